This is an optimization exercise on Yosys and OpenROAD, whose aim is small area, a short achievable clock period and few clock cycles, not a production implementation. At most, simulation tests tie the RTL to the original design; equivalence was not proved. Order is by start time. A run may have started before the one above it ended, and the first run may already hold edits. The series may have gaps, and a smaller design here may also do less where the tests do not look. For runs 5 to 8, 10 and 12, only the layout was checked, not whether the RTL still works. Power figures rest on the tool's default switching activity, not on a simulated workload.

**flow/config.mk**
```make
export PLATFORM = sky130hd
export DESIGN_NAME = iommu_ptw
export DESIGN_NICKNAME = iommu_ptw
export VERILOG_FILES = /design/flow/design.v
export SDC_FILE = /design/flow/constraint.sdc
export NUM_CORES = 4
export LEC_CHECK = 0
export CAP_MARGIN = 20
export CORE_MARGIN = 2
export CORE_UTILIZATION = 40
export SLEW_MARGIN = 20
```
**flow/constraint.sdc**
```tcl
create_clock -name core_clock -period 10.0 [get_ports {clk}]
set_input_delay 2.0000 -clock core_clock [delete_from_list [all_inputs] [get_ports {clk}]]
set_output_delay 2.0000 -clock core_clock [all_outputs]
set_load 0.01 [all_outputs]
```
**flow/design.v**
```verilog
module iommu_ptw (
    input  wire        clk,
    input  wire        rst,             
    input  wire        req_valid,
    output wire        req_ready,
    input  wire [63:0] req_iova,
    input  wire [63:0] req_gatp,
    input  wire [63:0] req_satp,
    input  wire        req_stage1,      
    input  wire [1:0]  req_access,      
    output wire        mem_req_valid,
    input  wire        mem_req_ready,
    output wire [63:0] mem_req_addr,
    output wire        mem_req_size,    
    input  wire        mem_rsp_valid,
    input  wire [63:0] mem_rsp_data,
    input  wire        mem_rsp_err,
    output reg         rsp_valid,
    output reg         rsp_fault,
    output reg  [11:0] rsp_cause,
    output reg  [63:0] rsp_phys,
    output reg  [63:0] rsp_pa,
    output reg  [63:0] rsp_mask,
    output reg  [1:0]  rsp_perm         
);
    localparam [11:0] PAGE_FAULT_READ        = 12'd13;
    localparam [11:0] PAGE_FAULT_WRITE       = 12'd15;
    localparam [11:0] GUEST_PAGE_FAULT_READ  = 12'd21;
    localparam [11:0] GUEST_PAGE_FAULT_WRITE = 12'd23;
    localparam [11:0] DMA_DISABLED           = 12'd256;
    localparam [11:0] DDT_UNSUPPORTED        = 12'd259;
    localparam [11:0] PDT_FAULT              = 12'd265;
    localparam [11:0] PDT_INVALID            = 12'd266;
    localparam [3:0] MODE_BARE = 4'd0;
    localparam [3:0] MODE_SV32 = 4'd1;
    localparam [3:0] MODE_SV39 = 4'd8;
    localparam [3:0] MODE_SV48 = 4'd9;
    localparam [3:0] MODE_SV57 = 4'd10;
    localparam [2:0] S_IDLE  = 3'd0;
    localparam [2:0] S_START = 3'd1;    
    localparam [2:0] S_ISSUE = 3'd2;    
    localparam [2:0] S_WAIT  = 3'd3;    
    localparam [2:0] S_EVAL  = 3'd4;    
    localparam [2:0] S_DONE  = 3'd5;    
    reg  [2:0]  state;
    reg  [63:0] iova;        
    reg  [63:0] gatp;
    reg  [63:0] satp;
    reg         stage1;      
    reg  [1:0]  access;
    reg  [1:0]  perm_s1;     
    reg  [2:0]  levels;
    reg  [3:0]  b;           
    reg         pte8;        
    reg  [2:0]  lvl;         
    reg  [43:0] base_ppn;    
    reg  [63:0] pte;
    reg         pte_err;
    wire [63:0] atp      = stage1 ? satp : gatp;
    wire [3:0]  atp_mode = atp[63:60];
    wire [1:0]  w        = stage1 ? 2'd0 : 2'd2;
    wire [63:0] ph0      = stage1 ? 64'd0 : iova;
    reg         mode_ok;
    reg  [2:0]  mode_levels;
    reg  [3:0]  mode_b;
    reg         mode_pte8;
    always @(*) begin
        mode_ok     = 1'b1;
        mode_levels = 3'd3;
        mode_b      = 4'd9;
        mode_pte8   = 1'b1;
        case (atp_mode)
            MODE_SV32: begin mode_levels = 3'd2; mode_b = 4'd10; mode_pte8 = 1'b0; end
            MODE_SV39: begin mode_levels = 3'd3; end
            MODE_SV48: begin mode_levels = 3'd4; end
            MODE_SV57: begin mode_levels = 3'd5; end
            default:   mode_ok = 1'b0;
        endcase
    end
    wire [6:0]  width     = mode_levels * mode_b + 7'd12 + w;
    wire        width_bad = (iova >> width) != 64'd0;
    wire        top      = (lvl == levels - 3'd1);
    wire [3:0]  ib       = top ? b + w : b;
    wire [6:0]  shamt    = 7'd12 + lvl * b;
    wire [63:0] idx      = (iova >> shamt) & ((64'd1 << ib) - 64'd1);
    wire [63:0] pte_addr = ({20'd0, base_ppn} << 12) + (pte8 ? idx << 3 : idx << 2);
    assign mem_req_valid = (state == S_ISSUE);
    assign mem_req_addr  = pte_addr;
    assign mem_req_size  = pte8;
    assign req_ready     = (state == S_IDLE);
    wire [63:0] pte_v    = pte8 ? pte : {32'd0, pte[31:0]};
    wire [43:0] pte_ppn  = pte8 ? pte_v[53:10] : {22'd0, pte_v[31:10]};
    wire        pte_V    = pte_v[0];
    wire        pte_R    = pte_v[1];
    wire        pte_W    = pte_v[2];
    wire        pte_X    = pte_v[3];
    wire        nonleaf  = !pte_R && !pte_W && !pte_X;
    wire [6:0]  sp_bits  = lvl * b;
    wire        misalign = (lvl != 3'd0) &&
                           (({20'd0, pte_ppn} & ((64'd1 << sp_bits) - 64'd1)) != 64'd0);
    wire        need_r   = access[0];
    wire        need_w   = access[1];
    wire [63:0] leaf_pa  = ({20'd0, pte_ppn} << 12) | (iova & ((64'd1 << shamt) - 64'd1));
    wire [1:0]  leaf_perm = {pte_W, pte_R};
    wire        chain    = stage1 && (gatp[63:60] != MODE_BARE);
    task finish_fault(input [11:0] cause, input [63:0] phys);
        begin
            rsp_fault <= 1'b1;
            rsp_cause <= cause;
            rsp_phys  <= phys;
            rsp_pa    <= 64'd0;
            rsp_mask  <= 64'd0;
            rsp_perm  <= 2'b00;
            state     <= S_DONE;
        end
    endtask
    task finish_ok(input [63:0] pa, input [63:0] mask, input [1:0] perm);
        begin
            rsp_fault <= 1'b0;
            rsp_cause <= 12'd0;
            rsp_phys  <= 64'd0;
            rsp_pa    <= pa;
            rsp_mask  <= mask;
            rsp_perm  <= perm;
            state     <= S_DONE;
        end
    endtask
    always @(posedge clk) begin
        if (rst) begin
            state     <= S_IDLE;
            rsp_valid <= 1'b0;
            rsp_fault <= 1'b0;
            rsp_cause <= 12'd0;
            rsp_phys  <= 64'd0;
            rsp_pa    <= 64'd0;
            rsp_mask  <= 64'd0;
            rsp_perm  <= 2'b00;
        end else begin
            rsp_valid <= 1'b0;
            case (state)
                S_IDLE: begin
                    if (req_valid) begin
                        iova    <= req_iova;
                        gatp    <= req_gatp;
                        satp    <= req_satp;
                        stage1  <= req_stage1;
                        access  <= req_access;
                        perm_s1 <= 2'b11;
                        state   <= S_START;
                    end
                end
                S_START: begin
                    levels   <= mode_levels;
                    b        <= mode_b;
                    pte8     <= mode_pte8;
                    lvl      <= mode_levels - 3'd1;
                    base_ppn <= atp[43:0];
                    if (atp_mode == MODE_BARE)
                        finish_ok(iova, ~64'd0, 2'b11);
                    else if (!mode_ok)
                        finish_fault(DDT_UNSUPPORTED, ph0);
                    else if (width_bad)
                        finish_fault(DMA_DISABLED, ph0);
                    else
                        state <= S_ISSUE;
                end
                S_ISSUE: begin
                    if (mem_req_ready)
                        state <= S_WAIT;
                end
                S_WAIT: begin
                    if (mem_rsp_valid) begin
                        pte     <= mem_rsp_data;
                        pte_err <= mem_rsp_err;
                        state   <= S_EVAL;
                    end
                end
                S_EVAL: begin
                    if (pte_err)
                        finish_fault(PDT_FAULT, ph0);
                    else if (!pte_V)
                        finish_fault(PDT_INVALID, ph0);
                    else if (nonleaf) begin
                        if (lvl == 3'd0)
                            finish_fault(PDT_INVALID, ph0);
                        else begin
                            base_ppn <= pte_ppn;
                            lvl      <= lvl - 3'd1;
                            state    <= S_ISSUE;
                        end
                    end
                    else if (!pte_R && pte_W)
                        finish_fault(PDT_INVALID, ph0);
                    else if (misalign)
                        finish_fault(PDT_INVALID, ph0);
                    else if (need_r && !pte_R)
                        finish_fault(stage1 ? GUEST_PAGE_FAULT_READ : PAGE_FAULT_READ, ph0);
                    else if (need_w && !pte_W)
                        finish_fault(stage1 ? GUEST_PAGE_FAULT_WRITE : PAGE_FAULT_WRITE, ph0);
                    else if (chain) begin
                        iova    <= leaf_pa;
                        stage1  <= 1'b0;
                        perm_s1 <= leaf_perm;
                        state   <= S_START;
                    end
                    else
                        finish_ok(leaf_pa, 64'hFFF, leaf_perm & perm_s1);
                end
                S_DONE: begin
                    rsp_valid <= 1'b1;
                    state     <= S_IDLE;
                end
                default: state <= S_IDLE;
            endcase
        end
    end
endmodule
```
**flow/run.sh**
```bash
#!/bin/bash
# synth_recipe.tcl (not shown) runs the flow's synth.tcl, then flattens the netlist and writes it again
# the make line also repeats each setting of config.mk as NAME=value (left out here)
make -C /OpenROAD-flow-scripts/flow DESIGN_CONFIG=/design/flow/config.mk WORK_HOME=/design/flow/orfs CLKGATE_MAP_FILE= SYNTH_SCRIPT=/design/flow/synth_recipe.tcl finish
```
==> flow_summary.yaml, run 1 <==
status:
  status: "finished clean"
sta:
  fin_ws_ns: 0.343
  fin_crit_sh_pct: 96.6
  hold_viol: 0
  slew_headroom_pct: 24.3
  worst_slew_pin_slew_ns: 1.13
  rsz0062_at_grt: "yes"
  maxSlewViolCount: 0
  skew_ns: 0.0180
  min_period_ns: 9.66
  fmax_ghz: 0.104
  holdWs_ns: 0.448
  finalSetupViolations: 0
critical_path:
  worstSetupStartpointType: "flop"
  arrival_ns: 7.66
  end_kind: "output pin"
  crit_type: "reg -> out"
  ff2ff_path_depth: 24
  required_ns: 8.00
  cp_max_fo: 7
  slowest_stage: "clkdlybuf4s50_1"
  slowest_delay_ns: 0.50
  crit_top_cell: "buf_4"
yosys:
  yosys_warnings: 1
  post-synth-top-area-cell: "edfxtp_1"
  synth_area_per_cell_um2: 8.88
  synth_cells: 3238
  synth_area_leaders: "edfxtp_1, dfxtp_1, mux2i_1, nand2_1, o21ai_0"
  yosysMostFrequentCell: "nand2_1"
  async_reset_ff_share_pct: 0
  synth_flop_cell: "edfxtp_1"
  synth_edf_count: 266
  synth-seq-cells: 409
  syn-cell-area_mm2: 0.0288
  post-synth-top-area-fraction_pct: 27.8
  synth_seq_area_share_pct: 37.7
  synth_cell_type_count: 109
  synthTopCellsByCount: "nand2_1, nor2_1, edfxtp_1, mux2i_1, o21ai_0"
global_route:
  grt_max_degree: 93
  grt_pass1_vias: 26100
  antenna_found_initial: 8
  grt_util_all_layers_pct: 34.0
  grt_pass1_wl_um: 184000
  gr-total-overflow: 0
placement:
  dp_slack_ns: 0.412
  portBuffers: 483
  routabilityCongestion: 1.03
  dp_hpwl_um: 101000
  dp.cells: 4498
die:
  rows: 98
  dieArea_mm2: 0.0740
  core_mm2: 0.0714
  die_h_um: 272
  dieWidth_um: 272
  start_util_pct: 40.3
  ioPinCount: 540
clock_network:
  clkSlewWorstSetupHoldPaths_ns: 0.06
  numCtsBuffers: 46
  clkLatencyLatePin_ns: 0.62
  cts_tree: "built"
  clockRootBuffer: "clkbuf_16"
  clk_path_buf_depth: 3
  htreeDepth: 2
  numClockSinks: 409
detailed_routing:
  drcViolationCount: 0
  post_drt_wl_per_cell_um: 28.7
  vias: 28200
  drtIter0Drc: 3796
  antenna_left: 0
  dr.pass1.iters: 7
  drt_wl_total_um: 132000
  viasPerCell: 6.15
cells_and_area:
  fin_nets: 3931
  stdcell_count: 4588
  drive_gt1_share_pct: 9.79
  fill_cells: 6800
  syn2layout_area_growth_pct: 26.0
job:
  max_cap_viol_count: 0
worst_hold_path:
  hold_class: "reg -> reg"
  hold_path_depth: 2
power:
  p_per_area_mw_per_mm2: 157
  total_leakage_power_nw: 13.9
  power_mw: 5.68
  vdd_drop_max_mv: 0.126
[per-layer routing]
layer,vias to the layer above,wire length [um],part of all wire (%),global-route usage (%)
li1,12600,-,-,-
met5,-,23,0.017,0
met1,13700,54700,41,47.0
met4,4,6010,4.6,13.9
met2,1569,59500,45,53.2
met3,313,11700,8.8,5.24
[sequential cells by signal, indices dropped and copies added, names as in the netlist, 2 cells and up]
name,cells
access,2
satp,48
gatp,48
pte,48
b,2
lvl,3
rsp_phys,64
rsp_perm,2
levels,3
perm_s1,2
state,3
iova,64
rsp_mask,2
rsp_pa,64
base_ppn,44
rsp_cause,6
[metrics by stage]
| step | cell area, um2 | utilization, % | TNS, ns |
|---|---|---|---|
| floorplan | 28800 | - | 0 |
| global route | 36200 | 50.8 | -0.0438 |
| global placement | 34500 | 48.3 | 0 |
| detailed placement | 34500 | 48.3 | 0 |
| CTS | 36100 | 50.6 | 0 |
| finish | 36200 | 50.8 | 0 |
[cell usage in the layout, fill, tap and decap left out, types with 70 or more instances in the layout]
cell	instances
dfxtp_1	142
buf_4	143
nor3_1	92
edfxtp_1	266
nor2_1	274
a22o_1	70
o21ai_0	247
nand2_1	386
a21oi_1	179
nand3_1	71
clkdlybuf4s50_1	477
mux2i_1	263
[critical path, delay by kind of cell, from the launching register on]
family | cells | cell delay, ns
AOI/OAI and AO/OA | 16 | 3.19
adders and majority gates | 3 | 0.98
buffers and inverters | 5 | 1.18
DFF | 1 | 0.40
and+or+nand+nor | 7 | 1.31
[final timing paths]
kind	start	endpoint	slack [ns]
worst max-delay path	b[1]	mem_req_addr[59]	0.34
worst min-delay path	rsp_perm[0]	rsp_perm[0]	0.45
worst max register to register	lvl[1]	rsp_phys[31]	2.18
worst min register to register	rsp_perm[0]	rsp_perm[0]	0.45
[cell families (layout without fill, tap and decap cells)]
logic type,after synthesis,count (layout),share of synthesized area [%]
and+or+nand+nor,1068,1068,17.2
AOI/OAI and AO/OA,903,903,20.7
DFF,409,409,37.7
buffers and inverters,391,783,6.38
muxes,307,307,12.0
xor gates and xnor gates,92,92,2.92
adders and majority gates,66,66,2.95
other,2,10,0.0261
[cell type report]
cell class / count / area [um2] / share of cell area [%]
clock buffers: 64 / 1320 / 3.65
clock inverters: 21 / 288 / 0.794
flip-flops and latches: 409 / 10900 / 30.0
well taps: 950 / 1190 / 3.28
multi-input cells: 2445 / 16300 / 45.0
diodes: 1 / 2.50 / 0.00691
repair buffers: 634 / 6040 / 16.7
inverters: 64 / 240 / 0.663
[power breakdown]
group | total, mW | internal [mW] | switching (mW)
sequential | 1.99 | 1.89 | 0.102
clock | 1.80 | 1.04 | 0.761
combinational | 1.89 | 0.745 | 1.14
[repair_timing]
action / CTS / global route
gates resized for setup: 8 / 32
hold buffers: 0 / 0
setup buffers: 0 / 3
endpoints found under the setup margin: 4 / 15
pin swaps: 0 / 7
Testbench counts, summed over its fixed seeds: cycles 65,811.
==> inputs of run 2 (changes only) <==
==> flow/design.v (replaced) <==
module iommu_ptw (
    input  wire        clk,
    input  wire        rst,             
    input  wire        req_valid,
    output wire        req_ready,
    input  wire [63:0] req_iova,
    input  wire [63:0] req_gatp,
    input  wire [63:0] req_satp,
    input  wire        req_stage1,      
    input  wire [1:0]  req_access,      
    output wire        mem_req_valid,
    input  wire        mem_req_ready,
    output wire [63:0] mem_req_addr,
    output wire        mem_req_size,    
    input  wire        mem_rsp_valid,
    input  wire [63:0] mem_rsp_data,
    input  wire        mem_rsp_err,
    output reg         rsp_valid,
    output wire        rsp_fault,
    output wire [11:0] rsp_cause,
    output wire [63:0] rsp_phys,
    output wire [63:0] rsp_pa,
    output wire [63:0] rsp_mask,
    output wire [1:0]  rsp_perm         
);
    localparam [3:0] MODE_BARE = 4'd0;
    localparam [3:0] MODE_SV32 = 4'd1;
    localparam [3:0] MODE_SV39 = 4'd8;
    localparam [3:0] MODE_SV48 = 4'd9;
    localparam [3:0] MODE_SV57 = 4'd10;
    reg         rdy;         
    reg         rd;          
    reg         s2s;         
    reg         mreq;        
    reg  [63:0] va;          
    reg  [3:0]  gmode;
    reg  [43:0] gppn;
    reg  [1:0]  acc;
    reg         s1pass;      
    reg         chain;       
    reg  [1:0]  perm1;       
    reg  [2:0]  lvl;
    reg         pte8;
    reg  [56:2] addr;
    reg         r_ok;        
    reg         r_bare;      
    reg         r_ph;        
    reg         r_fault;
    reg  [1:0]  r_perm;
    reg         c8, c4, c3, c2, c1, c0;    
    assign req_ready     = rdy;
    assign mem_req_valid = mreq;
    assign mem_req_addr  = {7'd0, addr, 2'b00};
    assign mem_req_size  = pte8;
    assign rsp_fault     = r_fault;
    assign rsp_cause     = {3'd0, c8, 3'd0, c4, c3, c2, c1, c0};
    assign rsp_pa        = va & {64{r_ok}};
    assign rsp_phys      = va & {64{r_ph}};
    assign rsp_mask      = {{52{r_bare}}, {12{r_ok}}};
    assign rsp_perm      = r_perm;
    wire [3:0]  s_mode  = req_satp[63:60];
    wire        s_bare  = (s_mode == MODE_BARE);
    wire        s_32    = (s_mode == MODE_SV32);
    wire        s_39    = (s_mode == MODE_SV39);
    wire        s_48    = (s_mode == MODE_SV48);
    wire        s_57    = (s_mode == MODE_SV57);
    wire        s_ok    = s_32 | s_39 | s_48 | s_57;
    wire        s_wbad  = (|req_iova[63:57]) |
                          ((s_32 | s_39 | s_48) & (|req_iova[56:48])) |
                          ((s_32 | s_39) & (|req_iova[47:39])) |
                          (s_32 & (|req_iova[38:32]));
    reg  [11:2] s_idx;
    always @(*) begin
        s_idx = {req_iova[38:30], 1'b0};
        if (s_32) s_idx = req_iova[31:22];
        if (s_48) s_idx = {req_iova[47:39], 1'b0};
        if (s_57) s_idx = {req_iova[56:48], 1'b0};
    end
    wire [2:0]  s_lvl   = s_32 ? 3'd1 : s_39 ? 3'd2 : s_48 ? 3'd3 : 3'd4;
    wire        g_bare  = (gmode == MODE_BARE);
    wire        g_32    = (gmode == MODE_SV32);
    wire        g_39    = (gmode == MODE_SV39);
    wire        g_48    = (gmode == MODE_SV48);
    wire        g_57    = (gmode == MODE_SV57);
    wire        g_ok    = g_32 | g_39 | g_48 | g_57;
    wire        g_wbad  = (|va[63:59]) |
                          ((g_32 | g_39 | g_48) & (|va[58:50])) |
                          ((g_32 | g_39) & (|va[49:41])) |
                          (g_32 & (|va[40:34]));
    reg  [13:2] g_off;       
    always @(*) begin
        g_off = {va[40:30], 1'b0};
        if (g_32) g_off = va[33:22];
        if (g_48) g_off = {va[49:39], 1'b0};
        if (g_57) g_off = {va[58:48], 1'b0};
    end
    wire [44:0] g_hi    = {1'b0, gppn} + {43'd0, g_off[13:12]};
    wire [2:0]  g_lvl   = g_32 ? 3'd1 : g_39 ? 3'd2 : g_48 ? 3'd3 : 3'd4;
    reg  [11:2] n_idx;
    always @(*) begin
        case (lvl)
            3'd2:    n_idx = {va[29:21], 1'b0};
            3'd3:    n_idx = {va[38:30], 1'b0};
            3'd4:    n_idx = {va[47:39], 1'b0};
            default: n_idx = {va[20:12], 1'b0};
        endcase
        if (!pte8) n_idx = va[21:12];
    end
    reg  [55:12] offm;
    always @(*) begin
        offm = 44'd0;
        if (pte8) begin
            if (lvl >= 3'd1) offm[20:12] = 9'h1FF;
            if (lvl >= 3'd2) offm[29:21] = 9'h1FF;
            if (lvl >= 3'd3) offm[38:30] = 9'h1FF;
            if (lvl >= 3'd4) offm[47:39] = 9'h1FF;
        end else begin
            if (lvl >= 3'd1) offm[21:12] = 10'h3FF;
        end
    end
    wire [55:12] p_ppn   = pte8 ? mem_rsp_data[53:10] : {22'd0, mem_rsp_data[31:10]};
    wire         p_V     = mem_rsp_data[0];
    wire         p_R     = mem_rsp_data[1];
    wire         p_W     = mem_rsp_data[2];
    wire         p_X     = mem_rsp_data[3];
    wire         p_ptr   = !p_R && !p_W && !p_X;
    wire         p_mis   = |(p_ppn & offm);
    wire         p_next  = !mem_rsp_err && p_V && p_ptr && (lvl != 3'd0);
    wire         p_inv   = !p_V || (p_ptr && lvl == 3'd0) || (!p_R && p_W) || (!p_ptr && p_mis);
    wire         p_fr    = acc[0] && !p_R;
    wire         p_fw    = acc[1] && !p_W;
    wire         p_leaf  = !mem_rsp_err && p_V && !p_ptr;
    wire         p_ok    = p_leaf && !p_inv && !p_fr && !p_fw;
    wire [63:0]  p_pa    = {8'd0, (p_ppn & ~offm) | (va[55:12] & offm), va[11:0]};
    wire         accept  = rdy && req_valid;
    wire         rsp_in  = rd && !mreq && mem_rsp_valid;
    always @(posedge clk) begin
        if (rdy) begin
            va    <= req_iova;
            gmode <= req_gatp[63:60];
            gppn  <= req_gatp[43:0];
            acc   <= req_access;
            perm1 <= 2'b11;
            addr  <= {1'b0, req_satp[43:0], s_idx};
            lvl   <= s_lvl;
            pte8  <= !s_32;
        end else if (s2s) begin
            addr  <= {g_hi, g_off[11:2]};
            lvl   <= g_lvl;
            pte8  <= !g_32;
        end else if (rd && !mreq) begin
            addr  <= {1'b0, p_ppn, n_idx};
            if (mem_rsp_valid) begin
                if (p_next)
                    lvl <= lvl - 3'd1;
                if (p_ok || (s1pass && p_leaf)) begin
                    va    <= p_pa;
                    perm1 <= {p_W, p_R} & perm1;
                end
            end
        end
        if (rdy) begin
            s1pass <= req_stage1;
            chain  <= req_stage1 && (req_gatp[63:60] != MODE_BARE);
        end else if (rsp_in && p_ok && chain && s1pass) begin
            s1pass <= 1'b0;
        end
        if (rst) begin
            rdy       <= 1'b1;
            rd        <= 1'b0;
            s2s       <= 1'b0;
            mreq      <= 1'b0;
            rsp_valid <= 1'b0;
        end else begin
            rsp_valid <= 1'b0;
            if (mreq && mem_req_ready)
                mreq <= 1'b0;
            if (accept) begin
                rdy <= 1'b0;
                r_fault <= 1'b0;
                r_ok    <= 1'b0;
                r_bare  <= 1'b0;
                r_ph    <= 1'b0;
                r_perm  <= 2'b11;
                {c8, c4, c3, c2, c1, c0} <= 6'd0;
                if (!req_stage1) begin
                    s2s <= 1'b1;
                end else if (s_bare) begin
                    rdy <= 1'b1; rsp_valid <= 1'b1;
                    r_ok <= 1'b1; r_bare <= 1'b1;
                end else if (!s_ok) begin        
                    rdy <= 1'b1; rsp_valid <= 1'b1;
                    r_fault <= 1'b1; r_perm <= 2'b00;
                    {c8, c4, c3, c2, c1, c0} <= 6'b100011;
                end else if (s_wbad) begin       
                    rdy <= 1'b1; rsp_valid <= 1'b1;
                    r_fault <= 1'b1; r_perm <= 2'b00;
                    {c8, c4, c3, c2, c1, c0} <= 6'b100000;
                end else begin
                    rd   <= 1'b1;
                    mreq <= 1'b1;
                end
            end
            if (s2s) begin
                s2s <= 1'b0;
                r_perm <= perm1;
                if (g_bare) begin
                    rdy <= 1'b1; rsp_valid <= 1'b1;
                    r_ok <= 1'b1; r_bare <= 1'b1;
                end else if (!g_ok) begin
                    rdy <= 1'b1; rsp_valid <= 1'b1;
                    r_fault <= 1'b1; r_ph <= 1'b1; r_perm <= 2'b00;
                    {c8, c4, c3, c2, c1, c0} <= 6'b100011;
                end else if (g_wbad) begin
                    rdy <= 1'b1; rsp_valid <= 1'b1;
                    r_fault <= 1'b1; r_ph <= 1'b1; r_perm <= 2'b00;
                    {c8, c4, c3, c2, c1, c0} <= 6'b100000;
                end else begin
                    rd   <= 1'b1;
                    mreq <= 1'b1;
                end
            end
            if (rsp_in) begin
                if (p_next) begin
                    mreq <= 1'b1;
                end else if (p_ok && chain && s1pass) begin
                    rd  <= 1'b0;
                    s2s <= 1'b1;
                end else begin
                    rd <= 1'b0; rdy <= 1'b1; rsp_valid <= 1'b1;
                    r_fault <= !p_ok;
                    r_ok    <= p_ok;
                    r_ph    <= !p_ok && !s1pass;
                    r_perm  <= p_ok ? ({p_W, p_R} & perm1) : 2'b00;
                    if (mem_rsp_err)                   
                        {c8, c4, c3, c2, c1, c0} <= 6'b101001;
                    else if (p_inv)                    
                        {c8, c4, c3, c2, c1, c0} <= 6'b101010;
                    else if (p_fr)                     
                        {c8, c4, c3, c2, c1, c0} <= s1pass ? 6'b010101 : 6'b001101;
                    else if (p_fw)                     
                        {c8, c4, c3, c2, c1, c0} <= s1pass ? 6'b010111 : 6'b001111;
                    else
                        {c8, c4, c3, c2, c1, c0} <= 6'd0;
                end
            end
        end
    end
endmodule
==> run 2 against run 1 <==
Combinational power decreased by 64%; register-to-register slack improved by 3.0 ns; highest routed layer unchanged; clock skew decreased by 0.0077 ns; wire length decreased by 65%; sequential share of layout area increased by 3.4 points; die area decreased by 57%.
==> flow_summary.yaml, run 2 <==
cells_and_area:
  drive_gt1_share_pct: 4.06
  layout_commonest_cell: "clkdlybuf4s50_1"
  final_cell_mix: "clkdlybuf4s50_1, edfxtp_1, and2_1"
  fin_nets: 1887
  syn2layout_area_growth_pct: 42.2
critical_path:
  slowest_stage: "nand2b_1"
  end_kind: "flop"
  crit_type: "in -> reg"
  worstSetupStartpointType: "input port"
  slowest_delay_ns: 0.64
  critPathBufInv: 1
  timing.rr.start: "gmode[3]"
  reg2reg_to: "addr[54]"
  ff2ff_path_depth: 14
  cpLargestDelayFamily: "simple AND/OR/NAND/NOR gates"
  cp_max_fo: 16
  arrival_ns: 4.96
  r2r_slack_ns: 5.18
  crit_chain: "clkdlybuf4s50_1 > or4_1 > nor4_2 > o22ai_2 > nor4_4 > o21ai_1 > nand2b_1"
  required_ns: 10.07
clock_network:
  clkSlewWorstSetupHoldPaths_ns: 0.07
  numCtsBuffers: 17
  clockRootBuffer: "clkbuf_16"
  numClockSinks: 194
  htreeDepth: 4
  clkLatencyLatePin_ns: 0.44
  post_cts_buffers: 0
  cts.repair.resized: 0
  cts_tree: "built"
  clk_path_buf_depth: 2
  hold_buffers: 0
yosys:
  async_reset_ff_share_pct: 0
  synth_flop_cell: "edfxtp_1"
  syn-cell-area_mm2: 0.0121
  synth_cells: 1252
  synth_seq_area_share_pct: 47.4
  synth_area_leaders: "edfxtp_1, and2_1, buf_4, nand2_1, o21ai_0"
  synth_edf_count: 186
  synth_area_per_cell_um2: 9.68
  post-synth-top-area-fraction_pct: 46.1
  yosysMostFrequentCell: "edfxtp_1"
  post-synth-top-area-cell: "edfxtp_1"
  synth-seq-cells: 194
  synthTopCellsByCount: "edfxtp_1, and2_1, nand2_1, buf_4, nor2_1"
  synth_cell_type_count: 67
  yosys_warnings: 1
sta:
  worst_slew_pin_slew_ns: 0.998
  rsz0062_at_grt: "no"
  fin_crit_sh_pct: 48.9
  skew_ns: 0.0104
  fmax_ghz: 0.204
  slew_headroom_pct: 32.8
  finalSetupViolations: 0
  hold_viol: 0
  maxSlewViolCount: 0
  min_period_ns: 4.89
  tns_ns: 0
die:
  ioPinCount: 540
  dieWidth_um: 178
  dieArea_mm2: 0.0317
  die_h_um: 178
  core_mm2: 0.0297
  start_util_pct: 40.8
  rows: 63
detailed_routing:
  viasPerCell: 5.45
  post_drt_wl_per_cell_um: 23.0
  drcViolationCount: 0
  drt_wl_total_um: 46600
  drtIter0Drc: 965
  antenna_left: 0
  vias: 11000
  dr.pass1.iters: 9
power:
  vdd_drop_max_mv: 0.0869
  total_leakage_power_nw: 6.30
  power_mw: 2.48
  p_per_area_mw_per_mm2: 144
placement:
  routabilityCongestion: 0.918
  portBuffers: 476
  dp_hpwl_um: 36900
worst_hold_path:
  hold_start: "addr[56]"
  hold_path_depth: 2
  hold_end: "addr[56]"
  hold_class: "reg -> reg"
global_route:
  grt_max_degree: 98
  gr-total-overflow: 0
  grt_pass1_wl_um: 66500
  grt_util_all_layers_pct: 28.8
  antenna_found_initial: 10
  grt_pass1_vias: 10400
job:
  max_cap_viol_count: 0
status:
  status: "finished clean"
[run 2: how the worst max path moves through the flow]
stage                startpoint  cells after the start        to  slack (ns)
2_1_floorplan              mreq                      1  addr[10]        5.25
3_3_place_gp   mem_rsp_data[15]                      7    va[55]        4.66
3_5_place_dp   mem_rsp_data[15]                      7    va[60]        4.67
4_1_cts        mem_rsp_data[15]                      7    va[55]        5.11
5_1_grt                gmode[3]                     14  addr[50]        4.85
6_report       mem_rsp_data[15]                      7    va[50]        5.11
[run 2: layer usage]
| metal | GRT usage (%) | vias up | share of wire, % |
|---|---|---|---|
| li1 | - | 5150 | - |
| met1 | 36.1 | 5261 | 40 |
| met2 | 48.6 | 560 | 50 |
| met3 | 6.39 | 72 | 8.3 |
| met4 | 10.5 | 2 | 2.5 |
| met5 | 0 | - | 0.024 |
[run 2: final cells by class]
type	instances	area [um2]
Multi-Input combinational cell	896	5460
Clock inverter	12	158
Antenna cell	9	22.5
Timing Repair Buffer	487	4850
Sequential cell	194	5750
Clock buffer	20	437
Inverter	18	67.6
Fill cell	2707	12500
Tap cell	390	488
[run 2: through the flow]
step	cell area [um2]	setup WS (ns)	utilization (%)	cells	hold WS, ns
4_1_cts	17200	5.11	57.9	2017	0.481
6_report	17200	5.11	58.0	2026	0.474
3_3_place_gp	16600	4.66	55.9	1985	0.460
2_1_floorplan	12200	5.25	-	1266	0.444
3_5_place_dp	16600	4.67	55.9	1985	0.467
5_1_grt	17200	4.85	58.0	2026	0.522
[run 2: cells by family after synthesis]
kind of cell | synth area share [%]
simple gates | 23.1
compound gates | 14.9
flops | 47.4
buf+inv | 8.18
xor+xnor | 3.04
mux | 2.48
fa+ha+maj | 0.888
other cells | 0.0309
[run 2: tightest hold or removal path: cells and delay by family, from the launching register on]
| family | cells | cell delay, ns |
|---|---|---|
| AO/OA/AOI/OAI | 1 | 0.07 |
| flip-flops | 1 | 0.31 |
| buffers and inverters | 1 | 0.04 |
[run 2: where the power goes]
group          total, mW  switching, mW  internal, mW  leakage (nW)
clock network      0.707          0.312         0.395         0.284
registers           1.10         0.0970          1.00          2.00
logic              0.674          0.323         0.351          4.02
total               2.48          0.731          1.75          6.30
Testbench counts for the RTL of run 2, summed over its fixed seeds: cycles 47,628.
==> inputs of run 3 (changes only) <==
--- a/flow/config.mk
+++ b/flow/config.mk
@@ -7,2 +7,3 @@
 export LEC_CHECK = 0
+export ABC_CLOCK_PERIOD_IN_PS = 2000
 export CAP_MARGIN = 20
@@ -10,2 +11,3 @@
 export CORE_UTILIZATION = 40
+export SETUP_SLACK_MARGIN = 5
 export SLEW_MARGIN = 20
==> run 3 against run 2 <==
Still clean; critical path depth did not move; utilization grew 0.084 points; power hardly changed; global-route usage is the same; combinational power up 0.6%; worst hold slack is essentially flat; synthesized cell count unchanged; register-to-register slack better by 0.33 ns; count of clock-buffer cells in the layout unchanged; critical path type unchanged; largest cell class unchanged.
==> flow_summary.yaml, run 3 <==
status:
  status: "finished clean"
critical_path:
  required_ns: 10.10
  crit_type: "in -> reg"
  end_kind: "flop"
  worstSetupStartpointType: "input port"
  arrival_ns: 4.89
  cp_max_fo: 9
die:
  start_util_pct: 40.8
  dieArea_mm2: 0.0317
  die_h_um: 178
  dieWidth_um: 178
  ioPinCount: 540
  core_mm2: 0.0297
  rows: 63
detailed_routing:
  vias: 11000
  drcViolationCount: 0
  dr.pass1.iters: 5
  viasPerCell: 5.42
  post_drt_wl_per_cell_um: 23.0
  antenna_left: 0
  drtIter0Drc: 905
  drt_wl_total_um: 46600
placement:
  dp.cells: 1985
  portBuffers: 476
  dp_hpwl_um: 36900
  dp_slack_ns: 4.67
  placed_area_mm2: 0.0166
  routabilityCongestion: 0.918
yosys:
  post-synth-top-area-fraction_pct: 46.1
  synth_seq_area_share_pct: 47.4
  synth_cell_type_count: 67
  synth-seq-cells: 194
  synth_area_per_cell_um2: 9.68
  synth_cells: 1252
  synth_fa_ha_area_share_pct: 0.888
  syn-cell-area_mm2: 0.0121
  synth_area_leaders: "edfxtp_1, and2_1, buf_4, nand2_1, o21ai_0"
  synth_flop_cell: "edfxtp_1"
  post-synth-top-area-cell: "edfxtp_1"
  async_reset_ff_share_pct: 0
  yosys.area_share.xor_xnor_pct: 3.04
  yosys_warnings: 1
  synth_comb_area_leader: "simple AND/OR/NAND/NOR gates"
  synth_compound_area_share_pct: 14.9
  synthMuxAreaShare_pct: 2.48
  post_synth_and_or_nand_nor_area_fraction_pct: 23.1
  synthTopCellsByCount: "edfxtp_1, and2_1, nand2_1, buf_4, nor2_1"
  yosysMostFrequentCell: "edfxtp_1"
  synth_edf_count: 186
cells_and_area:
  drive_gt1_share_pct: 4.29
  final_area_mm2: 0.0173
  fin_nets: 1890
  syn2layout_area_growth_pct: 42.4
  final_cell_mix: "clkdlybuf4s50_1, edfxtp_1, and2_1"
  stdcell_count: 2029
  layout_commonest_cell: "clkdlybuf4s50_1"
sta:
  slew_headroom_pct: 34.8
  fin_ws_ns: 5.21
  min_period_ns: 4.79
  holdWs_ns: 0.474
  maxSlewViolCount: 0
  worst_slew_pin_slew_ns: 0.973
  fmax_ghz: 0.209
  rsz0062_at_grt: "no"
  fin_crit_sh_pct: 47.9
  hold_viol: 0
  skew_ns: 0.0106
  tns_ns: 0
  finalSetupViolations: 0
worst_hold_path:
  hold_class: "reg -> reg"
power:
  total_leakage_power_nw: 6.31
  p_per_area_mw_per_mm2: 144
  vdd_drop_max_mv: 0.0869
job:
  max_cap_viol_count: 0
global_route:
  grt_pass1_vias: 10400
  grt_pass1_wl_um: 66500
  busiest_layer: "met2"
  grt_util_all_layers_pct: 28.8
  grtUsageMet1_pct: 36.1
  use_met3_pct: 6.39
  antenna_found_initial: 10
  gr-total-overflow: 0
  grt_max_degree: 98
  grt_use_met2_pct: 48.6
clock_network:
  clkLatencyLatePin_ns: 0.44
  cts_tree: "built"
  hold_buffers: 0
  numCtsBuffers: 17
  clockRootBuffer: "clkbuf_16"
  htreeDepth: 4
  clk_path_buf_depth: 2
  numClockSinks: 194
  clkSlewWorstSetupHoldPaths_ns: 0.07
-- run 3: cell types whose count changed in the layout (fill, tap and decap cells not counted), sizes merged --
cell | before | now
buf | 11 | 14
-- run 3: worst paths after layout --
kind                    to             start  cells after the start  slack (ns)
hold / removal    addr[56]          addr[56]                      2        0.47
hold reg to reg   addr[56]          addr[56]                      2        0.47
setup / recovery      flop  mem_rsp_data[15]                      7        5.21
setup reg to reg  addr[54]          gmode[2]                     13        5.51
-- run 3: per-layer routing --
metal,part of all wire (%),up-vias
li1,-,5157
met1,40,5220
met2,49,543
met3,8.1,72
met4,2.7,2
met5,0.024,-
-- run 3: final cells by class --
cell class	count	area [um2]
tap	390	488
multi-input combinational	896	5470
fill	2707	12500
inverter	18	67.6
antenna	9	22.5
clock inverter	12	158
sequential	194	5750
timing repair buffer	490	4870
clock buffer	20	437
-- run 3: kinds of logic after synthesis --
kind of cell    after synthesis
other cells                   1
mux                          30
simple gates                526
flops                       194
fa+ha+maj                     8
buf+inv                     176
xor+xnor                     42
compound gates              275
-- run 3: power by group --
part	switching (mW)	total, mW	internal (mW)	leakage [nW]
Combinational	0.326	0.678	0.352	4.03
Sequential	0.0940	1.10	1.00	2.00
Clock	0.311	0.707	0.395	0.284
Total	0.731	2.48	1.75	6.31
-- run 3: timing repair --
item,CTS,global route
endpoints found under the setup margin,0,24
setup buffers,0,3
gates resized for setup,0,3
-- run 3: critical path: stages --
cell and delay, ns:
clkdlybuf4s50_1 0.46, or4_1 0.56, nor4_2 0.44, o22ai_2 0.21, nor4_4 0.44, o21a_1 0.38
a21o_1 0.40
-- run 3: metrics by stage --
step / power, mW / util (%)
CTS: 2.49 / 57.9
floorplan: 1.40 / -
detailed placement: 1.79 / 55.9
finish: 2.48 / 58.1
global route: 2.58 / 58.1
global placement: 1.78 / 55.9
==> inputs of run 4 (changes only) <==
==> flow/flow/run.sh (new file) <==
#!/bin/bash
set -euo pipefail
bash standard.sh \
  "BUFFER_PORTS_ARGS=-buffer_cell sky130_fd_sc_hd__buf_1" \
  "SETUP_SLACK_MARGIN=6.5" \
  finish > flow_make.log 2>&1
==> flow/standard.sh (new file) <==
#!/bin/bash
# synth_recipe.tcl (not shown) runs the flow's synth.tcl, then flattens the netlist and writes it again
# the make line also repeats each setting of config.mk as NAME=value (left out here)
make -C /OpenROAD-flow-scripts/flow DESIGN_CONFIG=/design/flow/config.mk WORK_HOME=/design/flow/orfs CLKGATE_MAP_FILE= SYNTH_SCRIPT=/design/flow/synth_recipe.tcl "${@:-finish}"
--- a/flow/config.mk
+++ b/flow/config.mk
@@ -7,3 +7,2 @@
 export LEC_CHECK = 0
-export ABC_CLOCK_PERIOD_IN_PS = 2000
 export CAP_MARGIN = 20
@@ -11,3 +10,2 @@
 export CORE_UTILIZATION = 40
-export SETUP_SLACK_MARGIN = 5
 export SLEW_MARGIN = 20
removed: flow/run.sh
==> run 4 against run 3 <==
Register-to-register slack better by 1.0 ns; utilization down 4.8 points; sequential power barely moved; cell area decreased by 8.3%; power fell by 4.2%; first-iteration DRC count fell by 1.5%; critical path type unchanged; largest power group unchanged.
==> flow_summary.yaml, run 4 <==
yosys:
  synth_area_per_cell_um2: 9.68
  synthMuxAreaShare_pct: 2.48
  async_reset_ff_share_pct: 0
  yosysMostFrequentCell: "edfxtp_1"
  synth_compound_area_share_pct: 14.9
  syn-cell-area_mm2: 0.0121
  synth_edf_count: 186
  post_synth_and_or_nand_nor_area_fraction_pct: 23.1
  synth-seq-cells: 194
  synth_seq_area_share_pct: 47.4
  synth_comb_area_leader: "simple AND/OR/NAND/NOR gates"
  synth_area_leaders: "edfxtp_1, and2_1, buf_4, nand2_1, o21ai_0"
  synth_flop_cell: "edfxtp_1"
  synth_cell_type_count: 67
  yosys_warnings: 1
  post-synth-top-area-fraction_pct: 46.1
  synth_fa_ha_area_share_pct: 0.888
  synthTopCellsByCount: "edfxtp_1, and2_1, nand2_1, buf_4, nor2_1"
  synth_cells: 1252
  post-synth-top-area-cell: "edfxtp_1"
  yosys.area_share.xor_xnor_pct: 3.04
critical_path:
  end_kind: "flop"
  crit_chain: "buf_6 > or4_4 > nor4_4 > buf_4 > o221ai_4 > nor4_4 > o21a_4 > a21o_4"
  r2r_slack_ns: 6.55
  required_ns: 10.15
  cp_max_fo: 9
  arrival_ns: 3.92
  timing.rr.start: "lvl[2]"
  crit_type: "in -> reg"
  crit_top_cell: "nor4_4"
  slowest_delay_ns: 0.53
  slowest_stage: "or4_4"
  cp-startpoint: "mem_rsp_data[32]"
  ff2ff_path_depth: 7
  reg2reg_to: "addr[7]"
  worstSetupStartpointType: "input port"
clock_network:
  numCtsBuffers: 17
  clkLatencyLatePin_ns: 0.45
  clkSlewWorstSetupHoldPaths_ns: 0.07
  hold_buffers: 0
  numClockSinks: 194
  htreeDepth: 4
  clockRootBuffer: "clkbuf_16"
  cts_tree: "built"
  clk_path_buf_depth: 2
detailed_routing:
  viasPerCell: 5.56
  drtIter0Drc: 891
  vias: 11600
  post_drt_wl_per_cell_um: 24.3
  drt_wl_total_um: 50800
  drcViolationCount: 0
  antenna_left: 0
  dr.pass1.iters: 5
job:
  max_cap_viol_count: 0
cells_and_area:
  final_cell_mix: "buf_1, edfxtp_1, nand2_1"
  seqCellArea_mm2: 0.00575
  drive_gt1_share_pct: 16.4
  layout_commonest_cell: "buf_1"
  fill_cells: 2778
  fin_nets: 1954
  multiInputGateArea_mm2: 0.00602
  syn2layout_area_growth_pct: 30.7
placement:
  portBuffers: 476
  dp_hpwl_um: 37300
  routabilityCongestion: 0.945
power:
  p_int_mw: 1.58
  p_sw_mw: 0.797
  p_per_area_mw_per_mm2: 150
  total_leakage_power_nw: 5.91
  switching_share_pct: 33.5
  combPwrFrac_pct: 25.7
  vdd_drop_max_mv: 0.0977
  seqPwrFrac_pct: 46.6
  clkPwrFrac_pct: 27.7
global_route:
  grt_max_degree: 184
  antenna_found_initial: 8
  grt_pass1_wl_um: 69000
  gr-total-overflow: 0
  grt_util_all_layers_pct: 30.4
  grt_pass1_vias: 10800
die:
  dieWidth_um: 178
  rows: 63
  core_mm2: 0.0297
  start_util_pct: 40.8
  dieArea_mm2: 0.0317
  die_h_um: 178
  ioPinCount: 540
sta:
  fmax_ghz: 0.265
  worst_slew_pin_slew_ns: 0.918
  holdWs_ns: 0.471
  rsz0062_at_grt: "yes"
  tns_ns: 0
  slew_headroom_pct: 38.4
  fin_crit_sh_pct: 37.7
  maxSlewViolCount: 0
  skew_ns: 0.0130
  finalSetupViolations: 0
  hold_viol: 0
  min_period_ns: 3.77
status:
  status: "finished clean"
worst_hold_path:
  hold_class: "reg -> reg"
[run 4: cell types whose count changed in the layout (fill, tap and decap cells not counted), moves of 7 or more]
cell / change
clkbuf_2: +8
buf_12: +8
clkdlybuf4s50_1: -476
clkbuf_16: +7
buf_1: +421
buf_6: +35
and2_4: +36
buf_2: +22
and2_1: -36
buf_4: +26
[run 4: cell type report]
cell class,count,share of cell area [%]
well taps,390,3.08
flip-flops and latches,194,36.3
multi-input cells,901,38.0
diodes,3,0.0474
clock inverters,15,0.766
repair buffers,549,18.7
inverters,18,0.427
clock buffers,17,2.69
[run 4: stage by stage]
step                      std cells  setup slack [ns]  power (mW)  utilization, %  cell area [um2]
after CTS                      2056              6.29        2.33            50.9            15100
after floorplan                1266              5.93        1.40               -            12300
after global placement         1984              5.18        1.62            46.2            13700
final                          2087              6.23        2.38            53.3            15800
after detailed placement       1984              5.17        1.62            46.3            13700
after global routing           2085              6.16        2.47            53.3            15800
[run 4: logic make-up (layout without fill, tap and decap cells)]
kind of cell             after synthesis  in the layout
XOR/XNOR                              42             42
multiplexers                          30             30
other                                  1             18
adder cells (fa/ha/maj)                8              8
buffers and inverters                176            599
AO/OA/AOI/OAI                        275            277
flip-flops                           194            194
AND/OR/NAND/NOR                      526            529
[run 4: critical path: cells and delay by family]
| family | cells | cell delay [ns] |
|---|---|---|
| and+or+nand+nor | 3 | 1.00 |
| AOI/OAI and AO/OA | 3 | 0.61 |
| buffers and inverters | 2 | 0.28 |
[run 4: power by group through the flow]
| stage | Sequential (mW) | Clock, mW | Combinational (mW) |
|---|---|---|---|
| floorplan | 1.09 | 0 | 0.314 |
| global placement | 1.12 | 0 | 0.498 |
| detailed placement | 1.12 | 0 | 0.503 |
| CTS | 1.10 | 0.669 | 0.555 |
| global route | 1.11 | 0.694 | 0.663 |
| finish | 1.11 | 0.658 | 0.611 |
[run 4: repair_timing]
| action | CTS | global route |
|---|---|---|
| cloned | 9 | 11 |
| resized for setup | 113 | 118 |
| setup buffers | 31 | 17 |
| endpoints found under the setup margin | 239 | 285 |
| pin swaps | 25 | 16 |
[run 4: how the worst min path moves through the flow]
| stage | from | endpoint | slack [ns] | depth (start not counted) |
|---|---|---|---|---|
| floorplan | perm1[0] | perm1[0] | 0.44 | 2 |
| global placement | perm1[0] | perm1[0] | 0.46 | 2 |
| detailed placement | perm1[0] | perm1[0] | 0.46 | 2 |
| CTS | perm1[0] | perm1[0] | 0.47 | 2 |
| global route | addr[56] | addr[56] | 0.50 | 2 |
| finish | addr[56] | addr[56] | 0.47 | 2 |
[run 4: per-layer routing]
layer / GRT usage, % / wire length (um) / vias to the layer above
li1: - / - / 5288
met1: 35.5 / 18700 / 5545
met2: 52.6 / 25500 / 617
met3: 7.59 / 4360 / 140
met4: 13.8 / 2230 / 10
met5: 0 / 63 / -
==> inputs of run 5 (changes only) <==
--- a/flow/design.v
+++ b/flow/design.v
@@ -33,2 +33,3 @@
     reg         s2s;         
+    reg         sp;          
     reg         mreq;        
@@ -41,5 +42,6 @@
     reg  [1:0]  perm1;       
-    reg  [2:0]  lvl;
+    reg  [4:0]  lv;          
     reg         pte8;
     reg  [56:2] addr;
+    reg         l_r, l_w;    
     reg         r_ok;        
@@ -78,3 +80,3 @@
     end
-    wire [2:0]  s_lvl   = s_32 ? 3'd1 : s_39 ? 3'd2 : s_48 ? 3'd3 : 3'd4;
+    wire [4:0]  s_lv    = {s_57, s_48, s_39, s_32, 1'b0};
     wire        g_bare  = (gmode == MODE_BARE);
@@ -97,25 +99,10 @@
     wire [44:0] g_hi    = {1'b0, gppn} + {43'd0, g_off[13:12]};
-    wire [2:0]  g_lvl   = g_32 ? 3'd1 : g_39 ? 3'd2 : g_48 ? 3'd3 : 3'd4;
-    reg  [11:2] n_idx;
-    always @(*) begin
-        case (lvl)
-            3'd2:    n_idx = {va[29:21], 1'b0};
-            3'd3:    n_idx = {va[38:30], 1'b0};
-            3'd4:    n_idx = {va[47:39], 1'b0};
-            default: n_idx = {va[20:12], 1'b0};
-        endcase
-        if (!pte8) n_idx = va[21:12];
-    end
-    reg  [55:12] offm;
-    always @(*) begin
-        offm = 44'd0;
-        if (pte8) begin
-            if (lvl >= 3'd1) offm[20:12] = 9'h1FF;
-            if (lvl >= 3'd2) offm[29:21] = 9'h1FF;
-            if (lvl >= 3'd3) offm[38:30] = 9'h1FF;
-            if (lvl >= 3'd4) offm[47:39] = 9'h1FF;
-        end else begin
-            if (lvl >= 3'd1) offm[21:12] = 10'h3FF;
-        end
-    end
+    wire [4:0]  g_lv    = {g_57, g_48, g_39, g_32, 1'b0};
+    wire [11:2] n_idx   = !pte8 ? va[21:12] :
+                          {({9{lv[1]}} & va[20:12]) | ({9{lv[2]}} & va[29:21]) |
+                           ({9{lv[3]}} & va[38:30]) | ({9{lv[4]}} & va[47:39]), 1'b0};
+    wire         ge2     = lv[2] | lv[3] | lv[4];
+    wire         ge3     = lv[3] | lv[4];
+    wire [55:12] offm    = pte8 ? {8'd0, {9{lv[4]}}, {9{ge3}}, {9{ge2}}, {9{!lv[0]}}}
+                                : {34'd0, {10{!lv[0]}}};
     wire [55:12] p_ppn   = pte8 ? mem_rsp_data[53:10] : {22'd0, mem_rsp_data[31:10]};
@@ -126,11 +113,15 @@
     wire         p_ptr   = !p_R && !p_W && !p_X;
-    wire         p_mis   = |(p_ppn & offm);
-    wire         p_next  = !mem_rsp_err && p_V && p_ptr && (lvl != 3'd0);
-    wire         p_inv   = !p_V || (p_ptr && lvl == 3'd0) || (!p_R && p_W) || (!p_ptr && p_mis);
+    wire         p_live  = !mem_rsp_err && p_V;
+    wire         p_next  = p_live && p_ptr && !lv[0];
+    wire         p_leaf0 = p_live && !p_ptr && lv[0];      
+    wire         p_sp    = p_live && !p_ptr && !lv[0];     
+    wire         p_inv   = !p_V || p_ptr || (!p_R && p_W);  
     wire         p_fr    = acc[0] && !p_R;
     wire         p_fw    = acc[1] && !p_W;
-    wire         p_leaf  = !mem_rsp_err && p_V && !p_ptr;
-    wire         p_ok    = p_leaf && !p_inv && !p_fr && !p_fw;
-    wire [63:0]  p_pa    = {8'd0, (p_ppn & ~offm) | (va[55:12] & offm), va[11:0]};
-    wire         accept  = rdy && req_valid;
+    wire         p_ok    = p_leaf0 && !(!p_R && p_W) && !p_fr && !p_fw;
+    wire         q_mis   = |(addr[55:12] & offm);
+    wire         q_inv   = (!l_r && l_w) || q_mis;
+    wire         q_fr    = acc[0] && !l_r;
+    wire         q_fw    = acc[1] && !l_w;
+    wire         q_ok    = !q_inv && !q_fr && !q_fw;
     wire         rsp_in  = rd && !mreq && mem_rsp_valid;
@@ -144,3 +135,3 @@
             addr  <= {1'b0, req_satp[43:0], s_idx};
-            lvl   <= s_lvl;
+            lv    <= s_lv;
             pte8  <= !s_32;
@@ -148,11 +139,18 @@
             addr  <= {g_hi, g_off[11:2]};
-            lvl   <= g_lvl;
+            lv    <= g_lv;
             pte8  <= !g_32;
+        end else if (sp) begin
+            if (q_ok) begin
+                va    <= {8'd0, addr[55:12] | (va[55:12] & offm), va[11:0]};
+                perm1 <= {l_w, l_r} & perm1;
+            end
         end else if (rd && !mreq) begin
             addr  <= {1'b0, p_ppn, n_idx};
+            l_r   <= p_R;
+            l_w   <= p_W;
             if (mem_rsp_valid) begin
                 if (p_next)
-                    lvl <= lvl - 3'd1;
-                if (p_ok || (s1pass && p_leaf)) begin
-                    va    <= p_pa;
+                    lv <= {1'b0, lv[4:1]};
+                if (p_ok || (s1pass && p_leaf0)) begin
+                    va    <= {8'd0, p_ppn, va[11:0]};
                     perm1 <= {p_W, p_R} & perm1;
@@ -164,3 +162,3 @@
             chain  <= req_stage1 && (req_gatp[63:60] != MODE_BARE);
-        end else if (rsp_in && p_ok && chain && s1pass) begin
+        end else if ((rsp_in && p_ok && chain && s1pass) || (sp && q_ok && chain && s1pass)) begin
             s1pass <= 1'b0;
@@ -171,2 +169,3 @@
             s2s       <= 1'b0;
+            sp        <= 1'b0;
             mreq      <= 1'b0;
@@ -177,3 +176,3 @@
                 mreq <= 1'b0;
-            if (accept) begin
+            if (rdy && req_valid) begin
                 rdy <= 1'b0;
@@ -222,2 +221,22 @@
             end
+            if (sp) begin
+                sp <= 1'b0;
+                if (q_ok && chain && s1pass) begin
+                    s2s <= 1'b1;
+                end else begin
+                    rdy <= 1'b1; rsp_valid <= 1'b1;
+                    r_fault <= !q_ok;
+                    r_ok    <= q_ok;
+                    r_ph    <= !q_ok && !s1pass;
+                    r_perm  <= q_ok ? ({l_w, l_r} & perm1) : 2'b00;
+                    if (q_inv)                         
+                        {c8, c4, c3, c2, c1, c0} <= 6'b101010;
+                    else if (q_fr)                     
+                        {c8, c4, c3, c2, c1, c0} <= s1pass ? 6'b010101 : 6'b001101;
+                    else if (q_fw)                     
+                        {c8, c4, c3, c2, c1, c0} <= s1pass ? 6'b010111 : 6'b001111;
+                    else
+                        {c8, c4, c3, c2, c1, c0} <= 6'd0;
+                end
+            end
             if (rsp_in) begin
@@ -225,2 +244,5 @@
                     mreq <= 1'b1;
+                end else if (p_sp) begin
+                    rd <= 1'b0;
+                    sp <= 1'b1;
                 end else if (p_ok && chain && s1pass) begin
==> run 5 against run 4 <==
Still clean; first-iteration DRC count is 22% higher; sequential share of layout area is 0.13 points higher; wire length is 4.8% higher; register-to-register slack better by 0.07 ns; via count is 5.5% higher; maximum frequency is 4.8% higher; synthesized cell count is 8.4% higher; global-route usage is 0.78 points lower; power is 2.7% higher; setup slack better by 0.17 ns; sequential power is 5% higher; final cell count is 4.1% higher; largest cell class unchanged.
==> flow_summary.yaml, run 5 <==
clock_network:
  numCtsBuffers: 17
  clkSlewWorstSetupHoldPaths_ns: 0.09
  cts_tree: "built"
  clk_path_buf_depth: 2
  clkLatencyLatePin_ns: 0.47
  htreeDepth: 4
  hold_buffers: 0
  numClockSinks: 199
  clockRootBuffer: "clkbuf_16"
cells_and_area:
  final_cell_mix: "buf_1, edfxtp_1, nand2_1"
  fin_nets: 2021
  top_regs: "va (64), addr (55), gppn (44)"
  largest_reg_flops: 64
  regMostFlops: "va"
  drive_gt1_share_pct: 14.6
  final_area_mm2: 0.0161
  syn2layout_area_growth_pct: 26.1
  layout_commonest_cell: "buf_1"
worst_hold_path:
  hold_path_depth: 2
  hold_start: "addr[56]"
  hold_class: "reg -> reg"
  hold_end: "addr[56]"
detailed_routing:
  highest_layer: "met5"
  drtIter0Drc: 1083
  drt_wl_total_um: 53200
  dr_wl_met3_um: 4610
  drcViolationCount: 0
  dr.pass1.iters: 6
  wl_met2_um: 25100
  viasPerCell: 5.64
  post_drt_wl_per_cell_um: 24.5
  vias: 12200
  antenna_left: 0
  met1_length_um: 21600
yosys:
  synth_edf_count: 189
  synthTopCellsByCount: "edfxtp_1, and2_1, nand2_1, o21ai_0, buf_4"
  syn-cell-area_mm2: 0.0128
  yosysMostFrequentCell: "edfxtp_1"
  synth-seq-cells: 199
  synth_cell_type_count: 71
  async_reset_ff_share_pct: 0
  synth_flop_cell: "edfxtp_1"
  yosys_warnings: 1
  synth_cells: 1357
  synth_area_per_cell_um2: 9.43
  synth_seq_area_share_pct: 45.9
  synth_area_leaders: "edfxtp_1, and2_1, buf_4, nand2_1, o21ai_0"
  post-synth-top-area-fraction_pct: 44.4
  post-synth-top-area-cell: "edfxtp_1"
sta:
  holdWs_ns: 0.481
  maxSlewViolCount: 0
  hold_viol: 0
  worst_slew_pin_slew_ns: 1.19
  fin_crit_sh_pct: 36.0
  finalSetupViolations: 0
  skew_ns: 0.0160
  slew_headroom_pct: 20.3
  fmax_ghz: 0.278
  rsz0062_at_grt: "yes"
  tns_ns: 0
  min_period_ns: 3.60
global_route:
  grt_pass1_wl_um: 72500
  grt_max_degree: 104
  gr-total-overflow: 0
  grt_pass1_vias: 11000
  antenna_found_initial: 4
  grt_util_all_layers_pct: 29.6
power:
  switching_share_pct: 34.6
  combPwrFrac_pct: 23.5
  p_int_mw: 1.60
  power_mw: 2.44
  p_per_area_mw_per_mm2: 151
  seqPwrFrac_pct: 47.4
  total_leakage_power_nw: 5.76
  clkPwrFrac_pct: 29.2
  vdd_drop_max_mv: 0.124
  p_sw_mw: 0.844
placement:
  placed_area_mm2: 0.0144
  routabilityCongestion: 0.923
  dp_hpwl_um: 38600
  portBuffers: 476
critical_path:
  worstSetupStartpointType: "flop"
  arrival_ns: 1.60
  reg2reg_to: "va[52]"
  ff2ff_path_depth: 5
  required_ns: 8.00
  cp_max_fo: 16
  r2r_slack_ns: 6.62
  crit_type: "reg -> out"
  timing.rr.start: "addr[16]"
  cp-startpoint: "r_ph"
  end_kind: "output pin"
die:
  core_mm2: 0.0316
  dieWidth_um: 183
  start_util_pct: 40.5
  die_h_um: 183
  dieArea_mm2: 0.0334
  ioPinCount: 540
  rows: 65
status:
  status: "finished clean"
job:
  max_cap_viol_count: 0
run 5: critical path, cell delays in order (launching register included):
cell and delay (ns):
edfxtp_1 0.46, buf_4 0.18, buf_12 0.15, and2_1 0.19, clkbuf_2 0.14
run 5: final cells by class:
cell class	count	area (um2)
tap	402	503
inverter	21	78.8
timing repair buffer	531	2700
clock inverter	15	161
sequential	199	5880
clock buffer	17	425
antenna	4	10.0
fill	3089	15400
multi-input combinational	983	6380
run 5: worst max-delay path by stage:
stage / endpoint / slack [ns] / depth (start not counted)
after floorplan: addr[10] / 6.50 / 7
after global placement: r_perm[1] / 5.42 / 6
after detailed placement: r_perm[1] / 5.39 / 6
after CTS: rsp_phys[3] / 6.42 / 3
after global routing: rsp_phys[9] / 6.39 / 4
final: rsp_phys[46] / 6.40 / 4
run 5: cell families (layout without fill, tap and decap cells):
group	count (synthesis)	count (layout)	share of synthesized area (%)
AOI/OAI and AO/OA	334	336	16.7
xor gates and xnor gates	40	40	2.74
adders and majority gates	3	3	0.352
buffers and inverters	192	584	8.20
DFF	199	199	45.9
muxes	55	55	4.42
other	1	19	0.0293
and+or+nand+nor	533	534	21.7
run 5: metrics by stage:
stage / std cells / setup WS, ns / utilization, %
4_1_cts: 2141 / 6.42 / 48.3
3_3_place_gp: 2094 / 5.42 / 45.6
5_1_grt: 2170 / 6.39 / 51.1
2_1_floorplan: 1371 / 6.50 / -
6_report: 2172 / 6.40 / 51.1
3_5_place_dp: 2094 / 5.39 / 45.6
run 5: power groups by stage:
stage / combinational [mW] / sequential [mW] / clock (mW)
2_1_floorplan: 0.311 / 1.12 / 0
3_3_place_gp: 0.484 / 1.17 / 0
3_5_place_dp: 0.489 / 1.17 / 0
4_1_cts: 0.503 / 1.15 / 0.719
5_1_grt: 0.621 / 1.16 / 0.751
6_report: 0.573 / 1.16 / 0.712
run 5: what timing repair did:
action	in CTS	in global routing
endpoints found under the setup margin	243	184
pin swaps	4	15
cloned	1	11
setup buffers	14	16
resized for setup	38	226
run 5: layer usage:
metal  vias up  global-route usage (%)
li1       5660                       -
met1      5787                    39.7
met2       681                    48.0
met3       111                    5.36
met4         2                    11.4
met5         -                       0
==> inputs of run 6 (changes only) <==
--- a/flow/config.mk
+++ b/flow/config.mk
@@ -7,5 +7,6 @@
 export LEC_CHECK = 0
+export ABC_CLOCK_PERIOD_IN_PS = 2500
 export CAP_MARGIN = 20
 export CORE_MARGIN = 2
-export CORE_UTILIZATION = 40
+export CORE_UTILIZATION = 60
 export SLEW_MARGIN = 20
==> run 6 against run 5 <==
The run now fails in I/O pin placement; area after synthesis unchanged; synthesized cell count unchanged.
==> flow_summary.yaml, run 6 <==
status:
  lastStage: "I/O pin placement"
  error: "[ERROR PPL-0024] Number of IO pins (540) exceeds maximum number of available positions (534). Increase the die perimeter from 600.12um to 734.40um."
  status: "aborted with a tool error"
yosys:
  synth_area_leaders: "edfxtp_1, and2_1, buf_4, nand2_1, o21ai_0"
  post-synth-top-area-fraction_pct: 44.4
  synth_area_per_cell_um2: 9.43
  yosysMostFrequentCell: "edfxtp_1"
  synth_cells: 1357
  yosys_warnings: 1
  syn-cell-area_mm2: 0.0128
  post-synth-top-area-cell: "edfxtp_1"
  async_reset_ff_share_pct: 0
  synth_seq_area_share_pct: 45.9
  synth-seq-cells: 199
  synthTopCellsByCount: "edfxtp_1, and2_1, nand2_1, o21ai_0, buf_4"
  synth_flop_cell: "edfxtp_1"
  synth_cell_type_count: 71
  synth_edf_count: 189
die:
  die_h_um: 150
  rows: 53
  start_util_pct: 61.1
  dieWidth_um: 150
## run 6: cell counts after synthesis
Identical to the previous run, type by type.
## run 6: cells by family after synthesis
logic type | share of synthesized area (%)
flip-flops | 45.9
adder cells (fa/ha/maj) | 0.352
other | 0.0293
AND/OR/NAND/NOR | 21.7
XOR/XNOR | 2.74
multiplexers | 4.42
buffers and inverters | 8.20
AO/OA/AOI/OAI | 16.7
==> inputs of run 7 (changes only) <==
--- a/flow/design.v
+++ b/flow/design.v
@@ -35,3 +35,4 @@
     reg         mreq;        
-    reg  [63:0] va;          
+    reg  [63:0] vn;          
+    wire [63:0] va = ~vn;
     reg  [3:0]  gmode;
@@ -40,3 +41,2 @@
     reg         s1pass;      
-    reg         chain;       
     reg  [1:0]  perm1;       
@@ -48,4 +48,4 @@
     reg         r_bare;      
-    reg         r_ph;        
-    reg         r_fault;
+    reg         r_phn;       
+    reg         r_fault;     
     reg  [1:0]  r_perm;
@@ -58,4 +58,4 @@
     assign rsp_cause     = {3'd0, c8, 3'd0, c4, c3, c2, c1, c0};
-    assign rsp_pa        = va & {64{r_ok}};
-    assign rsp_phys      = va & {64{r_ph}};
+    assign rsp_pa        = ~(vn | {64{r_fault}});
+    assign rsp_phys      = ~(vn | {64{r_phn}});
     assign rsp_mask      = {{52{r_bare}}, {12{r_ok}}};
@@ -127,5 +127,55 @@
     wire         rsp_in  = rd && !mreq && mem_rsp_valid;
+    wire         go2     = s1pass && !g_bare;    
+    wire         e_acc   = req_stage1 && (s_bare || !s_ok || s_wbad);
+    wire         e_s2s   = g_bare || !g_ok || g_wbad;
+    wire         e_sp    = !(q_ok && go2);
+    wire         e_rsp   = !p_next && !p_sp && !(p_ok && go2);
+    reg          n_ok, n_bare, n_phn;
+    reg  [1:0]   n_perm;
+    reg  [5:0]   n_cause;                        
+    always @(*) begin
+        if (rdy) begin
+            n_ok    = s_bare;
+            n_bare  = s_bare;
+            n_phn   = 1'b1;
+            n_perm  = {2{s_bare}};
+            n_cause = s_bare ? 6'd0 : !s_ok ? 6'b100011 : 6'b100000;    
+        end else if (s2s) begin
+            n_ok    = g_bare;
+            n_bare  = g_bare;
+            n_phn   = g_bare;
+            n_perm  = g_bare ? perm1 : 2'b00;
+            n_cause = g_bare ? 6'd0 : !g_ok ? 6'b100011 : 6'b100000;
+        end else if (sp) begin
+            n_ok    = q_ok;
+            n_bare  = 1'b0;
+            n_phn   = q_ok || s1pass;
+            n_perm  = q_ok ? ({l_w, l_r} & perm1) : 2'b00;
+            n_cause = q_inv ? 6'b101010 :                                
+                      q_fr  ? (s1pass ? 6'b010101 : 6'b001101) :         
+                      q_fw  ? (s1pass ? 6'b010111 : 6'b001111) :         
+                      6'd0;
+        end else begin
+            n_ok    = p_ok;
+            n_bare  = 1'b0;
+            n_phn   = p_ok || s1pass;
+            n_perm  = p_ok ? ({p_W, p_R} & perm1) : 2'b00;
+            n_cause = mem_rsp_err ? 6'b101001 :                          
+                      p_inv ? 6'b101010 :                                
+                      p_fr  ? (s1pass ? 6'b010101 : 6'b001101) :
+                      p_fw  ? (s1pass ? 6'b010111 : 6'b001111) :
+                      6'd0;
+        end
+    end
     always @(posedge clk) begin
+        r_ok    <= n_ok;
+        r_fault <= !n_ok;
+        r_bare  <= n_bare;
+        r_phn   <= n_phn;
+        r_perm  <= n_perm;
+        {c8, c4, c3, c2, c1, c0} <= n_cause;
+        l_r     <= p_R;
+        l_w     <= p_W;
         if (rdy) begin
-            va    <= req_iova;
+            vn    <= ~req_iova;
             gmode <= req_gatp[63:60];
@@ -137,2 +187,3 @@
             pte8  <= !s_32;
+            s1pass <= req_stage1;
         end else if (s2s) begin
@@ -143,4 +194,6 @@
             if (q_ok) begin
-                va    <= {8'd0, addr[55:12] | (va[55:12] & offm), va[11:0]};
+                vn    <= ~{8'd0, addr[55:12] | (va[55:12] & offm), va[11:0]};
                 perm1 <= {l_w, l_r} & perm1;
+                if (go2)
+                    s1pass <= 1'b0;
             end
@@ -148,4 +201,2 @@
             addr  <= {1'b0, p_ppn, n_idx};
-            l_r   <= p_R;
-            l_w   <= p_W;
             if (mem_rsp_valid) begin
@@ -154,12 +205,8 @@
                 if (p_ok || (s1pass && p_leaf0)) begin
-                    va    <= {8'd0, p_ppn, va[11:0]};
+                    vn    <= ~{8'd0, p_ppn, va[11:0]};
                     perm1 <= {p_W, p_R} & perm1;
                 end
-            end
-        end
-        if (rdy) begin
-            s1pass <= req_stage1;
-            chain  <= req_stage1 && (req_gatp[63:60] != MODE_BARE);
-        end else if ((rsp_in && p_ok && chain && s1pass) || (sp && q_ok && chain && s1pass)) begin
-            s1pass <= 1'b0;
+                if (p_ok && go2)
+                    s1pass <= 1'b0;
+            end
         end
@@ -177,92 +224,28 @@
             if (rdy && req_valid) begin
-                rdy <= 1'b0;
-                r_fault <= 1'b0;
-                r_ok    <= 1'b0;
-                r_bare  <= 1'b0;
-                r_ph    <= 1'b0;
-                r_perm  <= 2'b11;
-                {c8, c4, c3, c2, c1, c0} <= 6'd0;
-                if (!req_stage1) begin
-                    s2s <= 1'b1;
-                end else if (s_bare) begin
-                    rdy <= 1'b1; rsp_valid <= 1'b1;
-                    r_ok <= 1'b1; r_bare <= 1'b1;
-                end else if (!s_ok) begin        
-                    rdy <= 1'b1; rsp_valid <= 1'b1;
-                    r_fault <= 1'b1; r_perm <= 2'b00;
-                    {c8, c4, c3, c2, c1, c0} <= 6'b100011;
-                end else if (s_wbad) begin       
-                    rdy <= 1'b1; rsp_valid <= 1'b1;
-                    r_fault <= 1'b1; r_perm <= 2'b00;
-                    {c8, c4, c3, c2, c1, c0} <= 6'b100000;
-                end else begin
-                    rd   <= 1'b1;
-                    mreq <= 1'b1;
-                end
+                rsp_valid <= e_acc;
+                rdy  <= e_acc;
+                s2s  <= !req_stage1;
+                rd   <= !e_acc && req_stage1;
+                mreq <= !e_acc && req_stage1;
             end
             if (s2s) begin
-                s2s <= 1'b0;
-                r_perm <= perm1;
-                if (g_bare) begin
-                    rdy <= 1'b1; rsp_valid <= 1'b1;
-                    r_ok <= 1'b1; r_bare <= 1'b1;
-                end else if (!g_ok) begin
-                    rdy <= 1'b1; rsp_valid <= 1'b1;
-                    r_fault <= 1'b1; r_ph <= 1'b1; r_perm <= 2'b00;
-                    {c8, c4, c3, c2, c1, c0} <= 6'b100011;
-                end else if (g_wbad) begin
-                    rdy <= 1'b1; rsp_valid <= 1'b1;
-                    r_fault <= 1'b1; r_ph <= 1'b1; r_perm <= 2'b00;
-                    {c8, c4, c3, c2, c1, c0} <= 6'b100000;
-                end else begin
-                    rd   <= 1'b1;
-                    mreq <= 1'b1;
-                end
+                s2s  <= 1'b0;
+                rsp_valid <= e_s2s;
+                rdy  <= e_s2s;
+                rd   <= !e_s2s;
+                mreq <= !e_s2s;
             end
             if (sp) begin
-                sp <= 1'b0;
-                if (q_ok && chain && s1pass) begin
-                    s2s <= 1'b1;
-                end else begin
-                    rdy <= 1'b1; rsp_valid <= 1'b1;
-                    r_fault <= !q_ok;
-                    r_ok    <= q_ok;
-                    r_ph    <= !q_ok && !s1pass;
-                    r_perm  <= q_ok ? ({l_w, l_r} & perm1) : 2'b00;
-                    if (q_inv)                         
-                        {c8, c4, c3, c2, c1, c0} <= 6'b101010;
-                    else if (q_fr)                     
-                        {c8, c4, c3, c2, c1, c0} <= s1pass ? 6'b010101 : 6'b001101;
-                    else if (q_fw)                     
-                        {c8, c4, c3, c2, c1, c0} <= s1pass ? 6'b010111 : 6'b001111;
-                    else
-                        {c8, c4, c3, c2, c1, c0} <= 6'd0;
-                end
+                sp   <= 1'b0;
+                rsp_valid <= e_sp;
+                rdy  <= e_sp;
+                s2s  <= !e_sp;
             end
             if (rsp_in) begin
-                if (p_next) begin
-                    mreq <= 1'b1;
-                end else if (p_sp) begin
-                    rd <= 1'b0;
-                    sp <= 1'b1;
-                end else if (p_ok && chain && s1pass) begin
-                    rd  <= 1'b0;
-                    s2s <= 1'b1;
-                end else begin
-                    rd <= 1'b0; rdy <= 1'b1; rsp_valid <= 1'b1;
-                    r_fault <= !p_ok;
-                    r_ok    <= p_ok;
-                    r_ph    <= !p_ok && !s1pass;
-                    r_perm  <= p_ok ? ({p_W, p_R} & perm1) : 2'b00;
-                    if (mem_rsp_err)                   
-                        {c8, c4, c3, c2, c1, c0} <= 6'b101001;
-                    else if (p_inv)                    
-                        {c8, c4, c3, c2, c1, c0} <= 6'b101010;
-                    else if (p_fr)                     
-                        {c8, c4, c3, c2, c1, c0} <= s1pass ? 6'b010101 : 6'b001101;
-                    else if (p_fw)                     
-                        {c8, c4, c3, c2, c1, c0} <= s1pass ? 6'b010111 : 6'b001111;
-                    else
-                        {c8, c4, c3, c2, c1, c0} <= 6'd0;
-                end
+                rsp_valid <= e_rsp;
+                rdy  <= e_rsp;
+                mreq <= p_next;
+                rd   <= p_next;
+                sp   <= p_sp;
+                s2s  <= !p_next && !p_sp && p_ok && go2;
             end
--- a/flow/config.mk
+++ b/flow/config.mk
@@ -7,6 +7,5 @@
 export LEC_CHECK = 0
-export ABC_CLOCK_PERIOD_IN_PS = 2500
 export CAP_MARGIN = 20
 export CORE_MARGIN = 2
-export CORE_UTILIZATION = 60
+export CORE_UTILIZATION = 40
 export SLEW_MARGIN = 20
==> run 7 against run 6 <==
The run now finishes clean; area after synthesis decreased by 5.7%; synthesized cell count down 1.5%.
==> flow_summary.yaml, run 7 <==
cells_and_area:
  regMostFlops: "vn"
  syn2layout_area_growth_pct: 24.9
  largest_reg_flops: 64
  fill_cells: 2914
  layout_commonest_cell: "buf_1"
  final_cell_mix: "buf_1, nor2_1, edfxtp_1"
  fin_nets: 2014
  drive_gt1_share_pct: 10.8
  stdcell_count: 2151
  top_regs: "vn (64), addr (55), gppn (44)"
die:
  ioPinCount: 540
  dieArea_mm2: 0.0316
  die_h_um: 178
  start_util_pct: 40.7
  dieWidth_um: 178
  rows: 63
  core_mm2: 0.0296
yosys:
  synth_area_per_cell_um2: 9.03
  async_reset_ff_share_pct: 0
  synth_flop_cell: "edfxtp_1"
  yosysMostFrequentCell: "nor2_1"
  yosys_warnings: 1
  synth_seq_area_share_pct: 47.3
  synthTopCellsByCount: "nor2_1, edfxtp_1, nand2_1, o21ai_0, buf_4"
  synth_edf_count: 174
  synth_area_leaders: "edfxtp_1, nor2_1, buf_4, o21ai_0, dfxtp_1"
  post-synth-top-area-cell: "edfxtp_1"
  synth-seq-cells: 198
  synth_cell_type_count: 68
  post-synth-top-area-fraction_pct: 43.3
  syn-cell-area_mm2: 0.0121
  synth_cells: 1336
clock_network:
  hold_buffers: 0
  numCtsBuffers: 17
  clkLatencyLatePin_ns: 0.46
  numClockSinks: 198
  clockRootBuffer: "clkbuf_16"
  htreeDepth: 4
  clkSlewWorstSetupHoldPaths_ns: 0.08
  cts_tree: "built"
  clk_path_buf_depth: 2
status:
  status: "finished clean"
critical_path:
  arrival_ns: 3.94
  slowest_delay_ns: 0.43
  crit_chain: "buf_4 > or3b_4 > nor2_4 > buf_4 > nor2_1 > a21oi_2 > ha_2 > fa_2 > and3_4 > nand4_1 > nor3_2 > buf_6 > nand4_1 > xor2_2 > o21ai_1"
  critPathBufInv: 3
  crit_type: "reg -> reg"
  slowest_stage: "edfxtp_1"
  worstSetupStartpointType: "flop"
  cpLargestDelayFamily: "simple AND/OR/NAND/NOR gates"
  required_ns: 10.20
  end_kind: "flop"
  cp_max_fo: 13
detailed_routing:
  drtIter0Drc: 1448
  antenna_left: 0
  vias: 12400
  drcViolationCount: 0
  dr.pass1.iters: 6
  viasPerCell: 5.78
  drt_wl_total_um: 53600
  post_drt_wl_per_cell_um: 24.9
job:
  max_cap_viol_count: 0
sta:
  tns_ns: 0
  worst_slew_pin_slew_ns: 1.26
  skew_ns: 0.0152
  min_period_ns: 3.75
  maxSlewViolCount: 0
  rsz0062_at_grt: "yes"
  fmax_ghz: 0.267
  hold_viol: 0
  fin_crit_sh_pct: 37.5
  finalSetupViolations: 0
  slew_headroom_pct: 15.8
worst_hold_path:
  hold_class: "reg -> reg"
global_route:
  gr-total-overflow: 0
  grt_util_all_layers_pct: 32.6
  antenna_found_initial: 2
  grt_pass1_vias: 11100
  grt_pass1_wl_um: 74000
  grt_max_degree: 214
placement:
  portBuffers: 476
  dp_hpwl_um: 39300
  dp.cells: 2064
  routabilityCongestion: 0.981
power:
  vdd_drop_max_mv: 0.119
  power_mw: 2.62
  p_per_area_mw_per_mm2: 174
  total_leakage_power_nw: 5.47
-- run 7: per-layer routing --
metal  routed length, um  vias up  GRT usage, %
met2               24300      897          52.0
met5                   0        -             0
met3                6030      128          6.53
met4                2350        0          13.5
met1               21000     5848          43.4
li1                    -     5550             -
-- run 7: repair_timing --
item | 4_1_cts | 5_1_grt
setup buffers | 23 | 23
cloned | 4 | 2
gates resized for setup | 70 | 38
pin swaps | 13 | 7
hold endpoints to repair | 0 | 0
setup endpoints to repair | 259 | 156
-- run 7: cell families (layout without fill, tap and decap cells) --
group                    count (synthesis)  in the layout  synth area share, %
other                                    1             17               0.0311
multiplexers                            48             48                 3.98
flip-flops                             198            198                 47.3
adder cells (fa/ha/maj)                  3              3                0.373
AO/OA/AOI/OAI                          304            308                 15.6
buffers and inverters                  184            588                 8.49
AND/OR/NAND/NOR                        558            559                 21.3
XOR/XNOR                                40             40                 2.90
-- run 7: final timing paths --
kind,startpoint,endpoint,slack (ns),cells after the start
max,gmode[2],addr[38],6.25,15
min,perm1[0],perm1[0],0.49,2
max reg2reg,gmode[2],addr[38],6.25,15
min reg2reg,perm1[0],perm1[0],0.49,2
-- run 7: tightest hold or removal path: stages, from the launching register on --
cell and delay, ns:
dfxtp_1 0.32, nor2_1 0.09, a31oi_1 0.04
-- run 7: report_power, final --
group	internal (mW)	switching [mW]
logic	0.236	0.431
registers	1.07	0.192
clock network	0.330	0.356
-- run 7: stage by stage --
stage | hold WS, ns | setup slack [ns] | util, % | area, um2
after global placement | 0.481 | 5.33 | 45.9 | 13600
final | 0.494 | 6.25 | 50.8 | 15100
after CTS | 0.494 | 6.32 | 49.6 | 14700
after floorplan | 0.462 | 6.50 | - | 12100
after detailed placement | 0.483 | 5.22 | 45.9 | 13600
after global routing | 0.532 | 6.16 | 50.8 | 15100
-- run 7: cell type report --
cell class,instances,area [um2],area share [%]
antenna,2,5.00,0.0332
clock buffer,17,425,2.83
multi-input combinational,973,5800,38.5
inverter,16,60.1,0.399
tap,390,488,3.24
timing repair buffer,540,2420,16.1
sequential,198,5720,38.0
clock inverter,15,143,0.947
==> inputs of run 8 (changes only) <==
==> flow/flow/run.sh (replaced) <==
#!/bin/bash
set -euo pipefail
bash standard.sh \
  "BUFFER_PORTS_ARGS=-buffer_cell sky130_fd_sc_hd__buf_1" \
  "SETUP_SLACK_MARGIN=6.0" \
  finish > flow_make.log 2>&1
==> run 8 against run 7 <==
Global-route usage fell by 1.7 points; cell area fell by 5.1%; sequential power barely moved; via count is 3.9% lower; critical endpoint is now rdy; highest routed layer unchanged.
==> flow_summary.yaml, run 8 <==
detailed_routing:
  dr_wl_met3_um: 5450
  drt_wl_total_um: 50500
  wl_met2_um: 23600
  met1_length_um: 19600
  antenna_left: 0
  viasPerCell: 5.67
  highest_layer: "met4"
  vias: 11900
  drcViolationCount: 0
  drtIter0Drc: 1256
  post_drt_wl_per_cell_um: 24.0
  dr.pass1.iters: 6
die:
  ioPinCount: 540
  dieArea_mm2: 0.0316
  start_util_pct: 40.7
  rows: 63
  core_mm2: 0.0296
  dieWidth_um: 178
  die_h_um: 178
power:
  vdd_drop_max_mv: 0.117
  total_leakage_power_nw: 5.11
  power_mw: 2.56
  p_per_area_mw_per_mm2: 179
critical_path:
  cp-startpoint: "req_iova[35]"
  end_kind: "flop"
  crit_type: "in -> reg"
  arrival_ns: 4.22
  cp_max_fo: 3
  timing.rr.start: "gmode[2]"
  worstSetupStartpointType: "input port"
  required_ns: 10.32
global_route:
  antenna_found_initial: 1
  gr-total-overflow: 0
  grt_max_degree: 91
  grt_util_all_layers_pct: 31.0
  grt_pass1_vias: 10700
  grt_pass1_wl_um: 70100
cells_and_area:
  syn2layout_area_growth_pct: 18.5
  final_cell_mix: "buf_1, nor2_1, edfxtp_1"
  regMostFlops: "vn"
  layout_commonest_cell: "buf_1"
  final_area_mm2: 0.0143
  largest_reg_flops: 64
  fin_nets: 1971
  antenna_cells: 0
  top_regs: "vn (64), addr (55), gppn (44)"
  post-route-util_pct: 48.2
  drive_gt1_share_pct: 5.07
yosys:
  post-synth-top-area-cell: "edfxtp_1"
  yosysMostFrequentCell: "nor2_1"
  yosys_warnings: 1
  post-synth-top-area-fraction_pct: 43.3
  synth_flop_cell: "edfxtp_1"
  synth_cells: 1336
  synth_cell_type_count: 68
  synth_area_per_cell_um2: 9.03
  synthTopCellsByCount: "nor2_1, edfxtp_1, nand2_1, o21ai_0, buf_4"
  syn-cell-area_mm2: 0.0121
  synth_area_leaders: "edfxtp_1, nor2_1, buf_4, o21ai_0, dfxtp_1"
  synth_edf_count: 174
  synth_seq_area_share_pct: 47.3
  async_reset_ff_share_pct: 0
  synth-seq-cells: 198
clock_network:
  clockRootBuffer: "clkbuf_16"
  clk_path_buf_depth: 2
  clkLatencyLatePin_ns: 0.46
  numCtsBuffers: 17
  cts_tree: "built"
  htreeDepth: 4
  numClockSinks: 198
  clkSlewWorstSetupHoldPaths_ns: 0.07
  hold_buffers: 0
sta:
  min_period_ns: 3.90
  finalSetupViolations: 0
  fin_ws_ns: 6.10
  fmax_ghz: 0.256
  rsz0062_at_grt: "yes"
  hold_viol: 0
  maxSlewViolCount: 0
  skew_ns: 0.0149
  slew_headroom_pct: 34.7
  worst_slew_pin_slew_ns: 0.980
  tns_ns: 0
  fin_crit_sh_pct: 39.0
worst_hold_path:
  hold_start: "perm1[1]"
  hold_class: "reg -> reg"
placement:
  dp_slack_ns: 5.15
  placed_area_mm2: 0.0136
  routabilityCongestion: 0.970
  portBuffers: 476
  dp_hpwl_um: 39100
job:
  max_cap_viol_count: 0
status:
  status: "finished clean"
-- run 8: logic make-up (layout without fill, tap and decap cells) --
logic type | Yosys count | after routing | share of synthesized area [%]
flip-flops | 198 | 198 | 47.3
other | 1 | 15 | 0.0311
buffers and inverters | 184 | 550 | 8.49
multiplexers | 48 | 48 | 3.98
XOR/XNOR | 40 | 40 | 2.90
AND/OR/NAND/NOR | 558 | 558 | 21.3
AO/OA/AOI/OAI | 304 | 304 | 15.6
adder cells (fa/ha/maj) | 3 | 3 | 0.373
-- run 8: timing repair --
item                                    CTS  global route
endpoints found under the setup margin   49            59
hold endpoints to repair                  0             0
pin swaps                                 1             0
resized for setup                         3             5
setup buffers                             3             3
-- run 8: layer usage --
| layer | vias to the layer above | global-route usage, % |
|---|---|---|
| met4 | 0 | 10.7 |
| met1 | 5619 | 40.4 |
| met3 | 98 | 7.41 |
| li1 | 5441 | - |
| met2 | 780 | 50.3 |
| met5 | - | 0 |
-- run 8: final cells by class --
cell class | count | area [um2]
Timing Repair Buffer | 502 | 2000
Sequential cell | 198 | 5710
Clock inverter | 15 | 168
Clock buffer | 17 | 425
Multi-Input combinational cell | 968 | 5440
Fill cell | 2978 | 15300
Inverter | 16 | 60.1
Tap cell | 390 | 488
-- run 8: power breakdown --
group | switching, mW | total [mW] | internal, mW
clock network | 0.362 | 0.718 | 0.356
logic | 0.388 | 0.581 | 0.193
registers | 0.193 | 1.26 | 1.07
total | 0.942 | 2.56 | 1.62
-- run 8: final timing paths --
path	endpoint	slack, ns	cells after the start
setup / recovery	rdy	6.10	7
hold / removal	perm1[1]	0.49	2
setup reg to reg	addr[36]	6.11	13
hold reg to reg	perm1[1]	0.49	2
-- run 8: worst max-delay path, stage by stage --
cell and delay (ns):
buf_1 0.11, nor4_1 0.67, nand2_1 0.19, a221oi_1 0.54, a21boi_0 0.18, nor4_1 0.39
o21ai_0 0.14
-- run 8: stage by stage --
stage          hold slack, ns  std cells
2_1_floorplan           0.462       1350
3_3_place_gp            0.467       2068
3_5_place_dp            0.483       2068
4_1_cts                 0.492       2103
5_1_grt                 0.530       2106
6_report                0.493       2106
==> inputs of run 9 (changes only) <==
--- a/flow/design.v
+++ b/flow/design.v
@@ -37,3 +37,3 @@
     wire [63:0] va = ~vn;
-    reg  [3:0]  gmode;
+    reg         g_bare, g_32, g_39, g_48, g_57;    
     reg  [43:0] gppn;
@@ -81,7 +81,2 @@
     wire [4:0]  s_lv    = {s_57, s_48, s_39, s_32, 1'b0};
-    wire        g_bare  = (gmode == MODE_BARE);
-    wire        g_32    = (gmode == MODE_SV32);
-    wire        g_39    = (gmode == MODE_SV39);
-    wire        g_48    = (gmode == MODE_SV48);
-    wire        g_57    = (gmode == MODE_SV57);
     wire        g_ok    = g_32 | g_39 | g_48 | g_57;
@@ -91,10 +86,7 @@
                           (g_32 & (|va[40:34]));
-    reg  [13:2] g_off;       
-    always @(*) begin
-        g_off = {va[40:30], 1'b0};
-        if (g_32) g_off = va[33:22];
-        if (g_48) g_off = {va[49:39], 1'b0};
-        if (g_57) g_off = {va[58:48], 1'b0};
-    end
-    wire [44:0] g_hi    = {1'b0, gppn} + {43'd0, g_off[13:12]};
+    wire [13:2] g_off   = ({12{g_32}} & va[33:22]) | ({12{g_39}} & {va[40:30], 1'b0}) |
+                          ({12{g_48}} & {va[49:39], 1'b0}) | ({12{g_57}} & {va[58:48], 1'b0});
+    wire [2:0]  g_lo    = {1'b0, gppn[1:0]} + {1'b0, g_off[13:12]};
+    wire [42:0] g_inc   = {1'b0, gppn[43:2]} + 43'd1;
+    wire [44:0] g_hi    = {g_lo[2] ? g_inc : {1'b0, gppn[43:2]}, g_lo[1:0]};
     wire [4:0]  g_lv    = {g_57, g_48, g_39, g_32, 1'b0};
@@ -180,3 +172,7 @@
             vn    <= ~req_iova;
-            gmode <= req_gatp[63:60];
+            g_bare <= (req_gatp[63:60] == MODE_BARE);
+            g_32   <= (req_gatp[63:60] == MODE_SV32);
+            g_39   <= (req_gatp[63:60] == MODE_SV39);
+            g_48   <= (req_gatp[63:60] == MODE_SV48);
+            g_57   <= (req_gatp[63:60] == MODE_SV57);
             gppn  <= req_gatp[43:0];
==> flow/flow/run.sh (replaced) <==
#!/bin/bash
set -euo pipefail
bash standard.sh \
  "BUFFER_PORTS_ARGS=-buffer_cell sky130_fd_sc_hd__buf_1" \
  "SETUP_SLACK_MARGIN=6.5" \
  finish > flow_make.log 2>&1
==> run 9 against run 8 <==
Still clean on timing, DRC and antenna; cell area increased by 0.76%; die area decreased by 1.1%; setup slack improved by 0.45 ns; via count decreased by 1.3%; area after synthesis decreased by 1.1%; critical path depth decreased by 4; global-route usage decreased by 0.97 points; sequential share of layout area decreased by 0.076 points; combinational power increased by 2%; non-clock buffer count increased by 2; final cell count decreased by 0.38%; power increased by 0.23%; critical path type is now reg -> out.
==> flow_summary.yaml, run 9 <==
status:
  status: "finished clean"
detailed_routing:
  drt_wl_total_um: 48300
  antenna_left: 0
  post_drt_wl_per_cell_um: 23.0
  viasPerCell: 5.62
  drcViolationCount: 0
  drtIter0Drc: 1175
  vias: 11800
  dr.pass1.iters: 6
sta:
  finalSetupViolations: 0
  maxSlewViolCount: 0
  slew_headroom_pct: 28.5
  tns_ns: 0
  skew_ns: 0.0242
  fmax_ghz: 0.290
  fin_crit_sh_pct: 34.5
  rsz0062_at_grt: "yes"
  hold_viol: 0
  worst_slew_pin_slew_ns: 1.06
  min_period_ns: 3.45
global_route:
  grt_util_all_layers_pct: 30.0
  grt_pass1_vias: 10600
  gr-total-overflow: 0
  grt_max_degree: 162
  grt_pass1_wl_um: 68500
  antenna_found_initial: 2
clock_network:
  clk_path_buf_depth: 2
  clkSlewWorstSetupHoldPaths_ns: 0.08
  htreeDepth: 4
  hold_buffers: 0
  numCtsBuffers: 17
  clockRootBuffer: "clkbuf_16"
  numClockSinks: 199
  clkLatencyLatePin_ns: 0.46
  cts_tree: "built"
yosys:
  post-synth-top-area-fraction_pct: 44.0
  synth_edf_count: 175
  synth_area_leaders: "edfxtp_1, nor2_1, buf_4, dfxtp_1, o21ai_0"
  yosysMostFrequentCell: "nor2_1"
  synth_cell_type_count: 74
  synth_area_per_cell_um2: 9.09
  syn-cell-area_mm2: 0.0119
  synth_flop_cell: "edfxtp_1"
  synth-seq-cells: 199
  synth_cells: 1313
  synthTopCellsByCount: "nor2_1, edfxtp_1, nand2_1, o21ai_0, buf_4"
  post-synth-top-area-cell: "edfxtp_1"
  synth_seq_area_share_pct: 48.1
  yosys_warnings: 1
  async_reset_ff_share_pct: 0
cells_and_area:
  fin_nets: 1960
  top_regs: "vn (64), addr (55), gppn (44)"
  largest_reg_flops: 64
  syn2layout_area_growth_pct: 20.7
  final_cell_mix: "buf_1, nor2_1, edfxtp_1"
  fill_cells: 2949
  drive_gt1_share_pct: 6.16
  post-route-util_pct: 48.8
  regMostFlops: "vn"
  layout_commonest_cell: "buf_1"
critical_path:
  ff2ff_path_depth: 7
  cpLargestDelayFamily: "buffers and inverters"
  arrival_ns: 1.45
  slowest_delay_ns: 0.33
  crit_type: "reg -> out"
  required_ns: 8.00
  r2r_slack_ns: 6.69
  slowest_stage: "dfxtp_2"
  worstSetupStartpointType: "flop"
  cp_max_fo: 64
  crit_chain: "buf_12 > nor2_1 > buf_1"
  critPathBufInv: 2
  cp.depth: 3
  end_kind: "output pin"
die:
  die_h_um: 177
  core_mm2: 0.0295
  rows: 63
  dieArea_mm2: 0.0312
  start_util_pct: 40.5
  ioPinCount: 540
  dieWidth_um: 177
power:
  total_leakage_power_nw: 5.08
  p_per_area_mw_per_mm2: 178
  vdd_drop_max_mv: 0.108
job:
  max_cap_viol_count: 0
placement:
  routabilityCongestion: 0.935
  dp_hpwl_um: 36000
  portBuffers: 476
worst_hold_path:
  hold_path_depth: 2
  hold_class: "reg -> reg"
run 9: kinds of logic after synthesis:
logic type | share of synthesized area [%]
compound gates | 17.7
xor+xnor | 2.94
fa+ha+maj | 0.378
buf+inv | 9.08
flops | 48.1
mux | 1.93
other cells | 0.0314
simple gates | 19.9
run 9: area by class of cell:
cell class	instances	area [um2]	share of cell area (%)
flip-flops and latches	199	5750	39.9
inverters	40	158	1.09
diodes	3	7.51	0.0521
multi-input cells	930	5330	37.0
well taps	390	488	3.39
clock inverters	14	169	1.17
repair buffers	504	2070	14.4
clock buffers	18	439	3.05
run 9: power breakdown:
part / internal (mW) / total, mW / switching [mW]
registers: 1.08 / 1.26 / 0.186
clock network: 0.345 / 0.712 / 0.368
logic: 0.200 / 0.593 / 0.393
total: 1.62 / 2.57 / 0.946
run 9: through the flow:
step	worst slack, ns	power [mW]	cell area (um2)	hold slack, ns	std cells
floorplan	6.43	1.55	12000	0.473	1327
global placement	5.72	1.84	13500	0.479	2046
detailed placement	5.71	1.84	13500	0.473	2046
CTS	6.51	2.56	14300	0.497	2091
global route	6.47	2.68	14400	0.537	2095
finish	6.55	2.57	14400	0.503	2098
run 9: path summary, 6_finish.rpt:
| kind | startpoint | to |
|---|---|---|
| min reg2reg | addr[56] | addr[56] |
| max reg2reg | pte8 | vn[50] |
| min | addr[56] | addr[56] |
| max | r_phn | rsp_phys[60] |
run 9: what timing repair did:
| item | CTS | global route |
|---|---|---|
| cloned | 3 | 0 |
| pin swaps | 4 | 2 |
| gates resized for setup | 16 | 8 |
| setup endpoints to repair | 181 | 57 |
| setup buffers | 10 | 4 |
run 9: metal layers:
| layer | GRT usage, % | wire length (um) |
|---|---|---|
| met5 | 0 | 13 |
| met3 | 5.82 | 4260 |
| met2 | 51.3 | 23600 |
| met1 | 38.4 | 19000 |
| met4 | 9.09 | 1480 |
run 9: worst register-to-register path, stage by stage (launching register included):
cell,delay (ns)
edfxtp_1,0.63
buf_4,0.33
o21ai_2,0.23
a31oi_1,0.24
a2111oi_4,0.42
nand3_1,0.27
nor2_4,0.48
o31a_4,0.38
Testbench counts for the RTL of run 9, summed over its fixed seeds: cycles 47,891.
==> inputs of run 10 (changes only) <==
--- a/flow/design.v
+++ b/flow/design.v
@@ -46,2 +46,3 @@
     reg         l_r, l_w;    
+    reg         o1, o2, o3, o4, o32;    
     reg         r_ok;        
@@ -73,9 +74,6 @@
                           (s_32 & (|req_iova[38:32]));
-    reg  [11:2] s_idx;
-    always @(*) begin
-        s_idx = {req_iova[38:30], 1'b0};
-        if (s_32) s_idx = req_iova[31:22];
-        if (s_48) s_idx = {req_iova[47:39], 1'b0};
-        if (s_57) s_idx = {req_iova[56:48], 1'b0};
-    end
+    wire [11:2] s_idx   = !s_mode[3] ? req_iova[31:22] :
+                          s_mode[1]  ? {req_iova[56:48], 1'b0} :
+                          s_mode[0]  ? {req_iova[47:39], 1'b0} :
+                                       {req_iova[38:30], 1'b0};
     wire [4:0]  s_lv    = {s_57, s_48, s_39, s_32, 1'b0};
@@ -113,3 +111,3 @@
     wire         p_ok    = p_leaf0 && !(!p_R && p_W) && !p_fr && !p_fw;
-    wire         q_mis   = |(addr[55:12] & offm);
+    wire         q_mis   = pte8 ? (o1 || (ge2 && o2) || (ge3 && o3) || (lv[4] && o4)) : o32;
     wire         q_inv   = (!l_r && l_w) || q_mis;
@@ -170,2 +168,7 @@
         l_w     <= p_W;
+        o1      <= |mem_rsp_data[18:10];
+        o2      <= |mem_rsp_data[27:19];
+        o3      <= |mem_rsp_data[36:28];
+        o4      <= |mem_rsp_data[45:37];
+        o32     <= |mem_rsp_data[19:10];
         if (rdy) begin
==> run 10 against run 9 <==
First-iteration DRC count down 7.9%; setup slack worse by 0.036 ns; via count increased by 0.31%; sequential share of layout area down 0.28 points; non-clock buffer count up 16; register-to-register slack got worse by 0.08 ns; critical endpoint is now rsp_phys[43]; highest routed layer is now met4.
==> flow_summary.yaml, run 10 <==
status:
  status: "finished clean"
global_route:
  gr-total-overflow: 0
  grt_pass1_wl_um: 68300
  grt_max_degree: 109
  grt_pass1_vias: 10500
  grt_util_all_layers_pct: 29.7
  antenna_found_initial: 0
worst_hold_path:
  hold_class: "reg -> reg"
detailed_routing:
  viasPerCell: 5.53
  vias: 11800
  antenna_left: 0
  post_drt_wl_per_cell_um: 23.1
  drtIter0Drc: 1082
  dr.pass1.iters: 7
  drcViolationCount: 0
  drt_wl_total_um: 49300
yosys:
  synth_cells: 1331
  yosysMostFrequentCell: "nor2_1"
  synth_flop_cell: "edfxtp_1"
  post-synth-top-area-cell: "edfxtp_1"
  synth_cell_type_count: 71
  synth_seq_area_share_pct: 48.2
  synthTopCellsByCount: "nor2_1, edfxtp_1, nand2_1, o21ai_0, buf_4"
  async_reset_ff_share_pct: 0
  synth-seq-cells: 204
  yosys_warnings: 1
  post-synth-top-area-fraction_pct: 43.4
  synth_area_leaders: "edfxtp_1, nor2_1, buf_4, dfxtp_1, o21ai_0"
  synth_edf_count: 175
  syn-cell-area_mm2: 0.0121
  synth_area_per_cell_um2: 9.10
power:
  p_per_area_mw_per_mm2: 185
  total_leakage_power_nw: 5.40
  vdd_drop_max_mv: 0.123
cells_and_area:
  final_area_mm2: 0.0148
  fin_nets: 1995
  drive_gt1_share_pct: 7.28
  layout_commonest_cell: "buf_1"
  final_cell_mix: "buf_1, nor2_1, edfxtp_1"
  syn2layout_area_growth_pct: 21.8
  largest_reg_flops: 64
  regMostFlops: "vn"
  top_regs: "vn (64), addr (55), gppn (44)"
  fill_cells: 2888
die:
  dieWidth_um: 178
  ioPinCount: 540
  core_mm2: 0.0297
  die_h_um: 178
  start_util_pct: 40.8
  dieArea_mm2: 0.0317
  rows: 63
clock_network:
  clkLatencyLatePin_ns: 0.54
  numClockSinks: 204
  numCtsBuffers: 24
  cts_tree: "built"
  hold_buffers: 0
  htreeDepth: 1
  clkSlewWorstSetupHoldPaths_ns: 0.07
  clockRootBuffer: "clkbuf_16"
  clk_path_buf_depth: 3
sta:
  rsz0062_at_grt: "yes"
  slew_headroom_pct: 39.7
  min_period_ns: 3.49
  worst_slew_pin_slew_ns: 0.897
  finalSetupViolations: 0
  maxSlewViolCount: 0
  fin_crit_sh_pct: 34.9
  skew_ns: 0.0223
  fin_ws_ns: 6.51
  tns_ns: 0
  hold_viol: 0
  fmax_ghz: 0.287
placement:
  placed_area_mm2: 0.0136
  portBuffers: 476
  routabilityCongestion: 0.935
  dp_hpwl_um: 37200
  dp_slack_ns: 5.76
critical_path:
  slowest_delay_ns: 0.60
  crit_type: "reg -> out"
  slowest_stage: "edfxtp_1"
  cp_max_fo: 6
  worstSetupStartpointType: "flop"
  cpLargestDelayFamily: "flip-flops"
  crit_chain: "nor2_1 > buf_1"
  required_ns: 8.00
  critPathBufInv: 1
  arrival_ns: 1.49
  end_kind: "output pin"
job:
  max_cap_viol_count: 0
[run 10: cell types whose count changed after synthesis, sizes merged, moves of 10 or more]
cell	before	now
nor2	279	251
a22oi	17	27
inv	35	46
a211oi	36	26
mux2i	23	33
nor2b	7	20
[run 10: timing repair]
action,CTS,global route
gates resized for setup,17,12
gates cloned,3,0
setup buffers,13,18
setup endpoints to repair,180,124
pin swaps,0,2
[run 10: kinds of logic (layout without fill, tap and decap cells)]
| logic type | Yosys count | after routing | synth area share [%] |
|---|---|---|---|
| and+or+nand+nor | 518 | 521 | 19.2 |
| AOI/OAI and AO/OA | 306 | 306 | 16.3 |
| other | 1 | 17 | 0.0309 |
| buffers and inverters | 217 | 614 | 9.43 |
| adders and majority gates | 3 | 3 | 0.372 |
| DFF | 204 | 204 | 48.2 |
| muxes | 42 | 42 | 3.56 |
| xor gates and xnor gates | 40 | 40 | 2.89 |
[run 10: through the flow]
stage	power (mW)	util, %	hold WS [ns]	instances
2_1_floorplan	1.56	-	0.427	1345
3_3_place_gp	1.85	45.8	0.438	2057
3_5_place_dp	1.85	45.8	0.444	2057
4_1_cts	2.72	49.0	0.462	2117
5_1_grt	2.84	49.7	0.485	2135
6_report	2.73	49.7	0.464	2137
[run 10: per-layer routing]
layer / GRT usage, % / share of wire [%] / vias up
li1: - / - / 5494
met1: 39.4 / 40 / 5533
met2: 48.6 / 47 / 684
met3: 5.69 / 9.6 / 108
met4: 10.5 / 3.8 / 0
met5: 0 / 0 / -
[run 10: layout make-up]
type,count,area (um2),area share (%)
clock buffers,33,696,4.71
inverters,50,191,1.30
multi-input cells,927,5300,35.9
well taps,390,488,3.31
clock inverters,11,57.6,0.390
diodes,2,5.00,0.0339
repair buffers,520,2180,14.7
flip-flops and latches,204,5850,39.6
[run 10: worst paths after layout]
| check | startpoint | endpoint | slack, ns | cells past startpoint |
|---|---|---|---|---|
| worst max-delay path | vn[43] | rsp_phys[43] | 6.51 | 2 |
| worst min register to register | perm1[0] | perm1[0] | 0.46 | 1 |
| worst max register to register | g_48 | addr[45] | 6.61 | 10 |
| worst min-delay path | perm1[0] | perm1[0] | 0.46 | 1 |
[run 10: power by group]
| part | switching (mW) | internal [mW] |
|---|---|---|
| Clock | 0.363 | 0.486 |
| Combinational | 0.414 | 0.217 |
| Sequential | 0.160 | 1.09 |
| Total | 0.937 | 1.79 |
==> inputs of run 11 (changes only) <==
--- a/flow/design.v
+++ b/flow/design.v
@@ -46,3 +46,2 @@
     reg         l_r, l_w;    
-    reg         o1, o2, o3, o4, o32;    
     reg         r_ok;        
@@ -74,6 +73,9 @@
                           (s_32 & (|req_iova[38:32]));
-    wire [11:2] s_idx   = !s_mode[3] ? req_iova[31:22] :
-                          s_mode[1]  ? {req_iova[56:48], 1'b0} :
-                          s_mode[0]  ? {req_iova[47:39], 1'b0} :
-                                       {req_iova[38:30], 1'b0};
+    reg  [11:2] s_idx;
+    always @(*) begin
+        s_idx = {req_iova[38:30], 1'b0};
+        if (s_32) s_idx = req_iova[31:22];
+        if (s_48) s_idx = {req_iova[47:39], 1'b0};
+        if (s_57) s_idx = {req_iova[56:48], 1'b0};
+    end
     wire [4:0]  s_lv    = {s_57, s_48, s_39, s_32, 1'b0};
@@ -111,3 +113,3 @@
     wire         p_ok    = p_leaf0 && !(!p_R && p_W) && !p_fr && !p_fw;
-    wire         q_mis   = pte8 ? (o1 || (ge2 && o2) || (ge3 && o3) || (lv[4] && o4)) : o32;
+    wire         q_mis   = |(addr[55:12] & offm);
     wire         q_inv   = (!l_r && l_w) || q_mis;
@@ -168,7 +170,2 @@
         l_w     <= p_W;
-        o1      <= |mem_rsp_data[18:10];
-        o2      <= |mem_rsp_data[27:19];
-        o3      <= |mem_rsp_data[36:28];
-        o4      <= |mem_rsp_data[45:37];
-        o32     <= |mem_rsp_data[19:10];
         if (rdy) begin
==> flow/flow/run.sh (replaced) <==
#!/bin/bash
set -euo pipefail
bash standard.sh \
  "BUFFER_PORTS_ARGS=-buffer_cell sky130_fd_sc_hd__buf_1" \
  "SETUP_SLACK_MARGIN=6.6" \
  finish > flow_make.log 2>&1
==> run 11 against run 10 <==
Cell area is 0.92% higher; non-clock buffer count is 11 higher; wire length is 0.87% higher; flip-flop and latch count is 5 lower; utilization is 0.86 points higher; area after synthesis is 1.5% lower; sequential share of layout area is 1.0 points lower; maximum frequency is 2.7% higher; first-iteration DRC count is 14% higher; count of clock-buffer cells in the layout is 15 lower; combinational power is 1% higher; largest power group unchanged.
==> flow_summary.yaml, run 11 <==
clock_network:
  clkSlewWorstSetupHoldPaths_ns: 0.07
  hold_buffers: 0
  clkLatencyLatePin_ns: 0.46
  clk_path_buf_depth: 2
  numCtsBuffers: 17
  clockRootBuffer: "clkbuf_16"
  cts_tree: "built"
  htreeDepth: 4
  numClockSinks: 199
yosys:
  synth_cell_type_count: 74
  synth-seq-cells: 199
  synth_area_per_cell_um2: 9.09
  synth_seq_area_share_pct: 48.1
  post-synth-top-area-fraction_pct: 44.0
  synth_cells: 1313
  synth_edf_count: 175
  yosysMostFrequentCell: "nor2_1"
  synth_flop_cell: "edfxtp_1"
  synthTopCellsByCount: "nor2_1, edfxtp_1, nand2_1, o21ai_0, buf_4"
  yosys_warnings: 1
  post-synth-top-area-cell: "edfxtp_1"
  async_reset_ff_share_pct: 0
  syn-cell-area_mm2: 0.0119
  synth_area_leaders: "edfxtp_1, nor2_1, buf_4, dfxtp_1, o21ai_0"
critical_path:
  cp.depth: 8
  ff2ff_path_depth: 7
  slowest_stage: "nor3_4"
  cpLargestDelayFamily: "simple AND/OR/NAND/NOR gates"
  critPathBufInv: 2
  cp-startpoint: "req_satp[61]"
  r2r_slack_ns: 6.74
  crit_type: "in -> reg"
  slowest_delay_ns: 0.31
  required_ns: 10.17
  crit_chain: "buf_2 > nand2b_4 > nor3_4 > clkbuf_16 > mux2i_2 > a211oi_1 > a21oi_1 > o221ai_1"
  arrival_ns: 3.56
  crit_end: "addr[7]"
  timing.rr.start: "pte8"
  end_kind: "flop"
  reg2reg_to: "vn[22]"
  worstSetupStartpointType: "input port"
  cp_max_fo: 6
die:
  die_h_um: 177
  dieArea_mm2: 0.0312
  core_mm2: 0.0295
  dieWidth_um: 177
  ioPinCount: 540
  rows: 63
  start_util_pct: 40.5
job:
  max_cap_viol_count: 0
placement:
  dp_hpwl_um: 36500
  routabilityCongestion: 0.933
  portBuffers: 476
cells_and_area:
  regMostFlops: "vn"
  fill_cells: 2882
  multiInputGateArea_mm2: 0.00544
  top_regs: "vn (64), addr (55), gppn (44)"
  layout_commonest_cell: "buf_1"
  drive_gt1_share_pct: 9.35
  seqCellArea_mm2: 0.00575
  final_cell_mix: "buf_1, nor2_1, edfxtp_1"
  largest_reg_flops: 64
  syn2layout_area_growth_pct: 24.9
  post-route-util_pct: 50.5
  fin_nets: 1988
global_route:
  gr-total-overflow: 0
  grt_util_all_layers_pct: 30.6
  grt_pass1_vias: 10700
  grt_pass1_wl_um: 69500
  antenna_found_initial: 3
  grt_max_degree: 111
detailed_routing:
  drt_wl_total_um: 49800
  drtIter0Drc: 1235
  vias: 12000
  antenna_left: 0
  viasPerCell: 5.64
  drcViolationCount: 0
  post_drt_wl_per_cell_um: 23.4
  dr.pass1.iters: 5
sta:
  fin_crit_sh_pct: 34.0
  finalSetupViolations: 0
  rsz0062_at_grt: "yes"
  hold_viol: 0
  maxSlewViolCount: 0
  min_period_ns: 3.40
  tns_ns: 0
  skew_ns: 0.0178
  fmax_ghz: 0.294
  slew_headroom_pct: 34.2
  worst_slew_pin_slew_ns: 0.984
worst_hold_path:
  hold_class: "reg -> reg"
  hold_path_depth: 2
power:
  vdd_drop_max_mv: 0.104
  power_mw: 2.71
  total_leakage_power_nw: 5.35
  p_per_area_mw_per_mm2: 182
status:
  status: "finished clean"
## run 11: cell families (layout without fill, tap and decap cells)
kind of cell,Yosys count,count (layout),synth area share [%]
other,1,18,0.0314
adders and majority gates,3,3,0.378
and+or+nand+nor,526,526,19.9
xor gates and xnor gates,40,40,2.94
muxes,23,23,1.93
DFF,199,199,48.1
buffers and inverters,201,603,9.08
AOI/OAI and AO/OA,320,324,17.7
## run 11: stage by stage
stage	setup slack, ns	area [um2]	hold WS (ns)	std cells
after floorplan	6.43	12100	0.473	1327
after global placement	5.78	13500	0.477	2044
after detailed placement	5.75	13500	0.485	2044
after CTS	6.58	14600	0.492	2103
after global routing	6.54	14900	0.542	2124
final	6.60	14900	0.488	2126
## run 11: layout make-up
class	instances	share of cell area [%]
antenna	3	0.0504
clock buffer	18	2.88
clock inverter	14	1.76
inverter	40	1.06
multi-input combinational	931	36.5
sequential	199	38.6
tap	390	3.28
timing repair buffer	531	15.9
## run 11: worst min-delay path by stage
stage               slack [ns]       end  startpoint
finish                    0.49  addr[56]    addr[56]
global route              0.54  addr[56]    addr[56]
CTS                       0.49  addr[56]    addr[56]
detailed placement        0.48  addr[56]    addr[56]
global placement          0.48  addr[56]    addr[56]
floorplan                 0.47        rd          rd
## run 11: power breakdown
part | internal [mW] | switching, mW | total (mW)
sequential | 1.08 | 0.176 | 1.25
combinational | 0.223 | 0.417 | 0.640
clock | 0.478 | 0.341 | 0.819
total | 1.78 | 0.934 | 2.71
## run 11: worst reg2reg max path, delay by kind of cell (launching register included)
family          cells  cell delay (ns)
flops               1             0.56
compound gates      4             1.27
simple gates        2             0.81
buf+inv             1             0.31
## run 11: what timing repair did
| action | CTS | global route |
|---|---|---|
| gates cloned | 5 | 2 |
| resized for setup | 32 | 32 |
| endpoints found under the hold margin | 0 | 0 |
| setup buffers | 22 | 18 |
| endpoints found under the setup margin | 175 | 126 |
| pin swaps | 6 | 7 |
## run 11: metal layers
layer,track usage [%],wire (um),vias to the layer above
met3,6.89,4830,102
met2,51.5,23900,756
met4,11.9,1810,2
met5,0,13,-
li1,-,-,5486
met1,38.4,19200,5649
Testbench counts for the RTL of run 11, summed over its fixed seeds: cycles 47,891.
==> inputs of run 12 (changes only) <==
--- a/flow/design.v
+++ b/flow/design.v
@@ -46,2 +46,3 @@
     reg         l_r, l_w;    
+    reg         o1, o2, o3, o4, o32;    
     reg         r_ok;        
@@ -73,9 +74,6 @@
                           (s_32 & (|req_iova[38:32]));
-    reg  [11:2] s_idx;
-    always @(*) begin
-        s_idx = {req_iova[38:30], 1'b0};
-        if (s_32) s_idx = req_iova[31:22];
-        if (s_48) s_idx = {req_iova[47:39], 1'b0};
-        if (s_57) s_idx = {req_iova[56:48], 1'b0};
-    end
+    wire [11:2] s_idx   = !s_mode[3] ? req_iova[31:22] :
+                          s_mode[1]  ? {req_iova[56:48], 1'b0} :
+                          s_mode[0]  ? {req_iova[47:39], 1'b0} :
+                                       {req_iova[38:30], 1'b0};
     wire [4:0]  s_lv    = {s_57, s_48, s_39, s_32, 1'b0};
@@ -113,3 +111,3 @@
     wire         p_ok    = p_leaf0 && !(!p_R && p_W) && !p_fr && !p_fw;
-    wire         q_mis   = |(addr[55:12] & offm);
+    wire         q_mis   = pte8 ? (o1 || (ge2 && o2) || (ge3 && o3) || (lv[4] && o4)) : o32;
     wire         q_inv   = (!l_r && l_w) || q_mis;
@@ -170,2 +168,7 @@
         l_w     <= p_W;
+        o1      <= |mem_rsp_data[18:10];
+        o2      <= |mem_rsp_data[27:19];
+        o3      <= |mem_rsp_data[36:28];
+        o4      <= |mem_rsp_data[45:37];
+        o32     <= |mem_rsp_data[19:10];
         if (rdy) begin
==> run 12 against run 11 <==
Still clean; sequential power hardly changed; clock skew is 0.0034 ns higher; synthesized cell count is 1.4% higher; via count is 1.6% higher; non-clock buffer count is 5 higher; critical path depth is 5 lower; highest routed layer is now met4.
==> flow_summary.yaml, run 12 <==
global_route:
  antenna_found_initial: 4
  grt_pass1_wl_um: 70400
  grt_util_all_layers_pct: 30.7
  grt_max_degree: 196
  gr-total-overflow: 0
  grt_pass1_vias: 10600
sta:
  finalSetupViolations: 0
  worst_slew_pin_slew_ns: 0.981
  fmax_ghz: 0.293
  hold_viol: 0
  min_period_ns: 3.42
  fin_ws_ns: 6.58
  tns_ns: 0
  rsz0062_at_grt: "yes"
  slew_headroom_pct: 34.6
  holdWs_ns: 0.458
  skew_ns: 0.0212
  maxSlewViolCount: 0
  fin_crit_sh_pct: 34.2
placement:
  dp_slack_ns: 5.78
  placed_area_mm2: 0.0136
  dp.cells: 2056
  routabilityCongestion: 0.947
  dp_hpwl_um: 37200
  portBuffers: 476
clock_network:
  hold_buffers: 0
  numCtsBuffers: 24
  numClockSinks: 204
  clkLatencyLatePin_ns: 0.54
  clk_path_buf_depth: 3
  clkSlewWorstSetupHoldPaths_ns: 0.06
  cts_tree: "built"
  clockRootBuffer: "clkbuf_16"
  htreeDepth: 1
cells_and_area:
  seqCellArea_mm2: 0.00585
  fill_cells: 2887
  syn2layout_area_growth_pct: 26.5
  final_area_mm2: 0.0153
  layout_commonest_cell: "buf_1"
  fin_nets: 2014
  stdcell_count: 2157
  final_cell_mix: "buf_1, nor2_1, edfxtp_1"
  post-route-util_pct: 51.6
  largest_reg_flops: 64
  multiInputGateArea_mm2: 0.00544
  top_regs: "vn (64), addr (55), gppn (44)"
  drive_gt1_share_pct: 14.9
  regMostFlops: "vn"
yosys:
  synthTopCellsByCount: "nor2_1, edfxtp_1, nand2_1, o21ai_0, buf_4"
  synth_area_per_cell_um2: 9.10
  post-synth-top-area-fraction_pct: 43.4
  async_reset_ff_share_pct: 0
  synth_cells: 1331
  syn-cell-area_mm2: 0.0121
  synth_cell_type_count: 71
  yosysMostFrequentCell: "nor2_1"
  synth_flop_cell: "edfxtp_1"
  synth_area_leaders: "edfxtp_1, nor2_1, buf_4, dfxtp_1, o21ai_0"
  synth_edf_count: 175
  post-synth-top-area-cell: "edfxtp_1"
  synth_seq_area_share_pct: 48.2
  yosys_warnings: 1
  synth-seq-cells: 204
power:
  vdd_drop_max_mv: 0.139
  p_per_area_mw_per_mm2: 185
  power_mw: 2.84
  total_leakage_power_nw: 5.92
die:
  start_util_pct: 40.8
  ioPinCount: 540
  core_mm2: 0.0297
  dieWidth_um: 178
  rows: 63
  die_h_um: 178
  dieArea_mm2: 0.0317
detailed_routing:
  antenna_left: 0
  viasPerCell: 5.65
  wl_met2_um: 24500
  met1_length_um: 20300
  vias: 12200
  drcViolationCount: 0
  drtIter0Drc: 1271
  drt_wl_total_um: 51500
  post_drt_wl_per_cell_um: 23.9
  highest_layer: "met4"
  dr.pass1.iters: 8
  dr_wl_met3_um: 4760
critical_path:
  slowest_delay_ns: 0.44
  required_ns: 8.00
  arrival_ns: 1.42
  slowest_stage: "dfxtp_4"
  crit_type: "reg -> out"
  end_kind: "output pin"
  cp_max_fo: 10
  worstSetupStartpointType: "flop"
  crit_chain: "clkbuf_16 > nor2_1 > buf_2"
worst_hold_path:
  hold_class: "reg -> reg"
status:
  status: "finished clean"
job:
  max_cap_viol_count: 0
run 12: final cells by class:
class / count / area share, %
Sequential cell: 204 / 38.2
Clock buffer: 28 / 4.15
Inverter: 50 / 1.22
Timing Repair Buffer: 536 / 16.8
Multi-Input combinational cell: 930 / 35.5
Tap cell: 390 / 3.18
Antenna cell: 4 / 0.0653
Clock inverter: 15 / 0.947
run 12: logic make-up (layout without fill, tap and decap cells):
logic type / count (synthesis) / count (layout) / synth area share (%)
AO/OA/AOI/OAI: 306 / 306 / 16.3
AND/OR/NAND/NOR: 518 / 524 / 19.2
multiplexers: 42 / 42 / 3.56
adder cells (fa/ha/maj): 3 / 3 / 0.372
flip-flops: 204 / 204 / 48.2
buffers and inverters: 217 / 629 / 9.43
other: 1 / 19 / 0.0309
XOR/XNOR: 40 / 40 / 2.89
run 12: worst paths after layout:
kind / startpoint / to / slack (ns) / cells past startpoint
setup / recovery: r_phn / rsp_phys[30] / 6.58 / 3
hold / removal: perm1[1] / perm1[1] / 0.46 / 1
setup reg to reg: g_48 / addr[35] / 6.73 / 10
hold reg to reg: perm1[1] / perm1[1] / 0.46 / 1
run 12: timing repair:
item                                    4_1_cts  5_1_grt
hold endpoints to repair                      0        0
pin swaps                                     2        2
setup buffers                                40        5
endpoints found under the setup margin      241      232
resized for setup                            83       98
cloned                                        5        4
run 12: report_power, final:
part | leakage (nW) | internal [mW] | switching, mW
clock | 0.385 | 0.529 | 0.365
sequential | 2.04 | 1.09 | 0.147
combinational | 3.49 | 0.250 | 0.454
run 12: layer usage:
layer,track usage [%],vias up
met5,0,-
met4,10.1,0
met3,4.75,106
met2,50.3,755
met1,41.5,5767
li1,-,5553
run 12: critical path: cells and delay by family, from the launching register on:
| kind | cells | cell delay [ns] |
|---|---|---|
| simple gates | 1 | 0.05 |
| flops | 1 | 0.44 |
| buf+inv | 2 | 0.38 |
==> inputs of run 13 (changes only) <==
--- a/flow/design.v
+++ b/flow/design.v
@@ -46,3 +46,2 @@
     reg         l_r, l_w;    
-    reg         o1, o2, o3, o4, o32;    
     reg         r_ok;        
@@ -74,6 +73,9 @@
                           (s_32 & (|req_iova[38:32]));
-    wire [11:2] s_idx   = !s_mode[3] ? req_iova[31:22] :
-                          s_mode[1]  ? {req_iova[56:48], 1'b0} :
-                          s_mode[0]  ? {req_iova[47:39], 1'b0} :
-                                       {req_iova[38:30], 1'b0};
+    reg  [11:2] s_idx;
+    always @(*) begin
+        s_idx = {req_iova[38:30], 1'b0};
+        if (s_32) s_idx = req_iova[31:22];
+        if (s_48) s_idx = {req_iova[47:39], 1'b0};
+        if (s_57) s_idx = {req_iova[56:48], 1'b0};
+    end
     wire [4:0]  s_lv    = {s_57, s_48, s_39, s_32, 1'b0};
@@ -111,3 +113,3 @@
     wire         p_ok    = p_leaf0 && !(!p_R && p_W) && !p_fr && !p_fw;
-    wire         q_mis   = pte8 ? (o1 || (ge2 && o2) || (ge3 && o3) || (lv[4] && o4)) : o32;
+    wire         q_mis   = |(addr[55:12] & offm);
     wire         q_inv   = (!l_r && l_w) || q_mis;
@@ -168,7 +170,2 @@
         l_w     <= p_W;
-        o1      <= |mem_rsp_data[18:10];
-        o2      <= |mem_rsp_data[27:19];
-        o3      <= |mem_rsp_data[36:28];
-        o4      <= |mem_rsp_data[45:37];
-        o32     <= |mem_rsp_data[19:10];
         if (rdy) begin
==> flow/run.sh (new file) <==
#!/bin/bash
# synth_recipe.tcl (not shown) runs the flow's synth.tcl, then flattens the netlist and writes it again
# the make line also repeats each setting of config.mk as NAME=value (left out here)
make -C /OpenROAD-flow-scripts/flow DESIGN_CONFIG=/design/flow/config.mk WORK_HOME=/design/flow/orfs CLKGATE_MAP_FILE= SYNTH_SCRIPT=/design/flow/synth_recipe.tcl finish
--- a/flow/config.mk
+++ b/flow/config.mk
@@ -10,2 +10,3 @@
 export CORE_UTILIZATION = 40
+export SETUP_SLACK_MARGIN = 5
 export SLEW_MARGIN = 20
removed: flow/flow/run.sh
removed: flow/standard.sh
==> run 13 against run 12 <==
Still clean; combinational power grew 3.7%; count of clock-buffer cells in the layout fell by 10; maximum frequency shrank 24%; critical endpoint is now vn[48]; largest cell class unchanged; highest routed layer is now met5.
==> flow_summary.yaml, run 13 <==
cells_and_area:
  top_regs: "vn (64), addr (55), gppn (44)"
  final_cell_mix: "clkdlybuf4s50_1, nor2_1, edfxtp_1"
  final_area_mm2: 0.0170
  drive_gt1_share_pct: 4.50
  regMostFlops: "vn"
  syn2layout_area_growth_pct: 42.7
  largest_reg_flops: 64
  fill_cells: 2636
  fin_nets: 1944
  layout_commonest_cell: "clkdlybuf4s50_1"
  post-route-util_pct: 57.8
critical_path:
  crit_chain: "clkdlybuf4s50_1 > or3_1 > nand2_1 > a2111oi_1 > o31a_2 > buf_4"
  cpLargestDelayFamily: "buffers and inverters"
  critPathBufInv: 2
  end_kind: "flop"
  required_ns: 10.08
  crit_type: "in -> reg"
  slowest_delay_ns: 0.72
  worstSetupStartpointType: "input port"
  slowest_stage: "a2111oi_1"
  arrival_ns: 4.55
  cp_max_fo: 52
yosys:
  synth_flop_cell: "edfxtp_1"
  synth_seq_area_share_pct: 48.1
  synthMuxAreaShare_pct: 1.93
  yosys.area_share.xor_xnor_pct: 2.94
  post-synth-top-area-fraction_pct: 44.0
  synth_compound_area_share_pct: 17.7
  synth_area_leaders: "edfxtp_1, nor2_1, buf_4, dfxtp_1, o21ai_0"
  synthTopCellsByCount: "nor2_1, edfxtp_1, nand2_1, o21ai_0, buf_4"
  synth_fa_ha_area_share_pct: 0.378
  synth_edf_count: 175
  synth-seq-cells: 199
  yosysMostFrequentCell: "nor2_1"
  synth_cell_type_count: 74
  async_reset_ff_share_pct: 0
  syn-cell-area_mm2: 0.0119
  synth_cells: 1313
  post_synth_and_or_nand_nor_area_fraction_pct: 19.9
  synth_comb_area_leader: "simple AND/OR/NAND/NOR gates"
  yosys_warnings: 1
  post-synth-top-area-cell: "edfxtp_1"
  synth_area_per_cell_um2: 9.09
detailed_routing:
  vias: 11700
  post_drt_wl_per_cell_um: 23.9
  drcViolationCount: 0
  drt_wl_total_um: 49800
  viasPerCell: 5.61
  drtIter0Drc: 1195
  dr.pass1.iters: 5
  antenna_left: 0
clock_network:
  clockRootBuffer: "clkbuf_16"
  numCtsBuffers: 17
  cts.repair.resized: 0
  post_cts_buffers: 0
  clkSlewWorstSetupHoldPaths_ns: 0.09
  numClockSinks: 199
  clkLatencyLatePin_ns: 0.45
  cts_tree: "built"
  hold_buffers: 0
  htreeDepth: 4
  clk_path_buf_depth: 2
sta:
  fin_crit_sh_pct: 44.7
  finalSetupViolations: 0
  fmax_ghz: 0.224
  slew_headroom_pct: 28.3
  tns_ns: 0
  rsz0062_at_grt: "no"
  skew_ns: 0.0172
  worst_slew_pin_slew_ns: 1.08
  min_period_ns: 4.47
  hold_viol: 0
  maxSlewViolCount: 0
power:
  p_per_area_mw_per_mm2: 158
  vdd_drop_max_mv: 0.0879
  p_int_mw: 1.75
  switching_share_pct: 35.0
  power_mw: 2.69
  total_leakage_power_nw: 6.11
  clkPwrFrac_pct: 25.9
  seqPwrFrac_pct: 47.0
  combPwrFrac_pct: 27.1
  p_sw_mw: 0.942
die:
  die_h_um: 177
  core_mm2: 0.0295
  dieWidth_um: 177
  ioPinCount: 540
  start_util_pct: 40.5
  rows: 63
  dieArea_mm2: 0.0312
global_route:
  antenna_found_initial: 7
  gr-total-overflow: 0
  grt_pass1_vias: 10900
  grt_util_all_layers_pct: 30.8
  grt_max_degree: 103
  grt_pass1_wl_um: 70300
status:
  status: "finished clean"
placement:
  dp_hpwl_um: 38500
  placed_area_mm2: 0.0164
  portBuffers: 476
  routabilityCongestion: 0.936
job:
  max_cap_viol_count: 0
worst_hold_path:
  hold_class: "reg -> reg"
-- run 13: cell types whose count changed in the layout (fill, tap and decap cells not counted), sizes merged, moves of 13 or more --
cell / change
nor2b: -13
buf: -471
nor2: +28
clkdlybuf4s50: +476
clkbuf: -58
-- run 13: final timing paths --
path | start | end | cells past startpoint | slack, ns
worst max-delay path | mem_rsp_data[2] | vn[48] | 6 | 5.53
worst min register to register | addr[56] | addr[56] | 2 | 0.50
worst min-delay path | addr[56] | addr[56] | 2 | 0.50
worst max register to register | g_48 | addr[46] | 9 | 6.15
-- run 13: layer usage --
metal  track usage [%]  share of wire (%)
met1              39.0                 39
met3              7.60                9.6
met4              11.4                3.3
met5                 0              0.056
met2              51.1                 48
-- run 13: worst register-to-register path, delay by kind of cell (launching register included) --
family                     cells  cell delay, ns
xor gates and xnor gates       1            0.21
DFF                            1            0.46
and+or+nand+nor                3            1.28
buffers and inverters          1            0.21
AOI/OAI and AO/OA              2            0.78
adders and majority gates      2            0.62
-- run 13: per-stage QoR --
stage	instances	hold WS (ns)	setup WS [ns]
after global placement	2047	0.475	5.12
after CTS	2079	0.504	5.55
final	2084	0.499	5.53
after floorplan	1327	0.473	5.19
after global routing	2080	0.544	5.37
after detailed placement	2047	0.485	5.10
-- run 13: layout make-up --
class / instances / area (um2) / share of cell area (%)
clock inverters: 14 / 136 / 0.801
multi-input cells: 927 / 5190 / 30.5
clock buffers: 18 / 429 / 2.52
repair buffers: 491 / 4880 / 28.6
inverters: 40 / 150 / 0.882
well taps: 390 / 488 / 2.87
flip-flops and latches: 199 / 5740 / 33.7
diodes: 5 / 12.5 / 0.0735
-- run 13: logic make-up after synthesis --
group,count (synthesis)
fa+ha+maj,3
xor+xnor,40
other cells,1
buf+inv,201
compound gates,320
simple gates,526
flops,199
mux,23
-- run 13: power by group through the flow --
stage          clock, mW  sequential, mW  combinational [mW]
3_3_place_gp           0            1.28               0.722
6_report           0.698            1.27               0.729
2_1_floorplan          0            1.22               0.339
4_1_cts            0.705            1.26               0.726
5_1_grt            0.730            1.28               0.784
3_5_place_dp           0            1.28               0.724
Testbench counts for the RTL of run 13, summed over its fixed seeds: cycles 47,891.
==> inputs of run 14 (changes only) <==
--- a/flow/design.v
+++ b/flow/design.v
@@ -73,9 +73,6 @@
                           (s_32 & (|req_iova[38:32]));
-    reg  [11:2] s_idx;
-    always @(*) begin
-        s_idx = {req_iova[38:30], 1'b0};
-        if (s_32) s_idx = req_iova[31:22];
-        if (s_48) s_idx = {req_iova[47:39], 1'b0};
-        if (s_57) s_idx = {req_iova[56:48], 1'b0};
-    end
+    wire [11:2] s_idx   = !s_mode[3] ? req_iova[31:22] :
+                          s_mode[1]  ? {req_iova[56:48], 1'b0} :
+                          s_mode[0]  ? {req_iova[47:39], 1'b0} :
+                                       {req_iova[38:30], 1'b0};
     wire [4:0]  s_lv    = {s_57, s_48, s_39, s_32, 1'b0};
==> flow/flow/run.sh (new file) <==
#!/bin/bash
set -euo pipefail
bash standard.sh \
  "BUFFER_PORTS_ARGS=-buffer_cell sky130_fd_sc_hd__buf_1" \
  "SETUP_SLACK_MARGIN=6.5" \
  finish > flow_make.log 2>&1
==> flow/standard.sh (new file) <==
#!/bin/bash
# synth_recipe.tcl (not shown) runs the flow's synth.tcl, then flattens the netlist and writes it again
# the make line also repeats each setting of config.mk as NAME=value (left out here)
make -C /OpenROAD-flow-scripts/flow DESIGN_CONFIG=/design/flow/config.mk WORK_HOME=/design/flow/orfs CLKGATE_MAP_FILE= SYNTH_SCRIPT=/design/flow/synth_recipe.tcl "${@:-finish}"
--- a/flow/config.mk
+++ b/flow/config.mk
@@ -10,3 +10,2 @@
 export CORE_UTILIZATION = 40
-export SETUP_SLACK_MARGIN = 5
 export SLEW_MARGIN = 20
removed: flow/run.sh
==> run 14 against run 13 <==
Still clean on timing, DRC and antenna; first-iteration DRC count up 0.67%; die area rose by 0.29%; wire length fell by 2.5%; critical path type unchanged; largest power group unchanged; highest routed layer unchanged.
==> flow_summary.yaml, run 14 <==
global_route:
  grt_max_degree: 91
  grt_pass1_wl_um: 68600
  grt_pass1_vias: 10700
  grt_util_all_layers_pct: 30.1
  antenna_found_initial: 7
  gr-total-overflow: 0
sta:
  hold_viol: 0
  tns_ns: 0
  skew_ns: 0.0125
  finalSetupViolations: 0
  maxSlewViolCount: 0
  min_period_ns: 3.48
  fin_ws_ns: 6.52
  holdWs_ns: 0.468
  fin_crit_sh_pct: 34.8
  slew_headroom_pct: 30.0
  rsz0062_at_grt: "yes"
  fmax_ghz: 0.287
  worst_slew_pin_slew_ns: 1.05
critical_path:
  crit_type: "in -> reg"
  worstSetupStartpointType: "input port"
  end_kind: "flop"
  cp_max_fo: 3
  required_ns: 10.36
  arrival_ns: 3.85
clock_network:
  clockRootBuffer: "clkbuf_16"
  clk_path_buf_depth: 2
  clkLatencyLatePin_ns: 0.45
  cts_tree: "built"
  numClockSinks: 199
  htreeDepth: 4
  numCtsBuffers: 17
  hold_buffers: 0
  clkSlewWorstSetupHoldPaths_ns: 0.07
cells_and_area:
  post-route-util_pct: 48.2
  top_regs: "vn (64), addr (55), gppn (44)"
  final_area_mm2: 0.0143
  regMostFlops: "vn"
  largest_reg_flops: 64
  fill_cells: 2979
  fin_nets: 1940
  layout_commonest_cell: "buf_1"
  syn2layout_area_growth_pct: 19.2
  final_cell_mix: "buf_1, nor2_1, edfxtp_1"
  stdcell_count: 2080
  drive_gt1_share_pct: 6.29
detailed_routing:
  antenna_left: 0
  post_drt_wl_per_cell_um: 23.3
  drcViolationCount: 0
  vias: 11700
  drt_wl_total_um: 48500
  viasPerCell: 5.62
  drtIter0Drc: 1203
  dr.pass1.iters: 6
power:
  power_mw: 2.77
  total_leakage_power_nw: 5.04
  p_sw_mw: 1.06
  p_per_area_mw_per_mm2: 194
  vdd_drop_max_mv: 0.105
  switching_share_pct: 38.1
  seqPwrFrac_pct: 48.1
  p_int_mw: 1.72
  clkPwrFrac_pct: 25.3
  combPwrFrac_pct: 26.6
die:
  dieArea_mm2: 0.0313
  dieWidth_um: 177
  ioPinCount: 540
  die_h_um: 177
  core_mm2: 0.0296
  rows: 63
  start_util_pct: 40.5
placement:
  dp_hpwl_um: 37500
  placed_area_mm2: 0.0135
  dp.cells: 2034
  portBuffers: 476
  routabilityCongestion: 0.929
  dp_slack_ns: 5.35
yosys:
  post-synth-top-area-cell: "edfxtp_1"
  synth_cells: 1306
  synth_area_per_cell_um2: 9.16
  synth_seq_area_share_pct: 47.9
  synth_cell_type_count: 69
  yosys_warnings: 1
  async_reset_ff_share_pct: 0
  synthTopCellsByCount: "nor2_1, edfxtp_1, o21ai_0, nand2_1, buf_4"
  synth_edf_count: 175
  yosysMostFrequentCell: "nor2_1"
  synth-seq-cells: 199
  synth_flop_cell: "edfxtp_1"
  syn-cell-area_mm2: 0.0120
  synth_area_leaders: "edfxtp_1, nor2_1, buf_4, o21ai_0, dfxtp_1"
  post-synth-top-area-fraction_pct: 43.9
status:
  status: "finished clean"
worst_hold_path:
  hold_class: "reg -> reg"
job:
  max_cap_viol_count: 0
==> run 14: cell count changes after synthesis, sizes merged, moves of 8 or more <==
cell	before	now
a211oi	36	27
a221o	8	17
a22oi	17	26
inv	35	46
mux2	0	19
nand2	108	100
nor2	279	265
nor3	27	16
o2111ai	1	10
o22ai	28	11
xnor2	29	21
xor2	11	19
==> run 14: critical path, stage by stage <==
cell,delay [ns]
buf_1,0.14
or4_4,0.56
o41ai_4,0.32
and4_1,0.27
nand4b_1,0.18
o22a_1,0.20
a21oi_1,0.16
==> run 14: cell families after synthesis <==
group / after synthesis / share of synthesized area, %
DFF: 199 / 47.9
muxes: 39 / 3.46
buffers and inverters: 215 / 9.50
AOI/OAI and AO/OA: 311 / 17.0
adders and majority gates: 3 / 0.376
xor gates and xnor gates: 40 / 2.93
other: 1 / 0.0313
and+or+nand+nor: 498 / 18.7
==> run 14: layout make-up <==
class / instances / area (um2) / share of cell area [%]
diodes: 5 / 12.5 / 0.0877
clock buffers: 19 / 443 / 3.11
clock inverters: 13 / 141 / 0.992
inverters: 48 / 180 / 1.26
multi-input cells: 906 / 5230 / 36.7
flip-flops and latches: 199 / 5750 / 40.3
well taps: 390 / 488 / 3.42
repair buffers: 500 / 2020 / 14.1
==> run 14: repair_timing <==
| action | CTS | global route |
|---|---|---|
| setup buffers | 6 | 3 |
| gates resized for setup | 12 | 19 |
| endpoints found under the setup margin | 199 | 80 |
| pin swaps | 2 | 6 |
==> run 14: power groups by stage <==
stage / clock network (mW) / logic [mW] / registers [mW]
4_1_cts: 0.710 / 0.728 / 1.33
3_3_place_gp: 0 / 0.707 / 1.35
3_5_place_dp: 0 / 0.713 / 1.35
5_1_grt: 0.743 / 0.804 / 1.35
2_1_floorplan: 0 / 0.434 / 1.28
6_report: 0.701 / 0.738 / 1.33
==> run 14: final timing paths <==
path / startpoint / end / slack [ns] / cells after the start
max: req_iova[34] / mreq / 6.52 / 7
min: perm1[1] / perm1[1] / 0.47 / 2
max reg2reg: g_48 / addr[34] / 6.70 / 11
min reg2reg: perm1[1] / perm1[1] / 0.47 / 2
==> run 14: layer usage <==
layer	vias up	global-route usage, %	wire [um]
li1	5352	-	-
met2	680	49.4	23200
met1	5571	40.0	19800
met3	82	5.56	4130
met4	4	10.2	1410
met5	-	0	29
Testbench counts for the RTL of run 14, summed over its fixed seeds: cycles 47,891.
==> inputs of run 15 (changes only) <==
--- a/flow/config.mk
+++ b/flow/config.mk
@@ -10,2 +10,3 @@
 export CORE_UTILIZATION = 40
+export CTS_BUF_LIST = sky130_fd_sc_hd__clkbuf_8
 export SLEW_MARGIN = 20
==> run 15 against run 14 <==
Via count about the same; clock power shrank 24%; worst hold slack gained 0.0041 ns; area after synthesis is the same; global-route usage barely moved; combinational power is 2% higher; flip-flop and latch count is the same; critical path depth unchanged; largest cell class unchanged; die area is the same; power shrank 5.7%; highest routed layer unchanged; critical endpoint is now rdy.
==> flow_summary.yaml, run 15 <==
die:
  ioPinCount: 540
  start_util_pct: 40.5
  core_mm2: 0.0296
  die_h_um: 177
  dieArea_mm2: 0.0313
  dieWidth_um: 177
  rows: 63
sta:
  tns_ns: 0
  skew_ns: 0.0209
  worst_slew_pin_slew_ns: 0.893
  fin_crit_sh_pct: 34.8
  hold_viol: 0
  holdWs_ns: 0.472
  fmax_ghz: 0.287
  maxSlewViolCount: 0
  slew_headroom_pct: 40.5
  finalSetupViolations: 0
  min_period_ns: 3.48
  rsz0062_at_grt: "yes"
clock_network:
  clkLatencyLatePin_ns: 0.50
  numClockSinks: 199
  clk_path_buf_depth: 2
  cts_tree: "built"
  numCtsBuffers: 17
  clkSlewWorstSetupHoldPaths_ns: 0.11
  hold_buffers: 0
  htreeDepth: 4
  clockRootBuffer: "clkbuf_8"
power:
  total_leakage_power_nw: 4.99
  p_int_mw: 1.58
  combPwrFrac_pct: 28.8
  seqPwrFrac_pct: 50.7
  clkPwrFrac_pct: 20.4
  vdd_drop_max_mv: 0.0845
  switching_share_pct: 39.7
  p_per_area_mw_per_mm2: 185
  power_mw: 2.62
  p_sw_mw: 1.04
yosys:
  synth-seq-cells: 199
  yosysMostFrequentCell: "nor2_1"
  synth_edf_count: 175
  synth_cells: 1306
  yosys_warnings: 1
  post-synth-top-area-cell: "edfxtp_1"
  synth_cell_type_count: 69
  async_reset_ff_share_pct: 0
  synthTopCellsByCount: "nor2_1, edfxtp_1, o21ai_0, nand2_1, buf_4"
  synth_area_leaders: "edfxtp_1, nor2_1, buf_4, o21ai_0, dfxtp_1"
  synth_seq_area_share_pct: 47.9
  synth_flop_cell: "edfxtp_1"
  syn-cell-area_mm2: 0.0120
  post-synth-top-area-fraction_pct: 43.9
  synth_area_per_cell_um2: 9.16
placement:
  dp_hpwl_um: 37500
  portBuffers: 476
  placed_area_mm2: 0.0135
  routabilityCongestion: 0.929
detailed_routing:
  vias: 11700
  drcViolationCount: 0
  post_drt_wl_per_cell_um: 23.2
  dr.pass1.iters: 5
  viasPerCell: 5.60
  drt_wl_total_um: 48500
  drtIter0Drc: 1153
  antenna_left: 0
job:
  max_cap_viol_count: 0
cells_and_area:
  layout_commonest_cell: "buf_1"
  regMostFlops: "vn"
  largest_reg_flops: 64
  final_area_mm2: 0.0141
  syn2layout_area_growth_pct: 17.9
  fin_nets: 1948
  drive_gt1_share_pct: 6.79
  top_regs: "vn (64), addr (55), gppn (44)"
  final_cell_mix: "buf_1, nor2_1, edfxtp_1"
critical_path:
  slowest_stage: "or4_1"
  slowest_delay_ns: 0.56
  cp_max_fo: 3
  arrival_ns: 3.84
  worstSetupStartpointType: "input port"
  required_ns: 10.36
  end_kind: "flop"
  crit_type: "in -> reg"
  crit_chain: "buf_1 > or4_1 > o41ai_2 > and4_1 > a31oi_1 > a211oi_1 > o311ai_0"
worst_hold_path:
  hold_class: "reg -> reg"
global_route:
  grt_max_degree: 91
  grt_pass1_wl_um: 68600
  grt_pass1_vias: 10700
  grt_util_all_layers_pct: 30.1
  antenna_found_initial: 5
  gr-total-overflow: 0
status:
  status: "finished clean"
-- run 15: cell counts after synthesis --
Identical to the previous run, type by type.
-- run 15: worst max-delay path: cells and delay by family --
kind | cells | cell delay, ns
AOI/OAI and AO/OA | 4 | 0.85
buffers and inverters | 1 | 0.14
and+or+nand+nor | 2 | 0.85
-- run 15: path summary, 6_finish.rpt --
kind / from / end / slack, ns / cells past startpoint
hold / removal: perm1[1] / perm1[1] / 0.47 / 2
hold reg to reg: perm1[1] / perm1[1] / 0.47 / 2
setup reg to reg: g_48 / addr[34] / 6.75 / 11
setup / recovery: req_iova[34] / rdy / 6.52 / 7
-- run 15: area by class of cell --
cell class / instances / area (um2)
Antenna cell: 3 / 7.51
Clock buffer: 18 / 248
Multi-Input combinational cell: 906 / 5210
Fill cell: 3005 / 15500
Clock inverter: 14 / 145
Tap cell: 390 / 488
Sequential cell: 199 / 5750
Inverter: 48 / 180
Timing Repair Buffer: 508 / 2080
-- run 15: what timing repair did --
action                     4_1_cts  5_1_grt
pin swaps                        2        2
gates resized for setup         14       17
setup buffers                    6       11
hold endpoints to repair         0        0
setup endpoints to repair      201      115
-- run 15: logic make-up (layout without fill, tap and decap cells) --
kind of cell    after synthesis  after routing  synth area share, %
compound gates              311            311                 17.0
xor+xnor                     40             40                 2.93
simple gates                498            498                 18.7
buf+inv                     215            588                 9.50
other cells                   1             18               0.0313
fa+ha+maj                     3              3                0.376
mux                          39             39                 3.46
flops                       199            199                 47.9
-- run 15: power by group through the flow --
stage	combinational (mW)	sequential (mW)	clock [mW]
floorplan	0.434	1.28	0
global placement	0.707	1.35	0
detailed placement	0.713	1.35	0
CTS	0.729	1.33	0.541
global route	0.822	1.34	0.574
finish	0.754	1.33	0.534
-- run 15: metrics by stage --
step                setup WS [ns]  utilization (%)  instances
global route                 6.46             47.7       2084
CTS                          6.52             47.4       2072
global placement             5.37             45.7       2034
detailed placement           5.35             45.7       2034
finish                       6.52             47.7       2086
floorplan                    5.75                -       1320
-- run 15: metal layers --
metal | up-vias | share of wire, % | GRT usage (%)
met5 | - | 0.064 | 0
met4 | 4 | 3.1 | 9.99
met3 | 85 | 8.6 | 5.54
met2 | 695 | 47 | 49.4
met1 | 5523 | 41 | 40.1
li1 | 5375 | - | -
==> inputs of run 16 (changes only) <==
==> flow/flow/run.sh (replaced) <==
#!/bin/bash
set -euo pipefail
bash standard.sh \
  "BUFFER_PORTS_ARGS=-buffer_cell sky130_fd_sc_hd__buf_1" \
  "SETUP_SLACK_MARGIN=6.4" \
  finish > flow_make.log 2>&1
--- a/flow/config.mk
+++ b/flow/config.mk
@@ -10,3 +10,2 @@
 export CORE_UTILIZATION = 40
-export CTS_BUF_LIST = sky130_fd_sc_hd__clkbuf_8
 export SLEW_MARGIN = 20
==> run 16 against run 15 <==
Global-route usage rose by 0.54 points; utilization up 0.40 points; via count is 0.29% higher; clock skew hardly changed; cell area rose by 0.84%; maximum frequency is 1.7% lower; critical path depth unchanged; still clean on timing, DRC and antenna; power grew 6.4%; combinational power decreased by 2%; worst hold slack better by 0.0019 ns.
==> flow_summary.yaml, run 16 <==
status:
  status: "finished clean"
job:
  max_cap_viol_count: 0
yosys:
  async_reset_ff_share_pct: 0
  synth_area_leaders: "edfxtp_1, nor2_1, buf_4, o21ai_0, dfxtp_1"
  post-synth-top-area-cell: "edfxtp_1"
  synth_compound_area_share_pct: 17.0
  yosysMostFrequentCell: "nor2_1"
  synthMuxAreaShare_pct: 3.46
  yosys_warnings: 1
  synth_edf_count: 175
  yosys.area_share.xor_xnor_pct: 2.93
  synth_cells: 1306
  synth_seq_area_share_pct: 47.9
  synth_flop_cell: "edfxtp_1"
  synth_area_per_cell_um2: 9.16
  synth-seq-cells: 199
  synth_comb_area_leader: "simple AND/OR/NAND/NOR gates"
  synth_cell_type_count: 69
  post_synth_and_or_nand_nor_area_fraction_pct: 18.7
  synthTopCellsByCount: "nor2_1, edfxtp_1, o21ai_0, nand2_1, buf_4"
  post-synth-top-area-fraction_pct: 43.9
  synth_fa_ha_area_share_pct: 0.376
  syn-cell-area_mm2: 0.0120
sta:
  fin_ws_ns: 6.46
  skew_ns: 0.0204
  tns_ns: 0
  finalSetupViolations: 0
  min_period_ns: 3.54
  slew_headroom_pct: 27.5
  worst_slew_pin_slew_ns: 1.09
  holdWs_ns: 0.474
  maxSlewViolCount: 0
  fin_crit_sh_pct: 35.4
  hold_viol: 0
  fmax_ghz: 0.283
  rsz0062_at_grt: "no"
clock_network:
  clk_path_buf_depth: 2
  htreeDepth: 4
  numClockSinks: 199
  clkLatencyLatePin_ns: 0.46
  clkSlewWorstSetupHoldPaths_ns: 0.08
  numCtsBuffers: 17
  clockRootBuffer: "clkbuf_16"
  hold_buffers: 0
  cts_tree: "built"
detailed_routing:
  drcViolationCount: 0
  drtIter0Drc: 991
  drt_wl_total_um: 49000
  viasPerCell: 5.64
  antenna_left: 0
  post_drt_wl_per_cell_um: 23.6
  vias: 11700
  dr.pass1.iters: 5
power:
  switching_share_pct: 38.4
  total_leakage_power_nw: 5.01
  p_sw_mw: 1.07
  p_per_area_mw_per_mm2: 196
  clkPwrFrac_pct: 25.0
  p_int_mw: 1.71
  vdd_drop_max_mv: 0.122
  combPwrFrac_pct: 26.5
  seqPwrFrac_pct: 48.4
critical_path:
  end_kind: "flop"
  cpLargestDelayFamily: "simple AND/OR/NAND/NOR gates"
  critPathBufInv: 1
  arrival_ns: 3.87
  required_ns: 10.33
  crit_type: "in -> reg"
  reg2reg_to: "addr[34]"
  cp_max_fo: 3
  r2r_slack_ns: 6.59
  worstSetupStartpointType: "input port"
  slowest_delay_ns: 0.55
  ff2ff_path_depth: 11
  crit_chain: "buf_1 > or4_1 > o41ai_2 > and4_1 > a31oi_1 > a211oi_2 > o21ai_0"
  slowest_stage: "or4_1"
  timing.rr.start: "vn[32]"
placement:
  dp_hpwl_um: 37600
  routabilityCongestion: 0.970
  portBuffers: 476
  dp_slack_ns: 5.35
worst_hold_path:
  hold_class: "reg -> reg"
  hold_start: "perm1[0]"
  hold_end: "perm1[0]"
  hold_path_depth: 2
cells_and_area:
  regMostFlops: "vn"
  fill_cells: 2950
  top_regs: "vn (64), addr (55), gppn (44)"
  multiInputGateArea_mm2: 0.00521
  drive_gt1_share_pct: 5.83
  final_cell_mix: "buf_1, nor2_1, edfxtp_1"
  syn2layout_area_growth_pct: 18.9
  fin_nets: 1937
  seqCellArea_mm2: 0.00575
  largest_reg_flops: 64
  layout_commonest_cell: "buf_1"
die:
  ioPinCount: 540
  dieArea_mm2: 0.0313
  rows: 63
  dieWidth_um: 177
  start_util_pct: 40.5
  die_h_um: 177
  core_mm2: 0.0296
global_route:
  gr-total-overflow: 0
  busiest_layer: "met2"
  grt_pass1_vias: 10900
  grt_util_all_layers_pct: 30.7
  grt_use_met2_pct: 49.2
  antenna_found_initial: 8
  grt_max_degree: 109
  grtUsageMet1_pct: 39.9
  grt_pass1_wl_um: 69200
  use_met3_pct: 7.17
[run 16: cell counts after synthesis]
No cell type changed its count.
[run 16: how the worst max path moves through the flow]
stage / to / from / cells after the start / slack, ns
finish: rsp_valid / req_iova[34] / 7 / 6.46
global route: rsp_valid / req_iova[34] / 7 / 6.42
CTS: req_ready / rdy / 2 / 6.41
detailed placement: rdy / req_satp[60] / 7 / 5.35
global placement: rdy / req_satp[60] / 7 / 5.37
floorplan: vn[12] / mem_rsp_data[2] / 5 / 5.75
[run 16: per-layer routing]
layer | up-vias | wire length (um)
met5 | - | 25
met4 | 4 | 1900
met3 | 107 | 4660
met2 | 750 | 23000
met1 | 5502 | 19400
li1 | 5353 | -
[run 16: power by group through the flow]
| stage | clock network, mW | logic [mW] | registers, mW |
|---|---|---|---|
| after floorplan | 0 | 0.434 | 1.28 |
| after global placement | 0 | 0.688 | 1.37 |
| after detailed placement | 0 | 0.692 | 1.37 |
| after CTS | 0.707 | 0.731 | 1.34 |
| after global routing | 0.742 | 0.806 | 1.36 |
| final | 0.697 | 0.737 | 1.35 |
[run 16: kinds of logic after synthesis]
logic type               after synthesis
AND/OR/NAND/NOR                      498
AO/OA/AOI/OAI                        311
buffers and inverters                215
flip-flops                           199
XOR/XNOR                              40
multiplexers                          39
adder cells (fa/ha/maj)                3
other                                  1
[run 16: per-stage QoR]
stage	cells	area [um2]	power, mW	utilization [%]
3_5_place_dp	2033	13500	2.07	45.6
5_1_grt	2074	14200	2.91	48.1
2_1_floorplan	1320	12000	1.71	-
4_1_cts	2071	14200	2.78	48.0
6_report	2076	14200	2.78	48.1
3_3_place_gp	2033	13500	2.06	45.6
[run 16: layout make-up]
class,instances,share of cell area [%]
diodes,5,0.0879
flip-flops and latches,199,40.4
well taps,390,3.43
clock inverters,12,0.967
inverters,48,1.27
repair buffers,497,14.1
multi-input cells,906,36.6
clock buffers,19,3.04
[run 16: worst min-delay path, stage by stage, from the launching register on]
cell and delay (ns):
dfxtp_1 0.33, o41ai_1 0.06, nand2_1 0.05
[run 16: timing repair]
| item | CTS | global route |
|---|---|---|
| gates resized for setup | 13 | 11 |
| pin swaps | 0 | 2 |
| setup buffers | 7 | 0 |
| setup endpoints to repair | 91 | 73 |

[re-timing with driven ports]
In the flow no input, the clock included, has a driving cell. The finished layouts below were timed again as built, in two steps. Step 1: set_driving_cell puts a clkbuf_16 on clk and a buf_2 on each other input, an assumption about the parent block. Step 2 also shifts input and output timing later by t, the mid clock arrival at the registers, as if the neighbouring blocks saw the same clock. Three values: ideal, step 1, step 2; two values: the first two.
run	shift t [ns]	slack for setup (ns)	clock arrival spread, ns
run 1	0.671	0.343 / 0.280 / 0.951	0.018 / 0.018
run 2	0.488	5.107 / 5.126 / 4.638	0.012 / 0.011
run 3	0.489	5.207 / 5.226 / 4.737	0.013 / 0.012
run 4	0.489	6.231 / 6.221 / 5.732	0.014 / 0.013
run 5	0.510	6.403 / 6.352 / 5.955	0.016 / 0.016
run 7	0.499	6.253 / 6.253 / 6.058	0.016 / 0.015
run 8	0.502	6.100 / 6.066 / 5.596	0.015 / 0.015
run 9	0.500	6.548 / 6.494 / 6.077	0.025 / 0.024
run 10	0.577	6.512 / 6.465 / 5.982	0.023 / 0.023
run 11	0.506	6.603 / 6.557 / 6.068	0.017 / 0.018
run 12	0.577	6.582 / 6.533 / 6.085	0.022 / 0.021
run 13	0.500	5.531 / 5.561 / 5.061	0.017 / 0.018
run 14	0.492	6.518 / 6.525 / 6.052	0.013 / 0.013
run 15	0.536	6.522 / 6.510 / 6.007	0.021 / 0.021
run 16	0.506	6.462 / 6.432 / 5.970	0.020 / 0.021
After both steps setup and hold are still met in every run listed. For run 11, which loses most, drivers alone change the setup slack by -0.046 ns; drivers and shift together by -0.535 ns.
